From an optimization exercise on the open Yosys and OpenROAD flow, aimed at small area, a short achievable clock period and few clock cycles per item; shortcuts taken in it are not production practice. Only simulation tests tie the RTL to the original design; equivalence was not proved. Order is by start time. A run may have started before the one above it ended, and the first run may already hold edits. Some runs may be left out. An edit can pass the tests and still lose a function that they never use. No activity file was given, so power comes from the tool's default toggle rates.

==> design.v <==
module tcodec_scalar (
  input  wire         clk,
  input  wire         rst,
  input  wire         start,
  input  wire [10:0]  cmd,
  input  wire [31:0]  arg,
  input  wire [127:0] tin,
  output reg          done,
  output reg  [3:0]   err,
  output reg  [7:0]   detail,
  output reg  [5:0]   err_addr,
  output reg  [31:0]  result,
  output reg  [127:0] tout
);
  localparam [3:0] ERR_OK      = 4'd0;
  localparam [3:0] ERR_INVALID = 4'd1;
  localparam [3:0] ERR_ILLEGAL = 4'd4;
  localparam [7:0] D_RESERVED_OP = 8'h01;
  localparam [7:0] D_NONZERO_N   = 8'h03;
  localparam [7:0] D_N_RANGE     = 8'h05;
  localparam [7:0] D_BAD_TRIT    = 8'h0A;
  localparam [7:0] D_NAN_VALUE   = 8'h0B;
  localparam [3:0] OP_SENC   = 4'd1;
  localparam [3:0] OP_SDEC   = 4'd2;
  localparam [3:0] OP_PACK   = 4'd3;
  localparam [3:0] OP_UNPACK = 4'd4;
  localparam [2:0] S_IDLE = 3'd0;
  localparam [2:0] S_MUL  = 3'd1;    
  localparam [2:0] S_RND  = 3'd2;    
  localparam [2:0] S_DIG  = 3'd3;    
  localparam [2:0] S_HORN = 3'd4;    
  localparam [2:0] S_NORM = 3'd5;    
  localparam [2:0] S_DIV  = 3'd6;    
  localparam [2:0] S_FIN  = 3'd7;    
  function [101:0] pow3;
    input [6:0] i;
    begin
      case (i)
      7'd0: pow3 = 102'd1;
      7'd1: pow3 = 102'd3;
      7'd2: pow3 = 102'd9;
      7'd3: pow3 = 102'd27;
      7'd4: pow3 = 102'd81;
      7'd5: pow3 = 102'd243;
      7'd6: pow3 = 102'd729;
      7'd7: pow3 = 102'd2187;
      7'd8: pow3 = 102'd6561;
      7'd9: pow3 = 102'd19683;
      7'd10: pow3 = 102'd59049;
      7'd11: pow3 = 102'd177147;
      7'd12: pow3 = 102'd531441;
      7'd13: pow3 = 102'd1594323;
      7'd14: pow3 = 102'd4782969;
      7'd15: pow3 = 102'd14348907;
      7'd16: pow3 = 102'd43046721;
      7'd17: pow3 = 102'd129140163;
      7'd18: pow3 = 102'd387420489;
      7'd19: pow3 = 102'd1162261467;
      7'd20: pow3 = 102'd3486784401;
      7'd21: pow3 = 102'd10460353203;
      7'd22: pow3 = 102'd31381059609;
      7'd23: pow3 = 102'd94143178827;
      7'd24: pow3 = 102'd282429536481;
      7'd25: pow3 = 102'd847288609443;
      7'd26: pow3 = 102'd2541865828329;
      7'd27: pow3 = 102'd7625597484987;
      7'd28: pow3 = 102'd22876792454961;
      7'd29: pow3 = 102'd68630377364883;
      7'd30: pow3 = 102'd205891132094649;
      7'd31: pow3 = 102'd617673396283947;
      7'd32: pow3 = 102'd1853020188851841;
      7'd33: pow3 = 102'd5559060566555523;
      7'd34: pow3 = 102'd16677181699666569;
      7'd35: pow3 = 102'd50031545098999707;
      7'd36: pow3 = 102'd150094635296999121;
      7'd37: pow3 = 102'd450283905890997363;
      7'd38: pow3 = 102'd1350851717672992089;
      7'd39: pow3 = 102'd4052555153018976267;
      7'd40: pow3 = 102'd12157665459056928801;
      7'd41: pow3 = 102'd36472996377170786403;
      7'd42: pow3 = 102'd109418989131512359209;
      7'd43: pow3 = 102'd328256967394537077627;
      7'd44: pow3 = 102'd984770902183611232881;
      7'd45: pow3 = 102'd2954312706550833698643;
      7'd46: pow3 = 102'd8862938119652501095929;
      7'd47: pow3 = 102'd26588814358957503287787;
      7'd48: pow3 = 102'd79766443076872509863361;
      7'd49: pow3 = 102'd239299329230617529590083;
      7'd50: pow3 = 102'd717897987691852588770249;
      7'd51: pow3 = 102'd2153693963075557766310747;
      7'd52: pow3 = 102'd6461081889226673298932241;
      7'd53: pow3 = 102'd19383245667680019896796723;
      7'd54: pow3 = 102'd58149737003040059690390169;
      7'd55: pow3 = 102'd174449211009120179071170507;
      7'd56: pow3 = 102'd523347633027360537213511521;
      7'd57: pow3 = 102'd1570042899082081611640534563;
      7'd58: pow3 = 102'd4710128697246244834921603689;
      7'd59: pow3 = 102'd14130386091738734504764811067;
      7'd60: pow3 = 102'd42391158275216203514294433201;
      7'd61: pow3 = 102'd127173474825648610542883299603;
      7'd62: pow3 = 102'd381520424476945831628649898809;
      7'd63: pow3 = 102'd1144561273430837494885949696427;
      7'd64: pow3 = 102'd3433683820292512484657849089281;
      default: pow3 = 102'd0;
      endcase
    end
  endfunction
  reg  [2:0]   state;
  reg  [6:0]   n_r;         
  reg  [6:0]   idx;         
  reg  [127:0] tin_r;
  reg          sign_r;
  reg  [23:0]  mant_r;      
  reg  [7:0]   exp_r;       
  reg  [100:0] mv_r;        
  reg  [124:0] prod_r;      
  reg  [101:0] u_r;         
  reg  [127:0] acc_r;       
  reg  signed [103:0] k_r;  
  reg  [101:0] r_r;         
  reg  [6:0]   j_r;         
  reg  [24:0]  q_r;         
  wire [6:0]   rom_idx = (state == S_DIG) ? idx : cmd[10:4];
  wire [101:0] rom_p   = pow3(rom_idx);
  wire [100:0] maxval  = rom_p[101:1];    
  wire [3:0] op = cmd[3:0];
  wire [6:0] n  = cmd[10:4];
  wire [7:0]  f_exp  = arg[30:23];
  wire [22:0] f_frac = arg[22:0];
  wire        f_nan  = (f_exp == 8'hFF) && (f_frac != 23'd0);
  wire        f_big  = (f_exp > 8'd127) || ((f_exp == 8'd127) && (f_frac != 23'd0));
  reg        bad_found;
  reg  [5:0] bad_idx;
  integer    b;
  always @(*) begin
    bad_found = 1'b0;
    bad_idx   = 6'd0;
    for (b = 63; b >= 0; b = b - 1) begin
      if ((tin[2*b +: 2] == 2'b10) &&
          (((op == OP_PACK) && (b < 5)) || ((op == OP_SDEC) && (b < n)))) begin
        bad_found = 1'b1;
        bad_idx   = b[5:0];
      end
    end
  end
  function [1:0] digit;             
    input [1:0] c;
    begin
      case (c)
        2'b11:   digit = 2'd0;
        2'b00:   digit = 2'd1;
        default: digit = 2'd2;
      endcase
    end
  endfunction
  wire [7:0] packed_byte = {6'd0, digit(tin[1:0])}
                         + 8'd3  * {6'd0, digit(tin[3:2])}
                         + 8'd9  * {6'd0, digit(tin[5:4])}
                         + 8'd27 * {6'd0, digit(tin[7:6])}
                         + 8'd81 * {6'd0, digit(tin[9:8])};
  function [1:0] tcode;             
    input [7:0] d;
    begin
      case (d)
        8'd0:    tcode = 2'b11;
        8'd1:    tcode = 2'b00;
        default: tcode = 2'b01;
      endcase
    end
  endfunction
  wire [7:0] ub = arg[7:0];
  wire [9:0] unpacked = {tcode((ub / 8'd81) % 8'd3), tcode((ub / 8'd27) % 8'd3),
                         tcode((ub / 8'd9) % 8'd3),  tcode((ub / 8'd3) % 8'd3),
                         tcode(ub % 8'd3)};
  wire [7:0]   sh      = 8'd150 - exp_r;              
  wire [124:0] prod_h  = prod_r >> (sh - 8'd1);
  wire [124:0] kabs_w  = (sh >= 8'd126) ? 125'd0 : ((prod_h + 125'd1) >> 1);
  wire [101:0] kabs    = kabs_w[101:0];
  wire [102:0] two_p   = {rom_p, 1'b0};
  wire         ge2     = {1'b0, u_r} >= two_p;
  wire         ge1     = u_r >= rom_p;
  wire signed [103:0] t_i = {{102{tin_r[2*idx+1]}}, tin_r[2*idx +: 2]};
  wire signed [103:0] k_next = k_r + (k_r <<< 1) + t_i;
  wire [103:0] k_abs = k_next[103] ? -k_next : k_next;
  wire        sticky   = (r_r != 102'd0);
  wire [24:0] mant_rn  = {1'b0, q_r[24:1]} + {24'd0, q_r[0] & (sticky | q_r[1])};
  wire [7:0]  exp_f    = 8'd127 - {1'b0, j_r} + {7'd0, mant_rn[24]};
  wire [22:0] frac_f   = mant_rn[24] ? 23'd0 : mant_rn[22:0];
  always @(posedge clk) begin
    if (rst) begin
      state    <= S_IDLE;
      done     <= 1'b0;
      err      <= 4'd0;
      detail   <= 8'd0;
      err_addr <= 6'd0;
      result   <= 32'd0;
      tout     <= 128'd0;
      n_r      <= 7'd0;
      idx      <= 7'd0;
      tin_r    <= 128'd0;
      sign_r   <= 1'b0;
      mant_r   <= 24'd0;
      exp_r    <= 8'd0;
      mv_r     <= 101'd0;
      prod_r   <= 125'd0;
      u_r      <= 102'd0;
      acc_r    <= 128'd0;
      k_r      <= 104'sd0;
      r_r      <= 102'd0;
      j_r      <= 7'd0;
      q_r      <= 25'd0;
    end else begin
      done <= 1'b0;
      case (state)
        S_IDLE: if (start) begin
          n_r      <= n;
          tin_r    <= tin;
          err_addr <= 6'd0;
          if ((op == 4'd0) || (op > OP_UNPACK)) begin
            err <= ERR_ILLEGAL; detail <= D_RESERVED_OP; done <= 1'b1;
          end else if (((op == OP_PACK) || (op == OP_UNPACK)) && (n != 7'd0)) begin
            err <= ERR_ILLEGAL; detail <= D_NONZERO_N; done <= 1'b1;
          end else if (op == OP_PACK) begin
            if (bad_found) begin
              err <= ERR_INVALID; detail <= D_BAD_TRIT; err_addr <= bad_idx;
            end else begin
              err <= ERR_OK; detail <= 8'd0; result <= {24'd0, packed_byte};
            end
            done <= 1'b1;
          end else if (op == OP_UNPACK) begin
            err <= ERR_OK; detail <= 8'd0; tout <= {118'd0, unpacked};
            done <= 1'b1;
          end else if (op == OP_SENC) begin
            if ((n == 7'd0) || (n > 7'd64)) begin
              err <= ERR_INVALID; detail <= D_N_RANGE; done <= 1'b1;
            end else if (f_nan) begin
              err <= ERR_INVALID; detail <= D_NAN_VALUE; done <= 1'b1;
            end else begin
              sign_r <= arg[31];
              if (f_big) begin                    
                mant_r <= 24'h800000;
                exp_r  <= 8'd127;
              end else if (f_exp == 8'd0) begin   
                mant_r <= {1'b0, f_frac};
                exp_r  <= 8'd1;
              end else begin
                mant_r <= {1'b1, f_frac};
                exp_r  <= f_exp;
              end
              mv_r   <= maxval;
              prod_r <= 125'd0;
              idx    <= 7'd0;
              state  <= S_MUL;
            end
          end else begin                           
            if (n > 7'd64) begin
              err <= ERR_INVALID; detail <= D_N_RANGE; done <= 1'b1;
            end else if (n == 7'd0) begin
              err <= ERR_OK; detail <= 8'd0; result <= 32'd0; done <= 1'b1;
            end else if (bad_found) begin
              err <= ERR_INVALID; detail <= D_BAD_TRIT; err_addr <= bad_idx;
              done <= 1'b1;
            end else begin
              mv_r  <= maxval;
              k_r   <= 104'sd0;
              idx   <= n - 7'd1;
              state <= S_HORN;
            end
          end
        end
        S_MUL: begin
          prod_r <= (prod_r << 1) + (mant_r[23] ? {24'd0, mv_r} : 125'd0);
          mant_r <= mant_r << 1;
          idx    <= idx + 7'd1;
          if (idx == 7'd23) state <= S_RND;
        end
        S_RND: begin
          u_r   <= sign_r ? ({1'b0, mv_r} - kabs) : ({1'b0, mv_r} + kabs);
          acc_r <= 128'd0;
          idx   <= n_r - 7'd1;
          state <= S_DIG;
        end
        S_DIG: begin
          if (ge2) begin
            u_r   <= u_r - two_p[101:0];
            acc_r <= {acc_r[125:0], 2'b01};
          end else if (ge1) begin
            u_r   <= u_r - rom_p;
            acc_r <= {acc_r[125:0], 2'b00};
          end else begin
            acc_r <= {acc_r[125:0], 2'b11};
          end
          idx <= idx - 7'd1;
          if (idx == 7'd0) begin
            tout   <= ge2 ? {acc_r[125:0], 2'b01} :
                      ge1 ? {acc_r[125:0], 2'b00} : {acc_r[125:0], 2'b11};
            err    <= ERR_OK;
            detail <= 8'd0;
            done   <= 1'b1;
            state  <= S_IDLE;
          end
        end
        S_HORN: begin
          k_r <= k_next;
          idx <= idx - 7'd1;
          if (idx == 7'd0) begin
            sign_r <= k_next[103];
            r_r    <= k_abs[101:0];
            j_r    <= 7'd0;
            if (k_next == 104'sd0) begin
              result <= 32'd0;
              err    <= ERR_OK;
              detail <= 8'd0;
              done   <= 1'b1;
              state  <= S_IDLE;
            end else begin
              state <= S_NORM;
            end
          end
        end
        S_NORM: begin
          if (r_r < {1'b0, mv_r}) begin
            r_r <= r_r << 1;
            j_r <= j_r + 7'd1;
          end else begin
            q_r   <= 25'd0;
            idx   <= 7'd0;
            state <= S_DIV;
          end
        end
        S_DIV: begin
          if (r_r >= {1'b0, mv_r}) begin
            r_r <= (r_r - {1'b0, mv_r}) << 1;
            q_r <= {q_r[23:0], 1'b1};
          end else begin
            r_r <= r_r << 1;
            q_r <= {q_r[23:0], 1'b0};
          end
          idx <= idx + 7'd1;
          if (idx == 7'd24) state <= S_FIN;
        end
        S_FIN: begin
          result <= {sign_r, exp_f, frac_f};
          err    <= ERR_OK;
          detail <= 8'd0;
          done   <= 1'b1;
          state  <= S_IDLE;
        end
        default: state <= S_IDLE;
      endcase
    end
  end
endmodule
==> run.sh <==
#!/bin/bash
# synth_recipe.tcl (not shown) runs the flow's synth.tcl, then flattens the netlist and writes it again
# the make line also repeats each setting of config.mk as NAME=value (left out here)
make -C /OpenROAD-flow-scripts/flow DESIGN_CONFIG=/design/flow/config.mk WORK_HOME=/design/flow/orfs CLKGATE_MAP_FILE= SYNTH_SCRIPT=/design/flow/synth_recipe.tcl finish
==> config.mk <==
export PLATFORM = sky130hd
export DESIGN_NAME = tcodec_scalar
export DESIGN_NICKNAME = tcodec_scalar
export VERILOG_FILES = /design/flow/design.v
export SDC_FILE = /design/flow/constraint.sdc
export NUM_CORES = 4
export LEC_CHECK = 0
export CAP_MARGIN = 20
export CORE_MARGIN = 2
export CORE_UTILIZATION = 40
export PLACE_DENSITY = 0.6
export SLEW_MARGIN = 20
export SYNTH_MEMORY_MAX_BITS = 16384
==> constraint.sdc <==
create_clock -name core_clock -period 12.0 [get_ports {clk}]
set_input_delay 2.4000 -clock core_clock [delete_from_list [all_inputs] [get_ports {clk}]]
set_output_delay 2.4000 -clock core_clock [all_outputs]
set_load 0.01 [all_outputs]
==> flow_summary.rst, run 1 <==
.. list-table::
   :header-rows: 1

   * - Metric
     - Value
   * - Period Utilization, post-route
     - 93.8%
   * - Cell area after synthesis
     - about 110000 um2
   * - Sequential fraction of design power
     - 31.7%
   * - Upper clock frequency limit
     - 88.9 MHz
   * - Count of port buffers added during placement
     - 346
   * - Synth Register Bits
     - between 1000 and 1500
   * - Combinational Power Share
     - between 20 and 30%
   * - Crit-path slowest cell
     - sky130_fd_sc_hd__mux2i_1
   * - Reg2reg start
     - exp_r[1]$_SDFFE_PP0P_
   * - Floorplan die area
     - 269000 um2
   * - Critical path's most frequent cell
     - sky130_fd_sc_hd__buf_4
   * - Core ar.
     - around 260000 um2
   * - Final count of pins violating max slew
     - 0
   * - Cells after Synth
     - 13885
   * - Most instantiated flip-flop cell in the synthesis netlist
     - sky130_fd_sc_hd__dfxtp_1
   * - Setup-failing EPs final
     - 0
   * - Delay of the slowest critical-path stage
     - between 0.5 and 0.6 ns
   * - Number of top-level pins
     - 353
   * - Proportion of layout cells with a drive suffix above 1
     - between 8 and 9%
   * - Die extent in x
     - 518 um
   * - Setup total negative slack
     - 0 ns
   * - Internal power summed over all cells
     - 7.28 mW
   * - FF-to-FF setup slack
     - 0.75 ns
   * - Setup repair after global routing missed its margin
     - no
   * - DRC Markers
     - 0
   * - Clock sink count
     - 1039
   * - Synthesis Warnings
     - 1
   * - Required @ worst endpoint
     - 12.74 ns
   * - TritonCTS clock tree
     - done
   * - Global placer's final weighted congestion
     - 1.16
   * - Clock latency at the later pin of the worst-skew pair
     - around 0.87 ns
   * - Number of nets still failing antenna checks after routing
     - 0
   * - Non-Filler Instances
     - 17604
   * - Final worst clock skew
     - approximately 0.087 ns
   * - Worst IR Drop VDD
     - 149 uV
   * - Worst Hold Launch
     - acc_r[52]$_SDFFE_PP0P_
   * - Capture endpoint of the worst hold path
     - tout[54]$_SDFFE_PP0P_
   * - Pre-Repair DR Iteration Count
     - 10
   * - Clock group share of total power
     - 39.8%
   * - Path category of the worst min-delay check
     - reg2reg
   * - Worst slew slack as a fraction of its limit
     - 23.7%
   * - Setup crit start kind
     - register
   * - Clk root buf
     - sky130_fd_sc_hd__clkbuf_16
   * - TritonCTS Buffers
     - 146
   * - Power density over cell area
     - between 90 and 100 nW/um2
   * - Vertical extent of the die
     - 518 um
   * - Final hold violation count
     - 0
   * - Async set or reset register ratio after synthesis
     - 0%
   * - Run status
     - finished clean
   * - Largest area contributor in the synthesized netlist
     - sky130_fd_sc_hd__dfxtp_1
   * - Post-Syn Area per Cell
     - 7.62 um2
   * - Yosys top cell area share
     - 19.7%
   * - Maximum number of pins on one net before global-route repair
     - 182
   * - DP Cell Count
     - 17288
   * - Filler cell count in the final layout
     - 26801
   * - GR Overflow Total
     - 0
   * - WS Path Type
     - reg2reg
   * - Count of maximum capacitance violations
     - 0
   * - Main area contributors after synthesis
     - sky130_fd_sc_hd__dfxtp_1 (20%), sky130_fd_sc_hd__ha_1 (8.2%), sky130_fd_sc_hd__a21oi_1 (6.5%)
   * - Final layout net count
     - 14922
   * - Global-route wire length before repair
     - about 690 mm
   * - Leakage power of the design
     - 48.4 nW
   * - Max FO, Critical Path
     - 15
   * - Row Count
     - around 190
   * - Number of synthesized flops with an enable pin
     - 0
   * - Wirelength per Cell
     - 26.7 um
   * - CTS Hold Bufs
     - 0
   * - Antenna violations before repair
     - 44
   * - Distinct cells, synth
     - 128
   * - Net Sw Power
     - 3.89 mW
   * - Transition at the pin with the smallest max-transition slack
     - 1.13 ns
   * - Count of cells along the worst hold path
     - 2
   * - Total half-perimeter wirelength after legalization and detailed placement
     - 366 mm
   * - Number of cells on the worst reg-to-reg path
     - 45
   * - Starting DRC count in detailed routing
     - about 14000
   * - Switching Fraction
     - 34.8%
   * - Worst setup EP type
     - register
   * - Gr usage total
     - 33.3%
   * - Clock-pin slew on the worst setup and hold paths
     - 0.06 ns
   * - Total wire length
     - 470 mm
   * - Initial cell density of the core
     - 40.3%
   * - End of the worst register-to-register path
     - u_r[100]$_SDFFE_PP0P_
   * - Arrival time of the worst setup path
     - 11.99 ns
   * - Layout overhead on the synthesized area
     - 12.4%
   * - Total number of vias
     - 110921
   * - Worst-case clock buffer depth
     - 4
   * - Vias in the first global route
     - around 100k
   * - Via count normalized by instance count
     - 6.30
   * - Shortest clock period the worst path allows after layout
     - approximately 11 ns
   * - # H-tree levels
     - 4
   * - Register area share after synthesis
     - between 10% and 20%
## Yosys cell counts, types with 79 or more instances
cell and n:
sky130_fd_sc_hd__and3_1 108, sky130_fd_sc_hd__o21bai_1 141, sky130_fd_sc_hd__a21oi_1 1380, sky130_fd_sc_hd__nor2b_1 167, sky130_fd_sc_hd__nand4_1 181, sky130_fd_sc_hd__and2_1 191
sky130_fd_sc_hd__o21a_1 94, sky130_fd_sc_hd__ha_1 691, sky130_fd_sc_hd__dfxtp_1 1039, sky130_fd_sc_hd__nand2_1 1429, sky130_fd_sc_hd__o21ai_0 634, sky130_fd_sc_hd__or3_1 79
sky130_fd_sc_hd__nor3_1 288, sky130_fd_sc_hd__mux2i_1 110, sky130_fd_sc_hd__clkbuf_1 693, sky130_fd_sc_hd__inv_1 421, sky130_fd_sc_hd__o211ai_1 153, sky130_fd_sc_hd__nand3_1 356
sky130_fd_sc_hd__xor2_1 357, sky130_fd_sc_hd__fa_1 118, sky130_fd_sc_hd__nor2_1 1551, sky130_fd_sc_hd__a31oi_1 140, sky130_fd_sc_hd__a222oi_1 87, sky130_fd_sc_hd__a21o_1 505
sky130_fd_sc_hd__buf_1 79, sky130_fd_sc_hd__mux4_2 295, sky130_fd_sc_hd__a22oi_1 351, sky130_fd_sc_hd__a211oi_1 247, sky130_fd_sc_hd__nand2b_1 163, sky130_fd_sc_hd__nor4_1 112
sky130_fd_sc_hd__xnor2_1 542
## power groups by stage
stage          Sequential, mW  Combinational (mW)  Clock (mW)
2_1_floorplan            3.59                1.99           0
3_3_place_gp             3.62                3.09           0
3_5_place_dp             3.62                3.07           0
4_1_cts                  3.54                3.10        4.53
5_1_grt                  3.54                3.39        4.65
6_report                 3.54                3.18        4.45
## through the flow
step / cell area, um2 / util, % / power, mW / hold slack, ns / setup slack (ns)
3_3_place_gp: 114000 / 43.3 / 6.70 / 0.440 / 0.532
3_5_place_dp: 114000 / 43.3 / 6.69 / 0.445 / 0.524
5_1_grt: 119000 / 45.2 / 11.6 / 0.449 / 0.0184
6_report: 119000 / 45.2 / 11.2 / 0.441 / 0.745
2_1_floorplan: 106000 / - / 5.58 / 0.433 / 0.630
4_1_cts: 118000 / 45.1 / 11.2 / 0.427 / 0.743
## how the worst max path moves through the flow
stage / startpoint / to / slack [ns] / cells past startpoint
CTS: idx[0]$_SDFFE_PP0P_ / result[22]$_SDFFE_PP0P_ / 0.74 / 26
global placement: cmd[4] / u_r[95]$_SDFFE_PP0P_ / 0.53 / 32
detailed placement: cmd[4] / u_r[95]$_SDFFE_PP0P_ / 0.52 / 32
finish: exp_r[1]$_SDFFE_PP0P_ / u_r[100]$_SDFFE_PP0P_ / 0.75 / 45
global route: exp_r[1]$_SDFFE_PP0P_ / u_r[100]$_SDFFE_PP0P_ / 0.02 / 47
floorplan: idx[0]$_SDFFE_PP0P_ / result[28]$_SDFFE_PP0P_ / 0.63 / 30
## sequential cells by signal (all words and copies together), names as in the netlist, 3 cells and up
signal    count
n_r           7
detail        4
j_r           7
err_addr      6
tout        128
exp_r         8
mant_r       24
acc_r       126
mv_r         97
k_r         104
r_r         102
q_r          25
idx           7
prod_r      125
result       32
tin_r       128
u_r         102
state         3
## critical path: cells and delay by family, from the launching register on
family,cells,cell delay [ns]
muxes,2,1.03
AOI/OAI and AO/OA,24,5.45
adders and majority gates,2,0.69
and+or+nand+nor,8,1.85
buffers and inverters,8,1.50
DFF,1,0.43
xor gates and xnor gates,1,0.18
## layout by cell type, fill, tap and decap left out, drive strengths merged, types with 294 or more instances in the layout
cell	count
nand3	360
buf	433
inv	428
a21o	505
nor2	1555
a22oi	351
mux4	295
ha	691
nand2	1432
dfxtp	1039
o21ai	647
nor3	294
clkdlybuf4s50	345
a21oi	1381
xor2	361
xnor2	545
## cells by family after synthesis
logic type / share of synthesized area (%)
XOR/XNOR: 7.56
buffers and inverters: 5.03
AND/OR/NAND/NOR: 21.9
adder cells (fa/ha/maj): 10.4
flip-flops: 19.7
multiplexers: 7.59
other: 0.00354
AO/OA/AOI/OAI: 27.9
## timing repair
item,in CTS,in global routing
gates resized for setup,0,9
setup buffers,0,10
endpoints found under the hold margin,0,0
setup endpoints to repair,0,2
## per-layer routing
layer	share of wire (%)	up-vias	GRT usage, %
met5	0.033	-	0
met3	10	1159	8.16
met4	6.9	22	20.1
li1	-	51382	-
met2	41	5281	48.5
met1	42	53077	44.2
## area by class of cell
type	count	area (um2)	share of cell area, %
clock buffers	191	4100	3.45
multi-input cells	11544	80100	67.4
inverters	428	1610	1.35
repair buffers	780	7050	5.93
diodes	51	128	0.107
clock inverters	56	643	0.541
flip-flops and latches	1039	20800	17.5
well taps	3515	4400	3.70
Testbench counts, summed over its fixed seeds: cycles 433,835, items 8,000.
==> run 2, diff against run 1 <==
==> design.v (replaced) <==
module tcodec_scalar (
  input  wire         clk,
  input  wire         rst,
  input  wire         start,
  input  wire [10:0]  cmd,
  input  wire [31:0]  arg,
  input  wire [127:0] tin,
  output reg          done,
  output reg  [3:0]   err,
  output reg  [7:0]   detail,
  output reg  [5:0]   err_addr,
  output reg  [31:0]  result,
  output reg  [127:0] tout
);
  localparam [3:0] ERR_OK      = 4'd0;
  localparam [3:0] ERR_INVALID = 4'd1;
  localparam [3:0] ERR_ILLEGAL = 4'd4;
  localparam [7:0] D_RESERVED_OP = 8'h01;
  localparam [7:0] D_NONZERO_N   = 8'h03;
  localparam [7:0] D_N_RANGE     = 8'h05;
  localparam [7:0] D_BAD_TRIT    = 8'h0A;
  localparam [7:0] D_NAN_VALUE   = 8'h0B;
  localparam [2:0] S_IDLE = 3'd0;
  localparam [2:0] S_DEC  = 3'd1;    
  localparam [2:0] S_PSH  = 3'd2;    
  localparam [2:0] S_DIG  = 3'd3;    
  localparam [2:0] S_POST = 3'd4;    
  localparam [2:0] S_SFIN = 3'd5;    
  localparam [2:0] S_DIV  = 3'd6;    
  localparam [2:0] S_DFIN = 3'd7;    
  reg  [2:0]   state;
  reg  [10:0]  cmd_r;
  reg  [31:0]  arg_r;
  reg  [127:0] R;
  reg  [6:0]   c1;       
  reg  [5:0]   c2;       
  reg          flag;     
  reg          ovf;      
  reg          sgn;      
  wire [3:0] op = cmd_r[3:0];
  wire [6:0] n  = cmd_r[10:4];
  wire [6:0] n_half = (n + 7'd1) >> 1;
  wire [7:0]  f_exp  = arg_r[30:23];
  wire [22:0] f_frac = arg_r[22:0];
  wire        f_neg  = arg_r[31];
  wire        f_nan  = (f_exp == 8'hFF) && (f_frac != 23'd0);
  wire        f_sat  = (f_exp >= 8'd127);           
  wire        f_tiny = (f_exp <= 8'd24);            
  wire [23:0] f_m    = (f_tiny | f_sat) ? 24'd0 : {1'b1, f_frac};
  wire [7:0]  f_p8   = 8'd126 - f_exp;
  wire [6:0]  f_p    = (f_tiny | f_sat) ? 7'd0 : f_p8[6:0];
  wire [6:0]  lim = (op == 4'd3) ? 7'd5 : n;
  wire [63:0] tmask, tpos, tneg, tzero, tbad;
  genvar gi;
  generate
    for (gi = 0; gi < 64; gi = gi + 1) begin : g_pl
      assign tmask[gi] = (gi < lim);
      assign tpos[gi]  = tmask[gi] &  R[2*gi] & ~R[2*gi+1];
      assign tneg[gi]  = tmask[gi] &  R[2*gi] &  R[2*gi+1];
      assign tbad[gi]  = tmask[gi] & ~R[2*gi] &  R[2*gi+1];
      assign tzero[gi] = tmask[gi] & ~R[2*gi];
    end
  endgenerate
  wire        t_neg = (tneg > tpos);
  wire        t_nz  = |(tpos | tneg);
  wire [63:0] bad_1h = tbad & (~tbad + 64'd1);
  wire        bad_found = |tbad;
  reg  [5:0]  bad_idx;
  integer b, q;
  always @(*) begin
    bad_idx = 6'd0;
    for (q = 0; q < 6; q = q + 1)
      for (b = 0; b < 64; b = b + 1)
        if ((b >> q) & 1) bad_idx[q] = bad_idx[q] | bad_1h[b];
  end
  wire        sfirst = (state == S_DEC);
  wire        f_in   = t_neg;
  wire        f_out  = t_neg & ~sfirst;
  wire [63:0] sp     = f_in ? tneg : tpos;      
  wire [63:0] sn     = f_in ? tpos : tneg;      
  wire [63:0] ca_a   = sn | tzero;
  wire [63:0] ca_s   = ca_a + sn;
  wire [63:0] ca_c   = ca_s ^ tzero;            
  reg  [127:0] sdec_next;
  integer t;
  always @(*) begin
    for (t = 0; t < 64; t = t + 1) begin
      sdec_next[2*t]   = (sn[t] & ca_c[t]) | tzero[t] | (sp[t] & ~ca_c[t]);
      sdec_next[2*t+1] = ((sn[t] & ca_c[t]) | (tzero[t] & ~ca_c[t])) ^
                         (f_out & sdec_next[2*t]);
    end
  end
  wire         x3   = flag & n[0];
  wire [125:0] G    = R[125:0];
  wire [129:0] bsel = (state == S_POST) ? {4'd0, G} :
                      x3                ? {3'd0, G, 1'b0} : {G, 3'b000};
  wire [129:0] gsum = {4'd0, G} + bsel;
  wire [3:0]   qd   = x3 ? {2'b00, gsum[127:126]} : gsum[129:126];
  reg [1:0] d_hi, d_lo;
  always @(*) begin
    if (f_sat) begin
      d_hi = x3 ? 2'd1 : 2'd2;
      d_lo = 2'd2;
    end else if (x3) begin
      d_hi = 2'd1;
      d_lo = qd[1:0];
    end else begin
      case (qd)
        4'd0: begin d_hi = 2'd0; d_lo = 2'd0; end
        4'd1: begin d_hi = 2'd0; d_lo = 2'd1; end
        4'd2: begin d_hi = 2'd0; d_lo = 2'd2; end
        4'd3: begin d_hi = 2'd1; d_lo = 2'd0; end
        4'd4: begin d_hi = 2'd1; d_lo = 2'd1; end
        4'd5: begin d_hi = 2'd1; d_lo = 2'd2; end
        4'd6: begin d_hi = 2'd2; d_lo = 2'd0; end
        4'd7: begin d_hi = 2'd2; d_lo = 2'd1; end
        default: begin d_hi = 2'd2; d_lo = 2'd2; end
      endcase
    end
  end
  function [1:0] dcode;
    input [1:0] d;
    input       ng;
    begin
      case (d)
        2'd0:    dcode = ng ? 2'b01 : 2'b11;
        2'd1:    dcode = 2'b00;
        default: dcode = ng ? 2'b11 : 2'b01;
      endcase
    end
  endfunction
  wire [3:0] pair = {dcode(d_hi, f_neg), dcode(d_lo, f_neg)};
  wire        adj_lt = ~f_sat & ~ovf & (R[125:101] < {1'b0, f_m});
  wire [1:0]  tt     = f_neg ? 2'b01 : 2'b11;       
  wire [63:0] at_x;
  generate
    for (gi = 0; gi < 64; gi = gi + 1) begin : g_ax
      assign at_x[gi] = (tout[2*gi +: 2] == tt);
    end
  endgenerate
  wire [63:0] at_s = at_x + 64'd1;
  wire [63:0] at_c = at_s ^ at_x;                   
  reg  [127:0] tout_adj;
  always @(*) begin
    for (t = 0; t < 64; t = t + 1) begin
      if (at_c[t]) begin
        if (at_x[t])                       tout_adj[2*t +: 2] = f_neg ? 2'b11 : 2'b01;
        else if (tout[2*t +: 2] == 2'b00)  tout_adj[2*t +: 2] = f_neg ? 2'b01 : 2'b11;
        else                               tout_adj[2*t +: 2] = 2'b00;
      end else
        tout_adj[2*t +: 2] = tout[2*t +: 2];
    end
  end
  function [1:0] digit;             
    input [1:0] c;
    begin
      case (c)
        2'b11:   digit = 2'd0;
        2'b00:   digit = 2'd1;
        default: digit = 2'd2;
      endcase
    end
  endfunction
  wire [7:0] packed_byte = {6'd0, digit(R[1:0])}
                         + 8'd3  * {6'd0, digit(R[3:2])}
                         + 8'd9  * {6'd0, digit(R[5:4])}
                         + 8'd27 * {6'd0, digit(R[7:6])}
                         + 8'd81 * {6'd0, digit(R[9:8])};
  function [1:0] tcode;             
    input [7:0] d;
    begin
      case (d)
        8'd0:    tcode = 2'b11;
        8'd1:    tcode = 2'b00;
        default: tcode = 2'b01;
      endcase
    end
  endfunction
  wire [7:0] ub = arg_r[7:0];
  wire [9:0] unpacked = {tcode((ub / 8'd81) % 8'd3), tcode((ub / 8'd27) % 8'd3),
                         tcode((ub / 8'd9) % 8'd3),  tcode((ub / 8'd3) % 8'd3),
                         tcode(ub % 8'd3)};
  wire        qbit    = ~t_neg;
  wire [24:0] win     = {result[23:0], qbit};
  wire [24:0] mant_rn = {1'b0, win[24:1]} + {24'd0, win[0]};
  wire [7:0]  exp_f   = {1'b0, c1} + {7'd0, mant_rn[24]};
  wire [22:0] frac_f  = mant_rn[24] ? 23'd0 : mant_rn[22:0];
  wire        keep    = flag | qbit;
  wire [5:0]  c2_inc  = c2 + {5'd0, keep};
  always @(posedge clk) begin
    if (rst) begin
      state    <= S_IDLE;
      done     <= 1'b0;
      err      <= 4'd0;
      detail   <= 8'd0;
      err_addr <= 6'd0;
      result   <= 32'd0;
      tout     <= 128'd0;
    end else begin
      done <= 1'b0;
      case (state)
        S_IDLE: begin
          cmd_r <= cmd;
          arg_r <= arg;
          R     <= tin;
          if (start) state <= S_DEC;
        end
        S_DEC: begin
          state    <= S_IDLE;
          done     <= 1'b1;
          err_addr <= 6'd0;
          err      <= ERR_OK;
          detail   <= 8'd0;
          if ((op == 4'd0) || (op > 4'd4)) begin
            err <= ERR_ILLEGAL; detail <= D_RESERVED_OP;
          end else if (((op == 4'd3) || (op == 4'd4)) && (n != 7'd0)) begin
            err <= ERR_ILLEGAL; detail <= D_NONZERO_N;
          end else if (op == 4'd3) begin
            if (bad_found) begin
              err <= ERR_INVALID; detail <= D_BAD_TRIT; err_addr <= bad_idx;
            end else
              result <= {24'd0, packed_byte};
          end else if (op == 4'd4) begin
            tout <= {118'd0, unpacked};
          end else if (op == 4'd1) begin
            if ((n == 7'd0) || (n > 7'd64)) begin
              err <= ERR_INVALID; detail <= D_N_RANGE;
            end else if (f_nan) begin
              err <= ERR_INVALID; detail <= D_NAN_VALUE;
            end else begin
              done  <= 1'b0;
              R     <= {2'b00, 1'b1, f_m, 101'd0};
              c1    <= f_p;
              c2    <= n_half[5:0];
              flag  <= 1'b1;
              ovf   <= 1'b0;
              state <= (f_p != 7'd0) ? S_PSH : S_DIG;
            end
          end else begin                           
            if (n > 7'd64) begin
              err <= ERR_INVALID; detail <= D_N_RANGE;
            end else if (n == 7'd0) begin
              result <= 32'd0;
            end else if (bad_found) begin
              err <= ERR_INVALID; detail <= D_BAD_TRIT; err_addr <= bad_idx;
            end else if (!t_nz) begin
              result <= 32'd0;
            end else begin
              done  <= 1'b0;
              R     <= sdec_next;
              sgn   <= t_neg;
              c1    <= 7'd127;
              c2    <= 6'd0;
              flag  <= 1'b0;
              state <= S_DIV;
            end
          end
        end
        S_PSH: begin
          R[124:0] <= {1'b0, R[124:1]};
          c1 <= c1 - 7'd1;
          if (c1 == 7'd1) state <= S_DIG;
        end
        S_DIG: begin
          R[125:0] <= gsum[125:0];
          tout     <= flag ? {124'd0, pair} : {tout[123:0], pair};
          flag     <= 1'b0;
          c2       <= c2 - 6'd1;
          if (c2 == 6'd1) begin
            c1    <= f_p;
            state <= (f_p != 7'd0) ? S_POST : S_SFIN;
          end
        end
        S_POST: begin
          R[125:0] <= gsum[125:0];
          ovf      <= ovf | gsum[126];
          c1       <= c1 - 7'd1;
          if (c1 == 7'd1) state <= S_SFIN;
        end
        S_SFIN: begin
          if (adj_lt) tout <= tout_adj;
          err    <= ERR_OK;
          detail <= 8'd0;
          done   <= 1'b1;
          state  <= S_IDLE;
        end
        S_DIV: begin
          R <= sdec_next;
          if (!flag) c1 <= c1 - 7'd1;
          if (qbit) flag <= 1'b1;
          if (keep) result <= {result[30:0], qbit};
          c2 <= c2_inc;
          if (c2_inc == 6'd24) state <= S_DFIN;
        end
        S_DFIN: begin
          result <= {sgn, exp_f, frac_f};
          err    <= ERR_OK;
          detail <= 8'd0;
          done   <= 1'b1;
          state  <= S_IDLE;
        end
        default: state <= S_IDLE;
      endcase
    end
  end
endmodule
==> run 2 against run 1 <==
Compared with the run above: still clean; non-clock buffer count fell by 323; sequential share of layout area is 1.0 points lower; utilization rose by 0.064 points; via count shrank 50%; register-to-register slack gained 0.73 ns; clock skew fell by 0.028 ns; cell area fell by 53%; cell count fell by 51%; synthesized cell count fell by 49%; maximum frequency rose by 6.9%; power shrank 37%; critical path type unchanged.
==> flow_summary.rst, run 2 <==
.. list-table::
   :header-rows: 1

   * - Metric
     - Value
   * - Run status
     - finished clean
   * - Period Utilization, post-route
     - 87.7% (-6.0 points)
   * - Global placer's final weighted congestion
     - 1.01 (-13%)
   * - Register area share after synthesis
     - 18.5% (-1.2 points)
   * - Number of top-level pins
     - 353 (unchanged)
   * - GR Overflow Total
     - 0 (unchanged)
   * - Die extent in x
     - 356 um (-31%)
   * - Vias in the first global route
     - 51545 (-50%)
   * - Leakage power of the design
     - 20.1 nW (-58%)
   * - Total half-perimeter wirelength after legalization and detailed placement
     - 159 mm (-57%)
   * - Combinational Power Share
     - 54.4% (+26 points)
   * - Initial cell density of the core
     - 40.5% (+0.19 points)
   * - Most frequent cells in the layout
     - sky130_fd_sc_hd__nand2_1 (923), sky130_fd_sc_hd__nor2_1 (675), sky130_fd_sc_hd__a21oi_1 (489), sky130_fd_sc_hd__o21ai_0 (432), sky130_fd_sc_hd__clkdlybuf4s50_1 (345)
   * - Path category of the worst min-delay check
     - reg2reg
   * - Clock sink count
     - 363 (-65%)
   * - TritonCTS clock tree
     - done
   * - Power density over cell area
     - 128 nW/um2 (+36%)
   * - Cells after Synth
     - 7051 (-49%)
   * - Proportion of synthesized area in mux cells
     - 1.59% (-6.0 points)
   * - Yosys top cell area share
     - 11.4% (-8.3 points)
   * - Distinct cells, synth
     - 114 (-11%)
   * - Met3 track demand over resource
     - 3.61% (-4.6 points)
   * - Starting DRC count in detailed routing
     - 6297 (-54%)
   * - Core ar.
     - 122000 um2 (-53%)
   * - Count of cells along the worst hold path
     - 2 (unchanged)
   * - CTS Hold Bufs
     - 0 (unchanged)
   * - Total number of vias
     - 55865 (-50%)
   * - Final antenna diode count
     - 0 (-100%)
   * - Most common library cell in the layout ignoring fill and taps
     - sky130_fd_sc_hd__nand2_1
   * - Gr usage total
     - 31.9% (-1.4 points)
   * - # H-tree levels
     - 2 (-2)
   * - WS Path Type
     - reg2reg
   * - Most numerous cell in the Yosys netlist
     - sky130_fd_sc_hd__nand2_1
   * - Xor-xnor portion of the synthesized cell area
     - 7.90% (+0.34 points)
   * - Combinational family with the most area after synthesis
     - compound AO/OA/AOI/OAI gates
   * - Global route hottest layer
     - met2
   * - Synth Register Bits
     - 363 (-65%)
   * - Worst-case clock buffer depth
     - 3 (-1)
   * - Most instantiated flip-flop cell in the synthesis netlist
     - sky130_fd_sc_hd__edfxtp_1
   * - Final layout net count
     - 7442 (-50%)
   * - Global-route wire length before repair
     - 319 mm (-54%)
   * - Setup-failing EPs final
     - 0 (unchanged)
   * - Main area contributors after synthesis
     - sky130_fd_sc_hd__edfxtp_1 (11%), sky130_fd_sc_hd__dfxtp_1 (7.1%), sky130_fd_sc_hd__nand2_1 (7.0%)
   * - Total wire length
     - 213 mm (-55%)
   * - Number of nets still failing antenna checks after routing
     - 0 (unchanged)
   * - Required @ worst endpoint
     - 12.43 ns (-0.31 ns)
   * - Setup repair after global routing missed its margin
     - no
   * - Cell area after synthesis
     - 49400 um2 (-53%)
   * - Antenna violations before repair
     - 3 (-93%)
   * - Switching Fraction
     - 46.3% (+11 points)
   * - Final core utilization
     - 45.3% (+0.064 points)
   * - Layout overhead on the synthesized area
     - 12.0%
   * - Floorplan die area
     - 126000 um2 (-53%)
   * - Upper clock frequency limit
     - 95.0 MHz (+6.9%)
   * - Maximum number of pins on one net before global-route repair
     - 215 (+18%)
   * - Transition at the pin with the smallest max-transition slack
     - 1.08 ns (-0.0501 ns)
   * - Crit-path slowest cell
     - sky130_fd_sc_hd__edfxtp_1
   * - Final hold violation count
     - 0 (unchanged)
   * - Least setup slack across all paths after layout
     - 1.47 ns (+0.725 ns)
   * - Adder-cell share of the synthesized area
     - 7.49% (-2.9 points)
   * - Wirelength per Cell
     - 24.6 um (-7.9%)
   * - Worst slew slack as a fraction of its limit
     - 27.4% (+3.7 points)
   * - Commonest cells in the netlist
     - sky130_fd_sc_hd__nand2_1 (928), sky130_fd_sc_hd__nor2_1 (683), sky130_fd_sc_hd__a21oi_1 (491)
   * - Worst Hold Margin
     - 0.452 ns (+0.0111 ns)
   * - Net Sw Power
     - 3.28 mW (-16%)
   * - Delay of the slowest critical-path stage
     - 0.87 ns (+0.28 ns)
   * - Internal power summed over all cells
     - 3.80 mW (-48%)
   * - Filler cell count in the final layout
     - 12580 (-53%)
   * - Clock-pin slew on the worst setup and hold paths
     - 0.06 ns (about the same)
   * - Total Power
     - 7.08 mW (-37%)
   * - Regs by FF count
     - R x128, tout x128
   * - Setup total negative slack
     - 0 ns (unchanged)
   * - Pre-Repair DR Iteration Count
     - 8 (-2)
   * - Clk root buf
     - sky130_fd_sc_hd__clkbuf_16
   * - Synthesis Warnings
     - 1 (unchanged)
   * - Count of port buffers added during placement
     - 346 (unchanged)
   * - Number of gates given a new drive strength after cts
     - 0 (unchanged)
   * - DRC Markers
     - 0 (unchanged)
   * - Sequential fraction of design power
     - 23.2% (-8.5 points)
   * - Compound-Gate Fraction of Synth Area
     - 30.9% (+3.0 points)
   * - Setup crit start kind
     - register
   * - Critical path's most frequent cell
     - sky130_fd_sc_hd__buf_4
   * - Arrival time of the worst setup path
     - 10.96 ns (-1.03 ns)
   * - Met2 routing resource usage after global routing
     - 52.7% (+4.3 points)
   * - Shortest clock period the worst path allows after layout
     - 10.53 ns (-0.725 ns)
   * - Row Count
     - 128 (-32%)
   * - Post-Syn Area per Cell
     - 7.01 um2 (-8.0%)
   * - M1 GR Usage
     - 41.8% (-2.5 points)
   * - Proportion of layout cells with a drive suffix above 1
     - 4.93% (-3.7 points)
   * - Largest area contributor in the synthesized netlist
     - sky130_fd_sc_hd__edfxtp_1
   * - Clock group share of total power
     - 22.5% (-17 points)
   * - Post-place setup slack
     - 1.67 ns (+1.15 ns)
   * - Worst setup EP type
     - register
   * - Worst IR Drop VDD
     - 129 uV (-13%)
   * - Max FO, Critical Path
     - 50 (+35)
   * - Number of cells on the worst reg-to-reg path
     - 30 (-33%)
   * - Vertical extent of the die
     - 356 um (-31%)
   * - Via count normalized by instance count
     - 6.46 (+2.6%)
   * - Final worst clock skew
     - 0.0588 ns (-0.0283 ns)
   * - Final count of pins violating max slew
     - 0 (unchanged)
   * - Clock latency at the later pin of the worst-skew pair
     - 0.69 ns (-0.18 ns)
   * - Count of maximum capacitance violations
     - 0 (unchanged)
   * - Async set or reset register ratio after synthesis
     - 0% (unchanged)
   * - Simple-gate portion of the synthesized area
     - 27.5% (+5.6 points)
   * - # Post-CTS Setup Buffers
     - 0 (unchanged)
   * - TritonCTS Buffers
     - 50 (-66%)
   * - Number of synthesized flops with an enable pin
     - 187 (+187)
run 2: cell types whose count changed in the layout (fill, tap and decap cells not counted), sizes merged, moves of 255 or more:
cell and change:
xor2 -255, mux4 -295, dfxtp -863, a22oi -261, a21o -363, nor2 -870, nand2 -503, a21oi -889
ha -415, buf -321
run 2: critical path: cells and delay by family, from the launching register on:
kind / cells / cell delay [ns]
AOI/OAI and AO/OA: 10 / 3.03
buffers and inverters: 5 / 1.50
muxes: 1 / 0.23
and+or+nand+nor: 13 / 4.27
adders and majority gates: 1 / 0.33
DFF: 1 / 0.87
run 2: stage by stage:
stage / area (um2) / std cells
after CTS: 55400 / 8645
after floorplan: 49500 / 7056
final: 55400 / 8645
after global routing: 55400 / 8645
after global placement: 53700 / 8553
after detailed placement: 53700 / 8553
run 2: power by group through the flow:
stage / Sequential [mW] / Combinational [mW] / Clock, mW
global route: 1.65 / 4.18 / 1.65
CTS: 1.63 / 3.78 / 1.61
floorplan: 1.49 / 2.88 / 0
global placement: 1.66 / 3.72 / 0
detailed placement: 1.66 / 3.75 / 0
finish: 1.64 / 3.85 / 1.59
run 2: logic make-up after synthesis:
kind of cell	count (synthesis)
flip-flops	363
AO/OA/AOI/OAI	2263
XOR/XNOR	444
other	1
multiplexers	76
adder cells (fa/ha/maj)	289
AND/OR/NAND/NOR	2843
buffers and inverters	772
run 2: final timing paths:
check / slack [ns] / start / end
min reg2reg: 0.45 / detail[1]$_SDFFE_PP0P_ / detail[1]$_SDFFE_PP0P_
min: 0.45 / detail[1]$_SDFFE_PP0P_ / detail[1]$_SDFFE_PP0P_
max reg2reg: 1.47 / cmd_r[9]$_DFFE_PP_ / R[125]$_DFFE_PP_
max: 1.47 / cmd_r[9]$_DFFE_PP_ / R[125]$_DFFE_PP_
run 2: area by class of cell:
type	count	area, um2	share of cell area [%]
inverter	187	704	1.27
multi-input combinational	5921	37500	67.7
timing repair buffer	457	4320	7.81
tap	1625	2030	3.67
clock buffer	68	1420	2.56
clock inverter	24	280	0.506
sequential	363	9140	16.5
run 2: layer usage:
layer	share of wire (%)	up-vias	wire length, um
met2	46	2624	98000
li1	-	25966	-
met3	7.9	451	16700
met4	4.8	0	10100
met1	41	26824	87800
met5	0	-	0
Testbench counts for the RTL of run 2, summed over its fixed seeds: cycles 177,579, items 8,000.
==> run 3, diff against run 2 <==
==> design.v (replaced) <==
module tcodec_scalar (
  input  wire         clk,
  input  wire         rst,
  input  wire         start,
  input  wire [10:0]  cmd,
  input  wire [31:0]  arg,
  input  wire [127:0] tin,
  output reg          done,
  output wire [3:0]   err,
  output wire [7:0]   detail,
  output reg  [5:0]   err_addr,
  output reg  [31:0]  result,
  output reg  [127:0] tout
);
  localparam [3:0] D_OK          = 4'h0;
  localparam [3:0] D_RESERVED_OP = 4'h1;
  localparam [3:0] D_NONZERO_N   = 4'h3;
  localparam [3:0] D_N_RANGE     = 4'h5;
  localparam [3:0] D_BAD_TRIT    = 4'hA;
  localparam [3:0] D_NAN_VALUE   = 4'hB;
  localparam [2:0] S_IDLE = 3'd0;
  localparam [2:0] S_DEC  = 3'd1;    
  localparam [2:0] S_PSH  = 3'd2;    
  localparam [2:0] S_DIG  = 3'd3;    
  localparam [2:0] S_POST = 3'd4;    
  localparam [2:0] S_SFIN = 3'd5;    
  localparam [2:0] S_DIV  = 3'd6;    
  localparam [2:0] S_DFIN = 3'd7;    
  reg  [2:0]   state;
  reg  [3:0]   det;
  reg  [10:0]  cmd_r;
  reg  [31:0]  arg_r;
  reg  [127:0] R;
  reg  [6:0]   c1;       
  reg  [5:0]   c2;       
  reg          flag;     
  reg          ovf;      
  reg          sgn;      
  assign detail = {4'h0, det};
  assign err    = {1'b0, ~det[3] & ~det[2] & det[0], 1'b0, det[3] | det[2]};
  wire [3:0] op = cmd_r[3:0];
  wire [6:0] n  = cmd_r[10:4];
  wire [6:0] n_half = (n + 7'd1) >> 1;
  wire op_senc = (op == 4'd1);
  wire op_sdec = (op == 4'd2);
  wire op_pack = (op == 4'd3);
  wire op_unpk = (op == 4'd4);
  wire n_zero  = (n == 7'd0);
  wire n_big   = (n > 7'd64);
  wire [7:0]  f_exp  = arg_r[30:23];
  wire [22:0] f_frac = arg_r[22:0];
  wire        f_neg  = arg_r[31];
  wire        f_nan  = (f_exp == 8'hFF) && (f_frac != 23'd0);
  wire        f_sat  = (f_exp >= 8'd127);           
  wire        f_tiny = (f_exp <= 8'd24);            
  wire [23:0] f_m    = (f_tiny | f_sat) ? 24'd0 : {1'b1, f_frac};
  wire [7:0]  f_p8   = 8'd126 - f_exp;
  wire [6:0]  f_p    = (f_tiny | f_sat) ? 7'd0 : f_p8[6:0];
  wire [6:0]  lim = op_pack ? 7'd5 : n;
  wire [63:0] tmask, tpos, tneg, tzero, tbad;
  genvar gi;
  generate
    for (gi = 0; gi < 64; gi = gi + 1) begin : g_pl
      assign tmask[gi] = (gi < lim);
      assign tpos[gi]  = tmask[gi] &  R[2*gi] & ~R[2*gi+1];
      assign tneg[gi]  = tmask[gi] &  R[2*gi] &  R[2*gi+1];
      assign tbad[gi]  = tmask[gi] & ~R[2*gi] &  R[2*gi+1];
      assign tzero[gi] = tmask[gi] & ~R[2*gi];
    end
  endgenerate
  wire t_neg, t_nz;
  tc_sign u_sign (.pos(tpos), .neg(tneg), .nz(t_nz), .sn(t_neg));
  wire       bad_found;
  wire [5:0] bad_idx;
  tc_lowest u_bad (.v(tbad), .found(bad_found), .idx(bad_idx));
  wire        f_in  = t_neg;
  wire        f_out = t_neg & (state != S_DEC);
  wire [63:0] sp    = f_in ? tneg : tpos;      
  wire [63:0] sn    = f_in ? tpos : tneg;      
  wire [63:0] ca_go;                           
  tc_bk #(.W(64)) u_ca (.g(sn), .p(tzero), .go(ca_go));
  wire [63:0] ca_c  = {ca_go[62:0], 1'b0};     
  reg  [127:0] sdec_next;
  integer t;
  always @(*) begin
    for (t = 0; t < 64; t = t + 1) begin
      sdec_next[2*t]   = (sn[t] & ca_c[t]) | tzero[t] | (sp[t] & ~ca_c[t]);
      sdec_next[2*t+1] = ((sn[t] & ca_c[t]) | (tzero[t] & ~ca_c[t])) ^
                         (f_out & sdec_next[2*t]);
    end
  end
  wire         x3   = flag & n[0];
  wire [125:0] G    = R[125:0];
  wire [129:0] ga   = {4'd0, G};
  wire [129:0] gb   = (state == S_POST) ? {4'd0, G} :
                      x3                ? {3'd0, G, 1'b0} : {G, 3'b000};
  wire [129:0] gg   = ga & gb;
  wire [129:0] gp   = ga ^ gb;
  wire [129:0] g_go;
  tc_bk #(.W(130)) u_add (.g(gg), .p(gp), .go(g_go));
  wire [129:0] gsum = gp ^ {g_go[128:0], 1'b0};
  wire [3:0]   qd   = x3 ? {2'b00, gsum[127:126]} : gsum[129:126];
  reg [1:0] d_hi, d_lo;
  always @(*) begin
    if (f_sat) begin
      d_hi = x3 ? 2'd1 : 2'd2;
      d_lo = 2'd2;
    end else if (x3) begin
      d_hi = 2'd1;
      d_lo = qd[1:0];
    end else begin
      case (qd)
        4'd0: begin d_hi = 2'd0; d_lo = 2'd0; end
        4'd1: begin d_hi = 2'd0; d_lo = 2'd1; end
        4'd2: begin d_hi = 2'd0; d_lo = 2'd2; end
        4'd3: begin d_hi = 2'd1; d_lo = 2'd0; end
        4'd4: begin d_hi = 2'd1; d_lo = 2'd1; end
        4'd5: begin d_hi = 2'd1; d_lo = 2'd2; end
        4'd6: begin d_hi = 2'd2; d_lo = 2'd0; end
        4'd7: begin d_hi = 2'd2; d_lo = 2'd1; end
        default: begin d_hi = 2'd2; d_lo = 2'd2; end
      endcase
    end
  end
  function [1:0] dcode;
    input [1:0] d;
    input       ng;
    begin
      case (d)
        2'd0:    dcode = ng ? 2'b01 : 2'b11;
        2'd1:    dcode = 2'b00;
        default: dcode = ng ? 2'b11 : 2'b01;
      endcase
    end
  endfunction
  wire [3:0] pair = {dcode(d_hi, f_neg), dcode(d_lo, f_neg)};
  wire        adj_lt = ~f_sat & ~ovf & (R[125:101] < {1'b0, f_m});
  wire [1:0]  tt     = f_neg ? 2'b01 : 2'b11;       
  wire [63:0] at_x;
  generate
    for (gi = 0; gi < 64; gi = gi + 1) begin : g_ax
      assign at_x[gi] = (tout[2*gi +: 2] == tt);
    end
  endgenerate
  wire [63:0] at_go;
  tc_bk #(.W(64)) u_at (.g({63'd0, adj_lt}), .p({at_x[62:0], 1'b0}), .go(at_go));
  reg  [127:0] tout_adj;
  always @(*) begin
    for (t = 0; t < 64; t = t + 1) begin
      if (at_go[t]) begin
        if (at_x[t])                       tout_adj[2*t +: 2] = f_neg ? 2'b11 : 2'b01;
        else if (tout[2*t +: 2] == 2'b00)  tout_adj[2*t +: 2] = f_neg ? 2'b01 : 2'b11;
        else                               tout_adj[2*t +: 2] = 2'b00;
      end else
        tout_adj[2*t +: 2] = tout[2*t +: 2];
    end
  end
  function [1:0] digit;             
    input [1:0] c;
    begin
      case (c)
        2'b11:   digit = 2'd0;
        2'b00:   digit = 2'd1;
        default: digit = 2'd2;
      endcase
    end
  endfunction
  wire [7:0] packed_byte = {6'd0, digit(R[1:0])}
                         + 8'd3  * {6'd0, digit(R[3:2])}
                         + 8'd9  * {6'd0, digit(R[5:4])}
                         + 8'd27 * {6'd0, digit(R[7:6])}
                         + 8'd81 * {6'd0, digit(R[9:8])};
  function [1:0] tcode;             
    input [7:0] d;
    begin
      case (d)
        8'd0:    tcode = 2'b11;
        8'd1:    tcode = 2'b00;
        default: tcode = 2'b01;
      endcase
    end
  endfunction
  wire [7:0] ub = arg_r[7:0];
  wire [9:0] unpacked = {tcode((ub / 8'd81) % 8'd3), tcode((ub / 8'd27) % 8'd3),
                         tcode((ub / 8'd9) % 8'd3),  tcode((ub / 8'd3) % 8'd3),
                         tcode(ub % 8'd3)};
  wire        qbit    = ~t_neg;
  wire [24:0] win     = {result[23:0], qbit};
  wire [24:0] mant_rn = {1'b0, win[24:1]} + {24'd0, win[0]};
  wire [7:0]  exp_f   = {1'b0, c1} + {7'd0, mant_rn[24]};
  wire [22:0] frac_f  = mant_rn[24] ? 23'd0 : mant_rn[22:0];
  wire        keep    = flag | qbit;
  wire [5:0]  c2_inc  = c2 + {5'd0, keep};
  reg  [3:0] dec_det;
  reg        dec_done;
  always @(*) begin
    dec_done = 1'b1;
    dec_det  = D_OK;
    if ((op == 4'd0) || (op > 4'd4))           dec_det = D_RESERVED_OP;
    else if ((op_pack | op_unpk) & ~n_zero)    dec_det = D_NONZERO_N;
    else if (op_pack) begin
      if (bad_found)                           dec_det = D_BAD_TRIT;
    end else if (op_senc) begin
      if (n_zero | n_big)                      dec_det = D_N_RANGE;
      else if (f_nan)                          dec_det = D_NAN_VALUE;
      else                                     dec_done = 1'b0;
    end else if (op_sdec) begin
      if (n_big)                               dec_det = D_N_RANGE;
      else if (n_zero)                         dec_det = D_OK;
      else if (bad_found)                      dec_det = D_BAD_TRIT;
      else if (t_nz)                           dec_done = 1'b0;
    end
  end
  always @(posedge clk) begin
    case (state)
      S_IDLE:         R <= tin;
      S_DEC:          R <= op_senc ? {2'b00, 1'b1, f_m, 101'd0} : sdec_next;
      S_PSH:          R <= {R[127:125], 1'b0, R[124:1]};
      S_DIG, S_POST:  R <= {2'b00, gsum[125:0]};
      default:        R <= sdec_next;
    endcase
    if (state == S_IDLE) begin
      cmd_r <= cmd;
      arg_r <= arg;
    end
  end
  always @(posedge clk) begin
    if (rst) begin
      state    <= S_IDLE;
      done     <= 1'b0;
      det      <= D_OK;
      err_addr <= 6'd0;
      result   <= 32'd0;
      tout     <= 128'd0;
    end else begin
      done <= 1'b0;
      case (state)
        S_IDLE: if (start) state <= S_DEC;
        S_DEC: begin
          c1    <= op_senc ? f_p : 7'd127;
          c2    <= op_senc ? n_half[5:0] : 6'd0;
          flag  <= op_senc;
          ovf   <= 1'b0;
          sgn   <= t_neg;
          if (dec_done) begin
            state    <= S_IDLE;
            done     <= 1'b1;
            det      <= dec_det;
            err_addr <= (dec_det == D_BAD_TRIT) ? bad_idx : 6'd0;
            if (dec_det == D_OK) begin
              if (op_pack) result <= {24'd0, packed_byte};
              if (op_sdec) result <= 32'd0;
              if (op_unpk) tout   <= {118'd0, unpacked};
            end
          end else if (op_senc)
            state <= (f_p != 7'd0) ? S_PSH : S_DIG;
          else
            state <= S_DIV;
        end
        S_PSH: begin
          c1 <= c1 - 7'd1;
          if (c1 == 7'd1) state <= S_DIG;
        end
        S_DIG: begin
          tout <= flag ? {124'd0, pair} : {tout[123:0], pair};
          flag <= 1'b0;
          c2   <= c2 - 6'd1;
          if (c2 == 6'd1) begin
            c1    <= f_p;
            state <= (f_p != 7'd0) ? S_POST : S_SFIN;
          end
        end
        S_POST: begin
          ovf <= ovf | gsum[126];
          c1  <= c1 - 7'd1;
          if (c1 == 7'd1) state <= S_SFIN;
        end
        S_SFIN: begin
          tout     <= tout_adj;
          det      <= D_OK;
          err_addr <= 6'd0;
          done     <= 1'b1;
          state    <= S_IDLE;
        end
        S_DIV: begin
          if (!flag) c1 <= c1 - 7'd1;
          if (qbit) flag <= 1'b1;
          if (keep) result <= {result[30:0], qbit};
          c2 <= c2_inc;
          if (c2_inc == 6'd24) state <= S_DFIN;
        end
        S_DFIN: begin
          result   <= {sgn, exp_f, frac_f};
          det      <= D_OK;
          err_addr <= 6'd0;
          done     <= 1'b1;
          state    <= S_IDLE;
        end
        default: state <= S_IDLE;
      endcase
    end
  end
endmodule
module tc_bk #(parameter W = 8) (
  input  wire [W-1:0] g,
  input  wire [W-1:0] p,
  output reg  [W-1:0] go
);
  reg [W-1:0] pp;
  integer l, i;
  always @(*) begin
    go = g;
    pp = p;
    for (l = 1; l < W; l = l * 2)
      for (i = 2 * l - 1; i < W; i = i + 2 * l) begin
        go[i] = go[i] | (pp[i] & go[i-l]);
        pp[i] = pp[i] & pp[i-l];
      end
    for (l = W; l >= 1; l = l / 2)
      for (i = 3 * l - 1; i < W; i = i + 2 * l)
        go[i] = go[i] | (pp[i] & go[i-l]);
  end
endmodule
module tc_sign (
  input  wire [63:0] pos,
  input  wire [63:0] neg,
  output wire        nz,
  output wire        sn
);
  reg [63:0] z, s;
  integer l, i;
  always @(*) begin
    z = pos | neg;
    s = neg;
    for (l = 1; l < 64; l = l * 2)
      for (i = 0; i < 64; i = i + 2 * l) begin
        s[i] = z[i+l] ? s[i+l] : s[i];
        z[i] = z[i] | z[i+l];
      end
  end
  assign nz = z[0];
  assign sn = s[0];
endmodule
module tc_lowest (
  input  wire [63:0] v,
  output wire        found,
  output wire [5:0]  idx
);
  reg [63:0]  f;
  reg [383:0] x;
  integer l, i, k;
  always @(*) begin
    f = v;
    x = 384'd0;
    k = 0;
    for (l = 1; l < 64; l = l * 2) begin
      for (i = 0; i < 64; i = i + 2 * l) begin
        if (!f[i]) x[6*i +: 6] = x[6*(i+l) +: 6] | l[5:0];
        f[i] = f[i] | f[i+l];
      end
    end
  end
  assign found = f[0];
  assign idx   = x[5:0];
endmodule
--- a/config.mk
+++ b/config.mk
@@ -9,5 +9,6 @@
 export CORE_MARGIN = 2
 export CORE_UTILIZATION = 40
 export PLACE_DENSITY = 0.6
+export SETUP_SLACK_MARGIN = 5
 export SLEW_MARGIN = 20
 export SYNTH_MEMORY_MAX_BITS = 16384
==> run 3 against run 2 <==
Compared with the run above: sequential power rose by 16%; count of clock-buffer cells in the layout is 7 higher; via count fell by 13%; clock skew shrank 0.029 ns; hold slack better by 0.020 ns; cell area is 7.2% lower; largest cell class unchanged; largest power group unchanged.
==> flow_summary.rst, run 3 <==
.. list-table::
   :header-rows: 1

   * - Metric
     - Value
   * - Run status
     - finished clean
   * - Setup repair after global routing missed its margin
     - yes
   * - Most instantiated flip-flop cell in the synthesis netlist
     - sky130_fd_sc_hd__dfxtp_1
   * - Antenna violations before repair
     - 1 (-2)
   * - Final count of pins violating max slew
     - 0 (unchanged)
   * - Starting DRC count in detailed routing
     - 5432 (-14%)
   * - Total half-perimeter wirelength after legalization and detailed placement
     - 124 mm (-22%)
   * - Total wire length
     - 180 mm (-15%)
   * - Final core utilization
     - 47.1% (+1.8 points)
   * - Yosys top cell area share
     - 13.6% (+2.3 points)
   * - Final hold violation count
     - 0 (unchanged)
   * - Worst setup EP type
     - register
   * - Total number of vias
     - 48439 (-13%)
   * - Global placer's final weighted congestion
     - 0.935 (-7.6%)
   * - Path category of the worst min-delay check
     - reg2reg
   * - Simple-gate portion of the synthesized area
     - 24.6% (-2.9 points)
   * - Area taken by flip-flops and latches
     - 7860 um2 (-14%)
   * - Vias in the first global route
     - 44280 (-14%)
   * - TritonCTS Buffers
     - 51 (+2.0%)
   * - Via count normalized by instance count
     - 6.32 (-2.2%)
   * - Final layout net count
     - 6667 (-10%)
   * - Non-Filler Instances
     - 7665 (-11%)
   * - Proportion of layout cells with a drive suffix above 1
     - 8.05% (+3.1 points)
   * - Reg2reg start
     - cmd_r[4]$_DFFE_PN_
   * - TritonCTS clock tree
     - done
   * - Delay of the slowest critical-path stage
     - 0.56 ns (-0.31 ns)
   * - Number of synthesized flops with an enable pin
     - 62 (-67%)
   * - Xor-xnor portion of the synthesized cell area
     - 7.91% (+0.013 points)
   * - Worst-case clock buffer depth
     - 3 (unchanged)
   * - DRC Markers
     - 0 (unchanged)
   * - Max FO, Critical Path
     - 7 (-86%)
   * - Critical path's most frequent cell
     - sky130_fd_sc_hd__o21ai_2
   * - Shortest clock period the worst path allows after layout
     - 7.27 ns (-3.25 ns)
   * - Clock sink count
     - 361 (-0.55%)
   * - Main area contributors after synthesis
     - sky130_fd_sc_hd__dfxtp_1 (14%), sky130_fd_sc_hd__ha_1 (6.0%), sky130_fd_sc_hd__xnor2_1 (5.9%)
   * - Pre-Repair DR Iteration Count
     - 6 (-2)
   * - Floorplan die area
     - 113000 um2 (-11%)
   * - Required @ worst endpoint
     - 12.54 ns (+0.11 ns)
   * - Commonest cells in the netlist
     - sky130_fd_sc_hd__nor2_1 (684), sky130_fd_sc_hd__nand2_1 (604), sky130_fd_sc_hd__a21oi_1 (520)
   * - Gr usage total
     - 30.7% (-1.2 points)
   * - # H-tree levels
     - 2 (unchanged)
   * - Proportion of synthesized area in mux cells
     - 3.09% (+1.5 points)
   * - Worst slew slack as a fraction of its limit
     - 30.5% (+3.1 points)
   * - Number of nets still failing antenna checks after routing
     - 0 (unchanged)
   * - Transition at the pin with the smallest max-transition slack
     - 1.04 ns (-0.0481 ns)
   * - Cell area after synthesis
     - 44000 um2 (-11%)
   * - Setup total negative slack
     - 0 ns (unchanged)
   * - Final worst clock skew
     - 0.0295 ns (-0.0292 ns)
   * - Number of top-level pins
     - 353 (unchanged)
   * - Async set or reset register ratio after synthesis
     - 0% (unchanged)
   * - Clock latency at the later pin of the worst-skew pair
     - 0.68 ns (about the same)
   * - Upper clock frequency limit
     - 137 MHz (+45%)
   * - Adder-cell share of the synthesized area
     - 9.40% (+1.9 points)
   * - Period Utilization, post-route
     - 60.6% (-27 points)
   * - Worst Hold Launch
     - det[1]$_SDFFE_PP0P_
   * - Clk root buf
     - sky130_fd_sc_hd__clkbuf_16
   * - Combinational family with the most area after synthesis
     - compound AO/OA/AOI/OAI gates
   * - Vertical extent of the die
     - 336 um (-5.6%)
   * - DP Cell Count
     - 7471 (-13%)
   * - Arrival time of the worst setup path
     - 7.82 ns (-3.14 ns)
   * - Synth Register Bits
     - 361 (-0.55%)
   * - Distinct cells, synth
     - 135 (+18%)
   * - Startpoint of the most critical setup path
     - cmd_r[4]$_DFFE_PN_
   * - Cells after Synth
     - 6158 (-13%)
   * - Wirelength per Cell
     - 23.5 um (-4.4%)
   * - CTS Hold Bufs
     - 0 (unchanged)
   * - Most numerous cell in the Yosys netlist
     - sky130_fd_sc_hd__nor2_1
   * - Maximum number of pins on one net before global-route repair
     - 126 (-41%)
   * - Largest area contributor in the synthesized netlist
     - sky130_fd_sc_hd__dfxtp_1
   * - GR Overflow Total
     - 0 (unchanged)
   * - Global-route wire length before repair
     - 274 mm (-14%)
   * - Synthesis Warnings
     - 5 (+4)
   * - Leakage power of the design
     - 19.6 nW (-2.4%)
   * - Post-Syn Area per Cell
     - 7.14 um2 (+1.8%)
   * - Count of maximum capacitance violations
     - 0 (unchanged)
   * - Core ar.
     - 109000 um2 (-11%)
   * - Setup crit start kind
     - register
   * - Crit-path slowest cell
     - sky130_fd_sc_hd__a2111o_1
   * - Initial cell density of the core
     - 40.3% (-0.12 points)
   * - Multi-input logic area
     - 33900 um2 (-9.6%)
   * - Clock-pin slew on the worst setup and hold paths
     - 0.07 ns (about the same)
   * - Die extent in x
     - 336 um (-5.6%)
   * - Row Count
     - 121 (-5.5%)
   * - WS Path Type
     - reg2reg
   * - Power density over cell area
     - 205 nW/um2 (+60%)
   * - Register area share after synthesis
     - 17.9% (-0.64 points)
   * - Total Power
     - 10.5 mW (+48%)
   * - Worst IR Drop VDD
     - 129 uV (+0.13%)
   * - Most common library cell in the layout ignoring fill and taps
     - sky130_fd_sc_hd__nor2_1
   * - Most frequent cells in the layout
     - sky130_fd_sc_hd__nor2_1 (677), sky130_fd_sc_hd__nand2_1 (596), sky130_fd_sc_hd__a21oi_1 (506), sky130_fd_sc_hd__clkdlybuf4s50_1 (345), sky130_fd_sc_hd__o21ai_0 (305)
   * - Compound-Gate Fraction of Synth Area
     - 29.9% (-1.0 points)
   * - Setup-failing EPs final
     - 0 (unchanged)
   * - Regs by FF count
     - R x128, tout x128
   * - Count of port buffers added during placement
     - 346 (unchanged)
   * - Layout overhead on the synthesized area
     - 16.9%
   * - Filler cell count in the final layout
     - 10991 (-13%)
## run 3: final timing paths
path | to | slack, ns | cells past startpoint
worst min-delay path | det[1]$_SDFFE_PP0P_ | 0.47 | 2
worst max-delay path | tout[0]$_SDFFE_PP0P_ | 4.73 | 36
worst min register to register | det[1]$_SDFFE_PP0P_ | 0.47 | 2
worst max register to register | tout[0]$_SDFFE_PP0P_ | 4.73 | 36
## run 3: through the flow
stage                     hold WS, ns  setup slack, ns  area, um2
after floorplan                 0.468             5.00      44100
after global placement          0.451             2.73      47700
after detailed placement        0.464             2.77      47700
after CTS                       0.477             4.82      50800
after global routing            0.491             4.39      51400
final                           0.472             4.73      51400
## run 3: final cells by class
| class | instances | area share (%) |
|---|---|---|
| clock buffers | 75 | 2.92 |
| flip-flops and latches | 361 | 15.3 |
| repair buffers | 512 | 9.87 |
| repair inverters | 1 | 0.0170 |
| well taps | 1414 | 3.44 |
| inverters | 258 | 1.92 |
| multi-input cells | 5023 | 65.9 |
| clock inverters | 20 | 0.584 |
| diodes | 1 | 0.00487 |
## run 3: cells by family (layout without fill, tap and decap cells)
kind of cell,after synthesis,after routing
adders and majority gates,286,286
AOI/OAI and AO/OA,1936,1936
and+or+nand+nor,2256,2264
other,1,7
buffers and inverters,787,866
xor gates and xnor gates,397,397
DFF,361,361
muxes,134,134
## run 3: report_power, final
part | internal, mW | switching [mW] | total (mW)
Sequential | 1.40 | 0.511 | 1.91
Combinational | 2.89 | 4.04 | 6.94
Clock | 0.977 | 0.686 | 1.66
## run 3: timing repair
item | in CTS | in global routing
pin swaps | 47 | 53
setup buffers | 58 | 27
resized for setup | 124 | 69
setup endpoints to repair | 167 | 111
gates cloned | 12 | 0
## run 3: critical path: cells and delay by family (launching register included)
kind,cells,cell delay [ns]
DFF,1,0.45
adders and majority gates,2,0.60
AOI/OAI and AO/OA,23,4.24
buffers and inverters,3,0.44
and+or+nand+nor,8,1.35
## run 3: layer usage
layer / vias up / part of all wire (%) / global-route usage (%) / wire [um]
met1: 23129 / 43 / 41.9 / 76600
met4: 0 / 4.5 / 13.1 / 8100
met3: 397 / 9.2 / 5.08 / 16600
met5: - / 0 / 0 / 0
met2: 2371 / 44 / 47.7 / 78900
li1: 22542 / - / - / -
Testbench counts for the RTL of run 3, summed over its fixed seeds: cycles 177,579, items 8,000.
==> run 4, diff against run 3 <==
==> design.v (replaced) <==
module tcodec_scalar (
  input  wire         clk,
  input  wire         rst,
  input  wire         start,
  input  wire [10:0]  cmd,
  input  wire [31:0]  arg,
  input  wire [127:0] tin,
  output reg          done,
  output wire [3:0]   err,
  output wire [7:0]   detail,
  output reg  [5:0]   err_addr,
  output reg  [31:0]  result,
  output reg  [127:0] tout
);
  localparam [3:0] D_OK          = 4'h0;
  localparam [3:0] D_RESERVED_OP = 4'h1;
  localparam [3:0] D_NONZERO_N   = 4'h3;
  localparam [3:0] D_N_RANGE     = 4'h5;
  localparam [3:0] D_BAD_TRIT    = 4'hA;
  localparam [3:0] D_NAN_VALUE   = 4'hB;
  reg st_idle;    
  reg st_dec;     
  reg st_psh;     
  reg st_dig;     
  reg st_post;    
  reg st_sfin;    
  reg st_div;     
  reg st_dfin;    
  reg pc_dig;     
  reg pc_shr;     
  reg fst;        
  reg x3f;        
  reg pend;       
  reg [3:0] qr;   
  reg x3r;        
  reg fstr;       
  reg  [3:0]   det;
  reg  [10:0]  cmd_r;
  reg  [31:0]  arg_r;
  reg  [127:0] R;
  reg  [6:0]   c1;       
  reg  [5:0]   c2;       
  reg          flag;     
  reg          ovf;      
  reg          sgn;      
  assign detail = {4'h0, det};
  assign err    = {1'b0, ~det[3] & ~det[2] & det[0], 1'b0, det[3] | det[2]};
  wire [3:0] op = cmd_r[3:0];
  wire [6:0] n  = cmd_r[10:4];
  wire [6:0] n_half = (n + 7'd1) >> 1;
  wire op_senc = (op == 4'd1);
  wire op_sdec = (op == 4'd2);
  wire op_pack = (op == 4'd3);
  wire op_unpk = (op == 4'd4);
  wire n_zero  = (n == 7'd0);
  wire n_big   = (n > 7'd64);
  genvar gi;
  integer t;
  wire [7:0]  i_exp  = arg[30:23];
  wire        i_zero = (i_exp <= 8'd24) | (i_exp >= 8'd127);
  wire [23:0] i_m    = i_zero ? 24'd0 : {1'b1, arg[22:0]};
  wire        i_sdec = (cmd[3:0] == 4'd2);
  wire [6:0]  i_n    = cmd[10:4];
  wire        i_nan  = (i_exp == 8'hFF) && (arg[22:0] != 23'd0);
  wire        i_go   = (cmd[3:0] == 4'd1) && (i_n != 7'd0) && (i_n <= 7'd64) && !i_nan;
  wire        i_p0   = i_zero | (i_exp == 8'd126);
  reg  [127:0] cap;
  always @(*) begin
    for (t = 0; t < 64; t = t + 1) begin
      if (i_sdec && !(t < i_n)) cap[2*t +: 2] = 2'b10;
      else                      cap[2*t +: 2] = tin[2*t +: 2];
    end
    if (cmd[3:0] == 4'd1) cap = {2'b00, 1'b1, i_m, 101'd0};
  end
  wire [7:0]  f_exp  = arg_r[30:23];
  wire [22:0] f_frac = arg_r[22:0];
  wire        f_neg  = arg_r[31];
  wire        f_nan  = (f_exp == 8'hFF) && (f_frac != 23'd0);
  wire        f_sat  = (f_exp >= 8'd127);           
  wire        f_tiny = (f_exp <= 8'd24);            
  wire [23:0] f_m    = (f_tiny | f_sat) ? 24'd0 : {1'b1, f_frac};
  wire [7:0]  f_p8   = 8'd126 - f_exp;
  wire [6:0]  f_p    = (f_tiny | f_sat) ? 7'd0 : f_p8[6:0];
  wire        f_p0   = (f_p == 7'd0);
  wire [6:0]  lim = op_pack ? 7'd5 : n;
  wire [63:0] tmask, tpos, tneg, tzero, tvoid, tbad;
  generate
    for (gi = 0; gi < 64; gi = gi + 1) begin : g_pl
      assign tmask[gi] = (gi < lim);
      assign tpos[gi]  =  R[2*gi] & ~R[2*gi+1];
      assign tneg[gi]  =  R[2*gi] &  R[2*gi+1];
      assign tzero[gi] = ~R[2*gi] & ~R[2*gi+1];
      assign tvoid[gi] = ~R[2*gi] &  R[2*gi+1];
      assign tbad[gi]  = tmask[gi] & tvoid[gi];
    end
  endgenerate
  wire t_neg, t_nz;
  tc_sign u_sign (.pos(tpos), .neg(tneg), .nz(t_nz), .sn(t_neg));
  wire       bad_found;
  wire [5:0] bad_idx;
  tc_lowest u_bad (.v(tbad), .found(bad_found), .idx(bad_idx));
  wire        f_in  = t_neg;
  wire        f_out = t_neg & ~st_dec;
  wire [63:0] go_p, go_n;
  tc_bk #(.W(64)) u_cp (.g(tneg), .p(tzero), .go(go_p));    
  wire [63:0] ca_c  = f_in ? {go_n[62:0], 1'b0} : {go_p[62:0], 1'b0};
  tc_bk #(.W(64)) u_cn (.g(tpos), .p(tzero), .go(go_n));    
  reg  [127:0] sdec_next;
  reg          s_n, s_p;
  always @(*) begin
    for (t = 0; t < 64; t = t + 1) begin
      s_p = f_in ? tneg[t] : tpos[t];      
      s_n = f_in ? tpos[t] : tneg[t];      
      sdec_next[2*t]   = (s_n & ca_c[t]) | tzero[t] | (s_p & ~ca_c[t]);
      sdec_next[2*t+1] = (((s_n & ca_c[t]) | (tzero[t] & ~ca_c[t])) ^
                          (f_out & sdec_next[2*t])) | tvoid[t];
    end
  end
  wire [125:0] G    = R[125:0];
  wire [129:0] ga   = {4'd0, G};
  wire [129:0] gb   = x3f ? {3'd0, G, 1'b0} : {G, 3'b000};
  wire [129:0] gg   = ga & gb;
  wire [129:0] gp   = ga ^ gb;
  wire [129:0] g_go;
  tc_bk #(.W(130)) u_add (.g(gg), .p(gp), .go(g_go));
  wire [129:0] gsum = gp ^ {g_go[128:0], 1'b0};
  wire [3:0]   qd   = x3f ? {2'b00, gsum[127:126]} : gsum[129:126];
  reg [1:0] d_hi, d_lo;
  always @(*) begin
    if (f_sat) begin
      d_hi = x3r ? 2'd1 : 2'd2;
      d_lo = 2'd2;
    end else if (x3r) begin
      d_hi = 2'd1;
      d_lo = qr[1:0];
    end else begin
      case (qr)
        4'd0: begin d_hi = 2'd0; d_lo = 2'd0; end
        4'd1: begin d_hi = 2'd0; d_lo = 2'd1; end
        4'd2: begin d_hi = 2'd0; d_lo = 2'd2; end
        4'd3: begin d_hi = 2'd1; d_lo = 2'd0; end
        4'd4: begin d_hi = 2'd1; d_lo = 2'd1; end
        4'd5: begin d_hi = 2'd1; d_lo = 2'd2; end
        4'd6: begin d_hi = 2'd2; d_lo = 2'd0; end
        4'd7: begin d_hi = 2'd2; d_lo = 2'd1; end
        default: begin d_hi = 2'd2; d_lo = 2'd2; end
      endcase
    end
  end
  function [1:0] dcode;
    input [1:0] d;
    input       ng;
    begin
      case (d)
        2'd0:    dcode = ng ? 2'b01 : 2'b11;
        2'd1:    dcode = 2'b00;
        default: dcode = ng ? 2'b11 : 2'b01;
      endcase
    end
  endfunction
  wire [3:0] pair = {dcode(d_hi, f_neg), dcode(d_lo, f_neg)};
  wire [127:0] tout_sh = ~pend ? tout : fstr ? {124'd0, pair} : {tout[123:0], pair};
  wire        adj_lt = ~f_sat & ~ovf & (R[125:101] < {1'b0, f_m});
  wire [1:0]  tt     = f_neg ? 2'b01 : 2'b11;       
  wire [63:0] at_x;
  generate
    for (gi = 0; gi < 64; gi = gi + 1) begin : g_ax
      assign at_x[gi] = (tout_sh[2*gi +: 2] == tt);
    end
  endgenerate
  wire [63:0] at_go;                                
  tc_bk #(.W(64)) u_at (.g(64'd1), .p({at_x[62:0], 1'b0}), .go(at_go));
  reg  [127:0] tout_adj;
  always @(*) begin
    for (t = 0; t < 64; t = t + 1) begin
      if (adj_lt & at_go[t]) begin
        if (at_x[t])                       tout_adj[2*t +: 2] = f_neg ? 2'b11 : 2'b01;
        else if (tout_sh[2*t +: 2] == 2'b00) tout_adj[2*t +: 2] = f_neg ? 2'b01 : 2'b11;
        else                               tout_adj[2*t +: 2] = 2'b00;
      end else
        tout_adj[2*t +: 2] = tout_sh[2*t +: 2];
    end
  end
  function [1:0] digit;             
    input [1:0] c;
    begin
      case (c)
        2'b11:   digit = 2'd0;
        2'b00:   digit = 2'd1;
        default: digit = 2'd2;
      endcase
    end
  endfunction
  wire [7:0] packed_byte = {6'd0, digit(R[1:0])}
                         + 8'd3  * {6'd0, digit(R[3:2])}
                         + 8'd9  * {6'd0, digit(R[5:4])}
                         + 8'd27 * {6'd0, digit(R[7:6])}
                         + 8'd81 * {6'd0, digit(R[9:8])};
  function [1:0] tcode;             
    input [7:0] d;
    begin
      case (d)
        8'd0:    tcode = 2'b11;
        8'd1:    tcode = 2'b00;
        default: tcode = 2'b01;
      endcase
    end
  endfunction
  wire [7:0] ub = arg_r[7:0];
  wire [9:0] unpacked = {tcode((ub / 8'd81) % 8'd3), tcode((ub / 8'd27) % 8'd3),
                         tcode((ub / 8'd9) % 8'd3),  tcode((ub / 8'd3) % 8'd3),
                         tcode(ub % 8'd3)};
  wire        qbit    = ~t_neg;
  wire [24:0] m_inc   = {1'b0, result[23:0]} + 25'd1;
  wire        m_ovf   = qbit & m_inc[24];
  wire [22:0] frac_f  = m_ovf ? 23'd0 : (qbit ? m_inc[22:0] : result[22:0]);
  wire [7:0]  exp_f   = {1'b0, c1} + {7'd0, m_ovf};
  wire        keep    = flag | qbit;
  wire [5:0]  c2_inc  = c2 + {5'd0, keep};
  reg  [3:0] dec_det;
  reg        dec_done;
  always @(*) begin
    dec_done = 1'b1;
    dec_det  = D_OK;
    if ((op == 4'd0) || (op > 4'd4))           dec_det = D_RESERVED_OP;
    else if ((op_pack | op_unpk) & ~n_zero)    dec_det = D_NONZERO_N;
    else if (op_pack) begin
      if (bad_found)                           dec_det = D_BAD_TRIT;
    end else if (op_senc) begin
      if (n_zero | n_big)                      dec_det = D_N_RANGE;
      else if (f_nan)                          dec_det = D_NAN_VALUE;
      else                                     dec_done = 1'b0;
    end else if (op_sdec) begin
      if (n_big)                               dec_det = D_N_RANGE;
      else if (n_zero)                         dec_det = D_OK;
      else if (bad_found)                      dec_det = D_BAD_TRIT;
      else if (t_nz)                           dec_done = 1'b0;
    end
  end
  wire a_shr = (st_dec & pc_shr) | st_psh;
  wire a_dig = (st_dec & pc_dig) | st_dig;
  always @(posedge clk) begin
    if (st_idle)      R <= cap;
    else if (a_shr)   R <= {R[127:125], 1'b0, R[124:1]};
    else if (st_post) R <= {R[127:126], R[124:0], 1'b0};
    else if (a_dig)   R <= {2'b00, gsum[125:0]};
    else              R <= sdec_next;
    if (st_idle) begin
      cmd_r  <= cmd;
      arg_r  <= arg;
      pc_dig <= i_go & i_p0;
      pc_shr <= i_go & ~i_p0;
      fst    <= 1'b1;
      x3f    <= i_n[0];
    end else if (a_dig) begin
      fst    <= 1'b0;
      x3f    <= 1'b0;
    end
    qr   <= qd;
    x3r  <= x3f;
    fstr <= fst;
  end
  always @(posedge clk) begin
    if (rst) begin
      st_idle  <= 1'b1;
      st_dec   <= 1'b0;
      st_psh   <= 1'b0;
      st_dig   <= 1'b0;
      st_post  <= 1'b0;
      st_sfin  <= 1'b0;
      st_div   <= 1'b0;
      st_dfin  <= 1'b0;
      done     <= 1'b0;
      det      <= D_OK;
      err_addr <= 6'd0;
      result   <= 32'd0;
      tout     <= 128'd0;
      pend     <= 1'b0;
    end else begin
      done <= 1'b0;
      pend <= a_dig;
      if (pend)
        tout <= tout_sh;
      if (st_idle && start) begin
        st_idle <= 1'b0;
        st_dec  <= 1'b1;
      end
      if (st_dec) begin
        st_dec <= 1'b0;
        c2     <= 6'd0;
        c1     <= 7'd127;
        flag   <= 1'b0;
        ovf    <= 1'b0;
        sgn    <= t_neg;
        if (dec_done) begin
          st_idle  <= 1'b1;
          done     <= 1'b1;
          det      <= dec_det;
          err_addr <= (dec_det == D_BAD_TRIT) ? bad_idx : 6'd0;
          if (dec_det == D_OK) begin
            if (op_pack) result <= {24'd0, packed_byte};
            if (op_sdec) result <= 32'd0;
            if (op_unpk) tout   <= {118'd0, unpacked};
          end
        end else if (op_senc) begin
          if (!f_p0) begin                     
            c1 <= f_p - 7'd1;
            c2 <= n_half[5:0];
            if (f_p == 7'd1) st_dig <= 1'b1;
            else             st_psh <= 1'b1;
          end else begin                       
            c1 <= 7'd0;
            c2 <= n_half[5:0] - 6'd1;
            if (n_half == 7'd1) st_sfin <= 1'b1;
            else                st_dig  <= 1'b1;
          end
        end else
          st_div <= 1'b1;
      end
      if (st_psh) begin
        c1 <= c1 - 7'd1;
        if (c1 == 7'd1) begin
          st_psh <= 1'b0;
          st_dig <= 1'b1;
        end
      end
      if (st_dig) begin
        c2 <= c2 - 6'd1;
        if (c2 == 6'd1) begin
          c1     <= f_p;
          st_dig <= 1'b0;
          if (f_p0) st_sfin <= 1'b1;
          else      st_post <= 1'b1;
        end
      end
      if (st_post) begin
        ovf <= ovf | R[125];
        c1  <= c1 - 7'd1;
        if (c1 == 7'd1) begin
          st_post <= 1'b0;
          st_sfin <= 1'b1;
        end
      end
      if (st_sfin) begin
        tout     <= tout_adj;
        det      <= D_OK;
        err_addr <= 6'd0;
        done     <= 1'b1;
        st_sfin  <= 1'b0;
        st_idle  <= 1'b1;
      end
      if (st_div) begin
        if (!flag) c1 <= c1 - 7'd1;
        if (qbit) flag <= 1'b1;
        if (keep) result <= {result[30:0], qbit};
        c2 <= c2_inc;
        if (c2_inc == 6'd24) begin
          st_div  <= 1'b0;
          st_dfin <= 1'b1;
        end
      end
      if (st_dfin) begin
        result   <= {sgn, exp_f, frac_f};
        det      <= D_OK;
        err_addr <= 6'd0;
        done     <= 1'b1;
        st_dfin  <= 1'b0;
        st_idle  <= 1'b1;
      end
    end
  end
endmodule
module tc_bk #(parameter W = 8) (
  input  wire [W-1:0] g,
  input  wire [W-1:0] p,
  output reg  [W-1:0] go
);
  reg [W-1:0] pp;
  integer l, i;
  always @(*) begin
    go = g;
    pp = p;
    for (l = 1; l < W; l = l * 2)
      for (i = 2 * l - 1; i < W; i = i + 2 * l) begin
        go[i] = go[i] | (pp[i] & go[i-l]);
        pp[i] = pp[i] & pp[i-l];
      end
    for (l = W; l >= 1; l = l / 2)
      for (i = 3 * l - 1; i < W; i = i + 2 * l)
        go[i] = go[i] | (pp[i] & go[i-l]);
  end
endmodule
module tc_sign (
  input  wire [63:0] pos,
  input  wire [63:0] neg,
  output wire        nz,
  output wire        sn
);
  reg [63:0] z, s;
  integer l, i;
  always @(*) begin
    z = pos | neg;
    s = neg;
    for (l = 1; l < 64; l = l * 2)
      for (i = 0; i < 64; i = i + 2 * l) begin
        s[i] = z[i+l] ? s[i+l] : s[i];
        z[i] = z[i] | z[i+l];
      end
  end
  assign nz = z[0];
  assign sn = s[0];
endmodule
module tc_lowest (
  input  wire [63:0] v,
  output wire        found,
  output wire [5:0]  idx
);
  reg [63:0]  f;
  reg [383:0] x;
  integer l, i, k;
  always @(*) begin
    f = v;
    x = 384'd0;
    k = 0;
    for (l = 1; l < 64; l = l * 2) begin
      for (i = 0; i < 64; i = i + 2 * l) begin
        if (!f[i]) x[6*i +: 6] = x[6*(i+l) +: 6] | l[5:0];
        f[i] = f[i] | f[i+l];
      end
    end
  end
  assign found = f[0];
  assign idx   = x[5:0];
endmodule
==> flow/run.sh (new file) <==
#!/bin/bash
set -euo pipefail
bash standard.sh SETUP_SLACK_MARGIN=7 finish > flow_standard.log 2>&1
==> standard.sh (new file) <==
#!/bin/bash
# synth_recipe.tcl (not shown) runs the flow's synth.tcl, then flattens the netlist and writes it again
# the make line also repeats each setting of config.mk as NAME=value (left out here)
make -C /OpenROAD-flow-scripts/flow DESIGN_CONFIG=/design/flow/config.mk WORK_HOME=/design/flow/orfs CLKGATE_MAP_FILE= SYNTH_SCRIPT=/design/flow/synth_recipe.tcl "${@:-finish}"
--- a/config.mk
+++ b/config.mk
@@ -5,10 +5,11 @@
 export SDC_FILE = /design/flow/constraint.sdc
 export NUM_CORES = 4
 export LEC_CHECK = 0
+export ABC_AREA = 1
 export CAP_MARGIN = 20
 export CORE_MARGIN = 2
-export CORE_UTILIZATION = 40
-export PLACE_DENSITY = 0.6
+export CORE_UTILIZATION = 50
+export PLACE_DENSITY = 0.62
 export SETUP_SLACK_MARGIN = 5
 export SLEW_MARGIN = 20
 export SYNTH_MEMORY_MAX_BITS = 16384
removed: run.sh
==> run 4 against run 3 <==
Compared with the run above: global-route usage up 7.7 points; clock skew is 0.011 ns higher; utilization increased by 14 points; maximum frequency up 39%; sequential power decreased by 8%; largest cell class unchanged; highest routed layer is now met5.
==> flow_summary.rst, run 4 <==
.. list-table::
   :header-rows: 1

   * - Metric
     - Value
   * - Yosys top cell area share
     - 14.5% (+0.91 points)
   * - Antenna violations before repair
     - 2 (+1)
   * - Most instantiated flip-flop cell in the synthesis netlist
     - sky130_fd_sc_hd__dfxtp_1
   * - Transition at the pin with the smallest max-transition slack
     - 1.27 ns (+0.238 ns)
   * - Path category of the worst min-delay check
     - reg2reg
   * - Via count normalized by instance count
     - 6.05 (-4.3%)
   * - Commonest cells in the netlist
     - sky130_fd_sc_hd__nand2_1 (1758), sky130_fd_sc_hd__inv_1 (958), sky130_fd_sc_hd__o21ai_0 (870)
   * - Number of synthesized flops with an enable pin
     - 66 (+6.5%)
   * - Distinct cells, synth
     - 83 (-39%)
   * - Die extent in x
     - 305 um (-9.0%)
   * - Largest area contributor in the synthesized netlist
     - sky130_fd_sc_hd__nand2_1
   * - Gr usage total
     - 38.5% (+7.7 points)
   * - Initial cell density of the core
     - 50.5% (+10 points)
   * - Final hold violation count
     - 0 (unchanged)
   * - Setup-failing EPs final
     - 0 (unchanged)
   * - Clock sink count
     - 377 (+4.4%)
   * - TritonCTS Buffers
     - 51 (unchanged)
   * - Main area contributors after synthesis
     - sky130_fd_sc_hd__nand2_1 (15%), sky130_fd_sc_hd__dfxtp_1 (14%), sky130_fd_sc_hd__o21ai_0 (9.6%)
   * - Setup crit start kind
     - register
   * - Core ar.
     - 90000 um2 (-17%)
   * - End of the worst register-to-register path
     - qr[2]$_SDFF_PP0_
   * - Final count of pins violating max slew
     - 0 (unchanged)
   * - Vertical extent of the die
     - 305 um (-9.0%)
   * - Worst Hold Margin
     - 0.359 ns (-0.113 ns)
   * - Setup repair after global routing missed its margin
     - yes
   * - Layout overhead on the synthesized area
     - 21.3%
   * - Maximum number of pins on one net before global-route repair
     - 112 (-11%)
   * - Leakage power of the design
     - 23.3 nW (+18%)
   * - Number of cells on the worst reg-to-reg path
     - 38 (+5.6%)
   * - WS Path Type
     - reg2reg
   * - Worst slew slack as a fraction of its limit
     - 14.8% (-16 points)
   * - Number of top-level pins
     - 353 (unchanged)
   * - Count of cells along the worst hold path
     - 0 (-2)
   * - Shortest clock period the worst path allows after layout
     - 5.23 ns (-2.05 ns)
   * - Total half-perimeter wirelength after legalization and detailed placement
     - 132 mm (+6.7%)
   * - FF-to-FF setup slack
     - 6.77 ns (+2.05 ns)
   * - Wirelength per Cell
     - 20.9 um (-11%)
   * - Clock latency at the later pin of the worst-skew pair
     - 0.69 ns (about the same)
   * - Worst IR Drop VDD
     - 140 uV (+8.6%)
   * - Total wire length
     - 192 mm (+6.3%)
   * - Count of port buffers added during placement
     - 346 (unchanged)
   * - # H-tree levels
     - 2 (unchanged)
   * - Setup total negative slack
     - 0 ns (unchanged)
   * - Post-Syn Area per Cell
     - 5.97 um2 (-16%)
   * - GR Overflow Total
     - 0 (unchanged)
   * - Period Utilization, post-route
     - 43.6% (-17 points)
   * - Cell area after synthesis
     - 45400 um2 (+3.4%)
   * - Regs by FF count
     - R x128, tout x128
   * - Synth Register Bits
     - 377 (+4.4%)
   * - Final worst clock skew
     - 0.0406 ns (+0.0111 ns)
   * - Most frequent cells in the layout
     - sky130_fd_sc_hd__nand2_1 (1686), sky130_fd_sc_hd__inv_1 (931), sky130_fd_sc_hd__o21ai_0 (811), sky130_fd_sc_hd__nor2_1 (741), sky130_fd_sc_hd__a21oi_1 (469)
   * - Upper clock frequency limit
     - 191 MHz (+39%)
   * - Power density over cell area
     - 170 nW/um2 (-17%)
   * - DRC Markers
     - 0 (unchanged)
   * - Most common library cell in the layout ignoring fill and taps
     - sky130_fd_sc_hd__nand2_1
   * - Register area share after synthesis
     - 18.1% (+0.21 points)
   * - Required @ worst endpoint
     - 12.53 ns (about the same)
   * - Worst-case clock buffer depth
     - 3 (unchanged)
   * - Most numerous cell in the Yosys netlist
     - sky130_fd_sc_hd__nand2_1
   * - Async set or reset register ratio after synthesis
     - 0% (unchanged)
   * - Row Count
     - 110 (-9.1%)
   * - Final layout net count
     - 8410 (+26%)
   * - Pre-Repair DR Iteration Count
     - 7 (+1)
   * - Arrival time of the worst setup path
     - 5.75 ns (-2.07 ns)
   * - Max FO, Critical Path
     - 6 (-1)
   * - Proportion of layout cells with a drive suffix above 1
     - 10.8% (+2.8 points)
   * - Vias in the first global route
     - 50219 (+13%)
   * - Run status
     - finished clean
   * - Crit-path slowest cell
     - sky130_fd_sc_hd__edfxtp_1
   * - TritonCTS clock tree
     - done
   * - Global placer's final weighted congestion
     - 0.980 (+4.7%)
   * - Synthesis Warnings
     - 5 (unchanged)
   * - Count of maximum capacitance violations
     - 0 (unchanged)
   * - Total number of vias
     - 55400 (+14%)
   * - Worst setup EP type
     - register
   * - Reg2reg start
     - x3f$_SDFFCE_PN0P_
   * - Floorplan die area
     - 93300 um2 (-17%)
   * - Capture endpoint of the worst hold path
     - fstr$_DFF_P_
   * - Clock-pin slew on the worst setup and hold paths
     - 0.07 ns (about the same)
   * - Cells after Synth
     - 7605 (+23%)
   * - Delay of the slowest critical-path stage
     - 0.42 ns (-0.14 ns)
   * - Clk root buf
     - sky130_fd_sc_hd__clkbuf_16
   * - Final core utilization
     - 61.2% (+14 points)
   * - Number of nets still failing antenna checks after routing
     - 0 (unchanged)
   * - Worst Hold Launch
     - fst$_SDFFE_PP1N_
   * - Global-route wire length before repair
     - 286 mm (+4.3%)
   * - Starting DRC count in detailed routing
     - 5884 (+8.3%)
==> run 4: changes by cell type after synthesis, sizes merged, moves of 119 or more <==
cell,delta
o22ai,+167
nor2,+119
xnor2,-239
inv,+731
nand3,+280
nand2,+1193
mux2i,-122
clkbuf,-142
nor2b,-183
o21ai,+552
==> run 4: cells by family (layout without fill, tap and decap cells) <==
logic type                 Yosys count  after routing  synth area share, %
AOI/OAI and AO/OA                 2096           2096                 26.9
xor gates and xnor gates           133            133                 2.63
adders and majority gates          307            307                 9.64
buffers and inverters             1361           1718                 11.5
DFF                                377            377                 18.1
muxes                               25             25                0.617
other                                1             14              0.00825
and+or+nand+nor                   3305           3310                 30.6
==> run 4: worst max path at each step <==
stage | slack [ns] | start | end
after floorplan | 7.03 | x3f$_SDFFCE_PN0P_ | R[124]$_DFF_P_
after global placement | 5.51 | x3f$_SDFFCE_PN0P_ | R[124]$_DFF_P_
after detailed placement | 5.44 | x3f$_SDFFCE_PN0P_ | R[124]$_DFF_P_
after CTS | 6.90 | R[124]$_DFF_P_ | tout[2]$_SDFF_PP0_
after global routing | 6.63 | x3f$_SDFFCE_PN0P_ | R[122]$_DFF_P_
final | 6.77 | x3f$_SDFFCE_PN0P_ | qr[2]$_SDFF_PP0_
==> run 4: per-layer routing <==
metal	track usage [%]	up-vias	routed length, um
met1	47.6	25525	74900
met2	63.4	2842	86700
li1	-	26391	-
met5	0	-	12
met3	6.84	640	17900
met4	20.6	2	11900
==> run 4: final cells by class <==
cell class,count,area (um2)
Fill cell,8689,34900
Multi-Input combinational cell,5877,33700
Sequential cell,377,8230
Timing Repair Buffer,626,6170
Inverter,996,3820
Clock buffer,81,1580
Tap cell,1176,1470
Clock inverter,15,169
Antenna cell,8,20.0
==> run 4: timing repair <==
| action | 4_1_cts | 5_1_grt |
|---|---|---|
| cloned | 10 | 3 |
| endpoints found under the setup margin | 299 | 281 |
| resized for setup | 163 | 409 |
| setup buffers | 110 | 112 |
| pin swaps | 57 | 229 |
| hold buffers | 0 | 0 |
==> run 4: critical path: cells and delay by family (launching register included) <==
| family | cells | cell delay [ns] |
|---|---|---|
| DFF | 1 | 0.42 |
| and+or+nand+nor | 19 | 1.77 |
| adders and majority gates | 2 | 0.54 |
| buffers and inverters | 12 | 1.42 |
| AOI/OAI and AO/OA | 5 | 0.89 |
==> run 4: stage by stage <==
stage               total power [mW]  setup WS (ns)  instance area (um2)  std cells
finish                          9.39           6.77                55100       9156
global route                    10.1           6.63                55100       9148
CTS                             8.72           6.90                52800       9033
detailed placement              6.74           5.44                49400       8817
global placement                6.68           5.51                49400       8817
floorplan                       5.48           7.03                45500       7610
==> run 4: where the power goes <==
| part | switching, mW | internal [mW] | leakage, nW | total, mW |
|---|---|---|---|---|
| sequential | 0.329 | 1.42 | 3.22 | 1.75 |
| clock | 0.707 | 0.951 | 0.864 | 1.66 |
| combinational | 3.67 | 2.32 | 19.2 | 5.99 |
| total | 4.70 | 4.69 | 23.3 | 9.39 |
Testbench counts for the RTL of run 4, summed over its fixed seeds: cycles 173,790, items 8,000.
==> run 5, diff against run 4 <==
--- a/design.v
+++ b/design.v
@@ -28,12 +28,11 @@
   reg st_dfin;    
   reg pc_dig;     
   reg pc_shr;     
-  reg fst;        
   reg x3f;        
   reg pend;       
   reg [3:0] qr;   
+  reg [6:0] lz;   
   reg x3r;        
-  reg fstr;       
   reg  [3:0]   det;
   reg  [10:0]  cmd_r;
   reg  [31:0]  arg_r;
@@ -106,13 +105,12 @@
   wire [63:0] ca_c  = f_in ? {go_n[62:0], 1'b0} : {go_p[62:0], 1'b0};
   tc_bk #(.W(64)) u_cn (.g(tpos), .p(tzero), .go(go_n));    
   reg  [127:0] sdec_next;
-  reg          s_n, s_p;
+  reg          x;
   always @(*) begin
     for (t = 0; t < 64; t = t + 1) begin
-      s_p = f_in ? tneg[t] : tpos[t];      
-      s_n = f_in ? tpos[t] : tneg[t];      
-      sdec_next[2*t]   = (s_n & ca_c[t]) | tzero[t] | (s_p & ~ca_c[t]);
-      sdec_next[2*t+1] = (((s_n & ca_c[t]) | (tzero[t] & ~ca_c[t])) ^
+      x = R[2*t+1] ^ f_in;                  
+      sdec_next[2*t]   = tzero[t] | (R[2*t] & ~(ca_c[t] ^ x));
+      sdec_next[2*t+1] = (((R[2*t] & x & ca_c[t]) | (tzero[t] & ~ca_c[t])) ^
                           (f_out & sdec_next[2*t])) | tvoid[t];
     end
   end
@@ -159,26 +157,41 @@
     end
   endfunction
   wire [3:0] pair = {dcode(d_hi, f_neg), dcode(d_lo, f_neg)};
-  wire [127:0] tout_sh = ~pend ? tout : fstr ? {124'd0, pair} : {tout[123:0], pair};
-  wire        adj_lt = ~f_sat & ~ovf & (R[125:101] < {1'b0, f_m});
-  wire [1:0]  tt     = f_neg ? 2'b01 : 2'b11;       
-  wire [63:0] at_x;
-  generate
-    for (gi = 0; gi < 64; gi = gi + 1) begin : g_ax
-      assign at_x[gi] = (tout_sh[2*gi +: 2] == tt);
+  wire [24:0] cm_a   = R[125:101];
+  wire [24:0] cm_b   = ~{1'b0, f_m};
+  wire [24:0] cm_go;                                 
+  tc_bk #(.W(25)) u_cm (.g((cm_a & cm_b) | {24'd0, cm_a[0] | cm_b[0]}),
+                        .p(cm_a ^ cm_b), .go(cm_go));
+  wire        adj_lt = ~f_sat & ~ovf & ~cm_go[24];   
+  wire        lo0    = (d_lo == 2'd0);
+  wire        hi0    = (d_hi == 2'd0);
+  wire [6:0]  lz_nx  = ~lo0 ? 7'd0 : ~hi0 ? 7'd1 : lz + 7'd2;
+  wire        a_go   = st_sfin & adj_lt;
+  wire [1:0]  a_lo   = ~a_go ? d_lo : lo0 ? 2'd2 : d_lo - 2'd1;
+  wire [1:0]  a_hi   = ~(a_go & lo0) ? d_hi : hi0 ? 2'd2 : d_hi - 2'd1;
+  wire        a_up   = a_go & lo0 & hi0;             
+  reg  [7:0]  h_lt, h_eq, l_lt, l_eq;
+  always @(*) begin
+    for (t = 0; t < 8; t = t + 1) begin
+      h_lt[t] = (t < lz[6:3]);
+      h_eq[t] = (t == lz[6:3]);
+      l_lt[t] = (t < lz[2:0]);
+      l_eq[t] = (t == lz[2:0]);
     end
-  endgenerate
-  wire [63:0] at_go;                                
-  tc_bk #(.W(64)) u_at (.g(64'd1), .p({at_x[62:0], 1'b0}), .go(at_go));
+  end
   reg  [127:0] tout_adj;
+  reg          z_below, z_at;
   always @(*) begin
-    for (t = 0; t < 64; t = t + 1) begin
-      if (adj_lt & at_go[t]) begin
-        if (at_x[t])                       tout_adj[2*t +: 2] = f_neg ? 2'b11 : 2'b01;
-        else if (tout_sh[2*t +: 2] == 2'b00) tout_adj[2*t +: 2] = f_neg ? 2'b01 : 2'b11;
-        else                               tout_adj[2*t +: 2] = 2'b00;
-      end else
-        tout_adj[2*t +: 2] = tout_sh[2*t +: 2];
+    tout_adj[3:0] = {dcode(a_hi, f_neg), dcode(a_lo, f_neg)};
+    for (t = 0; t < 62; t = t + 1) begin
+      z_below = a_up & (h_lt[t/8] | (h_eq[t/8] & l_lt[t%8]));
+      z_at    = a_up & h_eq[t/8] & l_eq[t%8];
+      if (z_below)                                      
+        tout_adj[2*t+4 +: 2] = {f_neg, 1'b1};
+      else if (z_at)                                    
+        tout_adj[2*t+4 +: 2] = (tout[2*t +: 2] == 2'b00) ? {~f_neg, 1'b1} : 2'b00;
+      else
+        tout_adj[2*t+4 +: 2] = tout[2*t +: 2];
     end
   end
   function [1:0] digit;             
@@ -250,15 +263,14 @@
       arg_r  <= arg;
       pc_dig <= i_go & i_p0;
       pc_shr <= i_go & ~i_p0;
-      fst    <= 1'b1;
       x3f    <= i_n[0];
     end else if (a_dig) begin
-      fst    <= 1'b0;
       x3f    <= 1'b0;
     end
-    qr   <= qd;
-    x3r  <= x3f;
-    fstr <= fst;
+    if (a_dig) begin
+      qr  <= qd;
+      x3r <= x3f;
+    end
   end
   always @(posedge clk) begin
     if (rst) begin
@@ -278,9 +290,11 @@
       pend     <= 1'b0;
     end else begin
       done <= 1'b0;
-      pend <= a_dig;
-      if (pend)
-        tout <= tout_sh;
+      if (a_dig) pend <= 1'b1;
+      if ((pend & a_dig) | st_sfin) begin
+        tout <= tout_adj;
+        lz   <= lz_nx;
+      end
       if (st_idle && start) begin
         st_idle <= 1'b0;
         st_dec  <= 1'b1;
@@ -303,6 +317,8 @@
             if (op_unpk) tout   <= {118'd0, unpacked};
           end
         end else if (op_senc) begin
+          tout <= 128'd0;
+          lz   <= 7'd0;
           if (!f_p0) begin                     
             c1 <= f_p - 7'd1;
             c2 <= n_half[5:0];
@@ -342,7 +358,7 @@
         end
       end
       if (st_sfin) begin
-        tout     <= tout_adj;
+        pend     <= 1'b0;
         det      <= D_OK;
         err_addr <= 6'd0;
         done     <= 1'b1;
@@ -375,6 +391,16 @@
   input  wire [W-1:0] p,
   output reg  [W-1:0] go
 );
+  function integer tc_top;
+    input integer w;
+    integer k;
+    begin
+      tc_top = 1;
+      for (k = 0; k < 16; k = k + 1)
+        if (2 * tc_top < w) tc_top = 2 * tc_top;
+    end
+  endfunction
+  localparam integer TOP = tc_top(W);
   reg [W-1:0] pp;
   integer l, i;
   always @(*) begin
@@ -385,7 +411,7 @@
         go[i] = go[i] | (pp[i] & go[i-l]);
         pp[i] = pp[i] & pp[i-l];
       end
-    for (l = W; l >= 1; l = l / 2)
+    for (l = TOP; l >= 1; l = l / 2)
       for (i = 3 * l - 1; i < W; i = i + 2 * l)
         go[i] = go[i] | (pp[i] & go[i-l]);
   end
==> run 5 against run 4 <==
Compared with the run above: cell area decreased by 7.6%; hold slack improved by 0.14 ns; still clean on timing, DRC and antenna; critical path depth decreased by 30; register-to-register slack improved by 0.32 ns; sequential share of layout area increased by 1.7 points; area after synthesis decreased by 4.0%; sequential cell count increased by 5; clock power increased by 4%; clock skew increased by 0.0091 ns; largest cell class unchanged; maximum frequency increased by 2.2%; cell count decreased by 6.7%; synthesized cell count decreased by 6.4%.
==> flow_summary.rst, run 5 <==
.. list-table::
   :header-rows: 1

   * - Metric
     - Value
   * - Run status
     - finished clean
   * - Net Sw Power
     - 4.66 mW (-1.0%)
   * - Cells after Synth
     - 7122 (-6.4%)
   * - Final hold violation count
     - 0 (unchanged)
   * - Number of top-level pins
     - 353 (unchanged)
   * - Via count normalized by instance count
     - 6.03 (-0.41%)
   * - Starting DRC count in detailed routing
     - 5176 (-12%)
   * - Total wire length
     - 182 mm (-5.1%)
   * - Regs by FF count
     - R x128, tout x128
   * - Leakage power of the design
     - 22.3 nW (-4.1%)
   * - Most numerous cell in the Yosys netlist
     - sky130_fd_sc_hd__nand2_1
   * - Layout overhead on the synthesized area
     - 16.7%
   * - Internal power summed over all cells
     - 4.52 mW (-3.6%)
   * - Setup repair after global routing missed its margin
     - yes
   * - Upper clock frequency limit
     - 196 MHz (+2.2%)
   * - Clock latency at the later pin of the worst-skew pair
     - 0.70 ns (about the same)
   * - Number of cells on the worst reg-to-reg path
     - 19 (-50%)
   * - Count of port buffers added during placement
     - 346 (unchanged)
   * - Met2 routing resource usage after global routing
     - 62.2% (-1.3 points)
   * - Total number of vias
     - 51477 (-7.1%)
   * - Core ar.
     - 86600 um2 (-3.8%)
   * - Path category of the worst min-delay check
     - reg2reg
   * - Shortest clock period the worst path allows after layout
     - 5.11 ns (-0.114 ns)
   * - Register area share after synthesis
     - 19.3% (+1.3 points)
   * - Power density over cell area
     - 180 nW/um2 (+5.8%)
   * - Count of maximum capacitance violations
     - 0 (unchanged)
   * - Combinational Power Share
     - 62.0% (-1.7 points)
   * - Yosys top cell area share
     - 13.9% (-0.58 points)
   * - Final count of pins violating max slew
     - 0 (unchanged)
   * - Distinct cells, synth
     - 88 (+6.0%)
   * - Synth Register Bits
     - 382 (+1.3%)
   * - Most instantiated flip-flop cell in the synthesis netlist
     - sky130_fd_sc_hd__dfxtp_1
   * - Wirelength per Cell
     - 21.3 um (+1.7%)
   * - Transition at the pin with the smallest max-transition slack
     - 1.10 ns (-0.169 ns)
   * - GR Overflow Total
     - 0 (unchanged)
   * - Worst-case clock buffer depth
     - 3 (unchanged)
   * - Initial cell density of the core
     - 50.4% (-0.10 points)
   * - Vertical extent of the die
     - 299 um (-2.0%)
   * - Final core utilization
     - 58.8% (-2.5 points)
   * - Row Count
     - 108 (-1.8%)
   * - Startpoint of the most critical setup path
     - cmd[5]
   * - Largest area contributor in the synthesized netlist
     - sky130_fd_sc_hd__dfxtp_1
   * - Vias in the first global route
     - 46696 (-7.0%)
   * - Worst setup EP type
     - register
   * - Global placer's final weighted congestion
     - 1.00 (+2.2%)
   * - TritonCTS clock tree
     - done
   * - Most frequent cells in the layout
     - sky130_fd_sc_hd__nand2_1 (1577), sky130_fd_sc_hd__o21ai_0 (906), sky130_fd_sc_hd__inv_1 (773), sky130_fd_sc_hd__nor2_1 (773), sky130_fd_sc_hd__a21oi_1 (425)
   * - WS Path Type
     - in2reg
   * - FF-to-FF setup slack
     - 7.09 ns (+0.32 ns)
   * - Worst slew slack as a fraction of its limit
     - 26.3% (+11 points)
   * - Worst IR Drop VDD
     - 161 uV (+15%)
   * - Sequential fraction of design power
     - 19.2% (+0.6 points)
   * - Total half-perimeter wirelength after legalization and detailed placement
     - 134 mm (+1.3%)
   * - Met3 track demand over resource
     - 6.43% (-0.41 points)
   * - Switching Fraction
     - 50.8% (+0.67 points)
   * - Most common library cell in the layout ignoring fill and taps
     - sky130_fd_sc_hd__nand2_1
   * - Required @ worst endpoint
     - 12.55 ns (+0.02 ns)
   * - Final worst clock skew
     - 0.0497 ns (+0.00914 ns)
   * - Setup total negative slack
     - 0 ns (unchanged)
   * - Floorplan die area
     - 89600 um2 (-3.9%)
   * - TritonCTS Buffers
     - 52 (+2.0%)
   * - Die extent in x
     - 299 um (-2.0%)
   * - End of the worst register-to-register path
     - R[29]$_DFF_P_
   * - Reg2reg start
     - R[56]$_DFF_P_
   * - Antenna violations before repair
     - 3 (+1)
   * - # H-tree levels
     - 2 (unchanged)
   * - Commonest cells in the netlist
     - sky130_fd_sc_hd__nand2_1 (1604), sky130_fd_sc_hd__o21ai_0 (922), sky130_fd_sc_hd__nor2_1 (798)
   * - End of the critical path
     - R[25]$_DFF_P_
   * - Final layout net count
     - 7828 (-6.9%)
   * - Pre-Repair DR Iteration Count
     - 8 (+1)
   * - Clock group share of total power
     - 18.8% (+1.1 points)
   * - Proportion of layout cells with a drive suffix above 1
     - 7.24% (-3.6 points)
   * - Setup-failing EPs final
     - 0 (unchanged)
   * - Async set or reset register ratio after synthesis
     - 0% (unchanged)
   * - M1 GR Usage
     - 50.2% (+2.6 points)
   * - Setup crit start kind
     - primary input
   * - Synthesis Warnings
     - 6 (+1)
   * - Filler cell count in the final layout
     - 8703 (+0.16%)
   * - Gr usage total
     - 38.9% (+0.43 points)
   * - Post-Syn Area per Cell
     - 6.13 um2 (+2.5%)
   * - Max FO, Critical Path
     - 6 (unchanged)
   * - Cell area after synthesis
     - 43600 um2 (-4.0%)
   * - Global-route wire length before repair
     - 274 mm (-3.9%)
   * - Main area contributors after synthesis
     - sky130_fd_sc_hd__dfxtp_1 (14%), sky130_fd_sc_hd__nand2_1 (14%), sky130_fd_sc_hd__o21ai_0 (11%)
   * - Worst Hold Margin
     - 0.496 ns (+0.137 ns)
   * - Arrival time of the worst setup path
     - 5.66 ns (-0.09 ns)
   * - Clock sink count
     - 382 (+1.3%)
   * - Number of nets still failing antenna checks after routing
     - 0 (unchanged)
   * - Number of synthesized flops with an enable pin
     - 78 (+18%)
   * - Clock-pin slew on the worst setup and hold paths
     - 0.06 ns (about the same)
   * - Global route hottest layer
     - met2
   * - Clk root buf
     - sky130_fd_sc_hd__clkbuf_16
   * - Period Utilization, post-route
     - 42.6% (-0.95 points)
   * - DRC Markers
     - 0 (unchanged)
   * - Maximum number of pins on one net before global-route repair
     - 146 (+30%)
   * - CTS Hold Bufs
     - 0 (unchanged)
run 5: changes by cell type after synthesis, sizes merged, moves of 35 or more:
cell	delta
inv	-154
xor2	+84
a22oi	-41
o21ai	+75
o22ai	-93
o211ai	-75
nand2	-149
nor3	-35
a21oi	-56
run 5: cell type report:
| type | count | area [um2] | area share [%] |
|---|---|---|---|
| clock inverters | 32 | 408 | 0.801 |
| inverters | 838 | 3200 | 6.28 |
| multi-input cells | 5591 | 31300 | 61.4 |
| clock buffers | 65 | 1460 | 2.87 |
| well taps | 1155 | 1450 | 2.84 |
| diodes | 1 | 2.50 | 0.00491 |
| repair buffers | 479 | 4690 | 9.22 |
| flip-flops and latches | 382 | 8440 | 16.6 |
run 5: power groups by stage:
| stage | combinational, mW | sequential, mW | clock [mW] |
|---|---|---|---|
| detailed placement | 5.26 | 1.78 | 0 |
| CTS | 5.39 | 1.75 | 1.74 |
| floorplan | 3.98 | 1.61 | 0 |
| global route | 6.29 | 1.79 | 1.79 |
| global placement | 5.19 | 1.79 | 0 |
| finish | 5.69 | 1.76 | 1.73 |
run 5: logic make-up (layout without fill, tap and decap cells):
| kind of cell | Yosys count | count (layout) | synth area share [%] |
|---|---|---|---|
| buffers and inverters | 1155 | 1414 | 10.4 |
| AO/OA/AOI/OAI | 1895 | 1895 | 24.8 |
| XOR/XNOR | 231 | 231 | 4.67 |
| flip-flops | 382 | 382 | 19.3 |
| other | 1 | 7 | 0.00859 |
| multiplexers | 3 | 3 | 0.0688 |
| adder cells (fa/ha/maj) | 310 | 310 | 10.1 |
| AND/OR/NAND/NOR | 3145 | 3146 | 30.6 |
run 5: how the worst min path moves through the flow:
| stage | from | endpoint | slack [ns] | cells after the start |
|---|---|---|---|---|
| after detailed placement | result[31]$_SDFF_PP0_ | result[31]$_SDFF_PP0_ | 0.47 | 2 |
| after global placement | result[31]$_SDFF_PP0_ | result[31]$_SDFF_PP0_ | 0.47 | 2 |
| final | result[31]$_SDFF_PP0_ | result[31]$_SDFF_PP0_ | 0.50 | 2 |
| after floorplan | x3f$_SDFFCE_PN0P_ | x3r$_DFFE_PN_ | 0.45 | 0 |
| after global routing | result[31]$_SDFF_PP0_ | result[31]$_SDFF_PP0_ | 0.52 | 2 |
| after CTS | result[31]$_SDFF_PP0_ | result[31]$_SDFF_PP0_ | 0.50 | 2 |
run 5: layer usage:
layer  vias up  wire length [um]  share of wire (%)
li1      24471                 -                  -
met1     23840             72500                 40
met2      2667             80300                 44
met3       495             17800                9.8
met4         4             11100                6.1
met5         -                21              0.012
run 5: repair_timing:
action / 4_1_cts / 5_1_grt
gates cloned: 3 / 2
gates resized for setup: 77 / 117
setup endpoints to repair: 269 / 268
setup buffers: 24 / 57
pin swaps: 17 / 38
run 5: worst max-delay path: stages:
cell and delay, ns:
sky130_fd_sc_hd__clkdlybuf4s50_1 0.95, sky130_fd_sc_hd__nand2_1 0.45, sky130_fd_sc_hd__nand2_1 0.53, sky130_fd_sc_hd__inv_1 0.29
sky130_fd_sc_hd__a31oi_1 0.64, sky130_fd_sc_hd__inv_1 0.08, sky130_fd_sc_hd__o21ai_0 0.22, sky130_fd_sc_hd__nand2_1 0.08
run 5: per-stage QoR:
stage,std cells,setup WS [ns],power (mW),area [um2]
2_1_floorplan,7127,7.32,5.60,43700
3_3_place_gp,8358,4.76,6.98,47600
3_5_place_dp,8359,4.63,7.04,47600
4_1_cts,8483,7.01,8.88,50100
5_1_grt,8542,6.93,9.87,50900
6_report,8543,6.89,9.18,50900
Testbench counts for the RTL of run 5, summed over its fixed seeds: cycles 173,790, items 8,000.
==> run 6, diff against run 5 <==
==> flow/run.sh (replaced) <==
#!/bin/bash
set -euo pipefail
bash standard.sh SETUP_SLACK_MARGIN=7.5 \
  "BUFFER_PORTS_ARGS=-buffer_cell sky130_fd_sc_hd__buf_1" finish > flow_standard.log 2>&1
==> run 6 against run 5 <==
Compared with the run above: highest routed layer unchanged; global-route usage rose by 0.25 points; area after synthesis stayed put; die area is the same; cell count increased by 1.4%.
==> flow_summary.rst, run 6 <==
.. list-table::
   :header-rows: 1

   * - Metric
     - Value
   * - Run status
     - finished clean
   * - Distinct cells, synth
     - 88 (unchanged)
   * - Crit-path slowest cell
     - sky130_fd_sc_hd__fa_2
   * - Largest area contributor in the synthesized netlist
     - sky130_fd_sc_hd__dfxtp_1
   * - Async set or reset register ratio after synthesis
     - 0% (unchanged)
   * - Final worst clock skew
     - 0.0368 ns (-0.0130 ns)
   * - Setup crit start kind
     - register
   * - Most common library cell in the layout ignoring fill and taps
     - sky130_fd_sc_hd__nand2_1
   * - Wirelength per Cell
     - 21.7 um (+1.8%)
   * - WS Path Type
     - reg2reg
   * - Global placer's final weighted congestion
     - 1.01 (+0.98%)
   * - Clock sink count
     - 382 (unchanged)
   * - Shortest clock period the worst path allows after layout
     - 4.81 ns (-0.300 ns)
   * - Transition at the pin with the smallest max-transition slack
     - 1.12 ns (+0.0160 ns)
   * - Final count of pins violating max slew
     - 0 (unchanged)
   * - Clock latency at the later pin of the worst-skew pair
     - 0.68 ns (-0.02 ns)
   * - Upper clock frequency limit
     - 208 MHz (+6.2%)
   * - Net Sw Power
     - 4.92 mW (+5.7%)
   * - Vertical extent of the die
     - 299 um (unchanged)
   * - Setup total negative slack
     - 0 ns (unchanged)
   * - Period Utilization, post-route
     - 40.1% (-2.5 points)
   * - Leakage power of the design
     - 22.3 nW (about the same)
   * - Starting DRC count in detailed routing
     - 5504 (+6.3%)
   * - Required @ worst endpoint
     - 12.58 ns (+0.03 ns)
   * - CTS Hold Bufs
     - 0 (unchanged)
   * - Layout overhead on the synthesized area
     - 17.1%
   * - Antenna violations before repair
     - 5 (+2)
   * - Clk root buf
     - sky130_fd_sc_hd__clkbuf_16
   * - Placed standard-cell area
     - 45500 um2 (-4.5%)
   * - Total half-perimeter wirelength after legalization and detailed placement
     - 134 mm (about the same)
   * - Pre-Repair DR Iteration Count
     - 7 (-1)
   * - Yosys top cell area share
     - 13.9% (unchanged)
   * - Row Count
     - 108 (unchanged)
   * - Cells after Synth
     - 7122 (unchanged)
   * - GR Overflow Total
     - 0 (unchanged)
   * - Setup-failing EPs final
     - 0 (unchanged)
   * - Post-Syn Area per Cell
     - 6.13 um2 (unchanged)
   * - TritonCTS clock tree
     - done
   * - Worst IR Drop VDD
     - 203 uV (+27%)
   * - Count of maximum capacitance violations
     - 0 (unchanged)
   * - Total wire length
     - 188 mm (+3.2%)
   * - Floorplan die area
     - 89600 um2 (unchanged)
   * - Combinational Power Share
     - 64.6% (+2.6 points)
   * - Via count normalized by instance count
     - 6.03 (+0.11%)
   * - Final layout net count
     - 7944 (+1.5%)
   * - Setup repair after global routing missed its margin
     - yes
   * - Final non-filler cell area
     - 51100 um2 (+0.32%)
   * - Worst-case clock buffer depth
     - 3 (unchanged)
   * - Die extent in x
     - 299 um (unchanged)
   * - Delay of the slowest critical-path stage
     - 0.53 ns (-0.42 ns)
   * - Path category of the worst min-delay check
     - reg2reg
   * - Commonest cells in the netlist
     - sky130_fd_sc_hd__nand2_1 (1604), sky130_fd_sc_hd__o21ai_0 (922), sky130_fd_sc_hd__nor2_1 (798)
   * - Global-route wire length before repair
     - 275 mm (+0.33%)
   * - # H-tree levels
     - 2 (unchanged)
   * - Most instantiated flip-flop cell in the synthesis netlist
     - sky130_fd_sc_hd__dfxtp_1
   * - Worst setup EP type
     - register
   * - Worst slew slack as a fraction of its limit
     - 25.2% (-1.1 points)
   * - Vias in the first global route
     - 46620 (-0.16%)
   * - Cell area after synthesis
     - 43600 um2 (unchanged)
   * - Main area contributors after synthesis
     - sky130_fd_sc_hd__dfxtp_1 (14%), sky130_fd_sc_hd__nand2_1 (14%), sky130_fd_sc_hd__o21ai_0 (11%)
   * - Arrival time of the worst setup path
     - 5.39 ns (-0.27 ns)
   * - Number of synthesized flops with an enable pin
     - 78 (unchanged)
   * - Most frequent cells in the layout
     - sky130_fd_sc_hd__nand2_1 (1522), sky130_fd_sc_hd__o21ai_0 (849), sky130_fd_sc_hd__inv_1 (755), sky130_fd_sc_hd__nor2_1 (752), sky130_fd_sc_hd__a21oi_1 (416)
   * - Regs by FF count
     - R x128, tout x128
   * - Gr usage total
     - 39.1% (+0.25 points)
   * - Number of nets still failing antenna checks after routing
     - 0 (unchanged)
   * - Max FO, Critical Path
     - 6 (unchanged)
   * - Power density over cell area
     - 189 nW/um2 (+4.7%)
   * - Clock-pin slew on the worst setup and hold paths
     - 0.07 ns (about the same)
   * - Number of top-level pins
     - 353 (unchanged)
   * - Internal power summed over all cells
     - 4.72 mW (+4.5%)
   * - Proportion of layout cells with a drive suffix above 1
     - 11.5% (+4.2 points)
   * - Register area share after synthesis
     - 19.3% (unchanged)
   * - Most numerous cell in the Yosys netlist
     - sky130_fd_sc_hd__nand2_1
   * - Final hold violation count
     - 0 (unchanged)
   * - Count of port buffers added during placement
     - 346 (unchanged)
   * - Synthesis Warnings
     - 6 (unchanged)
   * - TritonCTS Buffers
     - 50 (-3.8%)
   * - Total number of vias
     - 52231 (+1.5%)
   * - Initial cell density of the core
     - 50.4% (unchanged)
   * - Clock group share of total power
     - 17.1% (-1.7 points)
   * - Synth Register Bits
     - 382 (unchanged)
   * - Core ar.
     - 86600 um2 (unchanged)
   * - Sequential fraction of design power
     - 18.3% (-0.9 points)
   * - Switching Fraction
     - 51.0% (+0.29 points)
   * - Maximum number of pins on one net before global-route repair
     - 143 (-2.1%)
   * - DRC Markers
     - 0 (unchanged)
run 6: cell counts after synthesis:
Identical to the previous run, type by type.
run 6: cell families (layout without fill, tap and decap cells):
kind of cell / count (synthesis) / after routing / synth area share, %
simple gates: 3145 / 3146 / 30.6
compound gates: 1895 / 1895 / 24.8
buf+inv: 1155 / 1529 / 10.4
flops: 382 / 382 / 19.3
fa+ha+maj: 310 / 310 / 10.1
xor+xnor: 231 / 231 / 4.67
mux: 3 / 3 / 0.0688
other cells: 1 / 8 / 0.00859
run 6: power groups by stage:
stage / clock network (mW) / logic (mW) / registers (mW)
3_5_place_dp: 0 / 5.25 / 1.78
2_1_floorplan: 0 / 3.98 / 1.61
3_3_place_gp: 0 / 5.19 / 1.78
4_1_cts: 1.66 / 5.57 / 1.75
6_report: 1.65 / 6.23 / 1.76
5_1_grt: 1.70 / 6.81 / 1.79
run 6: final timing paths:
path / end / start / slack, ns / cells after the start
setup / recovery: R[110]$_DFF_P_ / x3f$_SDFFCE_PN0P_ / 7.19 / 29
setup reg to reg: R[110]$_DFF_P_ / x3f$_SDFFCE_PN0P_ / 7.19 / 29
hold / removal: err_addr[1]$_SDFFE_PP0P_ / err_addr[1]$_SDFFE_PP0P_ / 0.49 / 2
hold reg to reg: err_addr[1]$_SDFFE_PP0P_ / err_addr[1]$_SDFFE_PP0P_ / 0.49 / 2
run 6: critical path: cells and delay by family (launching register included):
family,cells,cell delay [ns]
AO/OA/AOI/OAI,11,1.71
AND/OR/NAND/NOR,14,1.32
adder cells (fa/ha/maj),2,0.90
flip-flops,1,0.44
buffers and inverters,2,0.30
run 6: layout make-up:
type,instances,area [um2]
timing repair buffer,596,3650
inverter,838,3270
tap,1155,1450
fill,8666,35500
antenna,2,5.00
clock inverter,18,213
multi-input combinational,5591,32500
clock buffer,76,1550
sequential,382,8470
timing repair inverter,1,6.26
run 6: layer usage:
metal  GRT usage [%]  wire (um)  vias up  part of all wire (%)
met2            62.9      83000     2576                    44
li1                -          -    24713                     -
met4            21.0      12500        2                   6.7
met5               0         13        -                0.0069
met1            50.6      74500    24383                    40
met3            5.79      17500      557                   9.3
run 6: timing repair:
item                                    CTS  global route
hold endpoints to repair                  0             0
pin swaps                                83           227
setup buffers                            60           129
endpoints found under the setup margin  313           298
resized for setup                       221           371
gates cloned                              5             6
run 6: per-stage QoR:
step	utilization (%)	worst slack, ns	power (mW)	hold WS, ns	instances
floorplan	-	7.51	5.60	0.447	7127
global placement	52.5	5.83	6.98	0.467	8363
detailed placement	52.5	5.73	7.03	0.474	8363
CTS	56.1	7.19	8.98	0.485	8522
global route	59.0	7.01	10.3	0.510	8657
finish	59.0	7.19	9.64	0.488	8659
==> run 7, diff against run 6 <==
--- a/design.v
+++ b/design.v
@@ -29,6 +29,11 @@
   reg pc_dig;     
   reg pc_shr;     
   reg x3f;        
+  reg slowf;      
+  reg [1:0] ck;   
+  reg cf;         
+  reg [2:0] p3;   
+  reg p1;         
   reg pend;       
   reg [3:0] qr;   
   reg [6:0] lz;   
@@ -63,6 +68,7 @@
   wire        i_nan  = (i_exp == 8'hFF) && (arg[22:0] != 23'd0);
   wire        i_go   = (cmd[3:0] == 4'd1) && (i_n != 7'd0) && (i_n <= 7'd64) && !i_nan;
   wire        i_p0   = i_zero | (i_exp == 8'd126);
+  wire        i_slow = ~i_zero & (i_exp < 8'd117);
   reg  [127:0] cap;
   always @(*) begin
     for (t = 0; t < 64; t = t + 1) begin
@@ -71,6 +77,8 @@
     end
     if (cmd[3:0] == 4'd1) cap = {2'b00, 1'b1, i_m, 101'd0};
   end
+  wire a_shr = (st_dec & pc_shr) | st_psh;
+  wire a_dig = (st_dec & pc_dig) | st_dig;
   wire [7:0]  f_exp  = arg_r[30:23];
   wire [22:0] f_frac = arg_r[22:0];
   wire        f_neg  = arg_r[31];
@@ -114,15 +122,21 @@
                           (f_out & sdec_next[2*t])) | tvoid[t];
     end
   end
-  wire [125:0] G    = R[125:0];
-  wire [129:0] ga   = {4'd0, G};
-  wire [129:0] gb   = x3f ? {3'd0, G, 1'b0} : {G, 3'b000};
-  wire [129:0] gg   = ga & gb;
-  wire [129:0] gp   = ga ^ gb;
-  wire [129:0] g_go;
-  tc_bk #(.W(130)) u_add (.g(gg), .p(gp), .go(g_go));
-  wire [129:0] gsum = gp ^ {g_go[128:0], 1'b0};
-  wire [3:0]   qd   = x3f ? {2'b00, gsum[127:126]} : gsum[129:126];
+  wire         top  = ~slowf | (ck == 2'd3);
+  wire         cut  = slowf & ~top;               
+  wire [35:0]  ga   = slowf ? {R[31:0], 4'd0} : R[127:92];
+  wire [37:0]  g2   = {1'b0, ga, 1'b0};            
+  wire [37:0]  g8   = {ga[34:0], 3'b000};          
+  wire [37:0]  gb   = x3f ? {g2[37], g2[36] & ~cut, g2[35:5], g2[4] | p1, g2[3:0]}
+                          : {g8[37:36] & {2{~cut}}, g8[35:7], g8[6:4] | p3, g8[3:0]};
+  wire [37:0]  ca   = {2'b00, ga};
+  wire [37:0]  gg   = (ca & gb) | {34'd0, cf, 3'd0};    
+  wire [37:0]  gp   = ca ^ gb;
+  wire [37:0]  g_go;
+  tc_bk #(.W(38)) u_add (.g(gg), .p(gp), .go(g_go));
+  wire [37:0]  gsum = gp ^ {g_go[36:0], 1'b0};
+  wire [3:0]   qd   = x3f ? {2'b00, gsum[35:34]} : gsum[37:34];
+  wire         a_step = a_dig & top;              
   reg [1:0] d_hi, d_lo;
   always @(*) begin
     if (f_sat) begin
@@ -170,15 +184,15 @@
   wire [1:0]  a_lo   = ~a_go ? d_lo : lo0 ? 2'd2 : d_lo - 2'd1;
   wire [1:0]  a_hi   = ~(a_go & lo0) ? d_hi : hi0 ? 2'd2 : d_hi - 2'd1;
   wire        a_up   = a_go & lo0 & hi0;             
-  reg  [7:0]  h_lt, h_eq, l_lt, l_eq;
-  always @(*) begin
-    for (t = 0; t < 8; t = t + 1) begin
-      h_lt[t] = (t < lz[6:3]);
-      h_eq[t] = (t == lz[6:3]);
-      l_lt[t] = (t < lz[2:0]);
-      l_eq[t] = (t == lz[2:0]);
+  wire [7:0]  h_lt, h_eq, l_lt, l_eq;
+  generate
+    for (gi = 0; gi < 8; gi = gi + 1) begin : g_lz
+      assign h_lt[gi] = (gi < lz[6:3]);
+      assign h_eq[gi] = (gi == lz[6:3]);
+      assign l_lt[gi] = (gi < lz[2:0]);
+      assign l_eq[gi] = (gi == lz[2:0]);
     end
-  end
+  endgenerate
   reg  [127:0] tout_adj;
   reg          z_below, z_at;
   always @(*) begin
@@ -250,13 +264,13 @@
       else if (t_nz)                           dec_done = 1'b0;
     end
   end
-  wire a_shr = (st_dec & pc_shr) | st_psh;
-  wire a_dig = (st_dec & pc_dig) | st_dig;
+  wire [127:0] r_dig = ~slowf ? {2'b00, gsum[33:0], R[91:0]} :
+                       top    ? {2'b00, gsum[33:4], R[127:32]} : {gsum[35:4], R[127:32]};
   always @(posedge clk) begin
     if (st_idle)      R <= cap;
     else if (a_shr)   R <= {R[127:125], 1'b0, R[124:1]};
     else if (st_post) R <= {R[127:126], R[124:0], 1'b0};
-    else if (a_dig)   R <= {2'b00, gsum[125:0]};
+    else if (a_dig)   R <= r_dig;
     else              R <= sdec_next;
     if (st_idle) begin
       cmd_r  <= cmd;
@@ -264,13 +278,25 @@
       pc_dig <= i_go & i_p0;
       pc_shr <= i_go & ~i_p0;
       x3f    <= i_n[0];
-    end else if (a_dig) begin
+      slowf  <= i_slow;
+    end else if (a_step) begin
       x3f    <= 1'b0;
     end
-    if (a_dig) begin
+    if (a_step) begin
       qr  <= qd;
       x3r <= x3f;
     end
+    if (a_dig & ~top) begin
+      ck <= ck + 2'd1;
+      cf <= gsum[36];
+      p3 <= ga[35:33];
+      p1 <= ga[35];
+    end else begin
+      ck <= 2'd0;
+      cf <= 1'b0;
+      p3 <= 3'd0;
+      p1 <= 1'b0;
+    end
   end
   always @(posedge clk) begin
     if (rst) begin
@@ -290,8 +316,8 @@
       pend     <= 1'b0;
     end else begin
       done <= 1'b0;
-      if (a_dig) pend <= 1'b1;
-      if ((pend & a_dig) | st_sfin) begin
+      if (a_step) pend <= 1'b1;
+      if ((pend & a_step) | st_sfin) begin
         tout <= tout_adj;
         lz   <= lz_nx;
       end
@@ -340,7 +366,7 @@
           st_dig <= 1'b1;
         end
       end
-      if (st_dig) begin
+      if (st_dig & top) begin
         c2 <= c2 - 6'd1;
         if (c2 == 6'd1) begin
           c1     <= f_p;
==> run 7 against run 6 <==
Compared with the run above: largest power group unchanged; routed wire length is 3.9% higher; sequential cell count increased by 7; die area decreased by 5.8%; still clean; clock power hardly changed; critical endpoint is now R[116]$_DFF_P_; cell area fell by 4.8%; worst setup slack improved by 0.077 ns; synthesized cell count is 7.2% lower; power down 8.1%; cell count fell by 6.5%; combinational power decreased by 14%.
==> flow_summary.rst, run 7 <==
.. list-table::
   :header-rows: 1

   * - Metric
     - Value
   * - Run status
     - finished clean
   * - Required @ worst endpoint
     - 12.51 ns (-0.07 ns)
   * - Global placer's final weighted congestion
     - 1.06 (+5.0%)
   * - Top delay family on crit path
     - buffers and inverters
   * - Most frequent cells in the layout
     - sky130_fd_sc_hd__nand2_1 (1408), sky130_fd_sc_hd__inv_1 (780), sky130_fd_sc_hd__o21ai_0 (709), sky130_fd_sc_hd__nor2_1 (640), sky130_fd_sc_hd__a21oi_1 (479)
   * - Main area contributors after synthesis
     - sky130_fd_sc_hd__nand2_1 (13%), sky130_fd_sc_hd__edfxtp_1 (13%), sky130_fd_sc_hd__dfxtp_1 (11%)
   * - Distinct cells, synth
     - 83 (-5.7%)
   * - Total Power
     - 8.86 mW (-8.1%)
   * - Delay of the slowest critical-path stage
     - 0.63 ns (+0.10 ns)
   * - Antenna violations before repair
     - 17 (+12)
   * - Total number of vias
     - 50374 (-3.6%)
   * - Critical path's most frequent cell
     - sky130_fd_sc_hd__inv_1
   * - Post-place setup slack
     - 5.55 ns (-0.176 ns)
   * - Max reg flops
     - about 130
   * - # H-tree levels
     - 2 (unchanged)
   * - Clock group share of total power
     - 18.6% (+1.5 points)
   * - Arrival time of the worst setup path
     - 5.24 ns (-0.15 ns)
   * - Number of nets still failing antenna checks after routing
     - 0 (unchanged)
   * - CTS Hold Bufs
     - 0 (unchanged)
   * - Regs by FF count
     - tout x128, R x127
   * - Reg2reg start
     - slowf$_DFFE_PP_
   * - Floorplan die area
     - 84400 um2 (-5.8%)
   * - Net Sw Power
     - 4.31 mW (-12%)
   * - Die extent in x
     - 291 um (-3.0%)
   * - Worst-case clock buffer depth
     - 3 (unchanged)
   * - Synthesis Warnings
     - 6 (unchanged)
   * - Maximum number of pins on one net before global-route repair
     - 113 (-21%)
   * - Row Count
     - 105 (-2.8%)
   * - Count of maximum capacitance violations
     - 0 (unchanged)
   * - Worst Hold Margin
     - 0.474 ns (-0.0146 ns)
   * - Switching Fraction
     - 48.6% (-2.4 points)
   * - Layout overhead on the synthesized area
     - 18.5%
   * - WS Path Type
     - in2reg
   * - Setup crit start kind
     - primary input
   * - Crit path buffers/inverters
     - 3 (+1)
   * - Power density over cell area
     - 182 nW/um2 (-3.5%)
   * - Path category of the worst min-delay check
     - reg2reg
   * - Total wire length
     - 195 mm (+3.9%)
   * - Filler cell count in the final layout
     - 8142 (-6.0%)
   * - Synth Register Bits
     - 389 (+1.8%)
   * - Max FO, Critical Path
     - 6 (unchanged)
   * - Proportion of layout cells with a drive suffix above 1
     - 12.3% (+0.81 points)
   * - Least setup slack across all paths after layout
     - 7.26 ns (+0.0775 ns)
   * - Clock latency at the later pin of the worst-skew pair
     - 0.64 ns (-0.04 ns)
   * - Final hold violation count
     - 0 (unchanged)
   * - Final core utilization
     - 59.5% (+0.56 points)
   * - GR Overflow Total
     - 0 (unchanged)
   * - Period Utilization, post-route
     - 39.5% (-0.65 points)
   * - Gr usage total
     - 43.2% (+4.0 points)
   * - Number of top-level pins
     - 353 (unchanged)
   * - Clock-pin slew on the worst setup and hold paths
     - 0.07 ns (about the same)
   * - TritonCTS Buffers
     - 49 (-2.0%)
   * - DRC Markers
     - 0 (unchanged)
   * - Final count of pins violating max slew
     - 0 (unchanged)
   * - Worst Hold Launch
     - ck[0]$_SDFF_PN0_
   * - Starting DRC count in detailed routing
     - 6139 (+12%)
   * - Largest Register
     - tout
   * - Global-route wire length before repair
     - 281 mm (+1.9%)
   * - TritonCTS clock tree
     - done
   * - Worst setup EP type
     - register
   * - Register area share after synthesis
     - 23.1% (+3.8 points)
   * - Clock sink count
     - 389 (+1.8%)
   * - Cell area after synthesis
     - 41100 um2 (-5.9%)
   * - Clk root buf
     - sky130_fd_sc_hd__clkbuf_16
   * - Internal power summed over all cells
     - 4.55 mW (-3.5%)
   * - Crit-path slowest cell
     - sky130_fd_sc_hd__a21oi_1
   * - Most common library cell in the layout ignoring fill and taps
     - sky130_fd_sc_hd__nand2_1
   * - Total half-perimeter wirelength after legalization and detailed placement
     - 138 mm (+3.4%)
   * - Combinational Power Share
     - 60.5% (-4.1 points)
   * - Crit path cell chain
     - buf_1, nand2_1, inv_1, nor2_1, inv_1, a21oi_1, o22ai_1, a2bb2oi_1
   * - Final layout net count
     - 7322 (-7.8%)
   * - Yosys top cell area share
     - 13.3% (-0.69 points)
   * - Initial cell density of the core
     - 50.2% (-0.13 points)
   * - Startpoint of the most critical setup path
     - cmd[4]
   * - Cells after Synth
     - 6609 (-7.2%)
   * - Count of port buffers added during placement
     - 346 (unchanged)
   * - Leakage power of the design
     - 21.1 nW (-5.7%)
   * - Wirelength per Cell
     - 24.1 um (+11%)
   * - Commonest cells in the netlist
     - sky130_fd_sc_hd__nand2_1 (1450), sky130_fd_sc_hd__inv_1 (820), sky130_fd_sc_hd__o21ai_0 (775)
   * - Upper clock frequency limit
     - 211 MHz (+1.6%)
   * - Async set or reset register ratio after synthesis
     - 0% (unchanged)
   * - Largest area contributor in the synthesized netlist
     - sky130_fd_sc_hd__nand2_1
   * - Vertical extent of the die
     - 291 um (-3.0%)
   * - Most numerous cell in the Yosys netlist
     - sky130_fd_sc_hd__nand2_1
   * - Transition at the pin with the smallest max-transition slack
     - 1.07 ns (-0.0473 ns)
   * - Core ar.
     - 81700 um2 (-5.7%)
   * - Post-Syn Area per Cell
     - 6.21 um2 (+1.4%)
   * - Worst IR Drop VDD
     - 164 uV (-19%)
   * - Via count normalized by instance count
     - 6.22 (+3.2%)
   * - Worst slew slack as a fraction of its limit
     - 28.5% (+3.2 points)
   * - Vias in the first global route
     - 44573 (-4.4%)
   * - Final worst clock skew
     - 0.0225 ns (-0.0143 ns)
   * - Sequential fraction of design power
     - 20.9% (+2.6 points)
   * - Pre-Repair DR Iteration Count
     - 6 (-1)
   * - Setup-failing EPs final
     - 0 (unchanged)
   * - Shortest clock period the worst path allows after layout
     - 4.74 ns (-0.0775 ns)
   * - Number of synthesized flops with an enable pin
     - 171 (+120%)
   * - Most instantiated flip-flop cell in the synthesis netlist
     - sky130_fd_sc_hd__dfxtp_1
   * - Setup total negative slack
     - 0 ns (unchanged)
   * - Setup repair after global routing missed its margin
     - yes
-- run 7: cell count changes after synthesis, moves of 70 or more --
cell,delta
sky130_fd_sc_hd__nand3_1,-87
sky130_fd_sc_hd__edfxtp_1,+93
sky130_fd_sc_hd__o21ai_0,-147
sky130_fd_sc_hd__nand2_1,-154
sky130_fd_sc_hd__dfxtp_1,-86
sky130_fd_sc_hd__nor2_1,-121
sky130_fd_sc_hd__ha_1,-90
sky130_fd_sc_hd__a21oi_1,+70
-- run 7: final cells by class --
type                            instances  area (um2)  area share [%]
Multi-Input combinational cell       5029       28400            58.4
Timing Repair Buffer                  636        4200            8.63
Timing Repair inverter                  2        16.3          0.0334
Antenna cell                           10        25.0          0.0514
Sequential cell                       389        9530            19.6
Clock inverter                         22         333           0.684
Tap cell                             1070        1340            2.75
Inverter                              866        3370            6.93
Clock buffer                           69        1420            2.92
-- run 7: logic make-up (layout without fill, tap and decap cells) --
kind of cell	Yosys count	in the layout	share of synthesized area, %
flops	389	389	23.1
buf+inv	1198	1595	11.4
xor+xnor	187	187	4.04
compound gates	1862	1862	26.2
mux	16	16	0.390
other cells	1	16	0.00913
fa+ha+maj	175	175	5.83
simple gates	2781	2783	29.1
-- run 7: final timing paths --
path	to	slack [ns]	cells after the start
max	R[116]$_DFF_P_	7.26	8
min	ck[0]$_SDFF_PN0_	0.47	1
max reg2reg	R[126]$_DFFE_PP_	7.27	28
min reg2reg	ck[0]$_SDFF_PN0_	0.47	1
-- run 7: repair_timing --
action                     4_1_cts  5_1_grt
setup buffers                   97      119
setup endpoints to repair      412      337
resized for setup              201      316
cloned                          14        6
pin swaps                       69      138
-- run 7: layer usage --
layer	up-vias	wire, um	track usage, %
li1	23048	-	-
met1	23290	73300	55.1
met2	3275	82400	65.4
met3	747	23700	10.2
met4	14	15400	27.5
met5	-	95	0
-- run 7: metrics by stage --
stage | cell area (um2) | std cells
after detailed placement | 42800 | 7756
after global routing | 48600 | 8083
after floorplan | 41100 | 6614
final | 48600 | 8093
after global placement | 42800 | 7756
after CTS | 46400 | 7958
-- run 7: power by group through the flow --
stage / Clock, mW / Combinational (mW) / Sequential (mW)
finish: 1.64 / 5.37 / 1.85
global route: 1.70 / 5.82 / 1.86
CTS: 1.65 / 4.67 / 1.83
detailed placement: 0 / 4.27 / 1.87
global placement: 0 / 4.24 / 1.87
floorplan: 0 / 3.32 / 1.66
Testbench counts for the RTL of run 7, summed over its fixed seeds: cycles 174,021, items 8,000.
==> run 8, diff against run 7 <==
--- a/design.v
+++ b/design.v
@@ -47,6 +47,7 @@
   reg          flag;     
   reg          ovf;      
   reg          sgn;      
+  reg          ps;       
   assign detail = {4'h0, det};
   assign err    = {1'b0, ~det[3] & ~det[2] & det[0], 1'b0, det[3] | det[2]};
   wire [3:0] op = cmd_r[3:0];
@@ -107,7 +108,6 @@
   wire [5:0] bad_idx;
   tc_lowest u_bad (.v(tbad), .found(bad_found), .idx(bad_idx));
   wire        f_in  = t_neg;
-  wire        f_out = t_neg & ~st_dec;
   wire [63:0] go_p, go_n;
   tc_bk #(.W(64)) u_cp (.g(tneg), .p(tzero), .go(go_p));    
   wire [63:0] ca_c  = f_in ? {go_n[62:0], 1'b0} : {go_p[62:0], 1'b0};
@@ -118,8 +118,7 @@
     for (t = 0; t < 64; t = t + 1) begin
       x = R[2*t+1] ^ f_in;                  
       sdec_next[2*t]   = tzero[t] | (R[2*t] & ~(ca_c[t] ^ x));
-      sdec_next[2*t+1] = (((R[2*t] & x & ca_c[t]) | (tzero[t] & ~ca_c[t])) ^
-                          (f_out & sdec_next[2*t])) | tvoid[t];
+      sdec_next[2*t+1] = (R[2*t] & x & ca_c[t]) | (tzero[t] & ~ca_c[t]) | tvoid[t];
     end
   end
   wire         top  = ~slowf | (ck == 2'd3);
@@ -237,7 +236,8 @@
   wire [9:0] unpacked = {tcode((ub / 8'd81) % 8'd3), tcode((ub / 8'd27) % 8'd3),
                          tcode((ub / 8'd9) % 8'd3),  tcode((ub / 8'd3) % 8'd3),
                          tcode(ub % 8'd3)};
-  wire        qbit    = ~t_neg;
+  wire        p_neg   = t_nz & (ps ^ t_neg);       
+  wire        qbit    = ~p_neg;
   wire [24:0] m_inc   = {1'b0, result[23:0]} + 25'd1;
   wire        m_ovf   = qbit & m_inc[24];
   wire [22:0] frac_f  = m_ovf ? 23'd0 : (qbit ? m_inc[22:0] : result[22:0]);
@@ -332,6 +332,7 @@
         flag   <= 1'b0;
         ovf    <= 1'b0;
         sgn    <= t_neg;
+        ps     <= 1'b0;
         if (dec_done) begin
           st_idle  <= 1'b1;
           done     <= 1'b1;
@@ -394,6 +395,7 @@
       if (st_div) begin
         if (!flag) c1 <= c1 - 7'd1;
         if (qbit) flag <= 1'b1;
+        ps <= p_neg;
         if (keep) result <= {result[30:0], qbit};
         c2 <= c2_inc;
         if (c2_inc == 6'd24) begin
==> run 8 against run 7 <==
Compared with the run above: cell area is 3.4% lower; non-clock buffer count is 2 lower; utilization is 1.1 points higher; sequential power is 6% lower; clock skew is 0.0075 ns higher; area after synthesis is 4.8% lower; synthesized cell count is 7.0% lower; register-to-register slack hardly changed; hold slack worse by 0.044 ns; count of clock-buffer cells in the layout is 6 higher; global-route usage is 0.83 points lower; first-iteration DRC count is 1.0% higher; largest cell class unchanged; highest routed layer unchanged.
==> flow_summary.rst, run 8 <==
.. list-table::
   :header-rows: 1

   * - Metric
     - Value
   * - Run status
     - finished clean
   * - Max reg flops
     - 128 (unchanged)
   * - Number of top-level pins
     - 353 (unchanged)
   * - Largest Register
     - tout
   * - FF-to-FF setup slack
     - 7.26 ns (about the same)
   * - Number of synthesized flops with an enable pin
     - 172 (+0.58%)
   * - Count of maximum capacitance violations
     - 0 (unchanged)
   * - # H-tree levels
     - 2 (unchanged)
   * - Setup-failing EPs final
     - 0 (unchanged)
   * - Leakage power of the design
     - 20.2 nW (-4.1%)
   * - Register area share after synthesis
     - 24.4% (+1.3 points)
   * - Total wire length
     - 184 mm (-5.8%)
   * - Required @ worst endpoint
     - 12.57 ns (+0.06 ns)
   * - Setup total negative slack
     - 0 ns (unchanged)
   * - Upper clock frequency limit
     - 211 MHz (about the same)
   * - Wirelength per Cell
     - 24.0 um (-0.29%)
   * - TritonCTS Buffers
     - 52 (+6.1%)
   * - Commonest cells in the netlist
     - sky130_fd_sc_hd__nand2_1 (1174), sky130_fd_sc_hd__inv_1 (868), sky130_fd_sc_hd__nor2_1 (695)
   * - Clock sink count
     - 390 (+0.26%)
   * - Cell area after synthesis
     - 39100 um2 (-4.8%)
   * - Area taken by flip-flops and latches
     - 9540 um2 (+0.20%)
   * - Period Utilization, post-route
     - 39.5% (about the same)
   * - Arrival time of the worst setup path
     - 5.31 ns (+0.07 ns)
   * - Clock latency at the later pin of the worst-skew pair
     - 0.67 ns (+0.03 ns)
   * - Power density over cell area
     - 159 nW/um2 (-13%)
   * - Setup crit start kind
     - register
   * - Maximum number of pins on one net before global-route repair
     - 113 (unchanged)
   * - Path category of the worst min-delay check
     - reg2reg
   * - Final non-filler cell area
     - 47000 um2 (-3.4%)
   * - Main area contributors after synthesis
     - sky130_fd_sc_hd__edfxtp_1 (13%), sky130_fd_sc_hd__nand2_1 (11%), sky130_fd_sc_hd__dfxtp_1 (11%)
   * - Layout overhead on the synthesized area
     - 20.2%
   * - Number of nets still failing antenna checks after routing
     - 0 (unchanged)
   * - Crit-path slowest cell
     - sky130_fd_sc_hd__o2111ai_1
   * - Global placer's final weighted congestion
     - 1.06 (-0.27%)
   * - Row Count
     - 102 (-2.9%)
   * - Starting DRC count in detailed routing
     - 6203 (+1.0%)
   * - Most numerous cell in the Yosys netlist
     - sky130_fd_sc_hd__nand2_1
   * - GR Overflow Total
     - 0 (unchanged)
   * - Shortest clock period the worst path allows after layout
     - 4.74 ns (+0.00308 ns)
   * - Total half-perimeter wirelength after legalization and detailed placement
     - 128 mm (-7.6%)
   * - Number of cells on the worst reg-to-reg path
     - 17 (-39%)
   * - Placed standard-cell area
     - 40900 um2 (-4.4%)
   * - Final hold violation count
     - 0 (unchanged)
   * - Most frequent cells in the layout
     - sky130_fd_sc_hd__nand2_1 (1081), sky130_fd_sc_hd__inv_1 (816), sky130_fd_sc_hd__nor2_1 (644), sky130_fd_sc_hd__o21ai_0 (581), sky130_fd_sc_hd__a21oi_1 (416)
   * - Most common library cell in the layout ignoring fill and taps
     - sky130_fd_sc_hd__nand2_1
   * - Worst setup EP type
     - register
   * - Floorplan die area
     - 80400 um2 (-4.8%)
   * - Antenna violations before repair
     - 16 (-1)
   * - Delay of the slowest critical-path stage
     - 0.58 ns (-0.05 ns)
   * - Capture endpoint of the worst hold path
     - ck[0]$_SDFF_PN0_
   * - Max FO, Critical Path
     - 8 (+2)
   * - Vertical extent of the die
     - 284 um (-2.4%)
   * - Total Power
     - 7.47 mW (-16%)
   * - Non-Filler Instances
     - 7642 (-5.6%)
   * - Synth Register Bits
     - 390 (+0.26%)
   * - Core ar.
     - 77500 um2 (-5.2%)
   * - CTS Hold Bufs
     - 0 (unchanged)
   * - End of the worst register-to-register path
     - err_addr[3]$_SDFFE_PP0P_
   * - Final layout net count
     - 6908 (-5.7%)
   * - Final core utilization
     - 60.6% (+1.1 points)
   * - Count of port buffers added during placement
     - 346 (unchanged)
   * - Least setup slack across all paths after layout
     - 7.26 ns (-0.00308 ns)
   * - Worst Hold Margin
     - 0.430 ns (-0.0440 ns)
   * - Worst IR Drop VDD
     - 142 uV (-14%)
   * - Vias in the first global route
     - 42464 (-4.7%)
   * - Regs by FF count
     - tout x128, R x127
   * - Total number of vias
     - 47514 (-5.7%)
   * - Filler cell count in the final layout
     - 7540 (-7.4%)
   * - DRC Markers
     - 0 (unchanged)
   * - Largest area contributor in the synthesized netlist
     - sky130_fd_sc_hd__edfxtp_1
   * - Count of cells along the worst hold path
     - 1 (unchanged)
   * - Clk root buf
     - sky130_fd_sc_hd__clkbuf_16
   * - Die extent in x
     - 284 um (-2.4%)
   * - DP Cell Count
     - 7293 (-6.0%)
   * - Most instantiated flip-flop cell in the synthesis netlist
     - sky130_fd_sc_hd__dfxtp_1
   * - Setup repair after global routing missed its margin
     - yes
   * - WS Path Type
     - reg2reg
   * - Final count of pins violating max slew
     - 0 (unchanged)
   * - Worst Hold Launch
     - ck[0]$_SDFF_PN0_
   * - Global-route wire length before repair
     - 264 mm (-6.0%)
   * - Multi-input logic area
     - 26700 um2 (-5.9%)
   * - Post-Syn Area per Cell
     - 6.36 um2 (+2.3%)
   * - Crit path cell chain
     - buf_6, buf_6, buf_12, buf_4, nor2_1, inv_1, nor3_1, nand4_1, nand2_1, nand2_1, inv_1, o21ai_0, nor2_1, inv_1, nor2_1, o2111ai_1, a21oi_1
   * - Pre-Repair DR Iteration Count
     - 9 (+3)
   * - Post-place setup slack
     - 5.57 ns (+0.0171 ns)
   * - Cells after Synth
     - 6146 (-7.0%)
   * - Synthesis Warnings
     - 6 (unchanged)
   * - Async set or reset register ratio after synthesis
     - 0% (unchanged)
   * - Reg2reg start
     - arg_r[3]$_DFFE_PP_
   * - Final worst clock skew
     - 0.0300 ns (+0.00750 ns)
   * - Worst slew slack as a fraction of its limit
     - 29.9% (+1.4 points)
   * - Gr usage total
     - 42.3% (-0.83 points)
   * - Proportion of layout cells with a drive suffix above 1
     - 12.9% (+0.65 points)
   * - Yosys top cell area share
     - 13.2% (-0.039 points)
   * - Clock-pin slew on the worst setup and hold paths
     - 0.06 ns (about the same)
   * - Distinct cells, synth
     - 85 (+2.4%)
   * - Initial cell density of the core
     - 50.4% (+0.20 points)
   * - Transition at the pin with the smallest max-transition slack
     - 1.05 ns (-0.0206 ns)
   * - TritonCTS clock tree
     - done
   * - Worst-case clock buffer depth
     - 3 (unchanged)
   * - Via count normalized by instance count
     - 6.22 (-0.11%)
run 8: cell types whose count changed in the layout (fill, tap and decap cells not counted), moves of 34 or more:
cell | before | now
sky130_fd_sc_hd__o211ai_1 | 139 | 192
sky130_fd_sc_hd__inv_1 | 780 | 816
sky130_fd_sc_hd__a21oi_1 | 479 | 416
sky130_fd_sc_hd__o311ai_0 | 0 | 49
sky130_fd_sc_hd__o221ai_1 | 19 | 53
sky130_fd_sc_hd__o21ai_0 | 709 | 581
sky130_fd_sc_hd__nand2_1 | 1408 | 1081
run 8: final cells by class:
| type | instances | area share (%) |
|---|---|---|
| Tap cell | 1040 | 2.77 |
| Antenna cell | 3 | 0.0160 |
| Clock inverter | 22 | 0.538 |
| Clock buffer | 75 | 3.15 |
| Inverter | 915 | 7.57 |
| Timing Repair inverter | 5 | 0.0719 |
| Sequential cell | 390 | 20.3 |
| Multi-Input combinational cell | 4558 | 56.9 |
| Timing Repair Buffer | 634 | 8.63 |
run 8: worst max path at each step:
stage | startpoint | to | slack, ns | cells after the start
6_report | arg_r[3]$_DFFE_PP_ | err_addr[3]$_SDFFE_PP0P_ | 7.26 | 17
2_1_floorplan | arg_r[3]$_DFFE_PP_ | tout[4]$_SDFF_PP0_ | 7.55 | 45
3_3_place_gp | arg_r[23]$_DFFE_PP_ | tout[99]$_SDFF_PP0_ | 5.74 | 24
5_1_grt | arg_r[6]$_DFFE_PP_ | tout[3]$_SDFF_PP0_ | 7.13 | 40
3_5_place_dp | arg_r[24]$_DFFE_PP_ | tout[99]$_SDFF_PP0_ | 5.57 | 24
4_1_cts | arg_r[3]$_DFFE_PP_ | tout[6]$_SDFF_PP0_ | 7.48 | 35
run 8: cell families (layout without fill, tap and decap cells):
group | count (synthesis) | after routing | share of synthesized area [%]
DFF | 390 | 390 | 24.4
buffers and inverters | 1206 | 1651 | 11.9
muxes | 16 | 16 | 0.413
AOI/OAI and AO/OA | 1798 | 1798 | 27.9
other | 1 | 9 | 0.00960
and+or+nand+nor | 2431 | 2434 | 26.3
adders and majority gates | 178 | 178 | 6.22
xor gates and xnor gates | 126 | 126 | 2.88
run 8: report_power, final:
group | switching, mW | internal, mW
Combinational | 2.61 | 1.48
Clock | 0.709 | 0.926
Sequential | 0.222 | 1.52
Total | 3.54 | 3.93
run 8: worst max-delay path: cells and delay by family, from the launching register on:
family,cells,cell delay [ns]
AND/OR/NAND/NOR,7,2.21
AO/OA/AOI/OAI,3,1.02
buffers and inverters,7,0.96
flip-flops,1,0.47
run 8: what timing repair did:
action / 4_1_cts / 5_1_grt
cloned: 14 / 8
pin swaps: 32 / 151
setup buffers: 102 / 125
resized for setup: 184 / 386
endpoints found under the setup margin: 308 / 290
run 8: layer usage:
metal	global-route usage (%)	wire length (um)	vias up
met2	64.9	78300	2962
met5	0	91	-
met1	53.2	67900	21930
met4	30.4	16500	14
li1	-	-	21867
met3	8.25	20600	741
Testbench counts for the RTL of run 8, summed over its fixed seeds: cycles 174,021, items 8,000.
==> run 9, diff against run 8 <==
--- a/design.v
+++ b/design.v
@@ -264,7 +264,7 @@
       else if (t_nz)                           dec_done = 1'b0;
     end
   end
-  wire [127:0] r_dig = ~slowf ? {2'b00, gsum[33:0], R[91:0]} :
+  wire [127:0] r_dig = ~slowf ? {2'b00, gsum[33:0], 92'd0} :       
                        top    ? {2'b00, gsum[33:4], R[127:32]} : {gsum[35:4], R[127:32]};
   always @(posedge clk) begin
     if (st_idle)      R <= cap;
==> run 9 against run 8 <==
Compared with the run above: count of clock-buffer cells in the layout increased by 3; cell area decreased by 4.0%; critical path depth increased by 13; critical path type unchanged; routed wire length decreased by 3.1%; clock power increased by 2%; cell count decreased by 2.2%; critical endpoint is now R[127]$_DFFE_PP_; clock skew decreased by 0.00069 ns; still clean; largest cell class unchanged; register-to-register slack about the same; maximum frequency decreased by 0.18%.
==> flow_summary.rst, run 9 <==
.. list-table::
   :header-rows: 1

   * - Metric
     - Value
   * - Run status
     - finished clean
   * - Cells after Synth
     - 6074 (-1.2%)
   * - Via count normalized by instance count
     - 6.28 (+0.97%)
   * - Setup crit start kind
     - register
   * - DP Cell Count
     - 7137 (-2.1%)
   * - Total wire length
     - 178 mm (-3.1%)
   * - Largest area contributor in the synthesized netlist
     - sky130_fd_sc_hd__dfxtp_1
   * - WS Path Type
     - reg2reg
   * - Clock latency at the later pin of the worst-skew pair
     - 0.65 ns (-0.02 ns)
   * - Clk root buf
     - sky130_fd_sc_hd__clkbuf_16
   * - Multi-input logic area
     - 26300 um2 (-1.8%)
   * - Maximum number of pins on one net before global-route repair
     - 127 (+12%)
   * - Delay of the slowest critical-path stage
     - 0.44 ns (-0.14 ns)
   * - Distinct cells, synth
     - 79 (-7.1%)
   * - Count of maximum capacitance violations
     - 0 (unchanged)
   * - Total Power
     - 7.46 mW (-0.19%)
   * - Commonest cells in the netlist
     - sky130_fd_sc_hd__nand2_1 (1165), sky130_fd_sc_hd__inv_1 (795), sky130_fd_sc_hd__nor2_1 (683)
   * - Clock-pin slew on the worst setup and hold paths
     - 0.06 ns (about the same)
   * - FF-to-FF setup slack
     - 7.25 ns (about the same)
   * - Final worst clock skew
     - 0.0293 ns (-0.000686 ns)
   * - GR Overflow Total
     - 0 (unchanged)
   * - Number of top-level pins
     - 353 (unchanged)
   * - DRC Markers
     - 0 (unchanged)
   * - Row Count
     - 100 (-2.0%)
   * - Most numerous cell in the Yosys netlist
     - sky130_fd_sc_hd__nand2_1
   * - Synth Register Bits
     - 390 (unchanged)
   * - Clock sink count
     - 390 (unchanged)
   * - Starting DRC count in detailed routing
     - 6211 (+0.13%)
   * - Global placer's final weighted congestion
     - 1.07 (+1.5%)
   * - Pre-Repair DR Iteration Count
     - 8 (-1)
   * - Area taken by flip-flops and latches
     - 8650 um2 (-9.4%)
   * - TritonCTS Buffers
     - 51 (-1.9%)
   * - Synthesis Warnings
     - 6 (unchanged)
   * - Most instantiated flip-flop cell in the synthesis netlist
     - sky130_fd_sc_hd__dfxtp_1
   * - Floorplan die area
     - 77300 um2 (-3.8%)
   * - Total half-perimeter wirelength after legalization and detailed placement
     - 127 mm (-0.72%)
   * - Main area contributors after synthesis
     - sky130_fd_sc_hd__dfxtp_1 (17%), sky130_fd_sc_hd__nand2_1 (12%), sky130_fd_sc_hd__o21ai_0 (8.5%)
   * - Setup-failing EPs final
     - 0 (unchanged)
   * - Placed standard-cell area
     - 39300 um2 (-4.0%)
   * - Wirelength per Cell
     - 23.8 um (-0.90%)
   * - Global-route wire length before repair
     - 258 mm (-2.3%)
   * - Proportion of layout cells with a drive suffix above 1
     - 12.6% (-0.30 points)
   * - Leakage power of the design
     - 19.5 nW (-3.2%)
   * - Number of cells on the worst reg-to-reg path
     - 30 (+13)
   * - Cell area after synthesis
     - 37600 um2 (-3.9%)
   * - Critical path's most frequent cell
     - sky130_fd_sc_hd__nand2_1
   * - Non-Filler Instances
     - 7475 (-2.2%)
   * - Initial cell density of the core
     - 50.5% (about the same)
   * - Final layout net count
     - 6804 (-1.5%)
   * - TritonCTS clock tree
     - done
   * - Vias in the first global route
     - 41909 (-1.3%)
   * - Worst Hold Margin
     - 0.430 ns (-0.000102 ns)
   * - Filler cell count in the final layout
     - 7296 (-3.2%)
   * - Count of port buffers added during placement
     - 346 (unchanged)
   * - Worst IR Drop VDD
     - 132 uV (-6.9%)
   * - Power density over cell area
     - 165 nW/um2 (+3.9%)
   * - Register area share after synthesis
     - 22.9% (-1.5 points)
   * - Die extent in x
     - 278 um (-1.9%)
   * - Period Utilization, post-route
     - 39.6% (+0.070 points)
   * - Final core utilization
     - 60.6% (about the same)
   * - Core ar.
     - 74400 um2 (-3.9%)
   * - Setup repair after global routing missed its margin
     - yes
   * - Path category of the worst min-delay check
     - reg2reg
   * - Transition at the pin with the smallest max-transition slack
     - 1.18 ns (+0.124 ns)
   * - Least setup slack across all paths after layout
     - 7.25 ns (-0.00841 ns)
   * - Shortest clock period the worst path allows after layout
     - 4.75 ns (+0.00841 ns)
   * - Layout overhead on the synthesized area
     - 20.1% (about the same)
   * - Upper clock frequency limit
     - 211 MHz (-0.18%)
   * - Post-place setup slack
     - 5.72 ns (+0.148 ns)
   * - Number of synthesized flops with an enable pin
     - 80 (-53%)
   * - Total number of vias
     - 46926 (-1.2%)
   * - Antenna violations before repair
     - 17 (+1)
   * - # H-tree levels
     - 2 (unchanged)
   * - Max FO, Critical Path
     - 5 (-3)
   * - Most frequent cells in the layout
     - sky130_fd_sc_hd__nand2_1 (1096), sky130_fd_sc_hd__inv_1 (747), sky130_fd_sc_hd__nor2_1 (629), sky130_fd_sc_hd__o21ai_0 (575), sky130_fd_sc_hd__a21oi_1 (469)
   * - Final count of pins violating max slew
     - 0 (unchanged)
   * - Final non-filler cell area
     - 45100 um2 (-4.0%)
   * - Setup total negative slack
     - 0 ns (unchanged)
   * - Required @ worst endpoint
     - 12.37 ns (-0.20 ns)
   * - Arrival time of the worst setup path
     - 5.12 ns (-0.19 ns)
   * - Largest Register
     - tout
   * - Post-Syn Area per Cell
     - 6.19 um2 (-2.7%)
   * - Max reg flops
     - 128 (unchanged)
   * - Vertical extent of the die
     - 278 um (-1.9%)
   * - Worst-case clock buffer depth
     - 3 (unchanged)
   * - Regs by FF count
     - tout x128, R x127
   * - Gr usage total
     - 43.2% (+0.91 points)
   * - Final hold violation count
     - 0 (unchanged)
   * - Count of cells along the worst hold path
     - 1 (unchanged)
   * - Number of nets still failing antenna checks after routing
     - 0 (unchanged)
   * - Yosys top cell area share
     - 16.5% (+3.3 points)
   * - Crit-path slowest cell
     - sky130_fd_sc_hd__edfxtp_1
   * - Worst slew slack as a fraction of its limit
     - 21.0% (-8.9 points)
   * - Most common library cell in the layout ignoring fill and taps
     - sky130_fd_sc_hd__nand2_1
   * - Async set or reset register ratio after synthesis
     - 0% (unchanged)
   * - Worst setup EP type
     - register
[run 9: final cells by class]
type	count	share of cell area, %
sequential	390	19.2
antenna	9	0.0499
clock buffer	78	3.46
clock inverter	17	0.560
timing repair inverter	6	0.0915
tap	969	2.69
multi-input combinational	4561	58.2
timing repair buffer	615	8.63
inverter	830	7.16
[run 9: critical path, delay by kind of cell, from the launching register on]
| family | cells | cell delay [ns] |
|---|---|---|
| xor gates and xnor gates | 1 | 0.15 |
| adders and majority gates | 2 | 0.76 |
| buffers and inverters | 5 | 0.75 |
| AOI/OAI and AO/OA | 10 | 1.37 |
| and+or+nand+nor | 12 | 1.02 |
| DFF | 1 | 0.44 |
[run 9: cell families after synthesis]
| group | after synthesis | share of synthesized area [%] |
|---|---|---|
| xor+xnor | 109 | 2.54 |
| buf+inv | 1130 | 11.6 |
| compound gates | 1811 | 28.8 |
| flops | 390 | 22.9 |
| other cells | 1 | 0.00998 |
| fa+ha+maj | 175 | 6.37 |
| simple gates | 2450 | 27.5 |
| mux | 8 | 0.213 |
[run 9: what timing repair did]
item                                    in CTS  in global routing
endpoints found under the hold margin        0                  0
endpoints found under the setup margin     289                270
setup buffers                              104                110
resized for setup                          246                329
pin swaps                                   51                121
hold buffers                                 0                  0
gates cloned                                15                  5
[run 9: metal layers]
metal  GRT usage, %  vias to the layer above  part of all wire [%]
met5              0                        -                 0.042
met4           29.4                       12                   8.3
met3           9.69                      715                    12
met2           64.7                     3030                    42
met1           55.5                    21622                    38
li1               -                    21547                     -
[run 9: worst paths after layout]
check                                       from          endpoint
worst min-delay path            ck[0]$_SDFF_PN0_  ck[0]$_SDFF_PN0_
worst max register to register   slowf$_DFFE_PP_  R[127]$_DFFE_PP_
worst max-delay path             slowf$_DFFE_PP_  R[127]$_DFFE_PP_
worst min register to register  ck[0]$_SDFF_PN0_  ck[0]$_SDFF_PN0_
[run 9: power by group]
| part | internal (mW) | leakage [nW] | switching [mW] |
|---|---|---|---|
| registers | 1.46 | 3.34 | 0.246 |
| logic | 1.49 | 15.3 | 2.59 |
| clock network | 0.985 | 0.891 | 0.693 |
Testbench counts for the RTL of run 9, summed over its fixed seeds: cycles 174,021, items 8,000.
==> run 10, diff against run 9 <==
--- a/config.mk
+++ b/config.mk
@@ -9,6 +9,8 @@
 export CAP_MARGIN = 20
 export CORE_MARGIN = 2
 export CORE_UTILIZATION = 50
+export CTS_CLUSTER_DIAMETER = 100
+export CTS_CLUSTER_SIZE = 30
 export PLACE_DENSITY = 0.62
 export SETUP_SLACK_MARGIN = 5
 export SLEW_MARGIN = 20
==> run 10 against run 9 <==
Compared with the run above: still clean; combinational power rose by 1%; clock skew is 0.0036 ns higher; non-clock buffer count increased by 12; power fell by 6.0%; utilization decreased by 1.0 points; largest power group unchanged; highest routed layer unchanged.
==> flow_summary.rst, run 10 <==
.. list-table::
   :header-rows: 1

   * - Metric
     - Value
   * - Most frequent cells in the layout
     - sky130_fd_sc_hd__nand2_1 (1093), sky130_fd_sc_hd__inv_1 (750), sky130_fd_sc_hd__nor2_1 (624), sky130_fd_sc_hd__o21ai_0 (577), sky130_fd_sc_hd__a21oi_1 (462)
   * - Post-place setup slack
     - 5.72 ns (unchanged)
   * - Synthesis Warnings
     - 6 (unchanged)
   * - Total wire length
     - 178 mm (+0.28%)
   * - Combinational Power Share
     - 59.0% (+4.3 points)
   * - Gr usage total
     - 43.2% (about the same)
   * - Multi-input logic area
     - 26300 um2 (+0.20%)
   * - Yosys top cell area share
     - 16.5% (unchanged)
   * - Met3 track demand over resource
     - 9.11% (-0.58 points)
   * - Synth Register Bits
     - 390 (unchanged)
   * - Sequential fraction of design power
     - 24.2% (+1.4 points)
   * - Setup repair after global routing missed its margin
     - yes
   * - Global route hottest layer
     - met2
   * - Antenna violations before repair
     - 14 (-3)
   * - Simple-gate portion of the synthesized area
     - 27.5% (unchanged)
   * - Worst IR Drop VDD
     - 133 uV (+0.90%)
   * - TritonCTS Buffers
     - 28 (-45%)
   * - Proportion of synthesized area in mux cells
     - 0.213% (unchanged)
   * - Worst-case clock buffer depth
     - 3 (unchanged)
   * - GR Overflow Total
     - 0 (unchanged)
   * - Largest area contributor in the synthesized netlist
     - sky130_fd_sc_hd__dfxtp_1
   * - Vertical extent of the die
     - 278 um (unchanged)
   * - Clock group share of total power
     - 16.8% (-5.7 points)
   * - Global placer's final weighted congestion
     - 1.07 (unchanged)
   * - Global-route wire length before repair
     - 258 mm (+0.20%)
   * - Run status
     - finished clean
   * - Final core utilization
     - 59.6% (-1.0 points)
   * - Count of port buffers added during placement
     - 346 (unchanged)
   * - Least setup slack across all paths after layout
     - 7.19 ns (-0.0626 ns)
   * - Combinational family with the most area after synthesis
     - compound AO/OA/AOI/OAI gates
   * - Pre-Repair DR Iteration Count
     - 7 (-1)
   * - Count of maximum capacitance violations
     - 0 (unchanged)
   * - Proportion of layout cells with a drive suffix above 1
     - 12.5% (-0.17 points)
   * - Leakage power of the design
     - 19.2 nW (-1.8%)
   * - Setup crit start kind
     - register
   * - Regs by FF count
     - tout x128, R x127
   * - Wirelength per Cell
     - 24.0 um (+0.76%)
   * - Reg2reg start
     - arg_r[6]$_DFFE_PP_
   * - Clock latency at the later pin of the worst-skew pair
     - 0.66 ns (about the same)
   * - Worst slew slack as a fraction of its limit
     - 12.4% (-8.5 points)
   * - Crit-path slowest cell
     - sky130_fd_sc_hd__edfxtp_1
   * - Row Count
     - 100 (unchanged)
   * - Transition at the pin with the smallest max-transition slack
     - 1.30 ns (+0.127 ns)
   * - Met2 routing resource usage after global routing
     - 64.2% (-0.50 points)
   * - Worst setup EP type
     - register
   * - Main area contributors after synthesis
     - sky130_fd_sc_hd__dfxtp_1 (17%), sky130_fd_sc_hd__nand2_1 (12%), sky130_fd_sc_hd__o21ai_0 (8.5%)
   * - Final count of pins violating max slew
     - 0 (unchanged)
   * - Most instantiated flip-flop cell in the synthesis netlist
     - sky130_fd_sc_hd__dfxtp_1
   * - Upper clock frequency limit
     - 208 MHz (-1.3%)
   * - Most common library cell in the layout ignoring fill and taps
     - sky130_fd_sc_hd__nand2_1
   * - Final hold violation count
     - 0 (unchanged)
   * - Startpoint of the most critical setup path
     - arg_r[6]$_DFFE_PP_
   * - Setup total negative slack
     - 0 ns (unchanged)
   * - Floorplan die area
     - 77300 um2 (unchanged)
   * - Final non-filler cell area
     - 44400 um2 (-1.7%)
   * - Layout overhead on the synthesized area
     - 18.1%
   * - Number of nets still failing antenna checks after routing
     - 0 (unchanged)
   * - Max reg flops
     - 128 (unchanged)
   * - Adder-cell share of the synthesized area
     - 6.37% (unchanged)
   * - Period Utilization, post-route
     - 40.1% (+0.52 points)
   * - Required @ worst endpoint
     - 12.56 ns (+0.19 ns)
   * - Number of synthesized flops with an enable pin
     - 80 (unchanged)
   * - Distinct cells, synth
     - 79 (unchanged)
   * - Number of top-level pins
     - 353 (unchanged)
   * - Final layout net count
     - 6792 (-0.18%)
   * - Shortest clock period the worst path allows after layout
     - 4.81 ns (+0.0626 ns)
   * - Setup-failing EPs final
     - 0 (unchanged)
   * - Cell area after synthesis
     - 37600 um2 (unchanged)
   * - Xor-xnor portion of the synthesized cell area
     - 2.54% (unchanged)
   * - WS Path Type
     - reg2reg
   * - Total half-perimeter wirelength after legalization and detailed placement
     - 127 mm (unchanged)
   * - Core ar.
     - 74400 um2 (unchanged)
   * - Clock sink count
     - 390 (unchanged)
   * - Commonest cells in the netlist
     - sky130_fd_sc_hd__nand2_1 (1165), sky130_fd_sc_hd__inv_1 (795), sky130_fd_sc_hd__nor2_1 (683)
   * - Total number of vias
     - 46906 (-0.043%)
   * - Delay of the slowest critical-path stage
     - 0.56 ns (+0.12 ns)
   * - Internal power summed over all cells
     - 3.48 mW (-12%)
   * - CTS Hold Bufs
     - 0 (unchanged)
   * - Worst Hold Launch
     - ck[0]$_SDFF_PN0_
   * - Maximum number of pins on one net before global-route repair
     - 127 (unchanged)
   * - Final worst clock skew
     - 0.0329 ns (+0.00363 ns)
   * - M1 GR Usage
     - 56.0% (+0.46 points)
   * - Critical path's most frequent cell
     - sky130_fd_sc_hd__nand2_2
   * - # H-tree levels
     - 1 (-1)
   * - Starting DRC count in detailed routing
     - 6671 (+7.4%)
   * - DRC Markers
     - 0 (unchanged)
   * - Register area share after synthesis
     - 22.9% (unchanged)
   * - Most numerous cell in the Yosys netlist
     - sky130_fd_sc_hd__nand2_1
   * - Cells after Synth
     - 6074 (unchanged)
   * - Path category of the worst min-delay check
     - reg2reg
   * - Async set or reset register ratio after synthesis
     - 0% (unchanged)
   * - Clock-pin slew on the worst setup and hold paths
     - 0.11 ns (+0.05 ns)
   * - Initial cell density of the core
     - 50.5% (unchanged)
   * - Die extent in x
     - 278 um (unchanged)
   * - Via count normalized by instance count
     - 6.31 (+0.44%)
   * - Arrival time of the worst setup path
     - 5.37 ns (+0.25 ns)
   * - Switching Fraction
     - 50.4% (+3.1 points)
   * - TritonCTS clock tree
     - done
   * - Total Power
     - 7.01 mW (-6.0%)
   * - Post-Syn Area per Cell
     - 6.19 um2 (unchanged)
   * - Filler cell count in the final layout
     - 7362 (+0.90%)
   * - Area taken by flip-flops and latches
     - 8650 um2 (about the same)
   * - Compound-Gate Fraction of Synth Area
     - 28.8% (unchanged)
   * - Max FO, Critical Path
     - 6 (+1)
   * - Largest Register
     - tout
   * - Clk root buf
     - sky130_fd_sc_hd__clkbuf_16
   * - Net Sw Power
     - 3.53 mW (+0.19%)
   * - Power density over cell area
     - 158 nW/um2 (-4.5%)
   * - Vias in the first global route
     - 41752 (-0.37%)
   * - Placed standard-cell area
     - 39300 um2 (unchanged)
-- run 10: cell count changes in the layout (fill, tap and decap cells not counted), moves of 5 or more --
cell,delta
sky130_fd_sc_hd__clkbuf_16,-26
sky130_fd_sc_hd__buf_4,+25
sky130_fd_sc_hd__clkbuf_8,-14
sky130_fd_sc_hd__nor2_2,+12
sky130_fd_sc_hd__clkbuf_1,-9
sky130_fd_sc_hd__buf_6,-8
sky130_fd_sc_hd__clkinv_2,-8
sky130_fd_sc_hd__a21oi_1,-7
sky130_fd_sc_hd__a21oi_2,+7
sky130_fd_sc_hd__nor2_4,-7
sky130_fd_sc_hd__ha_2,-5
sky130_fd_sc_hd__inv_12,+5
sky130_fd_sc_hd__nor2_1,-5
-- run 10: power by group through the flow --
stage	Clock [mW]	Combinational, mW	Sequential, mW
final	1.18	4.13	1.70
after global routing	1.21	4.48	1.71
after CTS	1.17	3.65	1.68
after detailed placement	0	3.26	1.71
after global placement	0	3.24	1.71
after floorplan	0	2.42	1.57
-- run 10: cell families (layout without fill, tap and decap cells) --
kind of cell	Yosys count	in the layout
AOI/OAI and AO/OA	1811	1812
xor gates and xnor gates	109	109
adders and majority gates	175	175
buffers and inverters	1130	1514
DFF	390	390
muxes	8	8
other	1	11
and+or+nand+nor	2450	2451
-- run 10: through the flow --
step | cells | hold WS, ns
6_report | 7439 | 0.436
5_1_grt | 7436 | 0.450
4_1_cts | 7320 | 0.438
3_5_place_dp | 7137 | 0.423
3_3_place_gp | 7137 | 0.415
2_1_floorplan | 6079 | 0.399
-- run 10: cell type report --
type	instances	area share (%)
Antenna cell	5	0.0282
Clock buffer	31	1.65
Clock inverter	21	0.725
Inverter	830	7.25
Multi-Input combinational cell	4561	59.3
Sequential cell	390	19.5
Tap cell	969	2.73
Timing Repair Buffer	627	8.75
Timing Repair inverter	5	0.0818
-- run 10: worst max-delay path, delay by kind of cell (launching register included) --
family,cells,cell delay (ns)
XOR/XNOR,1,0.16
flip-flops,1,0.56
adder cells (fa/ha/maj),3,0.52
buffers and inverters,7,0.58
AO/OA/AOI/OAI,1,0.23
AND/OR/NAND/NOR,29,2.65
-- run 10: repair_timing --
item / CTS / global route
endpoints found under the hold margin: 0 / 0
setup buffers: 116 / 112
resized for setup: 256 / 312
gates cloned: 15 / 2
endpoints found under the setup margin: 290 / 275
pin swaps: 62 / 112
-- run 10: path summary, 6_finish.rpt --
kind,end,slack (ns),cells after the start
max,tout[2]$_SDFF_PP0_,7.19,41
min,ck[0]$_SDFF_PN0_,0.44,1
max reg2reg,tout[2]$_SDFF_PP0_,7.19,41
min reg2reg,ck[0]$_SDFF_PN0_,0.44,1
-- run 10: metal layers --
metal / vias up / part of all wire (%)
met5: - / 0.053
met4: 14 / 8.6
met3: 701 / 12
met2: 3031 / 42
met1: 21657 / 38
li1: 21503 / -
==> run 11, diff against run 10 <==
--- a/design.v
+++ b/design.v
@@ -91,22 +91,21 @@
   wire [6:0]  f_p    = (f_tiny | f_sat) ? 7'd0 : f_p8[6:0];
   wire        f_p0   = (f_p == 7'd0);
   wire [6:0]  lim = op_pack ? 7'd5 : n;
-  wire [63:0] tmask, tpos, tneg, tzero, tvoid, tbad;
+  wire [63:0] tpos, tneg, tzero, tvoid;
   generate
     for (gi = 0; gi < 64; gi = gi + 1) begin : g_pl
-      assign tmask[gi] = (gi < lim);
       assign tpos[gi]  =  R[2*gi] & ~R[2*gi+1];
       assign tneg[gi]  =  R[2*gi] &  R[2*gi+1];
       assign tzero[gi] = ~R[2*gi] & ~R[2*gi+1];
       assign tvoid[gi] = ~R[2*gi] &  R[2*gi+1];
-      assign tbad[gi]  = tmask[gi] & tvoid[gi];
     end
   endgenerate
   wire t_neg, t_nz;
   tc_sign u_sign (.pos(tpos), .neg(tneg), .nz(t_nz), .sn(t_neg));
-  wire       bad_found;
+  wire       v_found;
   wire [5:0] bad_idx;
-  tc_lowest u_bad (.v(tbad), .found(bad_found), .idx(bad_idx));
+  tc_lowest u_bad (.v(tvoid), .found(v_found), .idx(bad_idx));
+  wire       bad_found = v_found & ({1'b0, bad_idx} < lim);
   wire        f_in  = t_neg;
   wire [63:0] go_p, go_n;
   tc_bk #(.W(64)) u_cp (.g(tneg), .p(tzero), .go(go_p));    
--- a/config.mk
+++ b/config.mk
@@ -9,8 +9,8 @@
 export CAP_MARGIN = 20
 export CORE_MARGIN = 2
 export CORE_UTILIZATION = 50
-export CTS_CLUSTER_DIAMETER = 100
-export CTS_CLUSTER_SIZE = 30
+export CTS_CLUSTER_DIAMETER = 80
+export CTS_CLUSTER_SIZE = 20
 export PLACE_DENSITY = 0.62
 export SETUP_SLACK_MARGIN = 5
 export SLEW_MARGIN = 20
==> run 11 against run 10 <==
Compared with the run above: count of clock-buffer cells in the layout grew 12; sequential cell count is the same; critical path depth shrank 14; area after synthesis shrank 0.67%; cell area shrank 1.4%; via count shrank 4.9%; routed wire length shrank 6.2%; synthesized cell count shrank 2.5%; maximum frequency grew 2.5%; worst setup slack gained 0.12 ns; clock power grew 15%; hold slack gained 0.019 ns; largest cell class unchanged.
==> flow_summary.rst, run 11 <==
.. list-table::
   :header-rows: 1

   * - Metric
     - Value
   * - Final non-filler cell area
     - 43700 um2 (-1.4%)
   * - Least setup slack across all paths after layout
     - 7.31 ns (+0.117 ns)
   * - Transition at the pin with the smallest max-transition slack
     - 1.29 ns (-0.0134 ns)
   * - Setup crit start kind
     - register
   * - Arrival time of the worst setup path
     - 5.08 ns (-0.29 ns)
   * - Final layout net count
     - 6599 (-2.8%)
   * - Upper clock frequency limit
     - 213 MHz (+2.5%)
   * - Number of nets still failing antenna checks after routing
     - 0 (unchanged)
   * - Core ar.
     - 74200 um2 (-0.34%)
   * - Total number of vias
     - 44598 (-4.9%)
   * - DRC Markers
     - 0 (unchanged)
   * - Main area contributors after synthesis
     - sky130_fd_sc_hd__dfxtp_1 (17%), sky130_fd_sc_hd__nand2_1 (11%), sky130_fd_sc_hd__inv_1 (8.0%)
   * - Gr usage total
     - 41.0% (-2.2 points)
   * - Filler cell count in the final layout
     - 7334 (-0.38%)
   * - Required @ worst endpoint
     - 12.39 ns (-0.17 ns)
   * - Final count of pins violating max slew
     - 0 (unchanged)
   * - Async set or reset register ratio after synthesis
     - 0% (unchanged)
   * - Starting DRC count in detailed routing
     - 5007 (-25%)
   * - Most frequent cells in the layout
     - sky130_fd_sc_hd__nand2_1 (1087), sky130_fd_sc_hd__inv_1 (755), sky130_fd_sc_hd__nor2_1 (594), sky130_fd_sc_hd__o21ai_0 (539), sky130_fd_sc_hd__a21oi_1 (425)
   * - Proportion of layout cells with a drive suffix above 1
     - 11.8% (-0.70 points)
   * - Pre-Repair DR Iteration Count
     - 6 (-1)
   * - Via count normalized by instance count
     - 6.15 (-2.4%)
   * - Clk root buf
     - sky130_fd_sc_hd__clkbuf_16
   * - Shortest clock period the worst path allows after layout
     - 4.69 ns (-0.117 ns)
   * - Row Count
     - 100 (unchanged)
   * - Commonest cells in the netlist
     - sky130_fd_sc_hd__nand2_1 (1126), sky130_fd_sc_hd__inv_1 (792), sky130_fd_sc_hd__nor2_1 (620)
   * - Cell area after synthesis
     - 37300 um2 (-0.67%)
   * - Total half-perimeter wirelength after legalization and detailed placement
     - 121 mm (-4.6%)
   * - Total wire length
     - 167 mm (-6.2%)
   * - Non-Filler Instances
     - 7247 (-2.6%)
   * - Vertical extent of the die
     - 277 um (-0.33%)
   * - Global-route wire length before repair
     - 244 mm (-5.5%)
   * - Xor-xnor portion of the synthesized cell area
     - 3.41% (+0.87 points)
   * - Max FO, Critical Path
     - 7 (+1)
   * - Clock sink count
     - 390 (unchanged)
   * - Most numerous cell in the Yosys netlist
     - sky130_fd_sc_hd__nand2_1
   * - Worst setup EP type
     - register
   * - Cells after Synth
     - 5921 (-2.5%)
   * - Clock latency at the later pin of the worst-skew pair
     - 0.64 ns (-0.02 ns)
   * - Count of maximum capacitance violations
     - 0 (unchanged)
   * - Clock-pin slew on the worst setup and hold paths
     - 0.08 ns (-0.03 ns)
   * - Yosys top cell area share
     - 16.6% (+0.11 points)
   * - Worst IR Drop VDD
     - 120 uV (-9.6%)
   * - Distinct cells, synth
     - 82 (+3.8%)
   * - Path category of the worst min-delay check
     - reg2reg
   * - Simple-gate portion of the synthesized area
     - 27.7% (+0.17 points)
   * - Final worst clock skew
     - 0.0574 ns (+0.0245 ns)
   * - Wirelength per Cell
     - 23.1 um (-3.7%)
   * - Global placer's final weighted congestion
     - 1.06 (-1.5%)
   * - Register area share after synthesis
     - 23.1% (+0.15 points)
   * - Max reg flops
     - 128 (unchanged)
   * - Setup-failing EPs final
     - 0 (unchanged)
   * - TritonCTS clock tree
     - done
   * - Setup total negative slack
     - 0 ns (unchanged)
   * - Total Power
     - 7.03 mW (+0.23%)
   * - GR Overflow Total
     - 0 (unchanged)
   * - Most common library cell in the layout ignoring fill and taps
     - sky130_fd_sc_hd__nand2_1
   * - Post-place setup slack
     - 6.17 ns (+0.448 ns)
   * - Placed standard-cell area
     - 39200 um2 (-0.29%)
   * - Leakage power of the design
     - 18.6 nW (-3.2%)
   * - Synthesis Warnings
     - 6 (unchanged)
   * - Worst-case clock buffer depth
     - 3 (unchanged)
   * - Antenna violations before repair
     - 10 (-4)
   * - Combinational family with the most area after synthesis
     - compound AO/OA/AOI/OAI gates
   * - Worst slew slack as a fraction of its limit
     - 12.9% (+0.47 points)
   * - Die extent in x
     - 277 um (-0.33%)
   * - Final hold violation count
     - 0 (unchanged)
   * - Largest Register
     - tout
   * - Power density over cell area
     - 161 nW/um2 (+1.7%)
   * - Floorplan die area
     - 76800 um2 (-0.66%)
   * - Proportion of synthesized area in mux cells
     - 0.0268% (-0.19 points)
   * - WS Path Type
     - reg2reg
   * - Synth Register Bits
     - 390 (unchanged)
   * - Run status
     - finished clean
   * - Compound-Gate Fraction of Synth Area
     - 27.7% (-1.1 points)
   * - Number of synthesized flops with an enable pin
     - 80 (unchanged)
   * - Layout overhead on the synthesized area
     - 17.2%
   * - Most instantiated flip-flop cell in the synthesis netlist
     - sky130_fd_sc_hd__dfxtp_1
   * - Regs by FF count
     - tout x128, R x127
   * - DP Cell Count
     - 7000 (-1.9%)
   * - Adder-cell share of the synthesized area
     - 6.58% (+0.21 points)
   * - Period Utilization, post-route
     - 39.1% (-0.97 points)
   * - CTS Hold Bufs
     - 0 (unchanged)
   * - Count of port buffers added during placement
     - 346 (unchanged)
   * - Post-Syn Area per Cell
     - 6.30 um2 (+1.9%)
   * - Maximum number of pins on one net before global-route repair
     - 150 (+18%)
   * - TritonCTS Buffers
     - 37 (+32%)
   * - Number of top-level pins
     - 353 (unchanged)
   * - Setup repair after global routing missed its margin
     - yes
   * - Vias in the first global route
     - 40592 (-2.8%)
   * - # H-tree levels
     - 2 (+1)
   * - Largest area contributor in the synthesized netlist
     - sky130_fd_sc_hd__dfxtp_1
   * - Initial cell density of the core
     - 50.3% (-0.17 points)
## run 11: changes by cell type after synthesis, moves of 19 or more
cell | previous run | this run
sky130_fd_sc_hd__nand2_1 | 1165 | 1126
sky130_fd_sc_hd__clkbuf_1 | 253 | 234
sky130_fd_sc_hd__a41oi_1 | 22 | 2
sky130_fd_sc_hd__nand3_1 | 337 | 281
sky130_fd_sc_hd__nor3_1 | 73 | 103
sky130_fd_sc_hd__o21ai_1 | 64 | 31
sky130_fd_sc_hd__a21oi_1 | 483 | 448
sky130_fd_sc_hd__nand2_2 | 19 | 45
sky130_fd_sc_hd__o21ai_0 | 638 | 588
sky130_fd_sc_hd__nor2_1 | 683 | 620
## run 11: worst max-delay path: stages (launching register included)
cell and delay (ns):
sky130_fd_sc_hd__edfxtp_1 0.54, sky130_fd_sc_hd__buf_6 0.19, sky130_fd_sc_hd__buf_16 0.15, sky130_fd_sc_hd__nand2_2 0.16
sky130_fd_sc_hd__o21ai_4 0.11, sky130_fd_sc_hd__nand2_1 0.08, sky130_fd_sc_hd__nand2_1 0.10, sky130_fd_sc_hd__ha_1 0.33
sky130_fd_sc_hd__a21oi_2 0.07, sky130_fd_sc_hd__o21ai_2 0.17, sky130_fd_sc_hd__inv_2 0.07, sky130_fd_sc_hd__o21a_1 0.20
sky130_fd_sc_hd__nor2_1 0.09, sky130_fd_sc_hd__nand2_1 0.07, sky130_fd_sc_hd__o211ai_1 0.29, sky130_fd_sc_hd__a21oi_2 0.12
sky130_fd_sc_hd__nor2_1 0.15, sky130_fd_sc_hd__nand2_1 0.08, sky130_fd_sc_hd__o21ai_2 0.15, sky130_fd_sc_hd__a31oi_2 0.13
sky130_fd_sc_hd__o21ai_2 0.22, sky130_fd_sc_hd__a31oi_4 0.12, sky130_fd_sc_hd__fa_2 0.54, sky130_fd_sc_hd__inv_2 0.05
sky130_fd_sc_hd__nand2_2 0.06, sky130_fd_sc_hd__nand2_1 0.05, sky130_fd_sc_hd__nand2_1 0.06, sky130_fd_sc_hd__nand2_1 0.06
## run 11: cell families after synthesis
logic type,count (synthesis)
multiplexers,1
XOR/XNOR,137
AO/OA/AOI/OAI,1709
other,1
buffers and inverters,1119
AND/OR/NAND/NOR,2384
flip-flops,390
adder cells (fa/ha/maj),180
## run 11: layer usage
metal,wire [um],up-vias,GRT usage (%)
met5,58,-,0
met4,15700,10,33.3
met3,15500,616,7.26
met2,73000,2533,64.6
met1,63100,20539,49.2
li1,-,20900,-
## run 11: repair_timing
item                       4_1_cts  5_1_grt
setup buffers                   75       88
gates cloned                     6        6
setup endpoints to repair      293      251
pin swaps                       42      112
gates resized for setup        199      288
## run 11: path summary, 6_finish.rpt
| path | slack (ns) | cells past startpoint | end | start |
|---|---|---|---|---|
| worst max-delay path | 7.31 | 27 | R[126]$_DFFE_PP_ | slowf$_DFFE_PP_ |
| worst min-delay path | 0.45 | 1 | ck[0]$_SDFF_PN0_ | ck[0]$_SDFF_PN0_ |
| worst max register to register | 7.31 | 27 | R[126]$_DFFE_PP_ | slowf$_DFFE_PP_ |
| worst min register to register | 0.45 | 1 | ck[0]$_SDFF_PN0_ | ck[0]$_SDFF_PN0_ |
## run 11: cell type report
class                      instances  area, um2  share of cell area [%]
timing repair buffer             568       3460                    7.91
inverter                         829       3190                    7.31
tap                              969       1210                    2.77
clock buffer                      43       1010                    2.32
clock inverter                    24        297                   0.678
antenna                            5       12.5                  0.0286
sequential                       390       8670                    19.8
timing repair inverter             2       10.0                  0.0229
multi-input combinational       4417      25900                    59.1
## run 11: metrics by stage
step / hold slack, ns / utilization, %
after global placement: 0.413 / 52.8
final: 0.455 / 58.9
after CTS: 0.426 / 56.4
after floorplan: 0.399 / -
after detailed placement: 0.413 / 52.8
after global routing: 0.462 / 58.9
## run 11: report_power, final
group / switching [mW] / total, mW / internal (mW)
Clock: 0.678 / 1.36 / 0.682
Sequential: 0.226 / 1.68 / 1.46
Combinational: 2.52 / 3.98 / 1.46
Testbench counts for the RTL of run 11, summed over its fixed seeds: cycles 174,021, items 8,000.

-- re-timing with driven ports --
No port has a modelled driver above. Below, the same layouts with a new extraction and two added sets of constraints.
Step 1 assumes that a clkbuf_16 drives the clock port and a buf_2 every other input.
Step 2 times the ports against the registers' clock, not the clock port: input delays grow and output delays shrink by t, the midpoint of the rising clock arrivals with the driver on.
a / b / c = ideal ports / drivers / drivers and shift; a / b = the first two.
| run | shift t [ns] | slack for setup (ns) | worst register clock-pin slew, ns |
|---|---|---|---|
| run 1 | 0.924 | 0.745 / 0.745 / 0.075 | 0.07 / 0.07 |
| run 2 | 0.740 | 1.471 / 1.471 / 1.471 | 0.07 / 0.07 |
| run 3 | 0.736 | 4.726 / 4.726 / 4.726 | 0.07 / 0.07 |
| run 4 | 0.742 | 6.773 / 6.773 / 6.248 | 0.07 / 0.07 |
| run 5 | 0.752 | 6.887 / 6.934 / 6.182 | 0.07 / 0.07 |
| run 6 | 0.740 | 7.187 / 7.187 / 6.722 | 0.07 / 0.07 |
| run 7 | 0.696 | 7.264 / 7.272 / 6.618 | 0.07 / 0.07 |
| run 8 | 0.728 | 7.261 / 7.261 / 6.771 | 0.07 / 0.07 |
| run 9 | 0.704 | 7.253 / 7.253 / 6.676 | 0.07 / 0.07 |
| run 10 | 0.720 | 7.190 / 7.190 / 6.659 | 0.11 / 0.11 |
| run 11 | 0.685 | 7.307 / 7.307 / 6.830 | 0.10 / 0.10 |
After both steps every run listed still meets setup and hold. For run 5, which loses most, drivers alone change the setup slack by +0.047 ns; drivers and shift together by -0.705 ns.
